What follows belongs to an exercise in optimizing a design on an open flow for small area, a short achievable clock period and few clock cycles per item; a production flow would make more cautious choices.
The RTL was checked by simulation tests, not by an equivalence proof against the original design.
The runs stand in the order in which they began. Some may have run side by side, so a run need not build on the results above it, and the first need not be the original design.
Some runs may be left out. An edit can pass the tests and still lose a function that they never use.

$ cat flow/config.mk
export PLATFORM = sky130hd
export DESIGN_NAME = frame_decoder
export DESIGN_NICKNAME = frame_decoder
export VERILOG_FILES = /design/flow/design.v
export SDC_FILE = /design/flow/constraint.sdc
export NUM_CORES = 4
export LEC_CHECK = 0
export CAP_MARGIN = 20
export CORE_MARGIN = 2
export CORE_UTILIZATION = 40
export PLACE_DENSITY = 0.6
export SLEW_MARGIN = 20
$ cat flow/run.sh
#!/bin/bash
# synth_recipe.tcl (not shown) runs the flow's synth.tcl, then flattens the netlist and writes it again
# the make line also repeats each setting of config.mk as NAME=value (left out here)
make -C /OpenROAD-flow-scripts/flow DESIGN_CONFIG=/design/flow/config.mk WORK_HOME=/design/flow/orfs CLKGATE_MAP_FILE= SYNTH_SCRIPT=/design/flow/synth_recipe.tcl finish
$ cat flow/constraint.sdc
create_clock -name core_clock -period 6.0 [get_ports {clk}]
set_input_delay 1.2000 -clock core_clock [delete_from_list [all_inputs] [get_ports {clk}]]
set_output_delay 1.2000 -clock core_clock [all_outputs]
set_load 0.01 [all_outputs]
$ cat flow/design.v
module frame_decoder #(
    parameter MAX_LEN = 64
) (
    input  wire       clk,
    input  wire       rst,
    input  wire       rx_valid,
    output wire       rx_ready,
    input  wire [7:0] rx_data,
    output reg        out_valid,
    input  wire       out_ready,
    output reg  [7:0] out_data,
    output reg  [1:0] out_status,
    output reg        out_last
);
    localparam MAX_SPAN = MAX_LEN + 3;   
    localparam PW       = $clog2(MAX_SPAN + 1);
    localparam ST_OK      = 2'd0;
    localparam ST_BAD     = 2'd1;
    localparam ST_BAD_CRC = 2'd2;
    localparam S_HUNT    = 3'd0;
    localparam S_ACCUM   = 3'd1;
    localparam S_CHECK   = 3'd2;
    localparam S_VERDICT = 3'd3;
    localparam S_OUT     = 3'd4;
    localparam S_RESULT  = 3'd5;
    function [15:0] crc_step(input [15:0] c, input [7:0] b);
        reg [7:0] x;
        begin
            x = c[15:8] ^ b;
            x = x ^ (x >> 4);
            crc_step = (c << 8) ^ ({8'd0, x} << 12) ^ ({8'd0, x} << 5) ^ {8'd0, x};
        end
    endfunction
    reg [7:0]    span [0:MAX_SPAN-1];
    reg [2:0]    state;
    reg [PW-1:0] span_len;
    reg [1:0]    result;
    reg [PW-1:0] p;
    reg [PW-1:0] next_code;
    reg          first;
    reg          fail;
    reg [15:0]   crc;
    reg [7:0]    u_old;       
    reg [7:0]    u_new;       
    reg [PW-1:0] ucount;
    reg [PW-1:0] ocount;
    wire out_free = !out_valid || out_ready;
    wire rx_fire  = rx_valid && rx_ready;
    assign rx_ready = (state == S_HUNT) || (state == S_ACCUM);
    wire [7:0] w_byte    = span[p];
    wire       w_code    = (p == next_code);
    wire       w_emit    = !w_code || !first;
    wire [7:0] w_out     = w_code ? 8'h00 : w_byte;
    wire       w_fail    = w_code && ({2'b00, p} + {1'b0, w_byte} > {2'b00, span_len});
    wire [PW-1:0] msg_len = span_len - 2'd3;
    always @(posedge clk) begin
        if (state == S_ACCUM && rx_fire && rx_data != 8'h00 && span_len != MAX_SPAN)
            span[span_len] <= rx_data;
    end
    task walker_start;
        begin
            p         <= 0;
            next_code <= 0;
            first     <= 1'b1;
        end
    endtask
    task walker_advance;
        begin
            if (w_code) begin
                next_code <= p + w_byte;
                first     <= 1'b0;
            end
            p <= p + 1'b1;
        end
    endtask
    always @(posedge clk) begin
        if (rst) begin
            state      <= S_HUNT;
            span_len   <= 0;
            result     <= ST_OK;
            p          <= 0;
            next_code  <= 0;
            first      <= 1'b1;
            fail       <= 1'b0;
            crc        <= 16'hFFFF;
            u_old      <= 8'h00;
            u_new      <= 8'h00;
            ucount     <= 0;
            ocount     <= 0;
            out_valid  <= 1'b0;
            out_data   <= 8'h00;
            out_status <= ST_OK;
            out_last   <= 1'b0;
        end else begin
            if (out_valid && out_ready) out_valid <= 1'b0;
            case (state)
                S_HUNT: begin
                    if (rx_fire && rx_data == 8'h00) begin
                        span_len <= 0;
                        state    <= S_ACCUM;
                    end
                end
                S_ACCUM: begin
                    if (rx_fire) begin
                        if (rx_data != 8'h00) begin
                            if (span_len == MAX_SPAN) begin
                                result <= ST_BAD;
                                state  <= S_RESULT;
                            end else begin
                                span_len <= span_len + 1'b1;
                            end
                        end else if (span_len != 0) begin
                            walker_start;
                            fail   <= 1'b0;
                            crc    <= 16'hFFFF;
                            ucount <= 0;
                            state  <= S_CHECK;
                        end
                    end
                end
                S_CHECK: begin
                    if (p == span_len || fail) begin
                        state <= S_VERDICT;
                    end else begin
                        if (w_fail) fail <= 1'b1;
                        if (w_emit) begin
                            if (ucount >= 2) crc <= crc_step(crc, u_old);
                            u_old  <= u_new;
                            u_new  <= w_out;
                            ucount <= ucount + 1'b1;
                        end
                        walker_advance;
                    end
                end
                S_VERDICT: begin
                    if (fail || span_len < 7) begin
                        result <= ST_BAD;
                        state  <= S_RESULT;
                    end else if (crc != {u_new, u_old}) begin
                        result <= ST_BAD_CRC;
                        state  <= S_RESULT;
                    end else begin
                        walker_start;
                        ocount <= 0;
                        state  <= S_OUT;
                    end
                end
                S_OUT: begin
                    if (out_free) begin
                        if (w_emit) begin
                            out_valid  <= 1'b1;
                            out_data   <= w_out;
                            out_status <= ST_OK;
                            out_last   <= (ocount == msg_len - 1'b1);
                            ocount     <= ocount + 1'b1;
                            if (ocount == msg_len - 1'b1) state <= S_HUNT;
                        end
                        walker_advance;
                    end
                end
                S_RESULT: begin
                    if (out_free) begin
                        out_valid  <= 1'b1;
                        out_data   <= 8'h00;
                        out_status <= result;
                        out_last   <= 1'b1;
                        state      <= S_HUNT;
                    end
                end
                default: state <= S_HUNT;
            endcase
        end
    end
endmodule
==> out/metrics.yaml, run 1 <==
clock_skew_ps: 27.4
antenna_found_initial: 1
drc: 0
reg2reg_to: "fail"
synth_nets: 1539
grt_max_degree: 68
port_buffers: 24
synthMuxAreaShare_pct: 14.4
synth_comb_area_leader: "multiplexers"
via_per_inst: 5.53
outcome: "no timing/DRC/antenna violations"
dieArea_mm2: 0.0665
cts_made_buffers: 68
die_h_um: 258
yosysWarnings: 1
finalSetupViolCount: 0
hold_viol: 0
yosys_most_used_dff: "edfxtp_1"
wire_per_inst_um: 24.2
wirelength_um: 59300
vias: 13600
synth.most_common_cell: "edfxtp_1"
syn_inst: 1503
reg2reg_depth: 19
yosys-top-cells-area: "edfxtp_1 62%, mux4_2 13%, dfxtp_1 7.2%"
ys_async_sr_fraction_pct: 0
hpwl_um: 37200
fin_nets: 1586
initial_utilization_pct: 40.2
core_mm2: 0.0641
min_period_over_period_pct: 84.0
critical_path_arrival_ps: 5520
grtUsageMet1_pct: 24.3
postCtsHoldBufs: 0
clk_latency_ps: 610
h-tree-depth: 3
r2r_slack_ps: 960
first_iter_violations: 1069
timing.max_slew.rel_slack_pct: 23.3
rsz0062_at_grt: "no"
cp-endpoint: "fail"
cp_max_fo: 17
synth_seq_area_share_pct: 69.7
path_clk_slew_ps: 60
synth-simple-area-share_pct: 6.22
grtUsageTotal_pct: 18.0
cap_violations: 0
worst_hold_path_type: "flip-flop to flip-flop"
grt_pass1_wl_um: 89200
drive_above_1_share_pct: 19.4
grt_pass1_vias: 13700
netlist_area_mm2: 0.0258
max_clock_freq_mhz: 198
die_w_um: 258
place_congestion: 0.860
synth_compound_area_share_pct: 3.96
worstPathRequired_ps: 6480
rows: 93
post_cts_buffers: 0
synth_cell_types: 67
grt_util_met3_pct: 4.16
ys_ff_latch: 629
drt-pass1-iter-count: 7
yosysTopAreaCellShare_pct: 62.4
cts_resized: 0
use_met2_pct: 29.1
synth-edff-count: 536
top_usage_layer: "met2"
finalMaxSlewViolations: 0
tns_ps: 0
path_class: "flip-flop to flip-flop"
num_io_pins: 25
synth_adder_area_share_pct: 1.19
end_kind: "flip-flop"
nFillCells: 5439
syn_to_final_growth_pct: 12.7
ys_top_cells_by_count: "536 x edfxtp_1, 154 x mux4_2, 133 x nor2_1"
period_needed_ps: 5040
grt-ovfl-total: 0
yosys.area.top_type: "edfxtp_1"
synth-xor-area-share_pct: 2.79
syn_avg_cell_area_um2: 17.1
worst-slew-pin-transition_ps: 1150
clock-sinks: 629
cts_tree: "done"
cts.path.max_buffers: 3
startpoint_type: "flip-flop"
cts_root_buf: "clkbuf_16"
ant_nets: 0
[area by class of cell]
cell class              count  area, um^2  share of cell area, %
well taps                 855        1070                   3.68
multi-input cells         777        7360                   25.3
inverters                  25        93.8                  0.323
clock buffers              88        1820                   6.26
flip-flops and latches    629       18000                   61.9
repair buffers             49         470                   1.62
clock inverters            30         263                  0.905
diodes                      1        2.50                0.00862
[registers in the layout, indices dropped and copies added (netlist names), named ones only]
signal,count
span,536
crc,16
out_data,8
u_new,8
u_old,8
next_code,7
ocount,7
p,7
span_len,7
ucount,7
state,3
out_status,2
result,2
fail,1
first,1
out_last,1
out_valid,1
[kinds of logic (layout without fill, tap and decap cells)]
group	count (synthesis)	after routing
xor+xnor	82	82
flops	629	629
compound gates	156	156
other cells	0	1
mux	178	178
buf+inv	97	192
simple gates	337	337
fa+ha+maj	24	24
[critical path, cell delays in order (launching register included)]
cell and delay, ps:
dfxtp_4 600, buf_4 370, mux4_2 540, mux4_2 540, a22oi_1 280, a21oi_1 130
a21oi_2 280, inv_1 80, ha_1 290, a21o_1 160, a21oi_1 210, o21ai_0 190
nor2_1 150, xnor2_1 160, ha_1 270, o21ai_0 80, a21oi_1 50, or3_1 310
o221ai_1 80, a31oi_1 100
[metal layers]
metal / wire length, um / vias to the layer above / share of wire [%]
met5: 0 / - / 0
met4: 1690 / 0 / 2.9
met3: 3620 / 96 / 6.1
met2: 28700 / 414 / 48
met1: 25300 / 7025 / 43
li1: - / 6027 / -
[worst min path at each step]
stage             startpoint             to  depth (start not counted)
2_1_floorplan      result[1]  out_status[1]                          2
3_3_place_gp   out_status[0]  out_status[0]                          2
3_5_place_dp   out_status[1]  out_status[1]                          2
4_1_cts        out_status[1]  out_status[1]                          2
5_1_grt        out_status[0]  out_status[0]                          2
6_report       out_status[1]  out_status[1]                          2
[cells in the final DEF, fill, tap and decap left out, types with 4 or more instances in the layout]
| cell | n |
|---|---|
| a21oi_1 | 40 |
| a21oi_2 | 8 |
| a22oi_1 | 14 |
| a31oi_1 | 12 |
| and2_1 | 8 |
| and3_1 | 5 |
| buf_12 | 7 |
| buf_2 | 9 |
| buf_4 | 18 |
| clkbuf_1 | 17 |
| clkbuf_16 | 69 |
| clkdlybuf4s50_1 | 15 |
| clkinv_1 | 9 |
| clkinv_2 | 13 |
| dfxtp_1 | 89 |
| edfxtp_1 | 536 |
| ha_1 | 23 |
| inv_1 | 24 |
| mux2i_1 | 22 |
| mux4_2 | 154 |
| nand2_1 | 69 |
| nand2b_1 | 5 |
| nand3_1 | 37 |
| nand3b_1 | 6 |
| nand4_1 | 11 |
| nor2_1 | 133 |
| nor2b_1 | 13 |
| nor3_1 | 23 |
| o21ai_0 | 32 |
| o21ai_1 | 6 |
| o22ai_1 | 4 |
| o2bb2ai_1 | 7 |
| o32ai_1 | 5 |
| or3_1 | 5 |
| xnor2_1 | 51 |
| xor2_1 | 31 |
[per-stage QoR]
stage	cells	area [um^2]	util, %	hold slack (ps)	setup WS [ps]
final	2454	29000	45.3	451	960
after global routing	2453	29000	45.3	470	673
after CTS	2452	29000	45.3	455	972
after detailed placement	2334	27000	42.0	447	999
after global placement	2334	27000	42.0	443	1010
after floorplan	1503	25800	-	447	1700
Testbench counts, summed over its fixed seeds: cycles 121,900, frames 1,200.
Power of run 1 is not shown: the default activity estimate is doubtful for this run.
==> run 2: changes to the inputs <==
==> flow/design.v (replaced) <==
module frame_decoder #(
    parameter MAX_LEN = 64
) (
    input  wire       clk,
    input  wire       rst,
    input  wire       rx_valid,
    output wire       rx_ready,
    input  wire [7:0] rx_data,
    output reg        out_valid,
    input  wire       out_ready,
    output reg  [7:0] out_data,
    output reg  [1:0] out_status,
    output reg        out_last
);
    localparam MAX_SPAN = MAX_LEN + 3;   
    localparam QA       = 2;             
    localparam QD       = 1 << QA;
    localparam ST_OK      = 2'd0;
    localparam ST_BAD     = 2'd1;
    localparam ST_BAD_CRC = 2'd2;
    function [15:0] crc_step(input [15:0] c, input [7:0] b);
        reg [7:0] x;
        begin
            x = c[15:8] ^ b;
            x = x ^ (x >> 4);
            crc_step = (c << 8) ^ ({8'd0, x} << 12) ^ ({8'd0, x} << 5) ^ {8'd0, x};
        end
    endfunction
    reg        rdy;
    reg        v0;
    reg [7:0]  d0;
    assign rx_ready = rdy;
    always @(posedge clk) begin
        v0 <= rx_valid & rdy & ~rst;
        d0 <= rx_data;
    end
    reg        hunt;
    reg [6:0]  slen;      
    reg [6:0]  cnt;       
    reg [2:0]  nu;        
    reg [7:0]  u_new;     
    reg [7:0]  u_old;     
    reg [15:0] crc;       
    reg [7:0]  mem [0:63];
    reg [6:0]  wptr;      
    reg [6:0]  cptr;      
    reg [6:0]  rptr;      
    reg [1:0]  q_st  [0:QD-1];
    reg [6:0]  q_end [0:QD-1];
    reg [QA:0] qw, qr;
    wire       z       = (d0 == 8'h00);
    wire       acc     = v0 & ~hunt;
    wire       is_code = (cnt == 7'd0);
    wire       full    = (slen == MAX_SPAN);
    wire       take    = acc & ~z & ~full;
    wire       emit    = take & (~is_code | (slen != 7'd0));
    wire [7:0] e       = is_code ? 8'h00 : d0;
    wire       nu2     = (nu >= 3'd2);
    wire       wr      = emit & nu2;
    wire       close   = acc & z & (slen != 7'd0);
    wire       over    = acc & ~z & full;
    wire       bad     = (cnt != 7'd0) | (nu != 3'd6);
    wire       crc_ok  = (crc == {u_new, u_old});
    wire [1:0] verdict = over ? ST_BAD : bad ? ST_BAD : crc_ok ? ST_OK : ST_BAD_CRC;
    wire       push    = close | over;
    wire       commit  = close & ~bad & crc_ok;
    always @(posedge clk) begin
        if (wr) mem[wptr[5:0]] <= u_old;
        if (push) begin
            q_st[qw[QA-1:0]]  <= verdict;
            q_end[qw[QA-1:0]] <= wptr;
        end
    end
    always @(posedge clk) begin
        if (rst) begin
            hunt <= 1'b1;
            slen <= 7'd0;
            cnt  <= 7'd0;
            nu   <= 3'd0;
            crc  <= 16'hFFFF;
            wptr <= 7'd0;
            cptr <= 7'd0;
            qw   <= 0;
        end else if (v0) begin
            if (hunt) begin
                if (z) begin
                    hunt <= 1'b0;
                    slen <= 7'd0;
                    cnt  <= 7'd0;
                    nu   <= 3'd0;
                    crc  <= 16'hFFFF;
                end
            end else if (~z) begin
                if (full) begin
                    hunt <= 1'b1;
                    wptr <= cptr;
                    qw   <= qw + 1'b1;
                end else begin
                    slen <= slen + 1'b1;
                    if (is_code) cnt <= d0[7] ? 7'h7F : (d0[6:0] - 1'b1);
                    else         cnt <= cnt - 1'b1;
                    if (emit) begin
                        if (nu2) begin
                            crc  <= crc_step(crc, u_old);
                            wptr <= wptr + 1'b1;
                        end
                        u_old <= u_new;
                        u_new <= e;
                        if (nu != 3'd6) nu <= nu + 1'b1;
                    end
                end
            end else if (slen != 7'd0) begin
                hunt <= 1'b1;
                qw   <= qw + 1'b1;
                if (commit) cptr <= wptr;
                else        wptr <= cptr;
            end
        end
    end
    wire       q_empty  = (qw == qr);
    wire [1:0] h_st     = q_st[qr[QA-1:0]];
    wire [6:0] h_end    = q_end[qr[QA-1:0]];
    wire [6:0] rptr_n   = rptr + 1'b1;
    wire       r_last   = (rptr_n == h_end);
    wire       out_free = ~out_valid | out_ready;
    always @(posedge clk) begin
        if (rst) begin
            rptr      <= 7'd0;
            qr        <= 0;
            out_valid <= 1'b0;
            out_data  <= 8'h00;
            out_status<= ST_OK;
            out_last  <= 1'b0;
        end else if (out_free) begin
            out_valid <= ~q_empty;
            if (~q_empty) begin
                if (h_st == ST_OK) begin
                    out_data   <= mem[rptr[5:0]];
                    out_status <= ST_OK;
                    out_last   <= r_last;
                    rptr       <= rptr_n;
                    if (r_last) qr <= qr + 1'b1;
                end else begin
                    out_status <= h_st;
                    out_last   <= 1'b1;
                    qr         <= qr + 1'b1;
                end
            end
        end
    end
    wire [6:0]  used  = wptr - rptr;
    wire [QA:0] qused = qw - qr;
    always @(posedge clk) begin
        if (rst) rdy <= 1'b0;
        else     rdy <= ((cptr == rptr) | (used <= 7'd61)) & (qused <= QD - 2);
    end
endmodule
==> out/metrics.yaml, run 2 <==
netlist_area_mm2: 0.0264  # +2.5%
fin_cells: 2418  # -1.5%
critPathMaxStageDelay_ps: 760  # +160 ps
yosys-top-cells-area: "edfxtp_1 64%, mux4_2 14%, dfxtp_1 6.4%"
syn_to_final_growth_pct: 12.2
r2r_slack_ps: 1820  # +860 ps
ys_ff_latch: 649  # +3.2%
path_clk_slew_ps: 60  # about the same
end_kind: "flip-flop"
cts_resized: 0  # unchanged
syn_avg_cell_area_um2: 18.0  # +5.0%
postCtsHoldBufs: 0  # unchanged
synth_cell_types: 70  # +4.5%
crit_start: "d0[0]"
min_to: "out_last"
max_clock_freq_mhz: 239  # +21%
rr_startpoint: "d0[0]"
syn_inst: 1468  # -2.3%
rows: 94  # +1.1%
die_h_um: 261  # +1.2%
mostFrequentLayoutCells: "564 x edfxtp_1, 162 x mux4_2, 127 x nor2_1, 82 x dfxtp_1, 70 x clkbuf_16"
h-tree-depth: 3  # unchanged
yosysTopAreaCellShare_pct: 64.1  # +1.6 points
critical_path_arrival_ps: 4400  # -1120 ps
synth_nets: 1504  # -2.3%
clock_skew_ps: 20.6  # -6.76 ps
reg2reg_to: "mem[33][3]"
finalSetupViolCount: 0  # unchanged
cts_tree: "done"
cap_violations: 0  # unchanged
startpoint_type: "flip-flop"
timing.max_slew.rel_slack_pct: 25.5  # +2.1 points
grt-ovfl-total: 0  # unchanged
outcome: "no timing/DRC/antenna violations"
num_io_pins: 25  # unchanged
whs_path_depth: 2  # unchanged
hpwl_um: 37000  # -0.65%
yosys.area.top_type: "edfxtp_1"
cts.path.max_buffers: 3  # unchanged
die_w_um: 261  # +1.2%
clock-sinks: 649  # +3.2%
grtUsageTotal_pct: 17.9  # -0.11 points
clk_latency_ps: 600  # about the same
crit_chain: "inv_1, ha_1, nand3_1, o2111ai_4, nor2_1, nand3_1, nor2_1"
post_cts_buffers: 0  # unchanged
min-delay-start: "out_last"
wirelength_um: 59500  # +0.22%
via_per_inst: 5.55  # +0.45%
cts_made_buffers: 66  # -2.9%
rsz0062_at_grt: "no"
worstPathRequired_ps: 6220  # -260 ps
yosysWarnings: 1  # unchanged
min_period_over_period_pct: 69.6  # -14 points
ys_async_sr_fraction_pct: 0  # unchanged
wire_per_inst_um: 24.6  # +1.7%
hold_viol: 0  # unchanged
ant_nets: 0  # unchanged
reg2reg_depth: 7  # -12
yosys_most_used_dff: "edfxtp_1"
place_congestion: 0.827  # -3.8%
drt-pass1-iter-count: 5  # -2
grt_pass1_wl_um: 90000  # +0.97%
first_iter_violations: 1160  # +8.5%
synth-edff-count: 564  # +5.2%
initial_utilization_pct: 40.3  # +0.065 points
ys_top_cells_by_count: "564 x edfxtp_1, 162 x mux4_2, 127 x nor2_1"
cpMaxStageDelayCell: "nor2_1"
core_mm2: 0.0656  # +2.4%
tns_ps: 0  # unchanged
final_common_cell: "edfxtp_1"
finalMaxSlewViolations: 0  # unchanged
antenna_found_initial: 0  # -1
cts_root_buf: "clkbuf_16"
port_buffers: 24  # unchanged
grt_pass1_vias: 13700  # +0.56%
vias: 13400  # -1.0%
cp_max_fo: 21  # +4
period_needed_ps: 4180  # -863 ps
dieArea_mm2: 0.0681  # +2.5%
place_inst: 2300  # -1.5%
fin_nets: 1540  # -2.9%
synth_seq_area_share_pct: 70.5  # +0.86 points
largest_register_ffs: 512  # -4.5%
diodes: 0  # -1
path_class: "flip-flop to flip-flop"
drc: 0  # unchanged
worst-slew-pin-transition_ps: 1120  # -29.5 ps
worst_hold_path_type: "flip-flop to flip-flop"
grt_max_degree: 67  # -1.5%
synth.most_common_cell: "edfxtp_1"
drive_above_1_share_pct: 19.2  # -0.22 points
## run 2: changes by cell type after synthesis, sizes merged, moves of 9 or more
cell    previous run  this run
nand2             69        37
a21oi             48        24
nand3             37        22
a31oi             12         1
edfxtp           536       564
mux4             154       166
a22oi             15         6
or3                5        16
## run 2: logic make-up (layout without fill, tap and decap cells)
family                   after synthesis  in the layout  share of synthesized area [%]
flip-flops                           649            649                           70.5
AND/OR/NAND/NOR                      293            293                           5.37
XOR/XNOR                              83             83                           2.91
buffers and inverters                107            193                           1.85
multiplexers                         185            185                           14.9
AO/OA/AOI/OAI                        127            127                           3.22
adder cells (fa/ha/maj)               24             24                           1.19
## run 2: area by class of cell
class / instances / area, um^2
Fill cell: 5599 / 36000
Sequential cell: 649 / 18600
Multi-Input combinational cell: 712 / 7300
Clock buffer: 91 / 1850
Tap cell: 864 / 1080
Timing Repair Buffer: 46 / 425
Clock inverter: 27 / 243
Inverter: 29 / 109
## run 2: routing by layer
metal | part of all wire, % | GRT usage [%] | up-vias | wire (um)
met5 | 0 | 0 | - | 0
met4 | 1.9 | 5.24 | 0 | 1140
met3 | 5.4 | 2.56 | 71 | 3200
met2 | 49 | 28.8 | 367 | 28900
met1 | 44 | 25.6 | 7077 | 26200
li1 | - | - | 5908 | -
## run 2: worst max path at each step
stage	to
final	mem[33][3]
after global routing	mem[33][5]
after CTS	mem[24][3]
after detailed placement	mem[24][3]
after global placement	mem[24][6]
after floorplan	rdy
## run 2: critical path: cells and delay by family, from the launching register on
kind	cells	cell delay (ps)
compound gates	1	320
simple gates	4	2770
fa+ha+maj	1	220
flops	1	390
buf+inv	1	110
## run 2: stage by stage
stage / area, um^2 / util (%) / setup WS, ps / hold WS, ps
after detailed placement: 27600 / 42.0 / 1830 / 454
after CTS: 29700 / 45.2 / 1840 / 462
final: 29700 / 45.2 / 1820 / 459
after floorplan: 26400 / - / 2970 / 449
after global routing: 29700 / 45.2 / 1500 / 494
after global placement: 27600 / 42.0 / 2000 / 446
Testbench counts for the RTL of run 2, summed over its fixed seeds: cycles 47,600, frames 1,200.
Power of run 2 is not shown: the default activity estimate is doubtful for this run.
==> run 3: changes to the inputs <==
==> flow/design.v (replaced) <==
module frame_decoder #(
    parameter MAX_LEN = 64
) (
    input  wire       clk,
    input  wire       rst,
    input  wire       rx_valid,
    output wire       rx_ready,
    input  wire [7:0] rx_data,
    output reg        out_valid,
    input  wire       out_ready,
    output reg  [7:0] out_data,
    output reg  [1:0] out_status,
    output reg        out_last
);
    localparam MAX_SPAN = MAX_LEN + 3;   
    localparam P        = MAX_LEN - 1;   
    localparam R        = P + 2;         
    localparam QA       = 3;             
    localparam QD       = 1 << QA;
    localparam ST_OK      = 2'd0;
    localparam ST_BAD     = 2'd1;
    localparam ST_BAD_CRC = 2'd2;
    function [15:0] crc_step(input [15:0] c, input [7:0] b);
        reg [7:0] x;
        begin
            x = c[15:8] ^ b;
            x = x ^ (x >> 4);
            crc_step = (c << 8) ^ ({8'd0, x} << 12) ^ ({8'd0, x} << 5) ^ {8'd0, x};
        end
    endfunction
    reg        h0;         
    reg [7:0]  d0;
    reg        w_ok;       
    reg        q_ok;       
    reg        hunt;
    reg [6:0]  slen;       
    reg [6:0]  cnt;        
    reg [2:0]  nu;         
    reg [7:0]  u_new;      
    reg [7:0]  u_old;      
    reg [15:0] crc;        
    reg        in_dp;      
    reg [8:0]  ring [0:R-1];   
    reg [6:0]  wl;         
    reg [6:0]  rl;         
    reg [6:0]  live;       
    reg [QD-1:0] q_okf;    
    reg [QA:0]   qw, qr;
    reg        hv;         
    reg [7:0]  hd;
    wire       go      = h0 & w_ok & q_ok;
    wire       z       = (d0 == 8'h00);
    wire       acc     = go & ~hunt;
    wire       is_code = (cnt == 7'd0);
    wire       full    = (slen == MAX_SPAN);
    wire       take    = acc & ~z & ~full;
    wire       emit    = take & (~is_code | (slen != 7'd0));
    wire [7:0] e       = is_code ? 8'h00 : d0;
    wire       nu2     = (nu >= 3'd2);
    wire       dwr     = emit & nu2;
    wire       close   = acc & z & (slen != 7'd0);
    wire       over    = acc & ~z & full;
    wire       bad     = (cnt != 7'd0) | (nu != 3'd6);
    wire       crc_ok  = (crc == {u_new, u_old});
    wire [1:0] verdict = (over | bad) ? ST_BAD : crc_ok ? ST_OK : ST_BAD_CRC;
    wire       mark    = close | over;
    wire       wr      = w_ok & (dwr | mark | ~in_dp);
    wire [8:0] wdata   = dwr  ? {1'b1, u_old} :
                         mark ? {1'b0, 5'd0, 1'b1, verdict} : 9'd0;
    wire [8:0] s       = ring[P];
    wire       s_byte  = s[8];
    wire       s_mark  = ~s[8] & s[2];
    wire       q_ne    = (qw != qr);
    wire       h_ok    = q_okf[qr[QA-1:0]];
    wire       out_free = ~out_valid | out_ready;
    wire       r_at    = (rl == 7'd0) & (live != 7'd0);
    wire       c_byte  = s_byte & (~hv | (q_ne & (~h_ok | out_free)));
    wire       c_mark  = s_mark & q_ne & out_free;
    wire       c_fill  = ~s_byte & ~s[2];
    wire       rd      = r_at & (c_fill | c_byte | c_mark);
    wire       emit_h  = rd & s_byte & hv & h_ok;
    wire       emit_m  = rd & s_mark;
    assign rx_ready = ~h0 | (w_ok & q_ok);
    integer k;
    always @(posedge clk) begin
        ring[0] <= wr ? wdata : ring[R-1];
        for (k = 1; k < R; k = k + 1) ring[k] <= ring[k-1];
    end
    always @(posedge clk) begin
        if (mark) q_okf[qw[QA-1:0]] <= (verdict == ST_OK);
    end
    wire [6:0] wl_n   = wr ? 7'd0 : (wl == R - 1) ? 7'd0 : wl + 1'b1;
    wire [6:0] live_n = live + {6'd0, wr} - {6'd0, rd};
    wire [QA:0] qw_n  = qw + {{QA{1'b0}}, mark};
    wire [QA:0] qr_n  = qr + {{QA{1'b0}}, emit_m};
    always @(posedge clk) begin
        if (rst) begin
            h0    <= 1'b0;
            w_ok  <= 1'b1;
            q_ok  <= 1'b1;
            hunt  <= 1'b1;
            slen  <= 7'd0;
            cnt   <= 7'd0;
            nu    <= 3'd0;
            crc   <= 16'hFFFF;
            in_dp <= 1'b0;
            wl    <= 7'd0;
            rl    <= R - P - 1;
            live  <= 7'd0;
            qw    <= 0;
            qr    <= 0;
            hv    <= 1'b0;
            out_valid <= 1'b0;
        end else begin
            if (rx_ready) begin
                h0 <= rx_valid;
                d0 <= rx_data;
            end
            if (go) begin
                if (hunt) begin
                    if (z) begin
                        hunt <= 1'b0;
                        slen <= 7'd0;
                        cnt  <= 7'd0;
                        nu   <= 3'd0;
                        crc  <= 16'hFFFF;
                    end
                end else if (~z) begin
                    if (full) begin
                        hunt <= 1'b1;
                    end else begin
                        slen <= slen + 1'b1;
                        if (is_code) cnt <= d0[7] ? 7'h7F : (d0[6:0] - 1'b1);
                        else         cnt <= cnt - 1'b1;
                        if (emit) begin
                            if (nu2) crc <= crc_step(crc, u_old);
                            u_old <= u_new;
                            u_new <= e;
                            if (nu != 3'd6) nu <= nu + 1'b1;
                        end
                    end
                end else if (slen != 7'd0) begin
                    hunt <= 1'b1;
                end
            end
            if (dwr)  in_dp <= 1'b1;
            if (mark) in_dp <= 1'b0;
            wl   <= wl_n;
            live <= live_n;
            w_ok <= (wl_n == 7'd0) & (live_n != R);
            qw   <= qw_n;
            q_ok <= ((qw_n - qr_n) != QD);
            rl <= rd ? 7'd0 : (rl == R - 1) ? 7'd0 : rl + 1'b1;
            qr <= qr_n;
            if (out_valid & out_ready) out_valid <= 1'b0;
            if (rd & s_byte) begin
                hv <= 1'b1;
                hd <= s[7:0];
            end
            if (emit_h) begin
                out_valid  <= 1'b1;
                out_data   <= hd;
                out_status <= ST_OK;
                out_last   <= 1'b0;
            end
            if (emit_m) begin
                hv         <= 1'b0;
                out_valid  <= 1'b1;
                out_data   <= hd;
                out_status <= s[1:0];
                out_last   <= 1'b1;
            end
        end
    end
endmodule
==> out/metrics.yaml, run 3 <==
max_clock_freq_mhz: 227  # -5.0%
clock-sinks: 705  # +8.6%
fin_area_mm2: 0.0208  # -30%
critical_path_arrival_ps: 4870  # +470 ps
wire_per_inst_um: 12.8  # -48%
critPathMaxStageDelay_ps: 610  # -150 ps
die_h_um: 215  # -17%
core_mm2: 0.0441  # -33%
first_iter_violations: 457  # -61%
cts_made_buffers: 60  # -9.1%
h-tree-depth: 2  # -1
finalMaxSlewViolations: 0  # unchanged
post_cts_buffers: 0  # unchanged
end_kind: "flip-flop"
worst_hold_path_type: "flip-flop to flip-flop"
cpMaxStageDelayCell: "a211oi_4"
grt_pass1_vias: 8094  # -41%
yosys-top-cells-area: "dfxtp_1 73%, edfxtp_1 8.6%, xnor2_1 2.8%"
hold_viol: 0  # unchanged
antenna_found_initial: 0  # unchanged
tns_ps: 0  # unchanged
synth-xor-area-share_pct: 3.92  # +1.0 points
whs_path_depth: 0  # -2
drc: 0  # unchanged
ant_nets: 0  # unchanged
outcome: "no timing/DRC/antenna violations"
cap_violations: 0  # unchanged
ys_async_sr_fraction_pct: 0  # unchanged
synth_cell_types: 63  # -10%
min_period_over_period_pct: 73.3  # +3.7 points
hpwl_um: 14100  # -62%
cts_tree: "done"
cts_resized: 0  # unchanged
postCtsHoldBufs: 0  # unchanged
synthMuxAreaShare_pct: 1.13  # -14 points
period_needed_ps: 4400  # +222 ps
drive_above_1_share_pct: 8.77  # -10 points
synth-simple-area-share_pct: 6.48  # +1.1 points
grt_max_degree: 55  # -18%
vias: 8062  # -40%
worst-slew-pin-transition_ps: 880  # -236 ps
final_common_cell: "dfxtp_1"
synth_adder_area_share_pct: 2.28  # +1.1 points
cts.path.max_buffers: 3  # unchanged
die_w_um: 215  # -17%
place_congestion: 0.770  # -6.9%
yosys_most_used_dff: "dfxtp_1"
netlist_area_mm2: 0.0179  # -32%
syn_to_final_growth_pct: 16.5
mostFrequentLayoutCells: "654 x dfxtp_1, 77 x nor2_1, 63 x clkbuf_16, 57 x xnor2_1, 51 x edfxtp_1"
timing.max_slew.rel_slack_pct: 40.9  # +15 points
yosysWarnings: 2  # +1
clk_latency_ps: 600  # about the same
yosysTopAreaCellShare_pct: 73.3  # +9.2 points
path_clk_slew_ps: 60  # about the same
synth.most_common_cell: "dfxtp_1"
port_buffers: 24  # unchanged
startpoint_type: "flip-flop"
rsz0062_at_grt: "no"
initial_utilization_pct: 40.5  # +0.24 points
via_per_inst: 4.23  # -24%
largest_register_ffs: 585  # +14%
wirelength_um: 24400  # -59%
worstPathRequired_ps: 6470  # +250 ps
synth_seq_area_share_pct: 81.8  # +11 points
dieArea_mm2: 0.0464  # -32%
dpl_cell_area_mm2: 0.0188  # -32%
grt_pass1_wl_um: 40600  # -55%
yosys.area.top_type: "dfxtp_1"
grtUsageTotal_pct: 10.7  # -7.2 points
drt-pass1-iter-count: 4  # -1
fin_nets: 1306  # -15%
post-place-ws_ps: 1590  # -240 ps
cp_max_fo: 14  # -33%
final.setup.worst_slack_ps: 1600  # -222 ps
synth_nets: 1237  # -18%
clock_skew_ps: 25.1  # +4.44 ps
synth_compound_area_share_pct: 3.16  # -0.062 points
rows: 77  # -18%
syn_inst: 1193  # -19%
reg2reg_depth: 16  # +9
path_delay_family: "compound AO/OA/AOI/OAI gates"
finalSetupViolCount: 0  # unchanged
grt-ovfl-total: 0  # unchanged
cts_root_buf: "clkbuf_16"
syn_avg_cell_area_um2: 15.0  # -17%
synth-edff-count: 51  # -91%
crit_chain: "inv_1, ha_1, or3b_2, or4b_1, and4_4, a211oi_4, ha_1, inv_1, ha_1, fa_1, a211o_1, a31oi_1, o21bai_1, xnor2_1, a32o_1, nand2_1"
ys_ff_latch: 705  # +8.6%
path_depth: 16  # +9
critPathBufInv: 2  # +1
ys_top_cells_by_count: "654 x dfxtp_1, 77 x nor2_1, 57 x xnor2_1"
synth_comb_area_leader: "simple AND/OR/NAND/NOR gates"
cp_common_cell: "ha_1"
path_class: "flip-flop to flip-flop"
num_io_pins: 25  # unchanged
==> run 3: cell count changes in the layout (fill, tap and decap cells not counted), sizes merged, moves of 13 or more <==
cell    before  now
mux4       166    0
or3         16    3
edfxtp     564   51
dfxtp       85  654
o21ai       36   17
buf         23    5
nor2       128   78
==> run 3: layout make-up <==
cell class	count	area [um^2]
multi-input combinational	438	3050
timing repair buffer	28	265
clock buffer	89	1790
inverter	29	109
tap	592	741
fill	3869	23300
clock inverter	23	241
antenna	1	2.50
sequential	705	14600
==> run 3: kinds of logic (layout without fill, tap and decap cells) <==
family / count (synthesis) / count (layout)
simple gates: 230 / 230
xor+xnor: 80 / 80
flops: 705 / 705
buf+inv: 50 / 169
fa+ha+maj: 32 / 32
other cells: 0 / 1
compound gates: 76 / 76
mux: 20 / 20
==> run 3: worst register-to-register path, stage by stage (launching register included) <==
cell and delay (ps):
dfxtp_1 330, inv_1 60, ha_1 190, or3b_2 480
or4b_1 480, and4_4 230, a211oi_4 610, ha_1 210
inv_1 40, ha_1 210, fa_1 430, a211o_1 320
a31oi_1 180, o21bai_1 90, xnor2_1 180, a32o_1 180
nand2_1 50
==> run 3: stage by stage <==
step / std cells / hold slack [ps] / util, %
after global routing: 1904 / 326 / 47.2
after detailed placement: 1792 / 312 / 42.6
after global placement: 1792 / 310 / 42.6
after floorplan: 1193 / 310 / -
after CTS: 1904 / 321 / 47.2
final: 1905 / 310 / 47.2
==> run 3: per-layer routing <==
| layer | vias up | GRT usage [%] | share of wire [%] |
|---|---|---|---|
| met3 | 64 | 2.49 | 4.6 |
| met1 | 3777 | 15.2 | 52 |
| met5 | - | 0 | 0 |
| met2 | 130 | 15.8 | 41 |
| li1 | 4091 | - | - |
| met4 | 0 | 4.53 | 2.9 |
==> run 3: worst paths after layout <==
kind | startpoint | slack (ps) | end
max | cnt[0] | 1600 | w_ok
min reg2reg | ring[1][7] | 310 | ring[2][7]
max reg2reg | cnt[0] | 1600 | w_ok
min | ring[1][7] | 310 | ring[2][7]
Testbench counts for the RTL of run 3, summed over its fixed seeds: cycles 46,880, frames 1,200.
Power of run 3 is not shown: the default activity estimate is doubtful for this run.
==> run 4: changes to the inputs <==
==> flow/design.v (replaced) <==
module frame_decoder #(
    parameter MAX_LEN = 64
) (
    input  wire       clk,
    input  wire       rst,
    input  wire       rx_valid,
    output wire       rx_ready,
    input  wire [7:0] rx_data,
    output reg        out_valid,
    input  wire       out_ready,
    output reg  [7:0] out_data,
    output reg  [1:0] out_status,
    output reg        out_last
);
    localparam MAX_SPAN = MAX_LEN + 3;   
    localparam P        = MAX_LEN - 1;   
    localparam R        = P + 2;         
    localparam QD       = 8;             
    localparam ST_OK      = 2'd0;
    localparam ST_BAD     = 2'd1;
    localparam ST_BAD_CRC = 2'd2;
    function [15:0] crc_step(input [15:0] c, input [7:0] b);
        reg [7:0] x;
        begin
            x = c[15:8] ^ b;
            x = x ^ (x >> 4);
            crc_step = (c << 8) ^ ({8'd0, x} << 12) ^ ({8'd0, x} << 5) ^ {8'd0, x};
        end
    endfunction
    reg        rdy;        
    reg        h0;         
    reg [7:0]  d0;
    reg        z0;         
    reg        o0;         
    reg        w_ok;       
    reg        q_ok;       
    reg        hunt;
    reg [6:0]  slen;       
    reg        s0;         
    reg        sf;         
    reg [6:0]  cnt;        
    reg        c0;         
    reg [5:0]  nt;         
    reg [7:0]  u_new;      
    reg [7:0]  u_old;      
    reg [15:0] crc;        
    reg        in_dp;      
    reg [8:0]  ring [0:R-1];   
    reg [6:0]  wl;         
    reg        wl_last;    
    reg [6:0]  rl;         
    reg        rl0;        
    reg [6:0]  live;       
    reg        l0;         
    reg [QD-1:0] q;        
    reg [3:0]    qn;       
    reg          q_ne;     
    reg        hv;         
    reg [7:0]  hd;
    assign rx_ready = rdy;
    wire       go      = h0 & w_ok & q_ok;
    wire       enter   = go & hunt & z0;
    wire       acc     = go & ~hunt;
    wire       take    = acc & ~z0 & ~sf;
    wire       emit    = take & ~(c0 & s0);
    wire [7:0] e       = c0 ? 8'h00 : d0;
    wire       dwr     = emit & nt[1];
    wire       close   = acc & z0 & ~s0;
    wire       over    = acc & ~z0 & sf;
    wire       bad     = ~c0 | ~nt[5];
    wire       crc_ok  = (crc == {u_new, u_old});
    wire [1:0] verdict = (over | bad) ? ST_BAD : crc_ok ? ST_OK : ST_BAD_CRC;
    wire       mark    = close | over;
    wire       wr      = w_ok & (dwr | mark | ~in_dp);
    wire [8:0] wdata   = dwr  ? {1'b1, u_old} :
                         mark ? {1'b0, 5'd0, 1'b1, verdict} : 9'd0;
    wire [8:0] s       = ring[P];
    wire       s_byte  = s[8];
    wire       s_mark  = ~s[8] & s[2];
    wire       s_fill  = ~s[8] & ~s[2];
    wire       out_free = ~out_valid | out_ready;
    wire       r_at    = rl0 & ~l0;
    wire       c_byte  = s_byte & (~hv | (q_ne & (~q[0] | out_free)));
    wire       c_mark  = s_mark & q_ne & out_free;
    wire       rd      = r_at & (s_fill | c_byte | c_mark);
    wire       emit_h  = r_at & s_byte & hv & q_ne & q[0] & out_free;
    wire       emit_m  = r_at & c_mark;
    integer k;
    always @(posedge clk) begin
        ring[0] <= wr ? wdata : ring[R-1];
        for (k = 1; k < R; k = k + 1) ring[k] <= ring[k-1];
    end
    wire       up      = wr & ~rd;
    wire       dn      = ~wr & rd;
    wire       full_n  = up ? (live == R - 1) : dn ? 1'b0 : (live == R);
    wire       l0_n    = up ? 1'b0 : dn ? (live == 7'd1) : l0;
    wire       w_ok_n  = (wr | wl_last) & ~full_n;
    wire       okb     = (verdict == ST_OK);
    wire [3:0] qn_n    = qn + {3'd0, mark} - {3'd0, emit_m};
    wire       q_ok_n  = (qn_n != QD);
    wire       h0_n    = rdy ? rx_valid : h0;
    integer j;
    always @(posedge clk) begin
        if (rst) begin
            rdy   <= 1'b1;
            h0    <= 1'b0;
            w_ok  <= 1'b1;
            q_ok  <= 1'b1;
            hunt  <= 1'b1;
            slen  <= 7'd0;
            s0    <= 1'b1;
            sf    <= 1'b0;
            cnt   <= 7'd0;
            c0    <= 1'b1;
            nt    <= 6'd0;
            crc   <= 16'hFFFF;
            in_dp <= 1'b0;
            wl    <= 7'd0;
            wl_last <= 1'b0;
            rl    <= R - P - 1;
            rl0   <= 1'b0;
            live  <= 7'd0;
            l0    <= 1'b1;
            qn    <= 4'd0;
            q_ne  <= 1'b0;
            hv    <= 1'b0;
            out_valid <= 1'b0;
        end else begin
            rdy <= ~h0_n | (w_ok_n & q_ok_n);
            h0  <= h0_n;
            if (rdy) begin
                d0 <= rx_data;
                z0 <= (rx_data == 8'h00);
                o0 <= (rx_data == 8'h01);
            end
            if (enter) begin
                hunt <= 1'b0;
                slen <= 7'd0;
                s0   <= 1'b1;
                sf   <= 1'b0;
                cnt  <= 7'd0;
                c0   <= 1'b1;
                nt   <= 6'd0;
                crc  <= 16'hFFFF;
            end
            if (mark) hunt <= 1'b1;
            if (take) begin
                slen <= slen + 1'b1;
                s0   <= 1'b0;
                sf   <= (slen == MAX_SPAN - 1);
                if (c0) begin
                    cnt <= d0[7] ? 7'h7F : (d0[6:0] - 1'b1);
                    c0  <= o0;
                end else begin
                    cnt <= cnt - 1'b1;
                    c0  <= (cnt == 7'd1);
                end
            end
            if (emit) begin
                if (nt[1]) crc <= crc_step(crc, u_old);
                u_old <= u_new;
                u_new <= e;
                nt    <= {nt[4:0], 1'b1};
            end
            if (dwr)  in_dp <= 1'b1;
            if (mark) in_dp <= 1'b0;
            wl      <= wr ? 7'd0 : wl_last ? 7'd0 : wl + 1'b1;
            wl_last <= ~wr & (wl == R - 2);
            live    <= live + {6'd0, wr} - {6'd0, rd};
            l0      <= l0_n;
            w_ok    <= w_ok_n;
            for (j = 0; j < QD; j = j + 1) begin
                if (mark && (qn - {3'd0, emit_m}) == j)
                    q[j] <= okb;
                else if (emit_m)
                    q[j] <= (j == QD - 1) ? 1'b0 : q[j+1];
            end
            qn   <= qn_n;
            q_ne <= (qn_n != 4'd0);
            q_ok <= q_ok_n;
            rl  <= rd ? 7'd0 : (rl == R - 1) ? 7'd0 : rl + 1'b1;
            rl0 <= rd | (rl == R - 1);
            if (out_valid & out_ready) out_valid <= 1'b0;
            if (rd & s_byte) begin
                hv <= 1'b1;
                hd <= s[7:0];
            end
            if (emit_h | emit_m) begin
                out_valid  <= 1'b1;
                out_data   <= hd;
                out_status <= emit_m ? s[1:0] : ST_OK;
                out_last   <= emit_m;
            end
            if (emit_m) hv <= 1'b0;
        end
    end
endmodule
==> out/metrics.yaml, run 4 <==
final_common_cell: "dfxtp_1"
synth_cell_types: 66  # +4.8%
ys_async_sr_fraction_pct: 0  # unchanged
cts_made_buffers: 69  # +15%
rows: 77  # unchanged
synth_nets: 1222  # -1.2%
largest_register_ffs: 585  # unchanged
grtUsageTotal_pct: 10.7  # about the same
worstPathRequired_ps: 6290  # -180 ps
syn_inst: 1181  # -1.0%
outcome: "no timing/DRC/antenna violations"
ys_ff_latch: 714  # +1.3%
fin_nets: 1297  # -0.69%
worst_hold_path_type: "flip-flop to flip-flop"
max_clock_freq_mhz: 263  # +16%
hpwl_um: 14000  # -0.74%
worst-slew-pin-transition_ps: 917  # +36.6 ps
die_h_um: 216  # +0.26%
wirelength_um: 24300  # -0.41%
place_inst: 1777  # -0.84%
via_per_inst: 4.29  # +1.4%
clk_latency_ps: 580  # -20 ps
cts_resized: 0  # unchanged
finalSetupViolCount: 0  # unchanged
grt_pass1_wl_um: 40600  # about the same
syn_avg_cell_area_um2: 15.2  # +1.6%
syn_to_final_growth_pct: 17.9
drt-pass1-iter-count: 4  # unchanged
vias: 8168  # +1.3%
yosys_most_used_dff: "dfxtp_1"
die_w_um: 216  # +0.26%
multi_input_area_mm2: 0.00291  # -4.4%
yosysTopAreaCellShare_pct: 73.6  # +0.39 points
final-seq-area_mm2: 0.0148  # +1.4%
place_congestion: 0.794  # +3.1%
path_clk_slew_ps: 60  # about the same
synth.most_common_cell: "dfxtp_1"
finalMaxSlewViolations: 0  # unchanged
ant_nets: 0  # unchanged
rsz0062_at_grt: "no"
port_buffers: 24  # unchanged
clock-sinks: 714  # +1.3%
core_mm2: 0.0443  # +0.44%
netlist_area_mm2: 0.0180  # +0.54%
drive_above_1_share_pct: 9.92  # +1.2 points
mostFrequentLayoutCells: "661 x dfxtp_1, 71 x clkbuf_16, 53 x edfxtp_1, 40 x nor2_1, 34 x inv_1"
cp_max_fo: 9  # -5
min_period_over_period_pct: 63.3  # -10 points
dieArea_mm2: 0.0466  # +0.53%
final_core_util_pct: 47.8  # +0.60 points
num_io_pins: 25  # unchanged
end_kind: "flip-flop"
tns_ps: 0  # unchanged
clock_skew_ps: 20.0  # -5.03 ps
grt_pass1_vias: 8113  # +0.23%
wire_per_inst_um: 12.8  # -0.31%
drc: 0  # unchanged
fin_cells: 1903  # -0.10%
initial_utilization_pct: 40.5  # +0.041 points
synth-edff-count: 53  # +3.9%
grt_max_degree: 39  # -29%
period_needed_ps: 3800  # -601 ps
nFillCells: 3792  # -2.0%
hold_viol: 0  # unchanged
critical_path_arrival_ps: 4080  # -790 ps
synth_seq_area_share_pct: 82.5  # +0.68 points
timing.max_slew.rel_slack_pct: 38.6  # -2.3 points
startpoint_type: "input pin"
yosysWarnings: 2  # unchanged
yosys-top-cells-area: "dfxtp_1 74%, edfxtp_1 8.9%, ha_1 1.9%"
cts.path.max_buffers: 3  # unchanged
path_class: "input pin to flip-flop"
post_cts_buffers: 0  # unchanged
diodes: 0  # -1
first_iter_violations: 380  # -17%
h-tree-depth: 3  # +1
cap_violations: 0  # unchanged
cts_tree: "done"
yosys.area.top_type: "dfxtp_1"
grt-ovfl-total: 0  # unchanged
ys_top_cells_by_count: "661 x dfxtp_1, 53 x edfxtp_1, 40 x nor2_1"
postCtsHoldBufs: 0  # unchanged
antenna_found_initial: 1  # +1
cts_root_buf: "clkbuf_16"
[run 4: cell count changes in the layout (fill, tap and decap cells not counted), sizes merged, moves of 12 or more]
cell | before | now
mux2i | 18 | 1
nor2 | 78 | 41
a21oi | 14 | 26
and2 | 17 | 2
a2bb2oi | 0 | 14
xnor2 | 57 | 30
[run 4: area by class of cell]
class	count	area share, %
Clock buffer	96	9.45
Clock inverter	30	1.43
Inverter	35	0.632
Multi-Input combinational cell	408	13.7
Sequential cell	714	70.0
Tap cell	592	3.50
Timing Repair Buffer	28	1.25
[run 4: metal layers]
| metal | track usage (%) | share of wire [%] | vias up |
|---|---|---|---|
| li1 | - | - | 4153 |
| met1 | 15.2 | 52 | 3832 |
| met2 | 15.2 | 41 | 124 |
| met3 | 2.71 | 3.8 | 59 |
| met4 | 5.16 | 3.2 | 0 |
| met5 | 0 | 0 | - |
[run 4: worst paths after layout]
kind | start | end | slack, ps | depth (start not counted)
worst max-delay path | out_ready | q[6] | 2200 | 11
worst min-delay path | ring[47][1] | ring[48][1] | 310 | 0
worst max register to register | z0 | live[6] | 2530 | 11
worst min register to register | ring[47][1] | ring[48][1] | 310 | 0
[run 4: logic make-up after synthesis]
group	synth area share, %
flops	82.5
simple gates	6.02
compound gates	4.99
xor+xnor	2.97
buf+inv	1.36
fa+ha+maj	2.10
mux	0.0557
[run 4: stage by stage]
step	hold slack (ps)	instance area, um^2	setup WS [ps]
after floorplan	310	18000	2190
after global placement	311	18900	1400
after detailed placement	312	18900	1280
after CTS	316	21200	1880
after global routing	324	21200	1890
final	315	21200	2200
[run 4: critical path, stage by stage]
cell	delay [ps]
clkdlybuf4s50_1	390
nand2b_1	170
and3_1	230
nand2_1	290
inv_1	170
ha_1	270
ha_1	260
a21bo_2	220
nor4_2	490
nand2_1	170
a21oi_1	210
Testbench counts for the RTL of run 4, summed over its fixed seeds: cycles 46,880, frames 1,200.
Power of run 4 is not shown: the default activity estimate is doubtful for this run.
==> run 5: changes to the inputs <==
--- a/flow/config.mk
+++ b/flow/config.mk
@@ -5,8 +5,10 @@
 export SDC_FILE = /design/flow/constraint.sdc
 export NUM_CORES = 4
 export LEC_CHECK = 0
+export ABC_CLOCK_PERIOD_IN_PS = 2300
 export CAP_MARGIN = 20
 export CORE_MARGIN = 2
 export CORE_UTILIZATION = 40
 export PLACE_DENSITY = 0.6
+export SETUP_SLACK_MARGIN = 3.7
 export SLEW_MARGIN = 20
==> out/metrics.yaml, run 5 <==
outcome: "no timing/DRC/antenna violations"
first_iter_violations: 563  # +48%
worst-slew-pin-transition_ps: 887  # -30.4 ps
tns_ps: 0  # unchanged
clock_skew_ps: 15.4  # -4.68 ps
final-seq-area_mm2: 0.0148  # about the same
yosysTopAreaCellShare_pct: 73.6  # unchanged
cap_violations: 0  # unchanged
num_io_pins: 25  # unchanged
critical_path_arrival_ps: 3270  # -810 ps
drt-pass1-iter-count: 4  # unchanged
place_congestion: 0.800  # +0.81%
dpl_cell_area_mm2: 0.0190  # +0.66%
netlist_area_mm2: 0.0180  # unchanged
syn_avg_cell_area_um2: 15.2  # unchanged
startpoint_type: "input pin"
grtUsageTotal_pct: 11.5  # +0.83 points
fin_nets: 1329  # +2.5%
yosys_most_used_dff: "dfxtp_1"
rows: 77  # unchanged
diodes: 0  # unchanged
yosys-top-cells-area: "dfxtp_1 74%, edfxtp_1 8.9%, ha_1 1.9%"
synth_seq_area_share_pct: 82.5  # unchanged
hold_viol: 0  # unchanged
path_delay_family: "simple AND/OR/NAND/NOR gates"
multi_input_area_mm2: 0.00340  # +17%
dieArea_mm2: 0.0466  # unchanged
syn_inst: 1181  # unchanged
worst_hold_path_type: "flip-flop to flip-flop"
worstPathRequired_ps: 6460  # +170 ps
end_kind: "flip-flop"
synth-edff-count: 53  # unchanged
path_class: "input pin to flip-flop"
mostFrequentLayoutCells: "658 x dfxtp_1, 68 x clkbuf_16, 53 x edfxtp_1, 37 x nor2_1"
max_clock_freq_mhz: 355  # +35%
grt_pass1_wl_um: 43100  # +6.3%
yosys.area.top_type: "dfxtp_1"
initial_utilization_pct: 40.5  # unchanged
crit_chain: "buf_6, nand2b_4, and3_4, nand2_8, inv_8, ha_4, inv_2, ha_4, and3b_1, or4_4, and2_4, or3_1"
grt-ovfl-total: 0  # unchanged
synth_nets: 1222  # unchanged
fin_area_mm2: 0.0218  # +2.9%
hpwl_um: 14600  # +3.7%
via_per_inst: 4.37  # +1.8%
clk_latency_ps: 580  # about the same
synth_cell_types: 66  # unchanged
cpMaxStageDelayCell: "or4_4"
die_w_um: 216  # unchanged
drc: 0  # unchanged
antenna_found_initial: 0  # -1
postCtsHoldBufs: 0  # unchanged
syn_to_final_growth_pct: 21.3
drive_above_1_share_pct: 18.6  # +8.7 points
ys_top_cells_by_count: "661 x dfxtp_1, 53 x edfxtp_1, 40 x nor2_1"
place_inst: 1776  # -0.056%
cts_root_buf: "clkbuf_16"
finalSetupViolCount: 0  # unchanged
vias: 8433  # +3.2%
h-tree-depth: 3  # unchanged
critPathMaxStageDelay_ps: 510  # +20 ps
cts_made_buffers: 66  # -4.3%
synth.most_common_cell: "dfxtp_1"
nFillCells: 3734  # -1.5%
cp_common_cell: "ha_4"
fin_cells: 1930  # +1.4%
yosysWarnings: 2  # unchanged
cts.path.max_buffers: 3  # unchanged
wirelength_um: 26300  # +8.2%
cts_tree: "done"
critPathBufInv: 3  # +1
whs_ps: 314  # -0.193 ps
wire_per_inst_um: 13.6  # +6.7%
clock-sinks: 714  # unchanged
die_h_um: 216  # unchanged
rsz0062_at_grt: "yes"
ys_async_sr_fraction_pct: 0  # unchanged
period_needed_ps: 2820  # -978 ps
finalMaxSlewViolations: 0  # unchanged
path_clk_slew_ps: 70  # about the same
timing.max_slew.rel_slack_pct: 40.7  # +2.1 points
min_period_over_period_pct: 47.0  # -16 points
ys_ff_latch: 714  # unchanged
core_mm2: 0.0443  # unchanged
final_common_cell: "dfxtp_1"
grt_max_degree: 39  # unchanged
ant_nets: 0  # unchanged
port_buffers: 24  # unchanged
largest_register_ffs: 585  # unchanged
cp_max_fo: 2  # -7
grt_pass1_vias: 8587  # +5.8%
## run 5: cell counts after synthesis
Identical to the previous run, type by type.
## run 5: cells by family (layout without fill, tap and decap cells)
family / count (synthesis) / count (layout) / share of synthesized area [%]
AO/OA/AOI/OAI: 119 / 119 / 4.99
adder cells (fa/ha/maj): 29 / 29 / 2.10
buffers and inverters: 59 / 216 / 1.36
flip-flops: 714 / 714 / 82.5
multiplexers: 1 / 1 / 0.0557
XOR/XNOR: 61 / 61 / 2.97
AND/OR/NAND/NOR: 198 / 198 / 6.02
## run 5: per-stage QoR
step	setup slack, ps	util [%]
after floorplan	2580	-
after global placement	2120	42.9
after detailed placement	2060	42.9
after CTS	3190	48.8
after global routing	3130	49.2
final	3180	49.2
## run 5: what timing repair did
item,4_1_cts,5_1_grt
pin swaps,46,20
cloned,0,0
setup buffers,33,3
setup endpoints to repair,102,63
resized for setup,133,29
## run 5: final cells by class
class | count | share of cell area (%)
inverter | 35 | 0.706
clock buffer | 93 | 8.70
tap | 592 | 3.40
clock inverter | 25 | 1.06
sequential | 714 | 68.0
multi-input combinational | 408 | 15.6
timing repair buffer | 63 | 2.49
## run 5: path summary, 6_finish.rpt
kind | cells past startpoint | endpoint | start | slack (ps)
min | 0 | ring[34][7] | ring[33][7] | 310
max | 12 | q_ok | out_ready | 3180
max reg2reg | 11 | q_ok | z0 | 3280
min reg2reg | 0 | ring[34][7] | ring[33][7] | 310
## run 5: metal layers
| metal | up-vias | part of all wire [%] | GRT usage (%) |
|---|---|---|---|
| met3 | 76 | 4.3 | 3.41 |
| met5 | - | 0 | 0 |
| met2 | 134 | 43 | 16.9 |
| met4 | 0 | 3.9 | 5.78 |
| met1 | 4009 | 49 | 15.5 |
| li1 | 4214 | - | - |
Power of run 5 is not shown: the default activity estimate is doubtful for this run.
==> run 6: changes to the inputs <==
--- a/flow/design.v
+++ b/flow/design.v
@@ -57,6 +57,10 @@
     reg          q_ne;     
     reg        hv;         
     reg [7:0]  hd;
+    reg        bv;         
+    reg [7:0]  bd;
+    reg [1:0]  bs;
+    reg        bl;
     assign rx_ready = rdy;
     wire       go      = h0 & w_ok & q_ok;
     wire       enter   = go & hunt & z0;
@@ -78,13 +82,16 @@
     wire       s_byte  = s[8];
     wire       s_mark  = ~s[8] & s[2];
     wire       s_fill  = ~s[8] & ~s[2];
-    wire       out_free = ~out_valid | out_ready;
+    wire       room    = ~bv;      
     wire       r_at    = rl0 & ~l0;
-    wire       c_byte  = s_byte & (~hv | (q_ne & (~q[0] | out_free)));
-    wire       c_mark  = s_mark & q_ne & out_free;
+    wire       c_byte  = s_byte & (~hv | (q_ne & (~q[0] | room)));
+    wire       c_mark  = s_mark & q_ne & room;
     wire       rd      = r_at & (s_fill | c_byte | c_mark);
-    wire       emit_h  = r_at & s_byte & hv & q_ne & q[0] & out_free;
+    wire       emit_h  = r_at & s_byte & hv & q_ne & q[0] & room;
     wire       emit_m  = r_at & c_mark;
+    wire       push    = emit_h | emit_m;
+    wire [1:0] p_st    = emit_m ? s[1:0] : ST_OK;
+    wire       pop     = out_valid & out_ready;
     integer k;
     always @(posedge clk) begin
         ring[0] <= wr ? wdata : ring[R-1];
@@ -124,6 +131,7 @@
             qn    <= 4'd0;
             q_ne  <= 1'b0;
             hv    <= 1'b0;
+            bv    <= 1'b0;
             out_valid <= 1'b0;
         end else begin
             rdy <= ~h0_n | (w_ok_n & q_ok_n);
@@ -180,18 +188,32 @@
             q_ok <= q_ok_n;
             rl  <= rd ? 7'd0 : (rl == R - 1) ? 7'd0 : rl + 1'b1;
             rl0 <= rd | (rl == R - 1);
-            if (out_valid & out_ready) out_valid <= 1'b0;
             if (rd & s_byte) begin
                 hv <= 1'b1;
                 hd <= s[7:0];
             end
-            if (emit_h | emit_m) begin
-                out_valid  <= 1'b1;
-                out_data   <= hd;
-                out_status <= emit_m ? s[1:0] : ST_OK;
-                out_last   <= emit_m;
-            end
             if (emit_m) hv <= 1'b0;
+            if (~out_valid | pop) begin
+                if (bv) begin
+                    out_valid  <= 1'b1;
+                    out_data   <= bd;
+                    out_status <= bs;
+                    out_last   <= bl;
+                    bv         <= push;
+                end else begin
+                    out_valid  <= push;
+                    out_data   <= hd;
+                    out_status <= p_st;
+                    out_last   <= emit_m;
+                end
+            end else if (push) begin
+                bv <= 1'b1;
+            end
+            if (push) begin
+                bd <= hd;
+                bs <= p_st;
+                bl <= emit_m;
+            end
         end
     end
 endmodule
==> out/metrics.yaml, run 6 <==
reg2reg_depth: 10  # -1
ant_nets: 0  # unchanged
final.setup.worst_slack_ps: 3460  # +276 ps
yosys.area.top_type: "dfxtp_1"
clock-sinks: 726  # +1.7%
max_clock_freq_mhz: 393  # +11%
yosys-top-cells-area: "dfxtp_1 71%, edfxtp_1 10%, ha_1 1.8%"
min_period_over_period_pct: 42.4  # -4.6 points
top_usage_layer: "met1"
ys_ff_latch: 726  # +1.7%
final_core_util_pct: 48.9  # -0.24 points
cpMaxStageDelayCell: "edfxtp_1"
cap_violations: 0  # unchanged
rr_startpoint: "z0"
ys_async_sr_fraction_pct: 0  # unchanged
clk_latency_ps: 590  # about the same
worst-slew-pin-transition_ps: 736  # -151 ps
synth-edff-count: 64  # +21%
path_clk_slew_ps: 60  # about the same
hold_viol: 0  # unchanged
die_h_um: 219  # +1.6%
outcome: "no timing/DRC/antenna violations"
clock_skew_ps: 14.6  # -0.735 ps
cts.path.max_buffers: 3  # unchanged
use_met2_pct: 15.4  # -1.5 points
path_class: "flip-flop to flip-flop"
core_mm2: 0.0456  # +2.8%
largest_register_ffs: 585  # unchanged
syn_inst: 1231  # +4.2%
tns_ps: 0  # unchanged
end_kind: "flip-flop"
antenna_found_initial: 0  # unchanged
port_buffers: 24  # unchanged
syn_avg_cell_area_um2: 15.1  # -0.93%
drc: 0  # unchanged
finalSetupViolCount: 0  # unchanged
place_inst: 1832  # +3.2%
rsz0062_at_grt: "yes"
timing.max_slew.rel_slack_pct: 51.0  # +10 points
wire_per_inst_um: 13.0  # -4.5%
fin_cells: 1996  # +3.4%
netlist_area_mm2: 0.0186  # +3.3%
worst_hold_path_type: "flip-flop to flip-flop"
cp_max_fo: 3  # +1
r2r_slack_ps: 3460  # +180 ps
num_io_pins: 25  # unchanged
post-place-ws_ps: 2840  # +782 ps
yosysWarnings: 2  # unchanged
final_common_cell: "dfxtp_1"
fin_nets: 1382  # +4.0%
crit_chain: "or2_4, and3_4, inv_4, ha_4, inv_2, ha_4, and3b_2, or4_4, and2_4, or3_1"
dieArea_mm2: 0.0481  # +3.2%
postCtsHoldBufs: 0  # unchanged
drive_above_1_share_pct: 17.9  # -0.69 points
cp_common_cell: "ha_4"
grt_pass1_vias: 8592  # +0.058%
mostFrequentLayoutCells: "650 x dfxtp_1, 68 x clkbuf_16, 64 x edfxtp_1, 39 x a21oi_1, 38 x nor2_1"
min-delay-start: "ring[44][8]"
grt_max_degree: 61  # +56%
synth_seq_area_share_pct: 81.8  # -0.72 points
cts_root_buf: "clkbuf_16"
place_congestion: 0.797  # -0.37%
finalMaxSlewViolations: 0  # unchanged
rows: 78  # +1.3%
critical_path_arrival_ps: 3000  # -270 ps
grtUsageMet1_pct: 15.8  # +0.26 points
min_to: "ring[45][8]"
yosysTopAreaCellShare_pct: 71.4  # -2.2 points
grtUsageTotal_pct: 11.0  # -0.51 points
vias: 8753  # +3.8%
syn_to_final_growth_pct: 20.2
synth_cell_types: 75  # +14%
startpoint_type: "flip-flop"
reg2reg_to: "q_ok"
grt_pass1_wl_um: 42800  # -0.86%
grt-ovfl-total: 0  # unchanged
ys_top_cells_by_count: "662 x dfxtp_1, 64 x edfxtp_1, 44 x a21oi_1"
h-tree-depth: 3  # unchanged
grt_util_met3_pct: 3.52  # +0.11 points
whs_path_depth: 0  # unchanged
die_w_um: 219  # +1.6%
initial_utilization_pct: 40.7  # +0.17 points
first_iter_violations: 502  # -11%
synth.most_common_cell: "dfxtp_1"
cts_tree: "done"
cts_made_buffers: 66  # unchanged
drt-pass1-iter-count: 4  # unchanged
hpwl_um: 14800  # +1.4%
via_per_inst: 4.39  # +0.36%
critPathMaxStageDelay_ps: 450  # -60 ps
wirelength_um: 26000  # -1.2%
synth_nets: 1272  # +4.1%
period_needed_ps: 2540  # -276 ps
worstPathRequired_ps: 6460  # about the same
yosys_most_used_dff: "dfxtp_1"
-- run 6: stage by stage --
| stage | area, um^2 | hold WS, ps |
|---|---|---|
| finish | 22300 | 319 |
| global placement | 19600 | 310 |
| detailed placement | 19600 | 312 |
| CTS | 22100 | 317 |
| floorplan | 18800 | 310 |
| global route | 22300 | 323 |
-- run 6: worst max-delay path: cells and delay by family, from the launching register on --
family / cells / cell delay [ps]
flops: 1 / 450
simple gates: 6 / 1560
buf+inv: 2 / 100
fa+ha+maj: 2 / 320
-- run 6: cells by family after synthesis --
| family | Yosys count | share of synthesized area (%) |
|---|---|---|
| DFF | 726 | 81.8 |
| and+or+nand+nor | 230 | 6.80 |
| muxes | 9 | 0.539 |
| xor gates and xnor gates | 61 | 2.88 |
| adders and majority gates | 29 | 2.04 |
| AOI/OAI and AO/OA | 119 | 4.57 |
| buffers and inverters | 57 | 1.40 |
-- run 6: worst max-delay path by stage --
stage / startpoint / end / slack, ps / cells past startpoint
after floorplan: z0 / q_ok / 3300 / 11
after global placement: z0 / q_ok / 2940 / 10
after detailed placement: z0 / q_ok / 2840 / 10
after CTS: z0 / q_ok / 3410 / 11
after global routing: z0 / q_ok / 3400 / 11
final: z0 / q_ok / 3460 / 10
-- run 6: repair_timing --
| action | CTS | global route |
|---|---|---|
| setup buffers | 27 | 14 |
| setup endpoints to repair | 53 | 40 |
| pin swaps | 20 | 29 |
| cloned | 0 | 0 |
| hold endpoints to repair | 0 | 0 |
| gates resized for setup | 77 | 30 |
-- run 6: cell type report --
cell class,instances,area [um^2]
fillers,3785,23300
flip-flops and latches,726,15200
multi-input cells,448,3470
clock buffers,94,1870
well taps,600,751
repair buffers,66,524
clock inverters,28,355
inverters,33,143
diodes,1,2.50
-- run 6: layer usage --
metal | part of all wire (%) | vias up
met5 | 0 | -
met4 | 2.5 | 0
met3 | 5.4 | 58
met2 | 41 | 156
met1 | 51 | 4144
li1 | - | 4395
Testbench counts for the RTL of run 6, summed over its fixed seeds: cycles 46,880, frames 1,200.
Power of run 6 is not shown: the default activity estimate is doubtful for this run.
==> run 7: changes to the inputs <==
--- a/flow/config.mk
+++ b/flow/config.mk
@@ -9,6 +9,8 @@
 export CAP_MARGIN = 20
 export CORE_MARGIN = 2
 export CORE_UTILIZATION = 40
+export CTS_BUF_LIST = sky130_fd_sc_hd__clkbuf_4 sky130_fd_sc_hd__clkbuf_8
+export CTS_CLUSTER_SIZE = 24
 export PLACE_DENSITY = 0.6
 export SETUP_SLACK_MARGIN = 3.7
 export SLEW_MARGIN = 20
==> out/metrics.yaml, run 7 <==
vias: 8903  # +1.7%
wirelength_um: 26500  # +2.1%
r2r_slack_ps: 3460  # about the same
ys_ff_latch: 726  # unchanged
yosys.area.top_type: "dfxtp_1"
cts_made_buffers: 101  # +53%
rows: 78  # unchanged
yosys-top-cells-area: "dfxtp_1 71%, edfxtp_1 10%, ha_1 1.8%"
finalMaxSlewViolations: 0  # unchanged
cts.path.max_buffers: 3  # unchanged
dieArea_mm2: 0.0481  # unchanged
clk_latency_ps: 650  # +60 ps
critical_path_arrival_ps: 3040  # +40 ps
path_clk_slew_ps: 60  # about the same
first_iter_violations: 432  # -14%
tns_ps: 0  # unchanged
finalSetupViolCount: 0  # unchanged
diodes: 0  # -1
synth-edff-count: 64  # unchanged
path_class: "flip-flop to flip-flop"
clock-sinks: 726  # unchanged
cts_root_buf: "clkbuf_8"
largest_register_ffs: 585  # unchanged
end_kind: "flip-flop"
die_h_um: 219  # unchanged
syn_avg_cell_area_um2: 15.1  # unchanged
yosysTopAreaCellShare_pct: 71.4  # unchanged
synth_cell_types: 75  # unchanged
critPathBufInv: 2  # unchanged
initial_utilization_pct: 40.7  # unchanged
grt_pass1_wl_um: 44000  # +2.8%
cts_tree: "done"
die_w_um: 219  # unchanged
num_io_pins: 25  # unchanged
max_clock_freq_mhz: 394  # +0.32%
critPathMaxStageDelay_ps: 420  # -30 ps
mostFrequentLayoutCells: "652 x dfxtp_1, 131 x clkbuf_8, 64 x edfxtp_1, 38 x nor2_1, 34 x buf_4"
cap_violations: 0  # unchanged
grtUsageTotal_pct: 11.3  # +0.31 points
rsz0062_at_grt: "yes"
fin_nets: 1417  # +2.5%
clock_skew_ps: 18.3  # +3.71 ps
crit_chain: "and4b_2, and3_4, inv_4, ha_4, inv_2, ha_4, and3b_2, or4_4, and2_4, or3_1"
cp_max_fo: 4  # +1
timing.max_slew.rel_slack_pct: 47.4  # -3.6 points
yosys_most_used_dff: "dfxtp_1"
synth.most_common_cell: "dfxtp_1"
antenna_found_initial: 0  # unchanged
final_common_cell: "dfxtp_1"
grt-ovfl-total: 0  # unchanged
grt_max_degree: 61  # unchanged
hpwl_um: 14800  # unchanged
synth_seq_area_share_pct: 81.8  # unchanged
place_congestion: 0.797  # unchanged
yosysWarnings: 2  # unchanged
path_delay_family: "simple AND/OR/NAND/NOR gates"
core_mm2: 0.0456  # unchanged
worstPathRequired_ps: 6510  # +50 ps
min_period_over_period_pct: 42.3  # -0.13 points
cpMaxStageDelayCell: "or4_4"
drive_above_1_share_pct: 23.1  # +5.2 points
drc: 0  # unchanged
syn_to_final_growth_pct: 20.4
drt-pass1-iter-count: 5  # +1
ys_async_sr_fraction_pct: 0  # unchanged
outcome: "no timing/DRC/antenna violations"
h-tree-depth: 3  # unchanged
worst-slew-pin-transition_ps: 789  # +53.4 ps
syn_inst: 1231  # unchanged
ys_top_cells_by_count: "662 x dfxtp_1, 64 x edfxtp_1, 44 x a21oi_1"
netlist_area_mm2: 0.0186  # unchanged
port_buffers: 24  # unchanged
cp_common_cell: "ha_4"
hold_viol: 0  # unchanged
period_needed_ps: 2540  # -8.04 ps
grt_pass1_vias: 8989  # +4.6%
ant_nets: 0  # unchanged
startpoint_type: "flip-flop"
worst_hold_path_type: "flip-flop to flip-flop"
synth_nets: 1272  # unchanged
wire_per_inst_um: 12.9  # -0.88%
via_per_inst: 4.33  # -1.3%
## run 7: cell count changes in the layout (fill, tap and decap cells not counted), moves of 6 or more
cell | previous run | this run
a21oi_2 | 5 | 11
clkbuf_8 | 7 | 131
clkbuf_16 | 68 | 0
a21oi_1 | 39 | 33
clkbuf_1 | 19 | 0
clkbuf_4 | 0 | 33
## run 7: path summary, 6_finish.rpt
| path | startpoint | depth (start not counted) | to |
|---|---|---|---|
| setup / recovery | hunt | 10 | q_ok |
| hold / removal | ring[43][7] | 0 | ring[44][7] |
| setup reg to reg | hunt | 10 | q_ok |
| hold reg to reg | ring[43][7] | 0 | ring[44][7] |
## run 7: per-layer routing
layer | track usage [%] | vias to the layer above | part of all wire [%]
li1 | - | 4471 | -
met1 | 15.9 | 4224 | 52
met2 | 15.7 | 155 | 41
met3 | 3.96 | 53 | 5.4
met4 | 5.00 | 0 | 2.2
met5 | 0 | - | 0
## run 7: area by class of cell
type / count / area [um^2]
sequential: 726 / 15200
fill: 3819 / 23200
multi-input combinational: 448 / 3490
inverter: 33 / 145
tap: 600 / 751
timing repair buffer: 66 / 532
clock buffer: 164 / 2050
clock inverter: 19 / 170
## run 7: through the flow
stage,setup WS [ps],instances,hold slack [ps],instance area (um^2),utilization (%)
after detailed placement,2840,1832,312,19600,43.1
after CTS,3400,2042,305,22100,48.4
after floorplan,3300,1231,310,18800,-
final,3460,2056,313,22300,49.0
after global routing,3400,2056,317,22300,49.0
after global placement,2940,1832,310,19600,43.1
## run 7: repair_timing
item / 4_1_cts / 5_1_grt
resized for setup: 81 / 37
pin swaps: 24 / 29
endpoints found under the setup margin: 53 / 40
setup buffers: 27 / 14
hold buffers: 0 / 0
## run 7: kinds of logic after synthesis
logic type | share of synthesized area, %
adders and majority gates | 2.04
DFF | 81.8
xor gates and xnor gates | 2.88
buffers and inverters | 1.40
AOI/OAI and AO/OA | 4.57
and+or+nand+nor | 6.80
muxes | 0.539
Power of run 7 is not shown: the default activity estimate is doubtful for this run.
==> run 8: changes to the inputs <==
--- a/flow/design.v
+++ b/flow/design.v
@@ -99,12 +99,18 @@
     end
     wire       up      = wr & ~rd;
     wire       dn      = ~wr & rd;
+    wire [6:0] live_p  = live + 1'b1;
+    wire [6:0] live_m  = live - 1'b1;
+    wire [6:0] live_n  = up ? live_p : dn ? live_m : live;
     wire       full_n  = up ? (live == R - 1) : dn ? 1'b0 : (live == R);
     wire       l0_n    = up ? 1'b0 : dn ? (live == 7'd1) : l0;
     wire       w_ok_n  = (wr | wl_last) & ~full_n;
     wire       okb     = (verdict == ST_OK);
-    wire [3:0] qn_n    = qn + {3'd0, mark} - {3'd0, emit_m};
-    wire       q_ok_n  = (qn_n != QD);
+    wire [3:0] qn_p    = qn + 1'b1;
+    wire [3:0] qn_m    = qn - 1'b1;
+    wire [3:0] qn_n    = (mark & ~emit_m) ? qn_p : (~mark & emit_m) ? qn_m : qn;
+    wire       q_ne_n  = mark | (qn > 4'd1) | ((qn == 4'd1) & ~emit_m);
+    wire       q_ok_n  = (qn < QD - 1);      
     wire       h0_n    = rdy ? rx_valid : h0;
     integer j;
     always @(posedge clk) begin
@@ -174,17 +180,17 @@
             if (mark) in_dp <= 1'b0;
             wl      <= wr ? 7'd0 : wl_last ? 7'd0 : wl + 1'b1;
             wl_last <= ~wr & (wl == R - 2);
-            live    <= live + {6'd0, wr} - {6'd0, rd};
+            live    <= live_n;
             l0      <= l0_n;
             w_ok    <= w_ok_n;
             for (j = 0; j < QD; j = j + 1) begin
-                if (mark && (qn - {3'd0, emit_m}) == j)
+                if (mark && (emit_m ? (qn == j + 1) : (qn == j)))
                     q[j] <= okb;
                 else if (emit_m)
                     q[j] <= (j == QD - 1) ? 1'b0 : q[j+1];
             end
             qn   <= qn_n;
-            q_ne <= (qn_n != 4'd0);
+            q_ne <= q_ne_n;
             q_ok <= q_ok_n;
             rl  <= rd ? 7'd0 : (rl == R - 1) ? 7'd0 : rl + 1'b1;
             rl0 <= rd | (rl == R - 1);
--- a/flow/config.mk
+++ b/flow/config.mk
@@ -9,8 +9,6 @@
 export CAP_MARGIN = 20
 export CORE_MARGIN = 2
 export CORE_UTILIZATION = 40
-export CTS_BUF_LIST = sky130_fd_sc_hd__clkbuf_4 sky130_fd_sc_hd__clkbuf_8
-export CTS_CLUSTER_SIZE = 24
 export PLACE_DENSITY = 0.6
 export SETUP_SLACK_MARGIN = 3.7
 export SLEW_MARGIN = 20
==> out/metrics.yaml, run 8 <==
synth-simple-area-share_pct: 6.17  # -0.64 points
drc: 0  # unchanged
drive_above_1_share_pct: 12.9  # -10 points
rows: 78  # unchanged
vias: 8402  # -5.6%
dieArea_mm2: 0.0474  # -1.5%
grt-ovfl-total: 0  # unchanged
core_mm2: 0.0453  # -0.64%
grt_max_degree: 49  # -20%
cts.path.max_buffers: 3  # unchanged
ys_async_sr_fraction_pct: 0  # unchanged
ys_top_cells_by_count: "662 x dfxtp_1, 76 x nor2_1, 64 x edfxtp_1"
die_h_um: 218  # -0.75%
timing.max_slew.rel_slack_pct: 46.4  # -0.97 points
yosys-top-cells-area: "dfxtp_1 73%, edfxtp_1 11%, xor2_1 1.8%"
cap_violations: 0  # unchanged
yosys_most_used_dff: "dfxtp_1"
min_period_over_period_pct: 39.1  # -3.2 points
nFillCells: 3932  # +3.0%
clock_skew_ps: 16.2  # -2.10 ps
grt_pass1_vias: 8294  # -7.7%
hpwl_um: 14100  # -4.3%
diodes: 0  # unchanged
yosysWarnings: 2  # unchanged
cts_root_buf: "clkbuf_16"
netlist_area_mm2: 0.0183  # -1.5%
wire_per_inst_um: 12.7  # -1.8%
synth.most_common_cell: "dfxtp_1"
first_iter_violations: 443  # +2.5%
syn_inst: 1217  # -1.1%
synth-edff-count: 64  # unchanged
clk_latency_ps: 570  # -80 ps
clock-sinks: 726  # unchanged
syn_avg_cell_area_um2: 15.0  # -0.38%
ys_ff_latch: 726  # unchanged
place_congestion: 0.774  # -2.9%
synth_compound_area_share_pct: 4.01  # -0.56 points
synth_cell_types: 56  # -25%
drt-pass1-iter-count: 4  # -1
cp_max_fo: 6  # +2
final-seq-area_mm2: 0.0152  # about the same
port_buffers: 24  # unchanged
final.setup.worst_slack_ps: 3650  # +190 ps
max_clock_freq_mhz: 426  # +8.1%
finalMaxSlewViolations: 0  # unchanged
multi_input_area_mm2: 0.00299  # -15%
via_per_inst: 4.31  # -0.50%
synthMuxAreaShare_pct: 0.938  # +0.40 points
wirelength_um: 24700  # -6.8%
worstPathRequired_ps: 6430  # -80 ps
antenna_found_initial: 1  # +1
largest_register_ffs: 585  # unchanged
synth_nets: 1249  # -1.8%
path_class: "flip-flop to flip-flop"
post-place-ws_ps: 3120  # +274 ps
outcome: "no timing/DRC/antenna violations"
path_clk_slew_ps: 60  # about the same
cts_tree: "done"
synth_comb_area_leader: "simple AND/OR/NAND/NOR gates"
startpoint_type: "flip-flop"
yosys.area.top_type: "dfxtp_1"
hold_viol: 0  # unchanged
ant_nets: 0  # unchanged
initial_utilization_pct: 40.4  # -0.36 points
worst_hold_path_type: "flip-flop to flip-flop"
grt_pass1_wl_um: 41500  # -5.7%
finalSetupViolCount: 0  # unchanged
synth_adder_area_share_pct: 1.37  # -0.67 points
cts_made_buffers: 67  # -34%
tns_ps: 0  # unchanged
end_kind: "flip-flop"
h-tree-depth: 3  # unchanged
syn_to_final_growth_pct: 17.8
period_needed_ps: 2350  # -190 ps
rsz0062_at_grt: "yes"
synth-xor-area-share_pct: 3.31  # +0.43 points
yosysTopAreaCellShare_pct: 72.5  # +1.1 points
worst-slew-pin-transition_ps: 801  # +11.9 ps
final_common_cell: "dfxtp_1"
critical_path_arrival_ps: 2770  # -270 ps
postCtsHoldBufs: 0  # unchanged
num_io_pins: 25  # unchanged
synth_seq_area_share_pct: 83.0  # +1.3 points
grtUsageTotal_pct: 10.9  # -0.47 points
fin_nets: 1331  # -6.1%
mostFrequentLayoutCells: "658 x dfxtp_1, 72 x nor2_1, 69 x clkbuf_16, 64 x edfxtp_1, 46 x a21oi_1"
die_w_um: 218  # -0.75%
-- run 8: through the flow --
stage	util (%)	hold slack, ps	instances	instance area [um^2]
global route	47.5	318	1950	21500
finish	47.5	313	1950	21500
CTS	47.3	310	1945	21400
floorplan	-	310	1217	18400
detailed placement	42.5	312	1816	19200
global placement	42.5	310	1816	19200
-- run 8: cells by family after synthesis --
family          after synthesis
compound gates              114
xor+xnor                     69
fa+ha+maj                    20
buf+inv                      52
flops                       726
mux                          16
simple gates                220
-- run 8: critical path, cell delays in order (launching register included) --
cell and delay (ps):
edfxtp_1 510, nor2_4 170, a211o_4 140, inv_6 30, or3_4 340, ha_4 180, or4_4 410, a21oi_2 140
buf_4 130, xnor2_2 100, nor2_1 50
-- run 8: per-layer routing --
layer / global-route usage, % / wire length (um) / share of wire [%]
met3: 2.98 / 1210 / 4.9
met5: 0 / 0 / 0
met1: 15.7 / 12900 / 52
met4: 4.78 / 653 / 2.6
met2: 15.1 / 9930 / 40
-- run 8: path summary, 6_finish.rpt --
| check | startpoint | end | slack [ps] | cells after the start |
|---|---|---|---|---|
| setup reg to reg | z0 | live[3] | 3650 | 10 |
| setup / recovery | z0 | live[3] | 3650 | 10 |
| hold reg to reg | ring[50][1] | ring[51][1] | 310 | 0 |
| hold / removal | ring[50][1] | ring[51][1] | 310 | 0 |
-- run 8: timing repair --
item / 4_1_cts / 5_1_grt
gates resized for setup: 59 / 12
endpoints found under the setup margin: 25 / 26
pin swaps: 6 / 6
setup buffers: 9 / 5
endpoints found under the hold margin: 0 / 0
-- run 8: layout make-up --
cell class | count | area share [%]
Clock inverter | 33 | 1.54
Sequential cell | 726 | 70.6
Timing Repair Buffer | 43 | 1.45
Multi-Input combinational cell | 439 | 13.9
Tap cell | 600 | 3.49
Inverter | 22 | 0.430
Clock buffer | 87 | 8.66
Testbench counts for the RTL of run 8, summed over its fixed seeds: cycles 46,880, frames 1,200.
Power of run 8 is not shown: the default activity estimate is doubtful for this run.
==> run 9: changes to the inputs <==
--- a/flow/design.v
+++ b/flow/design.v
@@ -31,7 +31,6 @@
     reg        h0;         
     reg [7:0]  d0;
     reg        z0;         
-    reg        o0;         
     reg        w_ok;       
     reg        q_ok;       
     reg        hunt;
@@ -50,8 +49,9 @@
     reg        wl_last;    
     reg [6:0]  rl;         
     reg        rl0;        
-    reg [6:0]  live;       
     reg        l0;         
+    reg        lfull;      
+    reg        ldir;       
     reg [QD-1:0] q;        
     reg [3:0]    qn;       
     reg          q_ne;     
@@ -99,11 +99,11 @@
     end
     wire       up      = wr & ~rd;
     wire       dn      = ~wr & rd;
-    wire [6:0] live_p  = live + 1'b1;
-    wire [6:0] live_m  = live - 1'b1;
-    wire [6:0] live_n  = up ? live_p : dn ? live_m : live;
-    wire       full_n  = up ? (live == R - 1) : dn ? 1'b0 : (live == R);
-    wire       l0_n    = up ? 1'b0 : dn ? (live == 7'd1) : l0;
+    wire [6:0] wl_i    = wl_last ? 7'd0 : wl + 1'b1;
+    wire       lz_n    = up ? (rl == 7'd0) : dn ? (wl == R - 2) : (l0 | lfull);
+    wire       ldir_n  = up | (ldir & ~dn);
+    wire       full_n  = lz_n & ldir_n;
+    wire       l0_n    = lz_n & ~ldir_n;
     wire       w_ok_n  = (wr | wl_last) & ~full_n;
     wire       okb     = (verdict == ST_OK);
     wire [3:0] qn_p    = qn + 1'b1;
@@ -132,8 +132,9 @@
             wl_last <= 1'b0;
             rl    <= R - P - 1;
             rl0   <= 1'b0;
-            live  <= 7'd0;
             l0    <= 1'b1;
+            lfull <= 1'b0;
+            ldir  <= 1'b0;
             qn    <= 4'd0;
             q_ne  <= 1'b0;
             hv    <= 1'b0;
@@ -145,7 +146,6 @@
             if (rdy) begin
                 d0 <= rx_data;
                 z0 <= (rx_data == 8'h00);
-                o0 <= (rx_data == 8'h01);
             end
             if (enter) begin
                 hunt <= 1'b0;
@@ -164,7 +164,7 @@
                 sf   <= (slen == MAX_SPAN - 1);
                 if (c0) begin
                     cnt <= d0[7] ? 7'h7F : (d0[6:0] - 1'b1);
-                    c0  <= o0;
+                    c0  <= (d0 == 8'h01);
                 end else begin
                     cnt <= cnt - 1'b1;
                     c0  <= (cnt == 7'd1);
@@ -178,10 +178,11 @@
             end
             if (dwr)  in_dp <= 1'b1;
             if (mark) in_dp <= 1'b0;
-            wl      <= wr ? 7'd0 : wl_last ? 7'd0 : wl + 1'b1;
+            wl      <= wr ? 7'd0 : wl_i;
             wl_last <= ~wr & (wl == R - 2);
-            live    <= live_n;
             l0      <= l0_n;
+            lfull   <= full_n;
+            ldir    <= ldir_n;
             w_ok    <= w_ok_n;
             for (j = 0; j < QD; j = j + 1) begin
                 if (mark && (emit_m ? (qn == j + 1) : (qn == j)))
==> out/metrics.yaml, run 9 <==
outcome: "no timing/DRC/antenna violations"
max_clock_freq_mhz: 436  # +2.2%
cts_made_buffers: 66  # -1.5%
dieArea_mm2: 0.0467  # -1.4%
yosys-top-cells-area: "dfxtp_1 73%, edfxtp_1 11%, xnor2_1 1.8%"
ys_async_sr_fraction_pct: 0  # unchanged
clock-sinks: 720  # -0.83%
postCtsHoldBufs: 0  # unchanged
clk_latency_ps: 570  # about the same
reg2reg_to: "q[4]"
reg2reg_depth: 5  # -5
hold_viol: 0  # unchanged
finalMaxSlewViolations: 0  # unchanged
fin_nets: 1306  # -1.9%
synth-edff-count: 63  # -1.6%
syn_avg_cell_area_um2: 15.0  # +0.10%
clock_skew_ps: 18.6  # +2.39 ps
synth.most_common_cell: "dfxtp_1"
critical_path_arrival_ps: 1090  # -1680 ps
rows: 77  # -1.3%
grt_max_degree: 50  # +2.0%
die_w_um: 216  # -0.72%
worst_hold_path_type: "flip-flop to flip-flop"
drive_above_1_share_pct: 13.1  # +0.19 points
mostFrequentLayoutCells: "653 x dfxtp_1, 70 x nor2_1, 67 x clkbuf_16, 63 x edfxtp_1"
ys_top_cells_by_count: "657 x dfxtp_1, 77 x nor2_1, 63 x edfxtp_1"
yosys_most_used_dff: "dfxtp_1"
yosys.area.top_type: "dfxtp_1"
wire_per_inst_um: 12.7  # +0.26%
timing.max_slew.rel_slack_pct: 46.2  # -0.21 points
first_iter_violations: 484  # +9.3%
wirelength_um: 24400  # -1.2%
worstPathRequired_ps: 4800  # -1630 ps
path_class: "flip-flop to output port"
period_needed_ps: 2290  # -50.9 ps
rr_startpoint: "z0"
r2r_slack_ps: 3800  # +150 ps
die_h_um: 216  # -0.72%
largest_register_ffs: 585  # unchanged
end_kind: "output port"
grt_pass1_vias: 8078  # -2.6%
port_buffers: 24  # unchanged
final.setup.worst_slack_ps: 3710  # +50.9 ps
cts_tree: "done"
cp_max_fo: 1  # -5
critPathBufInv: 1  # -1
nFillCells: 3827  # -2.7%
num_io_pins: 25  # unchanged
tns_ps: 0  # unchanged
whs_path_depth: 0  # unchanged
core_mm2: 0.0443  # -2.1%
diodes: 0  # unchanged
finalSetupViolCount: 0  # unchanged
path_clk_slew_ps: 60  # about the same
synth_nets: 1225  # -1.9%
crit_chain: "buf_2"
startpoint_type: "flip-flop"
final_common_cell: "dfxtp_1"
hpwl_um: 13700  # -2.7%
synth_cell_types: 64  # +14%
via_per_inst: 4.30  # about the same
place_congestion: 0.792  # +2.2%
grt_pass1_wl_um: 40500  # -2.3%
syn_inst: 1198  # -1.6%
vias: 8274  # -1.5%
min_to: "ring[53][6]"
grt-ovfl-total: 0  # unchanged
cts.path.max_buffers: 3  # unchanged
ys_ff_latch: 720  # -0.83%
cpMaxStageDelayCell: "edfxtp_1"
cts_root_buf: "clkbuf_16"
min-delay-start: "ring[52][6]"
cap_violations: 0  # unchanged
crit_start: "out_status[0]"
h-tree-depth: 3  # unchanged
synth_seq_area_share_pct: 83.5  # +0.51 points
worst-slew-pin-transition_ps: 805  # +4.14 ps
drt-pass1-iter-count: 5  # +1
critPathMaxStageDelay_ps: 380  # -130 ps
netlist_area_mm2: 0.0180  # -1.5%
antenna_found_initial: 1  # unchanged
yosysTopAreaCellShare_pct: 73.0  # +0.52 points
min_period_over_period_pct: 38.2  # -0.85 points
syn_to_final_growth_pct: 17.9  # about the same
post-place-ws_ps: 2720  # -401 ps
yosysWarnings: 2  # unchanged
rsz0062_at_grt: "yes"
path_delay_family: "flip-flops"
drc: 0  # unchanged
ant_nets: 0  # unchanged
initial_utilization_pct: 40.6  # +0.28 points
grtUsageTotal_pct: 10.6  # -0.22 points
==> run 9: cell families (layout without fill, tap and decap cells) <==
kind of cell	count (synthesis)	in the layout	share of synthesized area (%)
AOI/OAI and AO/OA	102	102	3.64
and+or+nand+nor	228	228	6.40
muxes	21	21	1.27
xor gates and xnor gates	59	59	2.87
DFF	720	720	83.5
buffers and inverters	51	183	1.12
adders and majority gates	17	17	1.16
==> run 9: final cells by class <==
class,count,area (um^2),share of cell area [%]
Clock buffer,94,1890,8.90
Clock inverter,25,298,1.40
Inverter,24,97.6,0.460
Multi-Input combinational cell,427,2840,13.4
Sequential cell,720,15100,70.9
Tap cell,592,741,3.49
Timing Repair Buffer,39,300,1.41
Timing Repair inverter,1,5.00,0.0236
==> run 9: how the worst max path moves through the flow <==
| stage | to | slack (ps) | cells after the start |
|---|---|---|---|
| after floorplan | u_new[0] | 3690 | 3 |
| after global placement | bd[6] | 2800 | 5 |
| after detailed placement | bd[4] | 2720 | 5 |
| after CTS | rx_ready | 3580 | 1 |
| after global routing | out_status[0] | 3650 | 1 |
| final | out_status[0] | 3710 | 1 |
==> run 9: through the flow <==
step	util [%]	hold slack [ps]	std cells	instance area, um^2
6_report	47.9	309	1922	21200
5_1_grt	47.9	317	1922	21200
4_1_cts	47.6	310	1913	21100
3_5_place_dp	42.7	312	1790	18900
3_3_place_gp	42.7	310	1790	18900
2_1_floorplan	-	310	1198	18000
==> run 9: repair_timing <==
action	4_1_cts	5_1_grt
setup buffers	2	9
setup endpoints to repair	46	59
cloned	2	0
pin swaps	0	3
resized for setup	63	13
==> run 9: metal layers <==
layer	part of all wire (%)	global-route usage (%)	vias up
met5	0	0	-
met4	2.7	4.63	0
met3	5.0	2.96	54
met2	39	14.6	162
met1	53	15.6	3903
li1	-	-	4155
Testbench counts for the RTL of run 9, summed over its fixed seeds: cycles 46,880, frames 1,200.
Power of run 9 is not shown: the default activity estimate is doubtful for this run.
==> run 10: changes to the inputs <==
--- a/flow/config.mk
+++ b/flow/config.mk
@@ -9,6 +9,8 @@
 export CAP_MARGIN = 20
 export CORE_MARGIN = 2
 export CORE_UTILIZATION = 40
+export CTS_CLUSTER_DIAMETER = 70
+export CTS_CLUSTER_SIZE = 26
 export PLACE_DENSITY = 0.6
 export SETUP_SLACK_MARGIN = 3.7
 export SLEW_MARGIN = 20
==> out/metrics.yaml, run 10 <==
grt_pass1_wl_um: 38800  # -4.2%
yosysTopAreaCellShare_pct: 73.0  # unchanged
cpMaxStageDelayCell: "edfxtp_1"
core_mm2: 0.0443  # unchanged
outcome: "no timing/DRC/antenna violations"
final_core_util_pct: 45.4  # -2.5 points
antenna_found_initial: 1  # unchanged
cts_made_buffers: 35  # -47%
finalSetupViolCount: 0  # unchanged
critPathBufInv: 1  # unchanged
grt_pass1_vias: 7712  # -4.5%
port_buffers: 24  # unchanged
final-seq-area_mm2: 0.0151  # about the same
drive_above_1_share_pct: 9.58  # -3.5 points
timing.max_slew.rel_slack_pct: 46.1  # -0.15 points
h-tree-depth: 2  # -1
die_w_um: 216  # unchanged
syn_inst: 1198  # unchanged
final_common_cell: "dfxtp_1"
yosys.area.top_type: "dfxtp_1"
synth_seq_area_share_pct: 83.5  # unchanged
grt-ovfl-total: 0  # unchanged
ant_nets: 0  # unchanged
startpoint_type: "flip-flop"
cts_tree: "done"
syn_avg_cell_area_um2: 15.0  # unchanged
die_h_um: 216  # unchanged
path_class: "flip-flop to output port"
reg2reg_depth: 5  # unchanged
drc: 0  # unchanged
rr_startpoint: "z0"
wirelength_um: 23700  # -2.9%
multi_input_area_mm2: 0.00283  # -0.57%
syn_to_final_growth_pct: 11.6
place_inst: 1790  # unchanged
worstPathRequired_ps: 4800  # about the same
synth_nets: 1225  # unchanged
nFillCells: 3932  # +2.7%
path_clk_slew_ps: 90  # +30 ps
yosysWarnings: 2  # unchanged
r2r_slack_ps: 3780  # -20 ps
dieArea_mm2: 0.0467  # unchanged
largest_register_ffs: 585  # unchanged
clock_skew_ps: 21.5  # +2.90 ps
crit_chain: "buf_2"
ys_ff_latch: 720  # unchanged
critPathMaxStageDelay_ps: 390  # about the same
cp_max_fo: 1  # unchanged
via_per_inst: 4.35  # +0.97%
num_io_pins: 25  # unchanged
max_clock_freq_mhz: 437  # +0.17%
grtUsageTotal_pct: 10.1  # -0.56 points
min_to: "ring[53][5]"
rsz0062_at_grt: "yes"
fin_cells: 1855  # -3.5%
finalMaxSlewViolations: 0  # unchanged
clock-sinks: 720  # unchanged
diodes: 0  # unchanged
ys_top_cells_by_count: "657 x dfxtp_1, 77 x nor2_1, 63 x edfxtp_1"
synth_cell_types: 64  # unchanged
critical_path_arrival_ps: 1090  # about the same
hold_viol: 0  # unchanged
clk_latency_ps: 560  # about the same
period_needed_ps: 2290  # -3.79 ps
grt_max_degree: 50  # unchanged
whs_path_depth: 0  # unchanged
ys_async_sr_fraction_pct: 0  # unchanged
min_period_over_period_pct: 38.2  # -0.063 points
tns_ps: 0  # unchanged
cts.path.max_buffers: 3  # unchanged
rows: 77  # unchanged
path_delay_family: "flip-flops"
drt-pass1-iter-count: 7  # +2
end_kind: "output port"
reg2reg_to: "q[2]"
worst_hold_path_type: "flip-flop to flip-flop"
min-delay-start: "ring[52][5]"
hpwl_um: 13700  # unchanged
synth.most_common_cell: "dfxtp_1"
worst-slew-pin-transition_ps: 807  # +2.21 ps
fin_nets: 1275  # -2.4%
wire_per_inst_um: 12.8  # +0.58%
initial_utilization_pct: 40.6  # unchanged
synth-edff-count: 63  # unchanged
cap_violations: 0  # unchanged
postCtsHoldBufs: 0  # unchanged
place_congestion: 0.792  # unchanged
vias: 8063  # -2.6%
yosys-top-cells-area: "dfxtp_1 73%, edfxtp_1 11%, xnor2_1 1.8%"
netlist_area_mm2: 0.0180  # unchanged
mostFrequentLayoutCells: "652 x dfxtp_1, 71 x nor2_1, 63 x edfxtp_1, 39 x a21oi_1, 38 x xnor2_1"
first_iter_violations: 483  # -0.21%
cts_root_buf: "clkbuf_16"
yosys_most_used_dff: "dfxtp_1"
==> run 10: cell counts after synthesis <==
Identical to the previous run, type by type.
==> run 10: through the flow <==
stage,instance area (um^2),setup WS [ps],hold WS (ps)
CTS,20000,3570,315
global route,20100,3650,322
floorplan,18000,3690,310
finish,20100,3710,315
global placement,18900,2800,310
detailed placement,18900,2720,312
==> run 10: routing by layer <==
layer | global-route usage (%) | routed length, um | up-vias
met5 | 0 | 0 | -
li1 | - | - | 4062
met3 | 2.33 | 1090 | 38
met2 | 14.0 | 9370 | 128
met4 | 3.47 | 546 | 0
met1 | 15.4 | 12700 | 3835
==> run 10: timing repair <==
item | CTS | global route
hold endpoints to repair | 0 | 0
setup buffers | 0 | 11
cloned | 2 | 0
pin swaps | 0 | 3
resized for setup | 63 | 9
endpoints found under the setup margin | 51 | 74
==> run 10: worst register-to-register path, cell delays in order, from the launching register on <==
cell and delay [ps]:
edfxtp_1 480, buf_4 210, a211o_4 400, or3_1 370, nor2_1 170, mux2_2 340
==> run 10: area by class of cell <==
type / instances / area share (%)
clock buffers: 44 / 4.78
clock inverters: 8 / 0.579
inverters: 24 / 0.485
multi-input cells: 427 / 14.1
flip-flops and latches: 720 / 74.9
well taps: 592 / 3.68
repair buffers: 39 / 1.49
repair inverters: 1 / 0.0249
==> run 10: how the worst max path moves through the flow <==
stage,startpoint,endpoint,cells past startpoint
detailed placement,rst,bd[4],5
CTS,rdy,rx_ready,1
floorplan,rst,u_new[0],3
finish,out_status[0],out_status[0],1
global placement,rst,bd[6],5
global route,out_data[3],out_data[3],1
==> run 10: cells by family (layout without fill, tap and decap cells) <==
kind of cell,after synthesis,in the layout,synth area share [%]
multiplexers,21,21,1.27
buffers and inverters,51,116,1.12
AO/OA/AOI/OAI,102,102,3.64
XOR/XNOR,59,59,2.87
flip-flops,720,720,83.5
adder cells (fa/ha/maj),17,17,1.16
AND/OR/NAND/NOR,228,228,6.40
Power of run 10 is not shown: the default activity estimate is doubtful for this run.
==> run 11: changes to the inputs <==
--- a/flow/config.mk
+++ b/flow/config.mk
@@ -9,8 +9,8 @@
 export CAP_MARGIN = 20
 export CORE_MARGIN = 2
 export CORE_UTILIZATION = 40
-export CTS_CLUSTER_DIAMETER = 70
-export CTS_CLUSTER_SIZE = 26
+export CTS_CLUSTER_DIAMETER = 60
+export CTS_CLUSTER_SIZE = 36
 export PLACE_DENSITY = 0.6
 export SETUP_SLACK_MARGIN = 3.7
 export SLEW_MARGIN = 20
==> out/metrics.yaml, run 11 <==
outcome: "no timing/DRC/antenna violations"
drt-pass1-iter-count: 4  # -3
path_clk_slew_ps: 120  # +30 ps
clock-sinks: 720  # unchanged
fin_nets: 1270  # -0.39%
first_iter_violations: 443  # -8.3%
antenna_found_initial: 1  # unchanged
finalMaxSlewViolations: 0  # unchanged
grtUsageTotal_pct: 9.97  # -0.12 points
yosys.area.top_type: "dfxtp_1"
nFillCells: 3891  # -1.0%
cts.path.max_buffers: 3  # unchanged
yosysWarnings: 2  # unchanged
syn_to_final_growth_pct: 12.3
end_kind: "output port"
path_delay_family: "flip-flops"
finalSetupViolCount: 0  # unchanged
initial_utilization_pct: 40.6  # unchanged
synth-edff-count: 63  # unchanged
final_common_cell: "dfxtp_1"
cts_made_buffers: 31  # -11%
worstPathRequired_ps: 4800  # about the same
grt_pass1_vias: 7592  # -1.6%
synth_nets: 1225  # unchanged
rsz0062_at_grt: "yes"
ant_nets: 0  # unchanged
cts_tree: "done"
whs_path_depth: 0  # unchanged
cp_max_fo: 1  # unchanged
critPathBufInv: 1  # unchanged
drc: 0  # unchanged
path_depth: 1  # unchanged
min_period_over_period_pct: 39.5  # +1.3 points
grt-ovfl-total: 0  # unchanged
rows: 77  # unchanged
crit_chain: "buf_2"
mostFrequentLayoutCells: "652 x dfxtp_1, 72 x nor2_1, 63 x edfxtp_1, 38 x xnor2_1, 38 x a21oi_1"
ys_top_cells_by_count: "657 x dfxtp_1, 77 x nor2_1, 63 x edfxtp_1"
largest_register_ffs: 585  # unchanged
period_needed_ps: 2370  # +77.3 ps
place_congestion: 0.792  # unchanged
min-delay-start: "ring[62][8]"
die_h_um: 216  # unchanged
syn_inst: 1198  # unchanged
synth_seq_area_share_pct: 83.5  # unchanged
syn_avg_cell_area_um2: 15.0  # unchanged
synth.most_common_cell: "dfxtp_1"
clk_latency_ps: 620  # +60 ps
clock_skew_ps: 27.9  # +6.41 ps
drive_above_1_share_pct: 9.82  # +0.24 points
wirelength_um: 23400  # -1.1%
port_buffers: 24  # unchanged
cap_violations: 0  # unchanged
wire_per_inst_um: 12.6  # -1.1%
vias: 7958  # -1.3%
startpoint_type: "flip-flop"
yosys_most_used_dff: "dfxtp_1"
timing.max_slew.rel_slack_pct: 46.1  # about the same
ys_ff_latch: 720  # unchanged
ys_async_sr_fraction_pct: 0  # unchanged
h-tree-depth: 1  # -1
reg2reg_to: "q[2]"
num_io_pins: 25  # unchanged
hpwl_um: 13700  # unchanged
r2r_slack_ps: 3760  # -20 ps
dieArea_mm2: 0.0467  # unchanged
worst_hold_path_type: "flip-flop to flip-flop"
critical_path_arrival_ps: 1170  # +80 ps
diodes: 0  # unchanged
min_to: "ring[63][8]"
core_mm2: 0.0443  # unchanged
rr_startpoint: "z0"
die_w_um: 216  # unchanged
worst-slew-pin-transition_ps: 807  # -0.0227 ps
yosysTopAreaCellShare_pct: 73.0  # unchanged
via_per_inst: 4.29  # -1.3%
synth_cell_types: 64  # unchanged
hold_viol: 0  # unchanged
path_class: "flip-flop to output port"
reg2reg_depth: 5  # unchanged
tns_ps: 0  # unchanged
yosys-top-cells-area: "dfxtp_1 73%, edfxtp_1 11%, xnor2_1 1.8%"
netlist_area_mm2: 0.0180  # unchanged
max_clock_freq_mhz: 422  # -3.3%
cpMaxStageDelayCell: "edfxtp_1"
grt_pass1_wl_um: 38700  # -0.41%
cts_root_buf: "clkbuf_16"
critPathMaxStageDelay_ps: 400  # about the same
grt_max_degree: 50  # unchanged
run 11: worst max-delay path by stage:
stage             startpoint  slack [ps]            end
2_1_floorplan            rst        3690       u_new[0]
3_3_place_gp             rst        2800          bd[6]
3_5_place_dp             rst        2720          bd[4]
4_1_cts        out_status[0]        3570  out_status[0]
5_1_grt        out_status[0]        3560  out_status[0]
6_report       out_status[0]        3630  out_status[0]
run 11: cell type report:
type	instances	area [um^2]	area share [%]
clock inverters	18	369	1.83
well taps	592	741	3.66
inverters	24	97.6	0.483
repair inverters	1	5.00	0.0248
clock buffers	35	801	3.96
repair buffers	38	305	1.51
flip-flops and latches	720	15100	74.5
multi-input cells	427	2840	14.1
run 11: logic make-up (layout without fill, tap and decap cells):
kind of cell	after synthesis	count (layout)	synth area share (%)
flops	720	720	83.5
simple gates	228	228	6.40
compound gates	102	102	3.64
xor+xnor	59	59	2.87
buf+inv	51	116	1.12
mux	21	21	1.27
fa+ha+maj	17	17	1.16
run 11: repair_timing:
action	CTS	global route
setup endpoints to repair	45	62
gates cloned	2	0
resized for setup	65	12
hold endpoints to repair	0	0
pin swaps	0	4
hold buffers	0	0
setup buffers	2	8
run 11: through the flow:
step	hold slack (ps)	std cells	instance area, um^2	setup slack (ps)	utilization (%)
2_1_floorplan	310	1198	18000	3690	-
3_3_place_gp	310	1790	18900	2800	42.7
3_5_place_dp	312	1790	18900	2720	42.7
4_1_cts	309	1847	20100	3570	45.4
5_1_grt	307	1855	20200	3560	45.6
6_report	307	1855	20200	3630	45.6
run 11: metal layers:
metal / GRT usage [%] / wire [um] / up-vias
met2: 14.0 / 9260 / 92
met5: 0 / 0 / -
met4: 3.15 / 629 / 0
met3: 2.11 / 952 / 36
li1: - / - / 4047
met1: 15.3 / 12600 / 3783
Power of run 11 is not shown: the default activity estimate is doubtful for this run.
==> run 12: changes to the inputs <==
--- a/flow/design.v
+++ b/flow/design.v
@@ -57,10 +57,6 @@
     reg          q_ne;     
     reg        hv;         
     reg [7:0]  hd;
-    reg        bv;         
-    reg [7:0]  bd;
-    reg [1:0]  bs;
-    reg        bl;
     assign rx_ready = rdy;
     wire       go      = h0 & w_ok & q_ok;
     wire       enter   = go & hunt & z0;
@@ -82,16 +78,13 @@
     wire       s_byte  = s[8];
     wire       s_mark  = ~s[8] & s[2];
     wire       s_fill  = ~s[8] & ~s[2];
-    wire       room    = ~bv;      
+    wire       room    = ~out_valid | out_ready;
     wire       r_at    = rl0 & ~l0;
     wire       c_byte  = s_byte & (~hv | (q_ne & (~q[0] | room)));
     wire       c_mark  = s_mark & q_ne & room;
     wire       rd      = r_at & (s_fill | c_byte | c_mark);
     wire       emit_h  = r_at & s_byte & hv & q_ne & q[0] & room;
     wire       emit_m  = r_at & c_mark;
-    wire       push    = emit_h | emit_m;
-    wire [1:0] p_st    = emit_m ? s[1:0] : ST_OK;
-    wire       pop     = out_valid & out_ready;
     integer k;
     always @(posedge clk) begin
         ring[0] <= wr ? wdata : ring[R-1];
@@ -138,7 +131,6 @@
             qn    <= 4'd0;
             q_ne  <= 1'b0;
             hv    <= 1'b0;
-            bv    <= 1'b0;
             out_valid <= 1'b0;
         end else begin
             rdy <= ~h0_n | (w_ok_n & q_ok_n);
@@ -200,26 +192,11 @@
                 hd <= s[7:0];
             end
             if (emit_m) hv <= 1'b0;
-            if (~out_valid | pop) begin
-                if (bv) begin
-                    out_valid  <= 1'b1;
-                    out_data   <= bd;
-                    out_status <= bs;
-                    out_last   <= bl;
-                    bv         <= push;
-                end else begin
-                    out_valid  <= push;
-                    out_data   <= hd;
-                    out_status <= p_st;
-                    out_last   <= emit_m;
-                end
-            end else if (push) begin
-                bv <= 1'b1;
-            end
-            if (push) begin
-                bd <= hd;
-                bs <= p_st;
-                bl <= emit_m;
+            if (room) begin
+                out_valid  <= emit_h | emit_m;
+                out_data   <= hd;
+                out_status <= emit_m ? s[1:0] : ST_OK;
+                out_last   <= emit_m;
             end
         end
     end
--- a/flow/config.mk
+++ b/flow/config.mk
@@ -9,8 +9,8 @@
 export CAP_MARGIN = 20
 export CORE_MARGIN = 2
 export CORE_UTILIZATION = 40
-export CTS_CLUSTER_DIAMETER = 60
-export CTS_CLUSTER_SIZE = 36
+export CTS_CLUSTER_DIAMETER = 70
+export CTS_CLUSTER_SIZE = 26
 export PLACE_DENSITY = 0.6
 export SETUP_SLACK_MARGIN = 3.7
 export SLEW_MARGIN = 20
==> out/metrics.yaml, run 12 <==
finalMaxSlewViolations: 0  # unchanged
cts.path.max_buffers: 3  # unchanged
synth_nets: 1188  # -3.0%
yosys-top-cells-area: "dfxtp_1 75%, edfxtp_1 8.9%, xnor2_1 1.9%"
path_clk_slew_ps: 90  # -30 ps
synth-simple-area-share_pct: 6.21  # -0.19 points
final_common_cell: "dfxtp_1"
yosysTopAreaCellShare_pct: 75.1  # +2.1 points
die_w_um: 213  # -1.5%
postCtsHoldBufs: 0  # unchanged
syn_avg_cell_area_um2: 15.1  # +0.15%
synth.most_common_cell: "dfxtp_1"
startpoint_type: "flip-flop"
max_clock_freq_mhz: 415  # -1.8%
synth_adder_area_share_pct: 1.13  # -0.029 points
drt-pass1-iter-count: 4  # unchanged
yosys_most_used_dff: "dfxtp_1"
synth_seq_area_share_pct: 84.1  # +0.53 points
fin_area_mm2: 0.0196  # -3.1%
die_h_um: 213  # -1.5%
cap_violations: 0  # unchanged
ys_async_sr_fraction_pct: 0  # unchanged
hold_viol: 0  # unchanged
h-tree-depth: 2  # +1
clock-sinks: 708  # -1.7%
fin_cells: 1810  # -2.4%
port_buffers: 24  # unchanged
drive_above_1_share_pct: 9.88  # +0.060 points
timing.max_slew.rel_slack_pct: 50.9  # +4.9 points
grt_pass1_wl_um: 38100  # -1.4%
diodes: 0  # unchanged
cpMaxStageDelayCell: "edfxtp_1"
critical_path_arrival_ps: 1210  # +40 ps
num_io_pins: 25  # unchanged
netlist_area_mm2: 0.0175  # -2.9%
ys_top_cells_by_count: "656 x dfxtp_1, 79 x nor2_1, 52 x edfxtp_1"
path_delay_family: "flip-flops"
synth_comb_area_leader: "simple AND/OR/NAND/NOR gates"
cts_tree: "done"
ant_nets: 0  # unchanged
path_class: "flip-flop to output port"
critPathBufInv: 1  # unchanged
synth_compound_area_share_pct: 3.72  # +0.082 points
rows: 76  # -1.3%
nFillCells: 3806  # -2.2%
tns_ps: 0  # unchanged
cp_max_fo: 1  # unchanged
final.setup.worst_slack_ps: 3590  # -43.9 ps
worstPathRequired_ps: 4800  # about the same
syn_to_final_growth_pct: 12.1
dpl_cell_area_mm2: 0.0184  # -2.9%
cts_made_buffers: 35  # +13%
grt_pass1_vias: 7562  # -0.40%
place_congestion: 0.730  # -7.8%
end_kind: "output port"
grt-ovfl-total: 0  # unchanged
synthMuxAreaShare_pct: 0.859  # -0.41 points
post-place-ws_ps: 2180  # -537 ps
first_iter_violations: 459  # +3.6%
grtUsageTotal_pct: 10.4  # +0.47 points
clock_skew_ps: 15.9  # -12.1 ps
ys_ff_latch: 708  # -1.7%
clk_latency_ps: 550  # -70 ps
period_needed_ps: 2410  # +43.9 ps
vias: 7783  # -2.2%
crit_chain: "buf_2"
yosys.area.top_type: "dfxtp_1"
cts_root_buf: "clkbuf_16"
wirelength_um: 23100  # -1.5%
critPathMaxStageDelay_ps: 480  # +80 ps
syn_inst: 1161  # -3.1%
yosysWarnings: 2  # unchanged
antenna_found_initial: 0  # -1
hpwl_um: 13400  # -2.2%
worst_hold_path_type: "flip-flop to flip-flop"
rsz0062_at_grt: "yes"
core_mm2: 0.0431  # -2.8%
synth_cell_types: 62  # -3.1%
via_per_inst: 4.30  # +0.23%
min_period_over_period_pct: 40.2  # +0.73 points
outcome: "no timing/DRC/antenna violations"
drc: 0  # unchanged
grt_max_degree: 48  # -4.0%
synth-xor-area-share_pct: 2.91  # +0.037 points
fin_nets: 1239  # -2.4%
initial_utilization_pct: 40.6  # -0.058 points
finalSetupViolCount: 0  # unchanged
dieArea_mm2: 0.0454  # -2.9%
r2r_slack_ps: 3670  # -90 ps
worst-slew-pin-transition_ps: 736  # -71.5 ps
place_inst: 1746  # -2.5%
largest_register_ffs: 585  # unchanged
mostFrequentLayoutCells: "654 x dfxtp_1, 78 x nor2_1, 52 x edfxtp_1, 37 x xnor2_1, 36 x clkbuf_16"
wire_per_inst_um: 12.8  # +0.97%
synth-edff-count: 52  # -17%
## run 12: final cells by class
cell class	instances	area, um^2	share of cell area [%]
sequential	708	14700	75.0
inverter	18	86.3	0.441
multi-input combinational	409	2690	13.7
clock buffer	41	920	4.69
tap	585	732	3.74
clock inverter	9	114	0.581
timing repair buffer	40	345	1.76
## run 12: timing repair
action                                 CTS  global route
gates cloned                             1             1
pin swaps                                5             2
setup endpoints to repair              106            48
resized for setup                       75            17
endpoints found under the hold margin    0             0
setup buffers                           12             0
## run 12: kinds of logic after synthesis
| group | count (synthesis) |
|---|---|
| compound gates | 104 |
| xor+xnor | 58 |
| fa+ha+maj | 16 |
| buf+inv | 44 |
| flops | 708 |
| mux | 14 |
| simple gates | 217 |
## run 12: per-stage QoR
step | utilization (%) | hold WS (ps)
floorplan | - | 310
finish | 45.5 | 323
detailed placement | 42.7 | 312
global route | 45.5 | 334
CTS | 45.3 | 330
global placement | 42.7 | 310
## run 12: final timing paths
path / start / end / depth (start not counted)
worst max-delay path: out_data[6] / out_data[6] / 1
worst min-delay path: ring[7][2] / ring[8][2] / 0
worst max register to register: z0 / qn[3] / 8
worst min register to register: ring[7][2] / ring[8][2] / 0
## run 12: worst register-to-register path: cells and delay by family, from the launching register on
family / cells / cell delay, ps
flip-flops: 1 / 490
adder cells (fa/ha/maj): 1 / 210
AND/OR/NAND/NOR: 3 / 770
XOR/XNOR: 1 / 140
AO/OA/AOI/OAI: 2 / 390
buffers and inverters: 1 / 220
## run 12: routing by layer
layer	wire, um	part of all wire [%]	global-route usage (%)	vias up
li1	-	-	-	3910
met3	820	3.6	2.18	42
met5	0	0	0	-
met2	9680	42	15.3	108
met4	623	2.7	4.00	0
met1	12000	52	15.2	3723
Testbench counts for the RTL of run 12, summed over its fixed seeds: cycles 46,880, frames 1,200.
Power of run 12 is not shown: the default activity estimate is doubtful for this run.
==> run 13: changes to the inputs <==
--- a/flow/design.v
+++ b/flow/design.v
@@ -28,9 +28,6 @@
         end
     endfunction
     reg        rdy;        
-    reg        h0;         
-    reg [7:0]  d0;
-    reg        z0;         
     reg        w_ok;       
     reg        q_ok;       
     reg        hunt;
@@ -57,13 +54,18 @@
     reg          q_ne;     
     reg        hv;         
     reg [7:0]  hd;
+    reg        bv;         
+    reg [7:0]  bd;
+    reg [1:0]  bs;
+    reg        bl;
     assign rx_ready = rdy;
-    wire       go      = h0 & w_ok & q_ok;
+    wire       go      = rx_valid & rdy;
+    wire       z0      = (rx_data == 8'h00);
     wire       enter   = go & hunt & z0;
     wire       acc     = go & ~hunt;
     wire       take    = acc & ~z0 & ~sf;
     wire       emit    = take & ~(c0 & s0);
-    wire [7:0] e       = c0 ? 8'h00 : d0;
+    wire [7:0] e       = c0 ? 8'h00 : rx_data;
     wire       dwr     = emit & nt[1];
     wire       close   = acc & z0 & ~s0;
     wire       over    = acc & ~z0 & sf;
@@ -78,13 +80,16 @@
     wire       s_byte  = s[8];
     wire       s_mark  = ~s[8] & s[2];
     wire       s_fill  = ~s[8] & ~s[2];
-    wire       room    = ~out_valid | out_ready;
+    wire       room    = ~bv;      
     wire       r_at    = rl0 & ~l0;
     wire       c_byte  = s_byte & (~hv | (q_ne & (~q[0] | room)));
     wire       c_mark  = s_mark & q_ne & room;
     wire       rd      = r_at & (s_fill | c_byte | c_mark);
     wire       emit_h  = r_at & s_byte & hv & q_ne & q[0] & room;
     wire       emit_m  = r_at & c_mark;
+    wire       push    = emit_h | emit_m;
+    wire [1:0] p_st    = emit_m ? s[1:0] : ST_OK;
+    wire       pop     = out_valid & out_ready;
     integer k;
     always @(posedge clk) begin
         ring[0] <= wr ? wdata : ring[R-1];
@@ -104,12 +109,10 @@
     wire [3:0] qn_n    = (mark & ~emit_m) ? qn_p : (~mark & emit_m) ? qn_m : qn;
     wire       q_ne_n  = mark | (qn > 4'd1) | ((qn == 4'd1) & ~emit_m);
     wire       q_ok_n  = (qn < QD - 1);      
-    wire       h0_n    = rdy ? rx_valid : h0;
     integer j;
     always @(posedge clk) begin
         if (rst) begin
             rdy   <= 1'b1;
-            h0    <= 1'b0;
             w_ok  <= 1'b1;
             q_ok  <= 1'b1;
             hunt  <= 1'b1;
@@ -131,14 +134,10 @@
             qn    <= 4'd0;
             q_ne  <= 1'b0;
             hv    <= 1'b0;
+            bv    <= 1'b0;
             out_valid <= 1'b0;
         end else begin
-            rdy <= ~h0_n | (w_ok_n & q_ok_n);
-            h0  <= h0_n;
-            if (rdy) begin
-                d0 <= rx_data;
-                z0 <= (rx_data == 8'h00);
-            end
+            rdy <= w_ok_n & q_ok_n;
             if (enter) begin
                 hunt <= 1'b0;
                 slen <= 7'd0;
@@ -155,8 +154,8 @@
                 s0   <= 1'b0;
                 sf   <= (slen == MAX_SPAN - 1);
                 if (c0) begin
-                    cnt <= d0[7] ? 7'h7F : (d0[6:0] - 1'b1);
-                    c0  <= (d0 == 8'h01);
+                    cnt <= rx_data[7] ? 7'h7F : (rx_data[6:0] - 1'b1);
+                    c0  <= (rx_data == 8'h01);
                 end else begin
                     cnt <= cnt - 1'b1;
                     c0  <= (cnt == 7'd1);
@@ -192,11 +191,26 @@
                 hd <= s[7:0];
             end
             if (emit_m) hv <= 1'b0;
-            if (room) begin
-                out_valid  <= emit_h | emit_m;
-                out_data   <= hd;
-                out_status <= emit_m ? s[1:0] : ST_OK;
-                out_last   <= emit_m;
+            if (~out_valid | pop) begin
+                if (bv) begin
+                    out_valid  <= 1'b1;
+                    out_data   <= bd;
+                    out_status <= bs;
+                    out_last   <= bl;
+                    bv         <= push;
+                end else begin
+                    out_valid  <= push;
+                    out_data   <= hd;
+                    out_status <= p_st;
+                    out_last   <= emit_m;
+                end
+            end else if (push) begin
+                bv <= 1'b1;
+            end
+            if (push) begin
+                bd <= hd;
+                bs <= p_st;
+                bl <= emit_m;
             end
         end
     end
--- a/flow/config.mk
+++ b/flow/config.mk
@@ -8,9 +8,9 @@
 export ABC_CLOCK_PERIOD_IN_PS = 2300
 export CAP_MARGIN = 20
 export CORE_MARGIN = 2
-export CORE_UTILIZATION = 40
+export CORE_UTILIZATION = 60
 export CTS_CLUSTER_DIAMETER = 70
 export CTS_CLUSTER_SIZE = 26
-export PLACE_DENSITY = 0.6
+export PLACE_DENSITY = 0.75
 export SETUP_SLACK_MARGIN = 3.7
 export SLEW_MARGIN = 20
==> out/metrics.yaml, run 13 <==
critical_path_arrival_ps: 3160  # +1950 ps
rows: 62  # -18%
r2r_slack_ps: 3250  # -420 ps
nFillCells: 1781  # -53%
vias: 8485  # +9.0%
die_w_um: 176  # -17%
hold_viol: 0  # unchanged
synth_cell_types: 66  # +6.5%
whs_ps: 323  # +0.281 ps
min_period_over_period_pct: 48.0  # +7.8 points
port_buffers: 24  # unchanged
fin_area_mm2: 0.0209  # +6.5%
yosysWarnings: 2  # unchanged
syn_to_final_growth_pct: 17.9
finalMaxSlewViolations: 0  # unchanged
outcome: "no timing/DRC/antenna violations"
synth-edff-count: 54  # +3.8%
tns_ps: 0  # unchanged
initial_utilization_pct: 61.4  # +21 points
clk_latency_ps: 540  # about the same
dieArea_mm2: 0.0309  # -32%
netlist_area_mm2: 0.0177  # +1.3%
worst_hold_path_type: "flip-flop to flip-flop"
grt_pass1_vias: 8188  # +8.3%
drc: 0  # unchanged
yosys_most_used_dff: "dfxtp_1"
crit_chain: "buf_12, inv_12, ha_4, nor3b_4, buf_6, and2_4, a211o_4, or3_4, nor2_4, mux2_4"
yosys.area.top_type: "dfxtp_1"
critPathMaxStageDelay_ps: 420  # -60 ps
rsz0062_at_grt: "yes"
synth.most_common_cell: "dfxtp_1"
grt-ovfl-total: 0  # unchanged
antenna_found_initial: 0  # unchanged
worst-slew-pin-transition_ps: 862  # +126 ps
clock_skew_ps: 23.8  # +7.96 ps
wire_per_inst_um: 16.5  # +29%
grt_pass1_wl_um: 42200  # +11%
worstPathRequired_ps: 6280  # +1480 ps
ys_top_cells_by_count: "655 x dfxtp_1, 54 x edfxtp_1, 50 x nor2_1"
period_needed_ps: 2880  # +468 ps
finalSetupViolCount: 0  # unchanged
dpl_cell_area_mm2: 0.0185  # +0.41%
place_congestion: 0.821  # +13%
cts_tree: "done"
ys_async_sr_fraction_pct: 0  # unchanged
h-tree-depth: 2  # unchanged
hpwl_um: 14000  # +4.5%
wirelength_um: 27600  # +19%
timing.max_slew.rel_slack_pct: 42.5  # -8.5 points
end_kind: "flip-flop"
cap_violations: 0  # unchanged
min-delay-start: "ring[4][5]"
diodes: 0  # unchanged
startpoint_type: "input pin"
final_common_cell: "dfxtp_1"
yosysTopAreaCellShare_pct: 74.1  # -1.1 points
path_class: "input pin to flip-flop"
drive_above_1_share_pct: 20.8  # +11 points
grtUsageTotal_pct: 17.1  # +6.6 points
cp_max_fo: 6  # +5
syn_avg_cell_area_um2: 15.3  # +1.7%
fin_nets: 1300  # +4.9%
largest_register_ffs: 585  # unchanged
core_mm2: 0.0289  # -33%
ys_ff_latch: 709  # +0.14%
rr_startpoint: "c0"
max_clock_freq_mhz: 347  # -16%
cts_made_buffers: 34  # -2.9%
grt_max_degree: 37  # -23%
cpMaxStageDelayCell: "a211o_4"
yosys-top-cells-area: "dfxtp_1 74%, edfxtp_1 9.2%, xor2_1 1.7%"
ant_nets: 0  # unchanged
syn_inst: 1156  # -0.43%
die_h_um: 176  # -17%
mostFrequentLayoutCells: "652 x dfxtp_1, 54 x edfxtp_1, 40 x buf_6, 39 x nor2_1"
drt-pass1-iter-count: 7  # +3
clock-sinks: 709  # +0.14%
cts_root_buf: "clkbuf_16"
via_per_inst: 5.08  # +18%
cts.path.max_buffers: 3  # unchanged
synth_seq_area_share_pct: 83.2  # -0.85 points
crit_start: "rx_data[1]"
path_clk_slew_ps: 90  # about the same
first_iter_violations: 502  # +9.4%
synth_nets: 1183  # -0.42%
num_io_pins: 25  # unchanged
[run 13: cell types whose count changed after synthesis, sizes merged, moves of 9 or more]
| cell | previous run | this run |
|---|---|---|
| nor2 | 80 | 50 |
| o21ai | 31 | 16 |
| xor2 | 21 | 35 |
| xnor2 | 37 | 26 |
| nand2b | 4 | 14 |
| buf | 13 | 4 |
| nor3 | 23 | 14 |
[run 13: worst paths after layout]
path | to | depth (start not counted)
worst max-delay path | q[6] | 10
worst max register to register | w_ok | 8
worst min-delay path | ring[5][5] | 0
worst min register to register | ring[5][5] | 0
[run 13: cell type report]
type | count | area, um^2 | share of cell area (%)
sequential | 709 | 14700 | 70.6
multi-input combinational | 406 | 3580 | 17.2
timing repair buffer | 102 | 980 | 4.69
clock buffer | 45 | 913 | 4.38
tap | 384 | 480 | 2.30
inverter | 20 | 108 | 0.516
clock inverter | 5 | 65.1 | 0.312
[run 13: routing by layer]
metal  up-vias  routed length, um  GRT usage, %
li1       4097                  -             -
met1      4082              12700          24.2
met2       228              12800          27.0
met3        78               1220          2.92
met4         0                845          5.41
met5         -                  0             0
[run 13: worst max-delay path, delay by kind of cell]
kind	cells	cell delay, ps
buffers and inverters	3	260
adders and majority gates	1	150
and+or+nand+nor	4	810
muxes	1	310
AOI/OAI and AO/OA	1	420
[run 13: kinds of logic (layout without fill, tap and decap cells)]
| logic type | Yosys count | in the layout | share of synthesized area [%] |
|---|---|---|---|
| flip-flops | 709 | 709 | 83.2 |
| AND/OR/NAND/NOR | 183 | 185 | 5.37 |
| AO/OA/AOI/OAI | 125 | 125 | 5.07 |
| XOR/XNOR | 61 | 61 | 3.02 |
| buffers and inverters | 43 | 172 | 1.02 |
| multiplexers | 20 | 20 | 1.24 |
| adder cells (fa/ha/maj) | 15 | 15 | 1.06 |
[run 13: timing repair]
| item | in CTS | in global routing |
|---|---|---|
| hold buffers | 0 | 0 |
| setup endpoints to repair | 124 | 113 |
| pin swaps | 38 | 53 |
| gates cloned | 2 | 1 |
| gates resized for setup | 197 | 75 |
| setup buffers | 42 | 34 |
[run 13: per-stage QoR]
| stage | setup WS, ps | std cells | utilization, % |
|---|---|---|---|
| 6_report | 3120 | 1671 | 72.3 |
| 5_1_grt | 3100 | 1671 | 72.3 |
| 4_1_cts | 3180 | 1636 | 70.3 |
| 3_5_place_dp | 1700 | 1542 | 64.0 |
| 3_3_place_gp | 1860 | 1542 | 64.0 |
| 2_1_floorplan | 2700 | 1156 | - |
Testbench counts for the RTL of run 13, summed over its fixed seeds: cycles 46,872, frames 1,200.
Power of run 13 is not shown: the default activity estimate is doubtful for this run.
==> run 14: changes to the inputs <==
==> flow/design.v: back to that of run 12 <==
==> out/metrics.yaml, run 14 <==
outcome: "no timing/DRC/antenna violations"
finalMaxSlewViolations: 0  # unchanged
path_depth: 11  # +1
netlist_area_mm2: 0.0175  # -1.3%
wirelength_um: 22900  # -17%
cap_violations: 0  # unchanged
worst-slew-pin-transition_ps: 729  # -133 ps
reg2reg_to: "qn[3]"
crit_start: "out_ready"
grt-ovfl-total: 0  # unchanged
path_delay_family: "simple AND/OR/NAND/NOR gates"
synth_seq_area_share_pct: 84.1  # +0.85 points
syn_to_final_growth_pct: 10.0
path_class: "input pin to flip-flop"
rr_startpoint: "z0"
tns_ps: 0  # unchanged
first_iter_violations: 497  # -1.0%
place_congestion: 0.844  # +2.7%
syn_inst: 1161  # +0.43%
critical_path_arrival_ps: 2790  # -370 ps
yosysWarnings: 2  # unchanged
cp-endpoint: "qn[3]"
cp_max_fo: 2  # -4
ys_ff_latch: 708  # -0.14%
wire_per_inst_um: 14.3  # -14%
yosys_most_used_dff: "dfxtp_1"
synth_nets: 1188  # +0.42%
rows: 62  # unchanged
ant_nets: 0  # unchanged
vias: 7711  # -9.1%
clk_latency_ps: 540  # about the same
syn_avg_cell_area_um2: 15.1  # -1.7%
hpwl_um: 13000  # -7.1%
rsz0062_at_grt: "yes"
synth-edff-count: 52  # -3.7%
r2r_slack_ps: 3690  # +440 ps
reg2reg_depth: 8  # unchanged
synth_cell_types: 62  # -6.1%
die_w_um: 175  # -0.63%
port_buffers: 24  # unchanged
hold_viol: 0  # unchanged
num_io_pins: 25  # unchanged
startpoint_type: "input pin"
ys_async_sr_fraction_pct: 0  # unchanged
grt_pass1_wl_um: 37900  # -10%
timing.max_slew.rel_slack_pct: 51.4  # +9.0 points
drive_above_1_share_pct: 9.36  # -11 points
diodes: 0  # unchanged
clock-sinks: 708  # -0.14%
die_h_um: 175  # -0.63%
yosysTopAreaCellShare_pct: 75.1  # +1.1 points
finalSetupViolCount: 0  # unchanged
cts_root_buf: "clkbuf_16"
yosys.area.top_type: "dfxtp_1"
worstPathRequired_ps: 6430  # +150 ps
drt-pass1-iter-count: 5  # -2
cts.path.max_buffers: 3  # unchanged
dieArea_mm2: 0.0305  # -1.3%
synth.most_common_cell: "dfxtp_1"
grtUsageTotal_pct: 15.3  # -1.8 points
cts_made_buffers: 34  # unchanged
cp_common_cell: "buf_6"
core_mm2: 0.0287  # -0.54%
ys_top_cells_by_count: "656 x dfxtp_1, 79 x nor2_1, 52 x edfxtp_1"
period_needed_ps: 2360  # -524 ps
cts_tree: "done"
path_clk_slew_ps: 90  # about the same
clock_skew_ps: 16.3  # -7.56 ps
worst_hold_path_type: "flip-flop to flip-flop"
initial_utilization_pct: 60.9  # -0.46 points
min_period_over_period_pct: 39.3  # -8.7 points
largest_register_ffs: 585  # unchanged
yosys-top-cells-area: "dfxtp_1 75%, edfxtp_1 8.9%, xnor2_1 1.9%"
grt_max_degree: 48  # +30%
critPathBufInv: 3  # unchanged
postCtsHoldBufs: 0  # unchanged
critPathMaxStageDelay_ps: 510  # +90 ps
final_common_cell: "dfxtp_1"
max_clock_freq_mhz: 425  # +22%
via_per_inst: 4.81  # -5.2%
fin_nets: 1233  # -5.2%
drc: 0  # unchanged
end_kind: "flip-flop"
h-tree-depth: 2  # unchanged
grt_pass1_vias: 7600  # -7.2%
mostFrequentLayoutCells: "654 x dfxtp_1, 79 x nor2_1, 52 x edfxtp_1, 37 x xnor2_1, 36 x clkbuf_16"
cpMaxStageDelayCell: "or4_4"
crit_chain: "buf_6, nand2b_4, nand2_4, nor3_4, buf_6, inv_4, ha_4, or4_4, a21oi_2, xnor2_1, nor2_1"
antenna_found_initial: 0  # unchanged
==> run 14: changes by cell type in the layout (fill, tap and decap cells not counted), moves of 10 or more <==
cell	change
a21oi_1	+10
xor2_1	-14
nand2b_1	-10
nor2_1	+40
nor3_1	+12
o21ai_0	+24
buf_4	-25
buf_6	-38
xnor2_1	+11
==> run 14: worst min-delay path by stage <==
| stage | startpoint | endpoint | slack, ps | cells past startpoint |
|---|---|---|---|---|
| 2_1_floorplan | ring[9][0] | ring[10][0] | 310 | 0 |
| 3_3_place_gp | ring[4][5] | ring[5][5] | 310 | 0 |
| 3_5_place_dp | ring[27][6] | ring[28][6] | 310 | 0 |
| 4_1_cts | ring[30][3] | ring[31][3] | 320 | 0 |
| 5_1_grt | ring[21][7] | ring[22][7] | 330 | 0 |
| 6_report | ring[9][7] | ring[10][7] | 320 | 0 |
==> run 14: cell type report <==
class                      count  area (um^2)
clock inverter                 6         78.8
clock buffer                  42          933
sequential                   708        14700
multi-input combinational    409         2680
tap                          384          480
inverter                      18         82.6
fill                        1969         9480
timing repair buffer          35          273
==> run 14: cell families after synthesis <==
family | count (synthesis) | synth area share (%)
adder cells (fa/ha/maj) | 16 | 1.13
multiplexers | 14 | 0.859
flip-flops | 708 | 84.1
buffers and inverters | 44 | 1.11
AO/OA/AOI/OAI | 104 | 3.72
XOR/XNOR | 58 | 2.91
AND/OR/NAND/NOR | 217 | 6.21
==> run 14: through the flow <==
stage / cell area [um^2] / std cells / utilization [%] / hold slack [ps] / setup slack [ps]
finish: 19200 / 1602 / 67.0 / 324 / 3640
global route: 19200 / 1602 / 67.0 / 333 / 3580
CTS: 19200 / 1602 / 66.9 / 321 / 3630
detailed placement: 18100 / 1545 / 63.2 / 312 / 2230
global placement: 18100 / 1545 / 63.2 / 310 / 2250
floorplan: 17500 / 1161 / - / 310 / 3280
==> run 14: timing repair <==
item	in CTS	in global routing
gates resized for setup	71	7
cloned	1	0
setup endpoints to repair	105	47
pin swaps	5	0
setup buffers	8	0
==> run 14: per-layer routing <==
| metal | vias to the layer above | wire length, um | global-route usage [%] |
|---|---|---|---|
| met5 | - | 0 | 0 |
| met4 | 0 | 560 | 5.03 |
| met3 | 41 | 927 | 2.52 |
| met2 | 141 | 9740 | 23.1 |
| met1 | 3635 | 11600 | 22.7 |
| li1 | 3894 | - | - |
==> run 14: worst reg2reg max path, cell delays in order, from the launching register on <==
cell      delay [ps]
edfxtp_1         550
nor2_1           230
a211o_4          220
inv_1            170
ha_4             200
or4_4            510
a21oi_2          160
xnor2_1          120
nor2_1            50
Testbench counts for the RTL of run 14, summed over its fixed seeds: cycles 46,880, frames 1,200.
Power of run 14 is not shown: the default activity estimate is doubtful for this run.
==> run 15: changes to the inputs <==
--- a/flow/design.v
+++ b/flow/design.v
@@ -57,6 +57,10 @@
     reg          q_ne;     
     reg        hv;         
     reg [7:0]  hd;
+    reg        bv;         
+    reg [7:0]  bd;
+    reg [1:0]  bs;
+    reg        bl;
     assign rx_ready = rdy;
     wire       go      = h0 & w_ok & q_ok;
     wire       enter   = go & hunt & z0;
@@ -78,13 +82,16 @@
     wire       s_byte  = s[8];
     wire       s_mark  = ~s[8] & s[2];
     wire       s_fill  = ~s[8] & ~s[2];
-    wire       room    = ~out_valid | out_ready;
+    wire       room    = ~bv;      
     wire       r_at    = rl0 & ~l0;
     wire       c_byte  = s_byte & (~hv | (q_ne & (~q[0] | room)));
     wire       c_mark  = s_mark & q_ne & room;
     wire       rd      = r_at & (s_fill | c_byte | c_mark);
     wire       emit_h  = r_at & s_byte & hv & q_ne & q[0] & room;
     wire       emit_m  = r_at & c_mark;
+    wire       push    = emit_h | emit_m;
+    wire [1:0] p_st    = emit_m ? s[1:0] : ST_OK;
+    wire       pop     = out_valid & out_ready;
     integer k;
     always @(posedge clk) begin
         ring[0] <= wr ? wdata : ring[R-1];
@@ -131,6 +138,7 @@
             qn    <= 4'd0;
             q_ne  <= 1'b0;
             hv    <= 1'b0;
+            bv    <= 1'b0;
             out_valid <= 1'b0;
         end else begin
             rdy <= ~h0_n | (w_ok_n & q_ok_n);
@@ -192,11 +200,26 @@
                 hd <= s[7:0];
             end
             if (emit_m) hv <= 1'b0;
-            if (room) begin
-                out_valid  <= emit_h | emit_m;
-                out_data   <= hd;
-                out_status <= emit_m ? s[1:0] : ST_OK;
-                out_last   <= emit_m;
+            if (~out_valid | pop) begin
+                if (bv) begin
+                    out_valid  <= 1'b1;
+                    out_data   <= bd;
+                    out_status <= bs;
+                    out_last   <= bl;
+                    bv         <= push;
+                end else begin
+                    out_valid  <= push;
+                    out_data   <= hd;
+                    out_status <= p_st;
+                    out_last   <= emit_m;
+                end
+            end else if (push) begin
+                bv <= 1'b1;
+            end
+            if (push) begin
+                bd <= hd;
+                bs <= p_st;
+                bl <= emit_m;
             end
         end
     end
==> out/metrics.yaml, run 15 <==
ys_async_sr_fraction_pct: 0  # unchanged
min_period_over_period_pct: 38.1  # -1.1 points
rows: 63  # +1.6%
clock_skew_ps: 18.1  # +1.81 ps
path_delay_family: "flip-flops"
synth_cell_types: 64  # +3.2%
crit_chain: "buf_2"
core_mm2: 0.0296  # +3.0%
worstPathRequired_ps: 4800  # -1630 ps
cts_root_buf: "clkbuf_16"
fin_nets: 1265  # +2.6%
h-tree-depth: 2  # unchanged
synth.most_common_cell: "dfxtp_1"
grt_pass1_wl_um: 39500  # +4.4%
grt_util_met3_pct: 2.86  # +0.33 points
wirelength_um: 24100  # +5.4%
crit_start: "out_data[2]"
dieArea_mm2: 0.0314  # +3.0%
final-seq-area_mm2: 0.0151  # +2.4%
diodes: 0  # unchanged
outcome: "no timing/DRC/antenna violations"
synth_seq_area_share_pct: 83.5  # -0.53 points
worst_hold_path_type: "flip-flop to flip-flop"
syn_inst: 1198  # +3.2%
drc: 0  # unchanged
multi_input_area_mm2: 0.00282  # +5.0%
tns_ps: 0  # unchanged
yosysTopAreaCellShare_pct: 73.0  # -2.1 points
antenna_found_initial: 0  # unchanged
grtUsageMet1_pct: 22.6  # about the same
netlist_area_mm2: 0.0180  # +3.0%
clk_latency_ps: 540  # about the same
yosys.area.top_type: "dfxtp_1"
finalSetupViolCount: 0  # unchanged
ys_top_cells_by_count: "657 x dfxtp_1, 77 x nor2_1, 63 x edfxtp_1"
rr_startpoint: "z0"
largest_register_ffs: 585  # unchanged
startpoint_type: "flip-flop"
grt_pass1_vias: 7869  # +3.5%
clock-sinks: 720  # +1.7%
reg2reg_depth: 6  # -2
dpl_cell_area_mm2: 0.0187  # +3.0%
fin_area_mm2: 0.0196  # +2.1%
r2r_slack_ps: 3740  # +50 ps
yosysWarnings: 2  # unchanged
yosys_most_used_dff: "dfxtp_1"
die_w_um: 177  # +1.5%
final_common_cell: "dfxtp_1"
use_met2_pct: 24.1  # +0.97 points
critPathMaxStageDelay_ps: 400  # -110 ps
cts_tree: "done"
ant_nets: 0  # unchanged
synth_nets: 1225  # +3.1%
path_class: "flip-flop to output port"
vias: 8052  # +4.4%
rsz0062_at_grt: "yes"
hold_viol: 0  # unchanged
grt-ovfl-total: 0  # unchanged
nFillCells: 2050  # +4.1%
hpwl_um: 13900  # +6.9%
first_iter_violations: 507  # +2.0%
wire_per_inst_um: 14.7  # +3.0%
timing.max_slew.rel_slack_pct: 49.5  # -2.0 points
whs_ps: 318  # -5.87 ps
cpMaxStageDelayCell: "edfxtp_1"
path_clk_slew_ps: 90  # about the same
top_usage_layer: "met2"
cap_violations: 0  # unchanged
period_needed_ps: 2290  # -69.0 ps
postCtsHoldBufs: 0  # unchanged
drt-pass1-iter-count: 5  # unchanged
end_kind: "output port"
cts.path.max_buffers: 3  # unchanged
critical_path_arrival_ps: 1090  # -1700 ps
worst-slew-pin-transition_ps: 756  # +27.9 ps
place_congestion: 0.826  # -2.1%
cp-endpoint: "out_data[2]"
max_clock_freq_mhz: 437  # +3.0%
critPathBufInv: 1  # -2
port_buffers: 24  # unchanged
synth-edff-count: 63  # +21%
cts_made_buffers: 34  # unchanged
reg2reg_to: "w_ok"
die_h_um: 177  # +1.5%
syn_avg_cell_area_um2: 15.0  # -0.15%
via_per_inst: 4.91  # +2.0%
initial_utilization_pct: 60.9  # about the same
num_io_pins: 25  # unchanged
path_depth: 1  # -10
grt_max_degree: 50  # +4.2%
syn_to_final_growth_pct: 9.06
finalMaxSlewViolations: 0  # unchanged
drive_above_1_share_pct: 8.16  # -1.2 points
ys_ff_latch: 720  # +1.7%
grtUsageTotal_pct: 15.7  # +0.41 points
yosys-top-cells-area: "dfxtp_1 73%, edfxtp_1 11%, xnor2_1 1.8%"
mostFrequentLayoutCells: "654 x dfxtp_1, 72 x nor2_1, 63 x edfxtp_1, 38 x xnor2_1, 38 x a21oi_1"
cp_max_fo: 1  # -1
[run 15: cell types whose count changed in the layout (fill, tap and decap cells not counted), sizes merged, moves of 4 or more]
cell,before,now
edfxtp,52,63
mux2,8,15
o21ai,31,24
a21oi,33,39
buf,25,19
inv,21,27
or3,4,9
a22oi,4,0
nor3,23,27
or2,1,5
[run 15: repair_timing]
| action | in CTS | in global routing |
|---|---|---|
| pin swaps | 1 | 0 |
| setup buffers | 1 | 2 |
| cloned | 1 | 0 |
| endpoints found under the hold margin | 0 | 0 |
| resized for setup | 62 | 5 |
| endpoints found under the setup margin | 46 | 60 |
[run 15: final cells by class]
class / instances / area share, %
Clock inverter: 6 / 0.369
Inverter: 24 / 0.478
Tap cell: 390 / 2.48
Timing Repair inverter: 1 / 0.0255
Multi-Input combinational cell: 427 / 14.3
Sequential cell: 720 / 76.6
Clock buffer: 42 / 4.54
Timing Repair Buffer: 30 / 1.12
[run 15: per-stage QoR]
stage / setup slack [ps] / util [%] / cells
after global placement: 2860 / 63.2 / 1588
after global routing: 3610 / 66.4 / 1640
after floorplan: 3690 / - / 1198
after CTS: 3600 / 66.4 / 1638
final: 3710 / 66.4 / 1640
after detailed placement: 2790 / 63.2 / 1588
[run 15: kinds of logic (layout without fill, tap and decap cells)]
logic type      after synthesis  count (layout)  share of synthesized area [%]
flops                       720             720                           83.5
simple gates                228             228                           6.40
compound gates              102             102                           3.64
xor+xnor                     59              59                           2.87
buf+inv                      51             103                           1.12
mux                          21              21                           1.27
fa+ha+maj                    17              17                           1.16
[run 15: metal layers]
layer / routed length (um) / vias up
li1: - / 4033
met4: 660 / 0
met5: 0 / -
met2: 10400 / 149
met3: 1000 / 54
met1: 12100 / 3816
[run 15: worst reg2reg max path, stage by stage, from the launching register on]
cell and delay, ps:
edfxtp_1 500, buf_2 230, o2bb2ai_1 100, a221oi_2 360
nor2_2 190, maj3_2 370, o41a_1 400
[run 15: how the worst min path moves through the flow]
stage / start / endpoint / slack, ps / cells after the start
floorplan: ring[9][0] / ring[10][0] / 310 / 0
global placement: ring[28][8] / ring[29][8] / 310 / 0
detailed placement: ring[20][0] / ring[21][0] / 310 / 0
CTS: ring[4][7] / ring[5][7] / 320 / 0
global route: ring[53][0] / ring[54][0] / 330 / 0
finish: ring[4][7] / ring[5][7] / 320 / 0
Testbench counts for the RTL of run 15, summed over its fixed seeds: cycles 46,880, frames 1,200.
Power of run 15 is not shown: the default activity estimate is doubtful for this run.
==> run 16: changes to the inputs <==
--- a/flow/config.mk
+++ b/flow/config.mk
@@ -5,7 +5,7 @@
 export SDC_FILE = /design/flow/constraint.sdc
 export NUM_CORES = 4
 export LEC_CHECK = 0
-export ABC_CLOCK_PERIOD_IN_PS = 2300
+export ABC_AREA = 1
 export CAP_MARGIN = 20
 export CORE_MARGIN = 2
 export CORE_UTILIZATION = 60
==> out/metrics.yaml, run 16 <==
outcome: "no timing/DRC/antenna violations"
final.setup.worst_slack_ps: 3710  # -8.00 ps
largest_register_ffs: 585  # unchanged
cts_made_buffers: 34  # unchanged
ys_async_sr_fraction_pct: 0  # unchanged
synth-edff-count: 63  # unchanged
yosys.area.top_type: "dfxtp_1"
h-tree-depth: 2  # unchanged
clock-sinks: 720  # unchanged
timing.max_slew.rel_slack_pct: 57.9  # +8.4 points
diodes: 0  # unchanged
yosysWarnings: 2  # unchanged
whs_ps: 324  # +5.99 ps
cp_max_fo: 1  # unchanged
tns_ps: 0  # unchanged
place_congestion: 0.827  # +0.13%
worst-slew-pin-transition_ps: 630  # -126 ps
drive_above_1_share_pct: 7.17  # -0.99 points
multi_input_area_mm2: 0.00253  # -10%
worstPathRequired_ps: 4800  # about the same
hold_viol: 0  # unchanged
rows: 63  # unchanged
dieArea_mm2: 0.0313  # -0.43%
antenna_found_initial: 0  # unchanged
post-place-ws_ps: 2350  # -439 ps
synth_nets: 1302  # +6.3%
fin_nets: 1354  # +7.0%
grt_max_degree: 28  # -44%
ys_top_cells_by_count: "657 x dfxtp_1, 123 x nand2_1, 85 x inv_1"
path_delay_family: "flip-flops"
grtUsageMet1_pct: 23.5  # +0.87 points
ys_ff_latch: 720  # unchanged
critical_path_arrival_ps: 1090  # about the same
cap_violations: 0  # unchanged
final_common_cell: "dfxtp_1"
wirelength_um: 24300  # +0.76%
use_met2_pct: 24.6  # +0.58 points
path_class: "flip-flop to output port"
vias: 8258  # +2.6%
initial_utilization_pct: 60.7  # -0.27 points
yosys_most_used_dff: "dfxtp_1"
cpMaxStageDelayCell: "edfxtp_1"
synth_seq_area_share_pct: 83.9  # +0.37 points
syn_inst: 1275  # +6.4%
via_per_inst: 4.78  # -2.7%
dpl_cell_area_mm2: 0.0186  # -0.31%
finalSetupViolCount: 0  # unchanged
end_kind: "output port"
clk_latency_ps: 540  # about the same
fin_area_mm2: 0.0196  # about the same
clock_skew_ps: 25.1  # +6.99 ps
path_clk_slew_ps: 100  # about the same
drt-pass1-iter-count: 6  # +1
die_w_um: 177  # -0.21%
top_usage_layer: "met2"
first_iter_violations: 564  # +11%
grt-ovfl-total: 0  # unchanged
yosys-top-cells-area: "dfxtp_1 73%, edfxtp_1 11%, nand2_1 2.6%"
cts.path.max_buffers: 3  # unchanged
netlist_area_mm2: 0.0179  # -0.44%
port_buffers: 24  # unchanged
mostFrequentLayoutCells: "653 x dfxtp_1, 122 x nand2_1, 84 x inv_1, 65 x nor2_1, 63 x edfxtp_1"
max_clock_freq_mhz: 436  # -0.35%
synth_cell_types: 46  # -28%
critPathBufInv: 1  # unchanged
startpoint_type: "flip-flop"
rsz0062_at_grt: "yes"
syn_avg_cell_area_um2: 14.1  # -6.5%
final-seq-area_mm2: 0.0150  # about the same
wire_per_inst_um: 14.0  # -4.4%
grt_pass1_vias: 8252  # +4.9%
yosysTopAreaCellShare_pct: 73.4  # +0.32 points
syn_to_final_growth_pct: 9.43
crit_chain: "buf_2"
drc: 0  # unchanged
core_mm2: 0.0296  # unchanged
hpwl_um: 14700  # +5.2%
ant_nets: 0  # unchanged
synth.most_common_cell: "dfxtp_1"
min_period_over_period_pct: 38.2  # +0.13 points
critPathMaxStageDelay_ps: 400  # about the same
cts_tree: "done"
cts_root_buf: "clkbuf_16"
nFillCells: 2057  # +0.34%
die_h_um: 177  # -0.21%
grtUsageTotal_pct: 16.1  # +0.38 points
num_io_pins: 25  # unchanged
grt_util_met3_pct: 2.32  # -0.54 points
period_needed_ps: 2290  # +8.00 ps
postCtsHoldBufs: 0  # unchanged
grt_pass1_wl_um: 40500  # +2.6%
worst_hold_path_type: "flip-flop to flip-flop"
finalMaxSlewViolations: 0  # unchanged
run 16: cell count changes after synthesis, moves of 9 or more:
cell     delta
xnor2_1    -25
inv_1      +61
or3_1       -9
mux2_2     -15
nand3_1    +16
o21ai_0    +20
nor2_1     -10
nor3_1     -12
nand2_1    +89
nor2b_1    -10
run 16: metrics by stage:
| stage | instances | util (%) |
|---|---|---|
| floorplan | 1275 | - |
| global placement | 1675 | 63.0 |
| detailed placement | 1675 | 63.0 |
| CTS | 1725 | 66.1 |
| global route | 1729 | 66.4 |
| finish | 1729 | 66.4 |
run 16: routing by layer:
layer,up-vias,part of all wire (%)
li1,4196,-
met1,3877,51
met2,135,43
met3,50,3.4
met4,0,2.6
met5,-,0
run 16: worst paths after layout:
path | startpoint | end | slack [ps] | depth (start not counted)
worst min register to register | ring[35][8] | ring[36][8] | 320 | 0
worst min-delay path | ring[35][8] | ring[36][8] | 320 | 0
worst max-delay path | out_data[2] | out_data[2] | 3710 | 1
worst max register to register | rl0 | qn[2] | 3890 | 10
run 16: kinds of logic after synthesis:
| kind of cell | count (synthesis) | synth area share (%) |
|---|---|---|
| DFF | 720 | 83.9 |
| and+or+nand+nor | 267 | 6.49 |
| AOI/OAI and AO/OA | 125 | 4.15 |
| buffers and inverters | 106 | 2.32 |
| xor gates and xnor gates | 42 | 2.09 |
| adders and majority gates | 15 | 1.05 |
run 16: area by class of cell:
cell class,count,share of cell area [%]
Tap cell,390,2.49
Sequential cell,720,76.7
Timing Repair inverter,1,0.0383
Clock inverter,6,0.370
Timing Repair Buffer,30,1.26
Multi-Input combinational cell,449,12.9
Inverter,91,1.79
Clock buffer,42,4.49
run 16: repair_timing:
item | CTS | global route
setup buffers | 1 | 4
setup endpoints to repair | 126 | 45
cloned | 1 | 0
pin swaps | 1 | 1
resized for setup | 63 | 7
Power of run 16 is not shown: the default activity estimate is doubtful for this run.
==> run 17: changes to the inputs <==
--- a/flow/design.v
+++ b/flow/design.v
@@ -32,7 +32,6 @@
     reg [7:0]  d0;
     reg        z0;         
     reg        w_ok;       
-    reg        q_ok;       
     reg        hunt;
     reg [6:0]  slen;       
     reg        s0;         
@@ -53,16 +52,12 @@
     reg        lfull;      
     reg        ldir;       
     reg [QD-1:0] q;        
-    reg [3:0]    qn;       
-    reg          q_ne;     
+    reg [QD-1:0] qv;       
     reg        hv;         
     reg [7:0]  hd;
-    reg        bv;         
-    reg [7:0]  bd;
-    reg [1:0]  bs;
-    reg        bl;
     assign rx_ready = rdy;
-    wire       go      = h0 & w_ok & q_ok;
+    wire       q_ne    = qv[0];
+    wire       go      = h0 & rdy;     
     wire       enter   = go & hunt & z0;
     wire       acc     = go & ~hunt;
     wire       take    = acc & ~z0 & ~sf;
@@ -82,16 +77,13 @@
     wire       s_byte  = s[8];
     wire       s_mark  = ~s[8] & s[2];
     wire       s_fill  = ~s[8] & ~s[2];
-    wire       room    = ~bv;      
+    wire       room    = ~out_valid | out_ready;
     wire       r_at    = rl0 & ~l0;
     wire       c_byte  = s_byte & (~hv | (q_ne & (~q[0] | room)));
     wire       c_mark  = s_mark & q_ne & room;
     wire       rd      = r_at & (s_fill | c_byte | c_mark);
     wire       emit_h  = r_at & s_byte & hv & q_ne & q[0] & room;
     wire       emit_m  = r_at & c_mark;
-    wire       push    = emit_h | emit_m;
-    wire [1:0] p_st    = emit_m ? s[1:0] : ST_OK;
-    wire       pop     = out_valid & out_ready;
     integer k;
     always @(posedge clk) begin
         ring[0] <= wr ? wdata : ring[R-1];
@@ -106,11 +98,7 @@
     wire       l0_n    = lz_n & ~ldir_n;
     wire       w_ok_n  = (wr | wl_last) & ~full_n;
     wire       okb     = (verdict == ST_OK);
-    wire [3:0] qn_p    = qn + 1'b1;
-    wire [3:0] qn_m    = qn - 1'b1;
-    wire [3:0] qn_n    = (mark & ~emit_m) ? qn_p : (~mark & emit_m) ? qn_m : qn;
-    wire       q_ne_n  = mark | (qn > 4'd1) | ((qn == 4'd1) & ~emit_m);
-    wire       q_ok_n  = (qn < QD - 1);      
+    wire       q_ok_n  = ~qv[QD-2];          
     wire       h0_n    = rdy ? rx_valid : h0;
     integer j;
     always @(posedge clk) begin
@@ -118,7 +106,6 @@
             rdy   <= 1'b1;
             h0    <= 1'b0;
             w_ok  <= 1'b1;
-            q_ok  <= 1'b1;
             hunt  <= 1'b1;
             slen  <= 7'd0;
             s0    <= 1'b1;
@@ -135,10 +122,8 @@
             l0    <= 1'b1;
             lfull <= 1'b0;
             ldir  <= 1'b0;
-            qn    <= 4'd0;
-            q_ne  <= 1'b0;
+            qv    <= {QD{1'b0}};
             hv    <= 1'b0;
-            bv    <= 1'b0;
             out_valid <= 1'b0;
         end else begin
             rdy <= ~h0_n | (w_ok_n & q_ok_n);
@@ -185,14 +170,16 @@
             ldir    <= ldir_n;
             w_ok    <= w_ok_n;
             for (j = 0; j < QD; j = j + 1) begin
-                if (mark && (emit_m ? (qn == j + 1) : (qn == j)))
+                if (mark && (emit_m ? (qv[j] && (j == QD - 1 || !qv[j+1]))
+                                    : ((j == 0 || qv[j-1]) && !qv[j])))
                     q[j] <= okb;
                 else if (emit_m)
                     q[j] <= (j == QD - 1) ? 1'b0 : q[j+1];
+                if (emit_m)
+                    qv[j] <= (j == QD - 1) ? mark & qv[j] : (qv[j+1] | (mark & qv[j]));
+                else
+                    qv[j] <= qv[j] | (mark & (j == 0 || qv[j-1]));
             end
-            qn   <= qn_n;
-            q_ne <= q_ne_n;
-            q_ok <= q_ok_n;
             rl  <= rd ? 7'd0 : (rl == R - 1) ? 7'd0 : rl + 1'b1;
             rl0 <= rd | (rl == R - 1);
             if (rd & s_byte) begin
@@ -200,26 +187,11 @@
                 hd <= s[7:0];
             end
             if (emit_m) hv <= 1'b0;
-            if (~out_valid | pop) begin
-                if (bv) begin
-                    out_valid  <= 1'b1;
-                    out_data   <= bd;
-                    out_status <= bs;
-                    out_last   <= bl;
-                    bv         <= push;
-                end else begin
-                    out_valid  <= push;
-                    out_data   <= hd;
-                    out_status <= p_st;
-                    out_last   <= emit_m;
-                end
-            end else if (push) begin
-                bv <= 1'b1;
-            end
-            if (push) begin
-                bd <= hd;
-                bs <= p_st;
-                bl <= emit_m;
+            if (room) begin
+                out_valid  <= emit_h | emit_m;
+                out_data   <= hd;
+                out_status <= emit_m ? s[1:0] : ST_OK;
+                out_last   <= emit_m;
             end
         end
     end
--- a/flow/config.mk
+++ b/flow/config.mk
@@ -5,7 +5,7 @@
 export SDC_FILE = /design/flow/constraint.sdc
 export NUM_CORES = 4
 export LEC_CHECK = 0
-export ABC_AREA = 1
+export ABC_CLOCK_PERIOD_IN_PS = 2300
 export CAP_MARGIN = 20
 export CORE_MARGIN = 2
 export CORE_UTILIZATION = 60
==> out/metrics.yaml, run 17 <==
outcome: "no timing/DRC/antenna violations"
initial_utilization_pct: 61.0  # +0.35 points
clock_skew_ps: 20.9  # -4.14 ps
timing.max_slew.rel_slack_pct: 52.6  # -5.3 points
grt_pass1_vias: 7736  # -6.3%
drive_above_1_share_pct: 9.76  # +2.6 points
synth.most_common_cell: "dfxtp_1"
yosysWarnings: 5  # +3
critical_path_arrival_ps: 1140  # +50 ps
final-seq-area_mm2: 0.0147  # -2.0%
end_kind: "output port"
port_buffers: 24  # unchanged
yosysTopAreaCellShare_pct: 75.0  # +1.7 points
path_clk_slew_ps: 100  # about the same
ys_top_cells_by_count: "658 x dfxtp_1, 63 x nor2_1, 52 x edfxtp_1"
drc: 0  # unchanged
num_io_pins: 25  # unchanged
multi_input_area_mm2: 0.00274  # +8.3%
critPathBufInv: 1  # unchanged
via_per_inst: 4.87  # +2.1%
cts_root_buf: "clkbuf_16"
grt_pass1_wl_um: 39400  # -2.9%
synth_seq_area_share_pct: 83.9  # about the same
syn_inst: 1174  # -7.9%
ant_nets: 0  # unchanged
yosys_most_used_dff: "dfxtp_1"
syn_to_final_growth_pct: 10.7
hpwl_um: 12900  # -12%
synth_cell_types: 53  # +15%
place_congestion: 0.812  # -1.8%
diodes: 0  # unchanged
critPathMaxStageDelay_ps: 450  # +50 ps
syn_avg_cell_area_um2: 15.0  # +6.4%
worst-slew-pin-transition_ps: 709  # +78.7 ps
period_needed_ps: 2340  # +50.2 ps
h-tree-depth: 2  # unchanged
die_h_um: 175  # -1.0%
largest_register_ffs: 585  # unchanged
core_mm2: 0.0288  # -2.6%
drt-pass1-iter-count: 5  # -1
synth_nets: 1195  # -8.2%
wirelength_um: 23800  # -1.8%
path_class: "flip-flop to output port"
cpMaxStageDelayCell: "edfxtp_1"
crit_chain: "buf_6"
post-place-ws_ps: 2780  # +426 ps
nFillCells: 1939  # -5.7%
worstPathRequired_ps: 4800  # about the same
min_period_over_period_pct: 39.1  # +0.84 points
cts_made_buffers: 34  # unchanged
dieArea_mm2: 0.0306  # -2.0%
rsz0062_at_grt: "yes"
cts.path.max_buffers: 3  # unchanged
tns_ps: 0  # unchanged
finalSetupViolCount: 0  # unchanged
grt-ovfl-total: 0  # unchanged
fin_nets: 1249  # -7.8%
cts_tree: "done"
grt_max_degree: 45  # +61%
finalMaxSlewViolations: 0  # unchanged
max_clock_freq_mhz: 426  # -2.1%
rows: 62  # -1.6%
cp_max_fo: 1  # unchanged
hold_viol: 0  # unchanged
worst_hold_path_type: "flip-flop to flip-flop"
cap_violations: 0  # unchanged
netlist_area_mm2: 0.0176  # -2.1%
mostFrequentLayoutCells: "653 x dfxtp_1, 59 x nor2_1, 52 x edfxtp_1, 45 x a21oi_1, 41 x xnor2_1"
path_delay_family: "flip-flops"
antenna_found_initial: 0  # unchanged
final.setup.worst_slack_ps: 3660  # -50.2 ps
vias: 7916  # -4.1%
die_w_um: 175  # -1.0%
final_common_cell: "dfxtp_1"
ys_async_sr_fraction_pct: 0  # unchanged
clk_latency_ps: 540  # about the same
ys_ff_latch: 710  # -1.4%
clock-sinks: 710  # -1.4%
wire_per_inst_um: 14.7  # +4.5%
yosys.area.top_type: "dfxtp_1"
postCtsHoldBufs: 0  # unchanged
startpoint_type: "flip-flop"
yosys-top-cells-area: "dfxtp_1 75%, edfxtp_1 8.9%, xnor2_1 2.0%"
synth-edff-count: 52  # -17%
grtUsageTotal_pct: 15.8  # -0.21 points
first_iter_violations: 545  # -3.4%
==> run 17: changes by cell type after synthesis, moves of 10 or more <==
cell	previous run	this run
nand2b_1	0	13
xnor2_1	13	41
nand3_1	36	24
xor2_1	28	18
o21ai_0	44	19
nand3b_1	0	13
clkbuf_1	9	22
inv_1	85	14
nand2_1	123	40
edfxtp_1	63	52
==> run 17: kinds of logic (layout without fill, tap and decap cells) <==
family          after synthesis  count (layout)  synth area share, %
mux                          10              10                0.634
fa+ha+maj                    10              10                0.705
buf+inv                      47             112                 1.09
compound gates              114             114                 4.15
xor+xnor                     59              59                 2.94
flops                       710             710                 83.9
simple gates                224             225                 6.56
==> run 17: timing repair <==
item / 4_1_cts / 5_1_grt
resized for setup: 71 / 7
cloned: 4 / 0
endpoints found under the setup margin: 41 / 24
pin swaps: 3 / 3
setup buffers: 12 / 5
==> run 17: layout make-up <==
type	count	area share (%)
Inverter	15	0.328
Timing Repair Buffer	49	2.23
Tap cell	384	2.47
Sequential cell	710	75.9
Clock inverter	6	0.354
Clock buffer	42	4.64
Multi-Input combinational cell	418	14.1
==> run 17: final timing paths <==
kind                      start             to  slack (ps)  cells after the start
setup reg to reg       u_old[6]           q[7]        3770                      6
hold / removal       ring[6][0]     ring[7][0]         320                      0
setup / recovery  out_status[0]  out_status[0]        3660                      1
hold reg to reg      ring[6][0]     ring[7][0]         320                      0
==> run 17: metrics by stage <==
stage          util, %  hold WS (ps)  cell area, um^2  cells
2_1_floorplan        -           310            17600   1174
3_3_place_gp      63.3           312            18200   1555
3_5_place_dp      63.3           312            18200   1555
4_1_cts           67.3           315            19400   1619
5_1_grt           67.5           319            19400   1624
6_report          67.5           318            19400   1624
==> run 17: routing by layer <==
layer  part of all wire [%]  global-route usage [%]
met5                      0                       0
met4                    2.2                    4.65
met1                     51                    23.5
met3                    4.0                    2.98
met2                     43                    23.9
Testbench counts for the RTL of run 17, summed over its fixed seeds: cycles 46,880, frames 1,200.
Power of run 17 is not shown: the default activity estimate is doubtful for this run.
==> run 18: changes to the inputs <==
--- a/flow/config.mk
+++ b/flow/config.mk
@@ -5,7 +5,7 @@
 export SDC_FILE = /design/flow/constraint.sdc
 export NUM_CORES = 4
 export LEC_CHECK = 0
-export ABC_CLOCK_PERIOD_IN_PS = 2300
+export ABC_AREA = 1
 export CAP_MARGIN = 20
 export CORE_MARGIN = 2
 export CORE_UTILIZATION = 60
==> out/metrics.yaml, run 18 <==
outcome: "no timing/DRC/antenna violations"
via_per_inst: 4.79  # -1.7%
worst_hold_path_type: "flip-flop to flip-flop"
max_clock_freq_mhz: 431  # +1.1%
cts.path.max_buffers: 3  # unchanged
antenna_found_initial: 0  # unchanged
rsz0062_at_grt: "yes"
rows: 62  # unchanged
vias: 7974  # +0.73%
postCtsHoldBufs: 0  # unchanged
cts_tree: "done"
cp-endpoint: "out_status[0]"
initial_utilization_pct: 60.8  # -0.23 points
reg2reg_to: "q[5]"
yosysTopAreaCellShare_pct: 75.7  # +0.69 points
reg2reg_depth: 6  # unchanged
drive_above_1_share_pct: 8.44  # -1.3 points
min_period_over_period_pct: 38.7  # -0.42 points
netlist_area_mm2: 0.0174  # -0.91%
grt_pass1_vias: 7880  # +1.9%
grt_pass1_wl_um: 38900  # -1.2%
end_kind: "output port"
syn_to_final_growth_pct: 10.4
finalMaxSlewViolations: 0  # unchanged
cts_made_buffers: 35  # +2.9%
largest_register_ffs: 585  # unchanged
ys_ff_latch: 710  # unchanged
wire_per_inst_um: 13.8  # -5.8%
dieArea_mm2: 0.0304  # -0.89%
first_iter_violations: 445  # -18%
mostFrequentLayoutCells: "655 x dfxtp_1, 90 x nand2_1, 75 x inv_1, 52 x edfxtp_1, 47 x nor2_1"
rr_startpoint: "u_old[3]"
tns_ps: 0  # unchanged
startpoint_type: "flip-flop"
port_buffers: 24  # unchanged
ys_top_cells_by_count: "658 x dfxtp_1, 93 x nand2_1, 78 x inv_1"
cap_violations: 0  # unchanged
critPathMaxStageDelay_ps: 430  # -20 ps
synth_seq_area_share_pct: 84.7  # +0.77 points
worstPathRequired_ps: 4800  # about the same
worst-slew-pin-transition_ps: 582  # -127 ps
path_depth: 1  # unchanged
h-tree-depth: 2  # unchanged
drc: 0  # unchanged
yosys_most_used_dff: "dfxtp_1"
synth_nets: 1231  # +3.0%
cp_max_fo: 1  # unchanged
core_mm2: 0.0286  # -0.54%
critPathBufInv: 1  # unchanged
grt_max_degree: 28  # -38%
clock-sinks: 710  # unchanged
hold_viol: 0  # unchanged
hpwl_um: 12900  # -0.58%
synth_cell_types: 42  # -21%
wirelength_um: 23000  # -3.4%
path_clk_slew_ps: 100  # about the same
yosys.area.top_type: "dfxtp_1"
grt-ovfl-total: 0  # unchanged
crit_chain: "buf_6"
r2r_slack_ps: 4000  # +230 ps
clk_latency_ps: 540  # about the same
period_needed_ps: 2320  # -25.3 ps
clock_skew_ps: 25.0  # +4.08 ps
place_congestion: 0.859  # +5.8%
cts_root_buf: "clkbuf_16"
die_w_um: 174  # -0.45%
yosys-top-cells-area: "dfxtp_1 76%, edfxtp_1 9.0%, nand2_1 2.0%"
grtUsageTotal_pct: 15.7  # -0.15 points
die_h_um: 174  # -0.45%
fin_nets: 1287  # +3.0%
finalSetupViolCount: 0  # unchanged
critical_path_arrival_ps: 1120  # -20 ps
ys_async_sr_fraction_pct: 0  # unchanged
drt-pass1-iter-count: 5  # unchanged
syn_inst: 1210  # +3.1%
final_common_cell: "dfxtp_1"
num_io_pins: 25  # unchanged
ant_nets: 0  # unchanged
synth.most_common_cell: "dfxtp_1"
crit_start: "out_status[0]"
cpMaxStageDelayCell: "edfxtp_1"
timing.max_slew.rel_slack_pct: 61.2  # +8.6 points
path_delay_family: "flip-flops"
path_class: "flip-flop to output port"
yosysWarnings: 5  # unchanged
syn_avg_cell_area_um2: 14.4  # -3.9%
synth-edff-count: 52  # unchanged
==> run 18: cell types whose count changed after synthesis, sizes merged, moves of 13 or more <==
cell and change:
nand2 +56, nand3 +17, inv +63, nand3b -13, o22ai +17, o21ai +23, nand2b -13
==> run 18: timing repair <==
| item | 4_1_cts | 5_1_grt |
|---|---|---|
| cloned | 3 | 0 |
| setup endpoints to repair | 130 | 74 |
| pin swaps | 2 | 3 |
| resized for setup | 67 | 10 |
| setup buffers | 5 | 4 |
==> run 18: how the worst min path moves through the flow <==
stage | slack (ps) | cells past startpoint | to | startpoint
5_1_grt | 330 | 0 | ring[8][8] | ring[7][8]
6_report | 320 | 0 | ring[37][1] | ring[36][1]
2_1_floorplan | 310 | 0 | ring[10][0] | ring[9][0]
3_5_place_dp | 310 | 0 | ring[7][3] | ring[6][3]
3_3_place_gp | 310 | 0 | ring[16][5] | ring[15][5]
4_1_cts | 320 | 0 | ring[37][1] | ring[36][1]
==> run 18: cell families (layout without fill, tap and decap cells) <==
group / count (synthesis) / count (layout) / share of synthesized area [%]
AO/OA/AOI/OAI: 126 / 126 / 4.22
XOR/XNOR: 44 / 44 / 2.22
adder cells (fa/ha/maj): 9 / 9 / 0.647
buffers and inverters: 96 / 166 / 2.16
flip-flops: 710 / 710 / 84.7
other: 0 / 1 / 0
AND/OR/NAND/NOR: 225 / 225 / 6.07
==> run 18: routing by layer <==
metal / routed length, um / part of all wire, % / track usage (%)
met3: 882 / 3.8 / 2.82
met1: 11400 / 50 / 22.8
met4: 534 / 2.3 / 5.50
met5: 0 / 0 / 0
met2: 10200 / 44 / 24.0
==> run 18: metrics by stage <==
stage          hold WS [ps]  utilization [%]  cell area, um^2  instances  setup slack [ps]
2_1_floorplan           310                -            17400       1210              3690
4_1_cts                 318             66.8            19100       1660              3640
5_1_grt                 327             67.1            19200       1664              3600
3_3_place_gp            310             63.1            18100       1601              2370
6_report                320             67.1            19200       1665              3680
3_5_place_dp            312             63.1            18100       1601              2280
==> run 18: area by class of cell <==
| type | instances | area, um^2 |
|---|---|---|
| diodes | 1 | 2.50 |
| clock inverters | 9 | 118 |
| multi-input cells | 404 | 2350 |
| repair inverters | 3 | 22.5 |
| clock buffers | 42 | 923 |
| well taps | 384 | 480 |
| inverters | 78 | 300 |
| flip-flops and latches | 710 | 14700 |
| fillers | 1929 | 9420 |
| repair buffers | 34 | 263 |
Power of run 18 is not shown: the default activity estimate is doubtful for this run.
==> run 19: changes to the inputs <==
--- a/flow/design.v
+++ b/flow/design.v
@@ -100,6 +100,35 @@
     wire       okb     = (verdict == ST_OK);
     wire       q_ok_n  = ~qv[QD-2];          
     wire       h0_n    = rdy ? rx_valid : h0;
+    always @(posedge clk) begin
+            if (enter) begin
+                slen <= 7'd0;
+                s0   <= 1'b1;
+                sf   <= 1'b0;
+                cnt  <= 7'd0;
+                c0   <= 1'b1;
+                nt   <= 6'd0;
+                crc  <= 16'hFFFF;
+            end
+            if (take) begin
+                slen <= slen + 1'b1;
+                s0   <= 1'b0;
+                sf   <= (slen == MAX_SPAN - 1);
+                if (c0) begin
+                    cnt <= d0[7] ? 7'h7F : (d0[6:0] - 1'b1);
+                    c0  <= (d0 == 8'h01);
+                end else begin
+                    cnt <= cnt - 1'b1;
+                    c0  <= (cnt == 7'd1);
+                end
+            end
+            if (emit) begin
+                if (nt[1]) crc <= crc_step(crc, u_old);
+                u_old <= u_new;
+                u_new <= e;
+                nt    <= {nt[4:0], 1'b1};
+            end
+    end
     integer j;
     always @(posedge clk) begin
         if (rst) begin
@@ -107,13 +136,6 @@
             h0    <= 1'b0;
             w_ok  <= 1'b1;
             hunt  <= 1'b1;
-            slen  <= 7'd0;
-            s0    <= 1'b1;
-            sf    <= 1'b0;
-            cnt   <= 7'd0;
-            c0    <= 1'b1;
-            nt    <= 6'd0;
-            crc   <= 16'hFFFF;
             in_dp <= 1'b0;
             wl    <= 7'd0;
             wl_last <= 1'b0;
@@ -132,35 +154,8 @@
                 d0 <= rx_data;
                 z0 <= (rx_data == 8'h00);
             end
-            if (enter) begin
-                hunt <= 1'b0;
-                slen <= 7'd0;
-                s0   <= 1'b1;
-                sf   <= 1'b0;
-                cnt  <= 7'd0;
-                c0   <= 1'b1;
-                nt   <= 6'd0;
-                crc  <= 16'hFFFF;
-            end
-            if (mark) hunt <= 1'b1;
-            if (take) begin
-                slen <= slen + 1'b1;
-                s0   <= 1'b0;
-                sf   <= (slen == MAX_SPAN - 1);
-                if (c0) begin
-                    cnt <= d0[7] ? 7'h7F : (d0[6:0] - 1'b1);
-                    c0  <= (d0 == 8'h01);
-                end else begin
-                    cnt <= cnt - 1'b1;
-                    c0  <= (cnt == 7'd1);
-                end
-            end
-            if (emit) begin
-                if (nt[1]) crc <= crc_step(crc, u_old);
-                u_old <= u_new;
-                u_new <= e;
-                nt    <= {nt[4:0], 1'b1};
-            end
+            if (enter) hunt <= 1'b0;
+            if (mark)  hunt <= 1'b1;
             if (dwr)  in_dp <= 1'b1;
             if (mark) in_dp <= 1'b0;
             wl      <= wr ? 7'd0 : wl_i;
==> out/metrics.yaml, run 19 <==
critPathBufInv: 1  # unchanged
synth_seq_area_share_pct: 85.6  # +0.92 points
startpoint_type: "flip-flop"
whs_ps: 324  # +3.90 ps
die_w_um: 175  # +0.16%
reg2reg_depth: 5  # -1
wirelength_um: 22400  # -2.8%
syn_inst: 1182  # -2.3%
cts_made_buffers: 31  # -11%
grt_max_degree: 28  # unchanged
diodes: 0  # -1
clock-sinks: 710  # unchanged
mostFrequentLayoutCells: "635 x dfxtp_1, 80 x inv_1, 73 x edfxtp_1, 70 x nand2_1, 69 x nor2_1"
worstPathRequired_ps: 4800  # about the same
rows: 62  # unchanged
postCtsHoldBufs: 0  # unchanged
end_kind: "output port"
tns_ps: 0  # unchanged
num_io_pins: 25  # unchanged
via_per_inst: 4.69  # -2.2%
path_clk_slew_ps: 90  # about the same
rsz0062_at_grt: "yes"
timing.max_slew.rel_slack_pct: 52.9  # -8.4 points
grt_pass1_wl_um: 37200  # -4.4%
hpwl_um: 13100  # +1.5%
finalMaxSlewViolations: 0  # unchanged
cpMaxStageDelayCell: "edfxtp_1"
largest_register_ffs: 585  # unchanged
first_iter_violations: 395  # -11%
period_needed_ps: 2350  # +33.4 ps
synth_cell_types: 44  # +4.8%
final_common_cell: "dfxtp_1"
path_delay_family: "flip-flops"
cap_violations: 0  # unchanged
synth_nets: 1203  # -2.3%
path_class: "flip-flop to output port"
nFillCells: 1956  # +1.4%
path_depth: 1  # unchanged
initial_utilization_pct: 60.8  # about the same
post-place-ws_ps: 2850  # +572 ps
yosys.area.top_type: "dfxtp_1"
clk_latency_ps: 600  # +60 ps
die_h_um: 175  # +0.16%
cts_tree: "done"
min_period_over_period_pct: 39.2  # +0.56 points
synth.most_common_cell: "dfxtp_1"
yosysTopAreaCellShare_pct: 73.1  # -2.7 points
syn_to_final_growth_pct: 9.22
dpl_cell_area_mm2: 0.0181  # +0.43%
hold_viol: 0  # unchanged
ant_nets: 0  # unchanged
ys_async_sr_fraction_pct: 0  # unchanged
ys_ff_latch: 710  # unchanged
antenna_found_initial: 0  # unchanged
vias: 7661  # -3.9%
syn_avg_cell_area_um2: 14.8  # +2.7%
cts_root_buf: "clkbuf_16"
ys_top_cells_by_count: "637 x dfxtp_1, 82 x inv_1, 73 x edfxtp_1, 73 x nor2_1, 70 x nand2_1"
yosys-top-cells-area: "dfxtp_1 73%, edfxtp_1 13%, inv_1 1.8%"
dieArea_mm2: 0.0305  # +0.33%
port_buffers: 24  # unchanged
crit_chain: "buf_2"
yosys_most_used_dff: "dfxtp_1"
max_clock_freq_mhz: 425  # -1.4%
final.setup.worst_slack_ps: 3650  # -33.4 ps
place_congestion: 0.842  # -2.0%
drive_above_1_share_pct: 7.83  # -0.60 points
outcome: "no timing/DRC/antenna violations"
grt_pass1_vias: 7457  # -5.4%
fin_nets: 1259  # -2.2%
worst-slew-pin-transition_ps: 705  # +124 ps
worst_hold_path_type: "flip-flop to flip-flop"
drc: 0  # unchanged
yosysWarnings: 5  # unchanged
whs_path_depth: 0  # unchanged
drt-pass1-iter-count: 4  # -1
finalSetupViolCount: 0  # unchanged
clock_skew_ps: 20.3  # -4.65 ps
cp_max_fo: 1  # unchanged
cts.path.max_buffers: 3  # unchanged
fin_area_mm2: 0.0191  # -0.70%
grtUsageTotal_pct: 14.9  # -0.75 points
wire_per_inst_um: 13.7  # -1.0%
synth-edff-count: 73  # +40%
netlist_area_mm2: 0.0175  # +0.34%
grt-ovfl-total: 0  # unchanged
h-tree-depth: 1  # -1
critical_path_arrival_ps: 1150  # +30 ps
critPathMaxStageDelay_ps: 400  # -30 ps
core_mm2: 0.0287  # +0.27%
-- run 19: changes by cell type in the layout (fill, tap and decap cells not counted), moves of 6 or more --
| cell | previous run | this run |
|---|---|---|
| a21oi_2 | 1 | 7 |
| dfxtp_1 | 655 | 635 |
| edfxtp_1 | 52 | 73 |
| nor2_1 | 47 | 69 |
| xor2_1 | 9 | 23 |
| nand2_1 | 90 | 70 |
| xnor2_1 | 35 | 17 |
| a21oi_1 | 37 | 29 |
-- run 19: layout make-up --
class / instances / area, um^2 / area share (%)
flip-flops and latches: 710 / 14900 / 78.4
multi-input cells: 376 / 2180 / 11.4
clock buffers: 42 / 817 / 4.29
well taps: 384 / 480 / 2.52
inverters: 86 / 333 / 1.75
repair buffers: 32 / 236 / 1.24
clock inverters: 4 / 67.6 / 0.354
repair inverters: 1 / 6.26 / 0.0328
-- run 19: path summary, 6_finish.rpt --
kind | slack (ps) | start | to
setup reg to reg | 3940 | z0 | q[1]
hold / removal | 320 | ring[32][0] | ring[33][0]
hold reg to reg | 320 | ring[32][0] | ring[33][0]
setup / recovery | 3650 | out_status[0] | out_status[0]
-- run 19: cells by family after synthesis --
logic type / Yosys count / synth area share (%)
simple gates: 216 / 5.86
xor+xnor: 40 / 2.01
flops: 710 / 85.6
fa+ha+maj: 9 / 0.645
compound gates: 111 / 3.69
buf+inv: 96 / 2.19
-- run 19: routing by layer --
layer / up-vias / share of wire [%] / track usage [%]
li1: 3908 / - / -
met1: 3573 / 50 / 22.1
met2: 134 / 44 / 23.1
met3: 46 / 4.0 / 2.39
met4: 0 / 2.4 / 4.27
met5: - / 0 / 0
-- run 19: repair_timing --
| item | CTS | global route |
|---|---|---|
| gates resized for setup | 59 | 12 |
| pin swaps | 1 | 4 |
| hold endpoints to repair | 0 | 0 |
| endpoints found under the setup margin | 70 | 57 |
| setup buffers | 1 | 7 |
| gates cloned | 0 | 1 |
-- run 19: through the flow --
stage / cells / utilization (%)
6_report: 1635 / 66.4
5_1_grt: 1635 / 66.4
4_1_cts: 1627 / 66.2
3_5_place_dp: 1580 / 63.2
3_3_place_gp: 1580 / 63.2
2_1_floorplan: 1182 / -
Testbench counts for the RTL of run 19, summed over its fixed seeds: cycles 46,880, frames 1,200.
Power of run 19 is not shown: the default activity estimate is doubtful for this run.
==> run 20: changes to the inputs <==
--- a/flow/config.mk
+++ b/flow/config.mk
@@ -8,9 +8,9 @@
 export ABC_AREA = 1
 export CAP_MARGIN = 20
 export CORE_MARGIN = 2
-export CORE_UTILIZATION = 60
+export CORE_UTILIZATION = 70
 export CTS_CLUSTER_DIAMETER = 70
 export CTS_CLUSTER_SIZE = 26
-export PLACE_DENSITY = 0.75
+export PLACE_DENSITY = 0.85
 export SETUP_SLACK_MARGIN = 3.7
 export SLEW_MARGIN = 20
==> out/metrics.yaml, run 20 <==
die_h_um: 162  # -7.2%
worstPathRequired_ps: 4800  # about the same
final-seq-area_mm2: 0.0149  # about the same
h-tree-depth: 1  # unchanged
rsz0062_at_grt: "yes"
finalMaxSlewViolations: 0  # unchanged
timing.max_slew.rel_slack_pct: 54.8  # +2.0 points
period_needed_ps: 2380  # +22.4 ps
drc: 0  # unchanged
clk_latency_ps: 590  # about the same
syn_inst: 1182  # unchanged
reg2reg_to: "crc[7]"
wire_per_inst_um: 17.5  # +28%
first_iter_violations: 656  # +66%
yosys.area.top_type: "dfxtp_1"
tns_ps: 0  # unchanged
rows: 57  # -8.1%
max_clock_freq_mhz: 421  # -0.94%
worst-slew-pin-transition_ps: 676  # -29.3 ps
drt-pass1-iter-count: 5  # +1
startpoint_type: "flip-flop"
cts_made_buffers: 31  # unchanged
min_period_over_period_pct: 39.6  # +0.37 points
ant_nets: 0  # unchanged
synth_cell_types: 44  # unchanged
diodes: 0  # unchanged
drt-met1-wl_um: 11800  # +6.5%
drive_above_1_share_pct: 8.02  # +0.19 points
num_io_pins: 25  # unchanged
place_congestion: 0.852  # +1.2%
die_w_um: 162  # -7.2%
grt_pass1_wl_um: 44000  # +18%
finalSetupViolCount: 0  # unchanged
wirelength_um: 27500  # +23%
cts_root_buf: "clkbuf_16"
top_layer: "met4"
antenna_found_initial: 0  # unchanged
syn_to_final_growth_pct: 8.55
r2r_slack_ps: 3930  # about the same
path_clk_slew_ps: 110  # +20 ps
cp_max_fo: 1  # unchanged
ys_top_cells_by_count: "637 x dfxtp_1, 82 x inv_1, 73 x edfxtp_1, 73 x nor2_1, 70 x nand2_1"
vias: 8075  # +5.4%
met3WireLength_um: 1090  # +22%
nFillCells: 1335  # -32%
yosysTopAreaCellShare_pct: 73.1  # unchanged
cts_tree: "done"
whs_path_depth: 0  # unchanged
grt_pass1_vias: 8291  # +11%
yosys_most_used_dff: "dfxtp_1"
hold_viol: 0  # unchanged
fin_cells: 1571  # -3.9%
path_class: "flip-flop to output port"
dieArea_mm2: 0.0262  # -14%
mostFrequentLayoutCells: "635 x dfxtp_1, 80 x inv_1, 73 x edfxtp_1, 69 x nor2_1, 68 x nand2_1"
clock_skew_ps: 21.2  # +0.821 ps
reg2reg_depth: 9  # +4
cpMaxStageDelayCell: "edfxtp_1"
grt-ovfl-total: 0  # unchanged
critPathMaxStageDelay_ps: 420  # +20 ps
min-delay-start: "ring[0][8]"
critical_path_arrival_ps: 1180  # +30 ps
core_mm2: 0.0244  # -15%
netlist_area_mm2: 0.0175  # unchanged
syn_avg_cell_area_um2: 14.8  # unchanged
largest_register_ffs: 585  # unchanged
critPathBufInv: 1  # unchanged
final_common_cell: "dfxtp_1"
min_to: "ring[1][8]"
clock-sinks: 710  # unchanged
synth.most_common_cell: "dfxtp_1"
via_per_inst: 5.14  # +9.7%
port_buffers: 24  # unchanged
worst_hold_path_type: "flip-flop to flip-flop"
place_inst: 1520  # -3.8%
synth-edff-count: 73  # unchanged
ys_ff_latch: 710  # unchanged
synth_seq_area_share_pct: 85.6  # unchanged
crit_chain: "buf_2"
initial_utilization_pct: 71.6  # +11 points
end_kind: "output port"
cap_violations: 0  # unchanged
multi_input_area_mm2: 0.00219  # +0.80%
cts.path.max_buffers: 3  # unchanged
ys_async_sr_fraction_pct: 0  # unchanged
yosysWarnings: 5  # unchanged
grtUsageTotal_pct: 21.5  # +6.5 points
hpwl_um: 15300  # +18%
yosys-top-cells-area: "dfxtp_1 73%, edfxtp_1 13%, inv_1 1.8%"
fin_nets: 1256  # -0.24%
grt_max_degree: 28  # unchanged
path_delay_family: "flip-flops"
wl_met2_um: 13500  # +38%
outcome: "no timing/DRC/antenna violations"
rr_startpoint: "c0"
synth_nets: 1203  # unchanged
run 20: changes by cell type in the layout (fill, tap and decap cells not counted), sizes merged:
| cell | previous run | this run |
|---|---|---|
| clkinv | 2 | 5 |
| buf | 20 | 17 |
| dlymetal6s2s | 1 | 0 |
| dlygate4sd2 | 0 | 1 |
| inv | 88 | 87 |
| clkbuf | 44 | 41 |
| clkdlybuf4s15 | 0 | 1 |
| bufinv | 1 | 0 |
run 20: how the worst max path moves through the flow:
| stage | startpoint | end | slack (ps) | depth (start not counted) |
|---|---|---|---|---|
| 2_1_floorplan | rst | out_data[0] | 3650 | 3 |
| 6_report | out_data[2] | out_data[2] | 3620 | 1 |
| 5_1_grt | out_data[2] | out_data[2] | 3590 | 1 |
| 4_1_cts | rdy | rx_ready | 3530 | 1 |
| 3_3_place_gp | out_ready | q[0] | 2960 | 9 |
| 3_5_place_dp | out_ready | q[0] | 2730 | 9 |
run 20: what timing repair did:
item | CTS | global route
cloned | 1 | 0
setup buffers | 3 | 2
resized for setup | 72 | 3
hold buffers | 0 | 0
endpoints found under the setup margin | 71 | 31
pin swaps | 8 | 1
run 20: worst reg2reg max path, stage by stage (launching register included):
cell      delay [ps]
edfxtp_1         680
nand2_1          100
inv_1            160
nor2_8            60
nand2_4          150
inv_6            110
nor2_2           260
inv_2            180
o22ai_1          220
inv_1             60
run 20: kinds of logic after synthesis:
kind of cell | count (synthesis) | synth area share (%)
AND/OR/NAND/NOR | 216 | 5.86
flip-flops | 710 | 85.6
AO/OA/AOI/OAI | 111 | 3.69
adder cells (fa/ha/maj) | 9 | 0.645
buffers and inverters | 96 | 2.19
XOR/XNOR | 40 | 2.01
run 20: per-layer routing:
layer  GRT usage, %  vias to the layer above
met5              0                        -
met4           7.76                        0
met3           2.73                       95
met2           37.3                      256
met1           28.1                     3828
li1               -                     3896
run 20: area by class of cell:
type / instances / area share [%]
clock buffer: 40 / 4.27
timing repair inverter: 1 / 0.0330
tap: 324 / 2.14
clock inverter: 5 / 0.191
inverter: 86 / 1.77
multi-input combinational: 376 / 11.6
sequential: 710 / 78.9
timing repair buffer: 29 / 1.14
run 20: stage by stage:
stage | util (%) | hold slack (ps) | cell area [um^2] | worst slack [ps]
floorplan | - | 310 | 17500 | 3650
global placement | 74.1 | 311 | 18100 | 2960
detailed placement | 74.1 | 312 | 18100 | 2730
CTS | 77.6 | 324 | 18900 | 3530
global route | 77.7 | 326 | 18900 | 3590
finish | 77.7 | 323 | 18900 | 3620
Power of run 20 is not shown: the default activity estimate is doubtful for this run.
==> run 21: changes to the inputs <==
--- a/flow/config.mk
+++ b/flow/config.mk
@@ -8,9 +8,9 @@
 export ABC_AREA = 1
 export CAP_MARGIN = 20
 export CORE_MARGIN = 2
-export CORE_UTILIZATION = 70
+export CORE_UTILIZATION = 60
 export CTS_CLUSTER_DIAMETER = 70
 export CTS_CLUSTER_SIZE = 26
-export PLACE_DENSITY = 0.85
-export SETUP_SLACK_MARGIN = 3.7
+export PLACE_DENSITY = 0.75
+export SETUP_SLACK_MARGIN = 3.9
 export SLEW_MARGIN = 20
==> out/metrics.yaml, run 21 <==
outcome: "no timing/DRC/antenna violations"
mostFrequentLayoutCells: "635 x dfxtp_1, 80 x inv_1, 73 x edfxtp_1, 69 x nor2_1, 68 x nand2_1"
worstPathRequired_ps: 4800  # about the same
reg2reg_to: "sf"
path_clk_slew_ps: 100  # about the same
ys_top_cells_by_count: "637 x dfxtp_1, 82 x inv_1, 73 x edfxtp_1, 73 x nor2_1, 70 x nand2_1"
initial_utilization_pct: 60.8  # -11 points
ant_nets: 0  # unchanged
yosys_most_used_dff: "dfxtp_1"
crit_chain: "buf_2"
clk_latency_ps: 600  # about the same
critPathMaxStageDelay_ps: 410  # about the same
grt-ovfl-total: 0  # unchanged
cp_max_fo: 1  # unchanged
core_mm2: 0.0287  # +18%
port_buffers: 24  # unchanged
die_h_um: 175  # +7.8%
finalMaxSlewViolations: 0  # unchanged
syn_inst: 1182  # unchanged
post-place-ws_ps: 2860  # +138 ps
synth_nets: 1203  # unchanged
largest_register_ffs: 585  # unchanged
grt_max_degree: 28  # unchanged
cap_violations: 0  # unchanged
first_iter_violations: 450  # -31%
synth_cell_types: 44  # unchanged
yosys.area.top_type: "dfxtp_1"
h-tree-depth: 1  # unchanged
nFillCells: 1990  # +49%
via_per_inst: 4.72  # -8.2%
max_clock_freq_mhz: 424  # +0.73%
multi_input_area_mm2: 0.00219  # -0.34%
r2r_slack_ps: 4050  # +120 ps
cts_made_buffers: 31  # unchanged
path_class: "flip-flop to output port"
postCtsHoldBufs: 0  # unchanged
min_to: "ring[63][6]"
rows: 62  # +8.8%
final.setup.worst_slack_ps: 3640  # +17.3 ps
cts_tree: "done"
synth_seq_area_share_pct: 85.6  # unchanged
wirelength_um: 22600  # -18%
yosysTopAreaCellShare_pct: 73.1  # unchanged
grt_pass1_wl_um: 37000  # -16%
clock-sinks: 710  # unchanged
grtUsageTotal_pct: 14.9  # -6.6 points
timing.max_slew.rel_slack_pct: 53.9  # -0.88 points
end_kind: "output port"
reg2reg_depth: 5  # -4
synth.most_common_cell: "dfxtp_1"
critical_path_arrival_ps: 1160  # -20 ps
hpwl_um: 12900  # -16%
place_congestion: 0.854  # +0.21%
period_needed_ps: 2360  # -17.3 ps
die_w_um: 175  # +7.8%
clock_skew_ps: 20.8  # -0.324 ps
ys_async_sr_fraction_pct: 0  # unchanged
drive_above_1_share_pct: 8.08  # +0.061 points
syn_to_final_growth_pct: 9.37
startpoint_type: "flip-flop"
cpMaxStageDelayCell: "edfxtp_1"
worst-slew-pin-transition_ps: 689  # +13.1 ps
final_common_cell: "dfxtp_1"
wire_per_inst_um: 13.8  # -21%
vias: 7714  # -4.5%
syn_avg_cell_area_um2: 14.8  # unchanged
min-delay-start: "ring[62][6]"
final-seq-area_mm2: 0.0149  # about the same
fin_nets: 1262  # +0.48%
grt_pass1_vias: 7487  # -9.7%
worst_hold_path_type: "flip-flop to flip-flop"
yosys-top-cells-area: "dfxtp_1 73%, edfxtp_1 13%, inv_1 1.8%"
tns_ps: 0  # unchanged
finalSetupViolCount: 0  # unchanged
min_period_over_period_pct: 39.3  # -0.29 points
whs_path_depth: 0  # unchanged
hold_viol: 0  # unchanged
synth-edff-count: 73  # unchanged
rr_startpoint: "rdy"
ys_ff_latch: 710  # unchanged
drc: 0  # unchanged
yosysWarnings: 5  # unchanged
diodes: 0  # unchanged
cts.path.max_buffers: 3  # unchanged
path_delay_family: "flip-flops"
cts_root_buf: "clkbuf_16"
num_io_pins: 25  # unchanged
rsz0062_at_grt: "yes"
dieArea_mm2: 0.0305  # +16%
critPathBufInv: 1  # unchanged
antenna_found_initial: 1  # +1
drt-pass1-iter-count: 5  # unchanged
netlist_area_mm2: 0.0175  # unchanged
[run 21: layer usage]
metal / GRT usage (%) / vias up / routed length, um
met3: 2.02 / 37 / 814
met1: 21.7 / 3649 / 11200
met4: 3.82 / 0 / 511
li1: - / 3893 / -
met5: 0 / - / 0
met2: 24.0 / 135 / 10000
[run 21: worst register-to-register path: stages, from the launching register on]
cell,delay [ps]
dfxtp_4,380
buf_4,110
nand2_2,70
nor3_2,360
inv_1,120
nand2_1,540
[run 21: logic make-up (layout without fill, tap and decap cells)]
family	count (synthesis)	in the layout	synth area share (%)
buffers and inverters	96	164	2.19
adders and majority gates	9	9	0.645
and+or+nand+nor	216	216	5.86
AOI/OAI and AO/OA	111	111	3.69
xor gates and xnor gates	40	40	2.01
DFF	710	710	85.6
[run 21: through the flow]
step | area, um^2 | util, % | instances | hold WS, ps
after floorplan | 17500 | - | 1182 | 310
after global routing | 19100 | 66.5 | 1634 | 322
after CTS | 19000 | 66.3 | 1628 | 325
after detailed placement | 18200 | 63.3 | 1581 | 312
after global placement | 18200 | 63.3 | 1581 | 311
final | 19100 | 66.5 | 1634 | 321
[run 21: worst max path at each step]
stage	from	end	slack (ps)	depth (start not counted)
floorplan	out_ready	q[2]	3660	9
global placement	out_ready	q[0]	2950	9
detailed placement	out_ready	q[4]	2860	9
CTS	out_data[6]	out_data[6]	3610	1
global route	out_status[1]	out_status[1]	3590	1
finish	out_data[6]	out_data[6]	3640	1
[run 21: what timing repair did]
action | CTS | global route
endpoints found under the hold margin | 0 | 0
gates cloned | 1 | 0
pin swaps | 4 | 2
setup buffers | 4 | 6
endpoints found under the setup margin | 63 | 40
gates resized for setup | 60 | 6
[run 21: cell type report]
class / count / share of cell area (%)
Multi-Input combinational cell: 376 / 11.4
Inverter: 86 / 1.74
Timing Repair Buffer: 35 / 1.44
Clock inverter: 3 / 0.197
Tap cell: 384 / 2.52
Clock buffer: 39 / 4.33
Timing Repair inverter: 1 / 0.0197
Sequential cell: 710 / 78.3
Power of run 21 is not shown: the default activity estimate is doubtful for this run.
==> run 22: changes to the inputs <==
--- a/flow/config.mk
+++ b/flow/config.mk
@@ -12,5 +12,5 @@
 export CTS_CLUSTER_DIAMETER = 70
 export CTS_CLUSTER_SIZE = 26
 export PLACE_DENSITY = 0.75
-export SETUP_SLACK_MARGIN = 3.9
+export SETUP_SLACK_MARGIN = 4.2
 export SLEW_MARGIN = 20
==> out/metrics.yaml, run 22 <==
outcome: "no timing/DRC/antenna violations"
drive_above_1_share_pct: 14.6  # +6.5 points
post-place-ws_ps: 2860  # -0.0300 ps
cp_max_fo: 1  # unchanged
num_io_pins: 25  # unchanged
grtUsageMet1_pct: 22.0  # +0.37 points
via_per_inst: 4.74  # +0.44%
min_period_over_period_pct: 38.0  # -1.3 points
place_congestion: 0.844  # -1.2%
rsz0062_at_grt: "yes"
cts_made_buffers: 34  # +9.7%
hpwl_um: 12900  # -0.34%
mostFrequentLayoutCells: "633 x dfxtp_1, 74 x inv_1, 73 x edfxtp_1, 66 x nor2_1, 56 x nand2_1"
ys_ff_latch: 710  # unchanged
diodes: 0  # unchanged
end_kind: "output port"
final.setup.worst_slack_ps: 3720  # +78.2 ps
h-tree-depth: 2  # +1
largest_register_ffs: 585  # unchanged
postCtsHoldBufs: 0  # unchanged
cts_root_buf: "clkbuf_16"
worst-slew-pin-transition_ps: 531  # -159 ps
first_iter_violations: 490  # +8.9%
dieArea_mm2: 0.0305  # unchanged
finalMaxSlewViolations: 0  # unchanged
core_mm2: 0.0287  # unchanged
ys_async_sr_fraction_pct: 0  # unchanged
path_class: "flip-flop to output port"
initial_utilization_pct: 60.8  # unchanged
crit_chain: "buf_2"
cpMaxStageDelayCell: "edfxtp_1"
path_clk_slew_ps: 100  # about the same
vias: 7852  # +1.8%
synth_seq_area_share_pct: 85.6  # unchanged
min-delay-start: "ring[43][3]"
clock-sinks: 710  # unchanged
antenna_found_initial: 0  # -1
grt_util_met3_pct: 2.63  # +0.61 points
yosysWarnings: 5  # unchanged
grtUsageTotal_pct: 15.2  # +0.29 points
max_clock_freq_mhz: 439  # +3.4%
period_needed_ps: 2280  # -78.2 ps
worst_hold_path_type: "flip-flop to flip-flop"
yosys.area.top_type: "dfxtp_1"
final_common_cell: "dfxtp_1"
use_met2_pct: 23.3  # -0.71 points
tns_ps: 0  # unchanged
top_usage_layer: "met2"
crit_start: "out_data[1]"
cts.path.max_buffers: 3  # unchanged
synth_nets: 1203  # unchanged
syn_inst: 1182  # unchanged
finalSetupViolCount: 0  # unchanged
place_inst: 1581  # unchanged
synth-edff-count: 73  # unchanged
yosys_most_used_dff: "dfxtp_1"
wire_per_inst_um: 14.1  # +2.3%
rr_startpoint: "u_new[5]"
synth.most_common_cell: "dfxtp_1"
die_h_um: 175  # unchanged
hold_viol: 0  # unchanged
nFillCells: 1897  # -4.7%
synth_cell_types: 44  # unchanged
ys_top_cells_by_count: "637 x dfxtp_1, 82 x inv_1, 73 x edfxtp_1, 73 x nor2_1, 70 x nand2_1"
port_buffers: 24  # unchanged
die_w_um: 175  # unchanged
grt-ovfl-total: 0  # unchanged
grt_pass1_vias: 7749  # +3.5%
final_core_util_pct: 68.9  # +2.4 points
grt_pass1_wl_um: 37400  # +1.1%
fin_nets: 1281  # +1.5%
startpoint_type: "flip-flop"
critPathBufInv: 1  # unchanged
cts_tree: "done"
critPathMaxStageDelay_ps: 390  # -20 ps
syn_to_final_growth_pct: 13.3
yosys-top-cells-area: "dfxtp_1 73%, edfxtp_1 13%, inv_1 1.8%"
drc: 0  # unchanged
r2r_slack_ps: 4210  # +160 ps
clk_latency_ps: 540  # -60 ps
drt-pass1-iter-count: 4  # -1
cap_violations: 0  # unchanged
fin_cells: 1656  # +1.3%
wirelength_um: 23400  # +3.7%
timing.max_slew.rel_slack_pct: 64.4  # +10 points
critical_path_arrival_ps: 1080  # -80 ps
rows: 62  # unchanged
clock_skew_ps: 22.7  # +1.89 ps
worstPathRequired_ps: 4800  # about the same
grt_max_degree: 28  # unchanged
ant_nets: 0  # unchanged
path_delay_family: "flip-flops"
yosysTopAreaCellShare_pct: 73.1  # unchanged
netlist_area_mm2: 0.0175  # unchanged
syn_avg_cell_area_um2: 14.8  # unchanged
==> run 22: cell counts after synthesis <==
Identical to the previous run, type by type.
==> run 22: layout make-up <==
| type | instances | area (um^2) | share of cell area [%] |
|---|---|---|---|
| Clock buffer | 41 | 898 | 4.54 |
| Clock inverter | 7 | 80.1 | 0.405 |
| Inverter | 86 | 354 | 1.79 |
| Multi-Input combinational cell | 376 | 2550 | 12.9 |
| Sequential cell | 710 | 15000 | 75.6 |
| Tap cell | 384 | 480 | 2.43 |
| Timing Repair Buffer | 50 | 459 | 2.32 |
| Timing Repair inverter | 2 | 12.5 | 0.0632 |
==> run 22: cells by family (layout without fill, tap and decap cells) <==
logic type      count (synthesis)  in the layout  share of synthesized area [%]
buf+inv                        96            186                           2.19
compound gates                111            111                           3.69
fa+ha+maj                       9              9                          0.645
xor+xnor                       40             40                           2.01
simple gates                  216            216                           5.86
flops                         710            710                           85.6
==> run 22: path summary, 6_finish.rpt <==
kind / endpoint / cells past startpoint
worst min-delay path: ring[44][3] / 0
worst min register to register: ring[44][3] / 0
worst max register to register: q[5] / 6
worst max-delay path: out_data[1] / 1
==> run 22: routing by layer <==
layer  up-vias  part of all wire, %
met5         -                    0
met3        52                  4.0
met4         0                  2.5
li1       3958                    -
met1      3694                   49
met2       148                   45
==> run 22: timing repair <==
action / in CTS / in global routing
pin swaps: 16 / 31
endpoints found under the hold margin: 0 / 0
endpoints found under the setup margin: 141 / 90
setup buffers: 11 / 13
gates resized for setup: 107 / 82
gates cloned: 3 / 0
==> run 22: metrics by stage <==
| stage | area, um^2 | hold slack (ps) |
|---|---|---|
| CTS | 19300 | 316 |
| detailed placement | 18200 | 312 |
| finish | 19800 | 309 |
| floorplan | 17600 | 310 |
| global placement | 18200 | 310 |
| global route | 19800 | 315 |
Power of run 22 is not shown: the default activity estimate is doubtful for this run.
==> run 23: changes to the inputs <==
--- a/flow/design.v
+++ b/flow/design.v
@@ -13,7 +13,7 @@
     output reg        out_last
 );
     localparam MAX_SPAN = MAX_LEN + 3;   
-    localparam P        = MAX_LEN - 1;   
+    localparam P        = MAX_LEN;       
     localparam R        = P + 2;         
     localparam QD       = 8;             
     localparam ST_OK      = 2'd0;
@@ -49,12 +49,11 @@
     reg [6:0]  rl;         
     reg        rl0;        
     reg        l0;         
+    reg        l1;         
     reg        lfull;      
     reg        ldir;       
     reg [QD-1:0] q;        
     reg [QD-1:0] qv;       
-    reg        hv;         
-    reg [7:0]  hd;
     assign rx_ready = rdy;
     wire       q_ne    = qv[0];
     wire       go      = h0 & rdy;     
@@ -79,11 +78,13 @@
     wire       s_fill  = ~s[8] & ~s[2];
     wire       room    = ~out_valid | out_ready;
     wire       r_at    = rl0 & ~l0;
-    wire       c_byte  = s_byte & (~hv | (q_ne & (~q[0] | room)));
-    wire       c_mark  = s_mark & q_ne & room;
+    wire       nx_mark = ~ring[P-1][8] & ring[P-1][2];    
+    wire       c_byte  = s_byte & q_ne & ~l1 & (~q[0] | room);
+    wire       c_mark  = s_mark & q_ne & (q[0] | room);
     wire       rd      = r_at & (s_fill | c_byte | c_mark);
-    wire       emit_h  = r_at & s_byte & hv & q_ne & q[0] & room;
-    wire       emit_m  = r_at & c_mark;
+    wire       emit_d  = r_at & s_byte & q_ne & ~l1 & q[0] & room;
+    wire       emit_e  = r_at & s_mark & q_ne & ~q[0] & room;
+    wire       emit_m  = r_at & c_mark;                    
     integer k;
     always @(posedge clk) begin
         ring[0] <= wr ? wdata : ring[R-1];
@@ -96,6 +97,7 @@
     wire       ldir_n  = up | (ldir & ~dn);
     wire       full_n  = lz_n & ldir_n;
     wire       l0_n    = lz_n & ~ldir_n;
+    wire       l1_n    = up ? l0 : dn ? (wl == R - 3) : l1;
     wire       w_ok_n  = (wr | wl_last) & ~full_n;
     wire       okb     = (verdict == ST_OK);
     wire       q_ok_n  = ~qv[QD-2];          
@@ -142,10 +144,10 @@
             rl    <= R - P - 1;
             rl0   <= 1'b0;
             l0    <= 1'b1;
+            l1    <= 1'b0;
             lfull <= 1'b0;
             ldir  <= 1'b0;
             qv    <= {QD{1'b0}};
-            hv    <= 1'b0;
             out_valid <= 1'b0;
         end else begin
             rdy <= ~h0_n | (w_ok_n & q_ok_n);
@@ -161,6 +163,7 @@
             wl      <= wr ? 7'd0 : wl_i;
             wl_last <= ~wr & (wl == R - 2);
             l0      <= l0_n;
+            l1      <= l1_n;
             lfull   <= full_n;
             ldir    <= ldir_n;
             w_ok    <= w_ok_n;
@@ -177,16 +180,11 @@
             end
             rl  <= rd ? 7'd0 : (rl == R - 1) ? 7'd0 : rl + 1'b1;
             rl0 <= rd | (rl == R - 1);
-            if (rd & s_byte) begin
-                hv <= 1'b1;
-                hd <= s[7:0];
-            end
-            if (emit_m) hv <= 1'b0;
             if (room) begin
-                out_valid  <= emit_h | emit_m;
-                out_data   <= hd;
-                out_status <= emit_m ? s[1:0] : ST_OK;
-                out_last   <= emit_m;
+                out_valid  <= emit_d | emit_e;
+                out_data   <= s[7:0];
+                out_status <= emit_e ? s[1:0] : ST_OK;
+                out_last   <= emit_e | nx_mark;
             end
         end
     end
--- a/flow/config.mk
+++ b/flow/config.mk
@@ -12,5 +12,5 @@
 export CTS_CLUSTER_DIAMETER = 70
 export CTS_CLUSTER_SIZE = 26
 export PLACE_DENSITY = 0.75
-export SETUP_SLACK_MARGIN = 4.2
+export SETUP_SLACK_MARGIN = 3.7
 export SLEW_MARGIN = 20
==> out/metrics.yaml, run 23 <==
outcome: "no timing/DRC/antenna violations"
ant_nets: 0  # unchanged
critical_path_arrival_ps: 1100  # +20 ps
final_core_util_pct: 67.0  # -1.9 points
finalMaxSlewViolations: 0  # unchanged
synth.most_common_cell: "dfxtp_1"
worstPathRequired_ps: 4800  # about the same
first_iter_violations: 484  # -1.2%
synth-edff-count: 65  # -11%
netlist_area_mm2: 0.0179  # +2.7%
grt-ovfl-total: 0  # unchanged
wire_per_inst_um: 13.5  # -4.3%
fin_nets: 1437  # +12%
critPathMaxStageDelay_ps: 400  # about the same
ys_ff_latch: 711  # +0.14%
min_period_over_period_pct: 38.4  # +0.36 points
initial_utilization_pct: 60.6  # -0.18 points
cts_tree: "done"
whs_ps: 319  # +9.80 ps
drc: 0  # unchanged
largest_register_ffs: 594  # +1.5%
clock_skew_ps: 17.8  # -4.88 ps
cap_violations: 0  # unchanged
vias: 8492  # +8.2%
die_w_um: 177  # +1.3%
synth_nets: 1373  # +14%
yosys.area.top_type: "dfxtp_1"
clk_latency_ps: 540  # about the same
syn_avg_cell_area_um2: 13.3  # -10%
end_kind: "output port"
cts_made_buffers: 36  # +5.9%
final.setup.worst_slack_ps: 3700  # -21.9 ps
drive_above_1_share_pct: 8.06  # -6.6 points
rsz0062_at_grt: "yes"
via_per_inst: 4.68  # -1.4%
cp_max_fo: 1  # unchanged
cpMaxStageDelayCell: "edfxtp_1"
drt-met1-wl_um: 12100  # +6.0%
syn_to_final_growth_pct: 10.4
grt_max_degree: 28  # unchanged
max_clock_freq_mhz: 434  # -0.95%
drt-pass1-iter-count: 5  # +1
syn_inst: 1348  # +14%
post-place-ws_ps: 2430  # -437 ps
ys_top_cells_by_count: "646 x dfxtp_1, 174 x nand2_1, 126 x inv_1"
worst-slew-pin-transition_ps: 669  # +138 ps
clock-sinks: 711  # +0.14%
met3WireLength_um: 1020  # +7.8%
grt_pass1_vias: 8344  # +7.7%
rows: 63  # +1.6%
period_needed_ps: 2300  # +21.9 ps
top_layer: "met4"
critPathBufInv: 1  # unchanged
place_congestion: 0.849  # +0.68%
cts_root_buf: "clkbuf_16"
worst_hold_path_type: "flip-flop to flip-flop"
path_clk_slew_ps: 90  # about the same
die_h_um: 177  # +1.3%
wirelength_um: 24600  # +5.0%
dieArea_mm2: 0.0313  # +2.6%
final_common_cell: "dfxtp_1"
grtUsageTotal_pct: 16.3  # +1.1 points
grt_pass1_wl_um: 40800  # +8.9%
wl_met2_um: 11000  # +4.9%
synth_seq_area_share_pct: 83.0  # -2.6 points
synth_cell_types: 46  # +4.5%
mostFrequentLayoutCells: "644 x dfxtp_1, 171 x nand2_1, 124 x inv_1, 100 x nor2_1, 65 x edfxtp_1"
port_buffers: 24  # unchanged
hpwl_um: 14300  # +11%
core_mm2: 0.0296  # +3.0%
hold_viol: 0  # unchanged
ys_async_sr_fraction_pct: 0  # unchanged
yosysWarnings: 5  # unchanged
h-tree-depth: 2  # unchanged
yosysTopAreaCellShare_pct: 72.1  # -0.91 points
yosys-top-cells-area: "dfxtp_1 72%, edfxtp_1 11%, nand2_1 3.6%"
timing.max_slew.rel_slack_pct: 55.3  # -9.1 points
startpoint_type: "flip-flop"
tns_ps: 0  # unchanged
path_class: "flip-flop to output port"
diodes: 0  # unchanged
num_io_pins: 25  # unchanged
antenna_found_initial: 0  # unchanged
yosys_most_used_dff: "dfxtp_1"
crit_chain: "buf_2"
finalSetupViolCount: 0  # unchanged
cts.path.max_buffers: 3  # unchanged
path_delay_family: "flip-flops"
[run 23: cell types whose count changed after synthesis, sizes merged, moves of 5 or more]
cell | previous run | this run
nand3 | 35 | 55
o22ai | 16 | 1
nand2 | 75 | 180
xor2 | 23 | 9
buf | 5 | 11
and2 | 1 | 6
dfxtp | 637 | 646
nor2 | 79 | 107
o21ai | 40 | 31
edfxtp | 73 | 65
inv | 85 | 130
[run 23: cells by family after synthesis]
family,after synthesis,share of synthesized area [%]
and+or+nand+nor,378,9.30
xor gates and xnor gates,23,1.12
buffers and inverters,145,3.25
AOI/OAI and AO/OA,78,2.39
adders and majority gates,13,0.907
DFF,711,83.0
[run 23: metrics by stage]
stage / cell area (um^2) / std cells
2_1_floorplan: 17900 / 1348
3_3_place_gp: 18600 / 1750
3_5_place_dp: 18600 / 1750
4_1_cts: 19700 / 1809
5_1_grt: 19800 / 1816
6_report: 19800 / 1816
[run 23: per-layer routing]
| layer | global-route usage (%) | up-vias |
|---|---|---|
| li1 | - | 4335 |
| met1 | 23.1 | 3960 |
| met2 | 25.9 | 152 |
| met3 | 2.81 | 45 |
| met4 | 4.79 | 0 |
| met5 | 0 | - |
[run 23: final timing paths]
check                   start  cells past startpoint  slack, ps     endpoint
setup / recovery  out_data[3]                      1       3700  out_data[3]
hold / removal     ring[1][3]                      0        320   ring[2][3]
setup reg to reg           z0                     13       3820           l0
hold reg to reg    ring[1][3]                      0        320   ring[2][3]
[run 23: final cells by class]
class	instances	area, um^2
Tap cell	390	488
Multi-Input combinational cell	493	2530
Fill cell	2043	9760
Inverter	132	502
Timing Repair Buffer	38	282
Clock inverter	9	124
Sequential cell	711	14900
Clock buffer	43	980
[run 23: what timing repair did]
item / CTS / global route
endpoints found under the setup margin: 54 / 26
cloned: 1 / 0
gates resized for setup: 63 / 7
pin swaps: 6 / 8
setup buffers: 6 / 7
hold buffers: 0 / 0
Testbench counts for the RTL of run 23, summed over its fixed seeds: cycles 46,882, frames 1,200.
Power of run 23 is not shown: the default activity estimate is doubtful for this run.
==> run 24: changes to the inputs <==
--- a/flow/config.mk
+++ b/flow/config.mk
@@ -5,7 +5,7 @@
 export SDC_FILE = /design/flow/constraint.sdc
 export NUM_CORES = 4
 export LEC_CHECK = 0
-export ABC_AREA = 1
+export ABC_CLOCK_PERIOD_IN_PS = 2300
 export CAP_MARGIN = 20
 export CORE_MARGIN = 2
 export CORE_UTILIZATION = 60
==> out/metrics.yaml, run 24 <==
grt_max_degree: 38  # +36%
clock_skew_ps: 20.1  # +2.29 ps
critPathMaxStageDelay_ps: 470  # +70 ps
num_io_pins: 25  # unchanged
yosysTopAreaCellShare_pct: 74.1  # +1.9 points
core_mm2: 0.0287  # -2.9%
min-delay-start: "ring[21][2]"
path_clk_slew_ps: 90  # about the same
end_kind: "flip-flop"
initial_utilization_pct: 60.8  # +0.18 points
drc: 0  # unchanged
grtUsageTotal_pct: 15.2  # -1.1 points
finalSetupViolCount: 0  # unchanged
synth-edff-count: 65  # unchanged
die_h_um: 175  # -1.3%
cpMaxStageDelayCell: "or4_4"
mostFrequentLayoutCells: "642 x dfxtp_1, 65 x edfxtp_1, 53 x nor2_1, 36 x xor2_1, 36 x clkbuf_16"
die_w_um: 175  # -1.3%
vias: 7509  # -12%
port_buffers: 24  # unchanged
grt-ovfl-total: 0  # unchanged
hpwl_um: 12300  # -14%
worst-slew-pin-transition_ps: 749  # +80.2 ps
r2r_slack_ps: 3750  # -70 ps
final_common_cell: "dfxtp_1"
diodes: 0  # unchanged
synth_comb_area_leader: "simple AND/OR/NAND/NOR gates"
final_core_util_pct: 67.7  # +0.74 points
max_clock_freq_mhz: 436  # +0.43%
wire_per_inst_um: 14.4  # +6.5%
synth.most_common_cell: "dfxtp_1"
startpoint_type: "input pin"
timing.max_slew.rel_slack_pct: 50.0  # -5.3 points
synth_seq_area_share_pct: 85.3  # +2.2 points
reg2reg_depth: 11  # -2
tns_ps: 0  # unchanged
largest_register_ffs: 594  # unchanged
worstPathRequired_ps: 6280  # +1480 ps
cts.path.max_buffers: 3  # unchanged
ys_ff_latch: 711  # unchanged
rows: 62  # -1.6%
critical_path_arrival_ps: 2580  # +1480 ps
crit_chain: "buf_8, nor3b_4, or4_4, buf_6, mux2_2, nand2_2, mux2_4"
yosys-top-cells-area: "dfxtp_1 74%, edfxtp_1 11%, xor2_1 1.8%"
min_period_over_period_pct: 38.2  # -0.17 points
grt_pass1_wl_um: 37500  # -8.1%
drt-pass1-iter-count: 4  # -1
ys_async_sr_fraction_pct: 0  # unchanged
place_congestion: 0.787  # -7.3%
yosys_most_used_dff: "dfxtp_1"
synth-xor-area-share_pct: 3.26  # +2.1 points
wirelength_um: 22800  # -7.0%
syn_avg_cell_area_um2: 15.6  # +17%
hold_viol: 0  # unchanged
worst_hold_path_type: "flip-flop to flip-flop"
synth-simple-area-share_pct: 5.71  # -3.6 points
cts_root_buf: "clkbuf_16"
antenna_found_initial: 0  # unchanged
reg2reg_to: "rdy"
whs_path_depth: 0  # unchanged
grt_pass1_vias: 7389  # -11%
yosys.area.top_type: "dfxtp_1"
min_to: "ring[22][2]"
synthMuxAreaShare_pct: 0.810  # +0.81 points
rr_startpoint: "hunt"
synth_nets: 1144  # -17%
netlist_area_mm2: 0.0175  # -2.6%
synth_cell_types: 54  # +17%
clock-sinks: 711  # unchanged
synth_adder_area_share_pct: 0.932  # +0.024 points
finalMaxSlewViolations: 0  # unchanged
cts_made_buffers: 34  # -5.6%
whs_ps: 324  # +5.18 ps
dieArea_mm2: 0.0305  # -2.6%
syn_inst: 1119  # -17%
ys_top_cells_by_count: "646 x dfxtp_1, 65 x edfxtp_1, 55 x nor2_1"
path_class: "input pin to flip-flop"
outcome: "no timing/DRC/antenna violations"
drive_above_1_share_pct: 10.4  # +2.3 points
synth_compound_area_share_pct: 3.10  # +0.72 points
h-tree-depth: 2  # unchanged
period_needed_ps: 2290  # -9.93 ps
cp_max_fo: 3  # +2
syn_to_final_growth_pct: 11.3
rsz0062_at_grt: "yes"
cap_violations: 0  # unchanged
ant_nets: 0  # unchanged
first_iter_violations: 456  # -5.8%
clk_latency_ps: 550  # about the same
yosysWarnings: 5  # unchanged
cts_tree: "done"
via_per_inst: 4.74  # +1.3%
fin_nets: 1212  # -16%
==> run 24: cell types whose count changed after synthesis, sizes merged, moves of 11 or more <==
| cell | change |
|---|---|
| nand2 | -148 |
| o21ai | -13 |
| xor2 | +27 |
| nor2 | -52 |
| nand2b | +11 |
| xnor2 | +15 |
| nor2b | +13 |
| nand3 | -41 |
| inv | -112 |
==> run 24: how the worst max path moves through the flow <==
| stage | cells after the start | slack (ps) | startpoint | to |
|---|---|---|---|---|
| 5_1_grt | 10 | 3640 | hunt | rdy |
| 4_1_cts | 7 | 3640 | out_ready | q[1] |
| 3_3_place_gp | 10 | 2500 | out_ready | rdy |
| 6_report | 7 | 3710 | out_ready | q[1] |
| 3_5_place_dp | 10 | 2430 | out_ready | rdy |
| 2_1_floorplan | 9 | 3110 | out_ready | l1 |
==> run 24: critical path: cells and delay by family <==
family	cells	cell delay [ps]
simple gates	3	580
mux	2	560
buf+inv	2	230
==> run 24: timing repair <==
item / in CTS / in global routing
resized for setup: 79 / 15
endpoints found under the setup margin: 98 / 52
cloned: 2 / 1
hold buffers: 0 / 0
hold endpoints to repair: 0 / 0
setup buffers: 13 / 7
pin swaps: 7 / 4
==> run 24: cell type report <==
| cell class | instances | area (um^2) |
|---|---|---|
| clock inverters | 7 | 87.6 |
| multi-input cells | 373 | 2580 |
| clock buffers | 43 | 906 |
| fillers | 1902 | 9270 |
| well taps | 384 | 480 |
| repair buffers | 49 | 418 |
| inverters | 18 | 70.1 |
| flip-flops and latches | 711 | 14900 |
==> run 24: cell families (layout without fill, tap and decap cells) <==
kind of cell / count (synthesis) / in the layout
AO/OA/AOI/OAI: 86 / 87
XOR/XNOR: 65 / 65
adder cells (fa/ha/maj): 13 / 13
buffers and inverters: 37 / 117
flip-flops: 711 / 711
multiplexers: 13 / 13
AND/OR/NAND/NOR: 194 / 195
==> run 24: per-layer routing <==
layer / track usage (%) / up-vias / share of wire (%)
met5: 0 / - / 0
met4: 4.83 / 0 / 2.1
met3: 2.92 / 43 / 3.2
met2: 23.1 / 93 / 43
met1: 22.3 / 3569 / 51
li1: - / 3804 / -
==> run 24: metrics by stage <==
| step | std cells | cell area (um^2) | worst slack [ps] |
|---|---|---|---|
| 5_1_grt | 1585 | 19400 | 3640 |
| 3_5_place_dp | 1512 | 18200 | 2430 |
| 3_3_place_gp | 1512 | 18200 | 2500 |
| 2_1_floorplan | 1119 | 17500 | 3110 |
| 6_report | 1585 | 19400 | 3710 |
| 4_1_cts | 1577 | 19300 | 3640 |
Power of run 24 is not shown: the default activity estimate is doubtful for this run.
==> run 25: changes to the inputs <==
--- a/flow/design.v
+++ b/flow/design.v
@@ -13,9 +13,9 @@
     output reg        out_last
 );
     localparam MAX_SPAN = MAX_LEN + 3;   
-    localparam P        = MAX_LEN;       
+    localparam P        = MAX_LEN - 1;   
     localparam R        = P + 2;         
-    localparam QD       = 8;             
+    localparam QD       = 6;             
     localparam ST_OK      = 2'd0;
     localparam ST_BAD     = 2'd1;
     localparam ST_BAD_CRC = 2'd2;
@@ -49,11 +49,12 @@
     reg [6:0]  rl;         
     reg        rl0;        
     reg        l0;         
-    reg        l1;         
     reg        lfull;      
     reg        ldir;       
     reg [QD-1:0] q;        
     reg [QD-1:0] qv;       
+    reg        hv;         
+    reg [7:0]  hd;
     assign rx_ready = rdy;
     wire       q_ne    = qv[0];
     wire       go      = h0 & rdy;     
@@ -78,13 +79,11 @@
     wire       s_fill  = ~s[8] & ~s[2];
     wire       room    = ~out_valid | out_ready;
     wire       r_at    = rl0 & ~l0;
-    wire       nx_mark = ~ring[P-1][8] & ring[P-1][2];    
-    wire       c_byte  = s_byte & q_ne & ~l1 & (~q[0] | room);
-    wire       c_mark  = s_mark & q_ne & (q[0] | room);
+    wire       c_byte  = s_byte & (~hv | (q_ne & (~q[0] | room)));
+    wire       c_mark  = s_mark & q_ne & room;
     wire       rd      = r_at & (s_fill | c_byte | c_mark);
-    wire       emit_d  = r_at & s_byte & q_ne & ~l1 & q[0] & room;
-    wire       emit_e  = r_at & s_mark & q_ne & ~q[0] & room;
-    wire       emit_m  = r_at & c_mark;                    
+    wire       emit_h  = r_at & s_byte & hv & q_ne & q[0] & room;
+    wire       emit_m  = r_at & c_mark;
     integer k;
     always @(posedge clk) begin
         ring[0] <= wr ? wdata : ring[R-1];
@@ -97,7 +96,6 @@
     wire       ldir_n  = up | (ldir & ~dn);
     wire       full_n  = lz_n & ldir_n;
     wire       l0_n    = lz_n & ~ldir_n;
-    wire       l1_n    = up ? l0 : dn ? (wl == R - 3) : l1;
     wire       w_ok_n  = (wr | wl_last) & ~full_n;
     wire       okb     = (verdict == ST_OK);
     wire       q_ok_n  = ~qv[QD-2];          
@@ -144,10 +142,10 @@
             rl    <= R - P - 1;
             rl0   <= 1'b0;
             l0    <= 1'b1;
-            l1    <= 1'b0;
             lfull <= 1'b0;
             ldir  <= 1'b0;
             qv    <= {QD{1'b0}};
+            hv    <= 1'b0;
             out_valid <= 1'b0;
         end else begin
             rdy <= ~h0_n | (w_ok_n & q_ok_n);
@@ -163,7 +161,6 @@
             wl      <= wr ? 7'd0 : wl_i;
             wl_last <= ~wr & (wl == R - 2);
             l0      <= l0_n;
-            l1      <= l1_n;
             lfull   <= full_n;
             ldir    <= ldir_n;
             w_ok    <= w_ok_n;
@@ -180,11 +177,16 @@
             end
             rl  <= rd ? 7'd0 : (rl == R - 1) ? 7'd0 : rl + 1'b1;
             rl0 <= rd | (rl == R - 1);
+            if (rd & s_byte) begin
+                hv <= 1'b1;
+                hd <= s[7:0];
+            end
+            if (emit_m) hv <= 1'b0;
             if (room) begin
-                out_valid  <= emit_d | emit_e;
-                out_data   <= s[7:0];
-                out_status <= emit_e ? s[1:0] : ST_OK;
-                out_last   <= emit_e | nx_mark;
+                out_valid  <= emit_h | emit_m;
+                out_data   <= hd;
+                out_status <= emit_m ? s[1:0] : ST_OK;
+                out_last   <= emit_m;
             end
         end
     end
--- a/flow/config.mk
+++ b/flow/config.mk
@@ -5,7 +5,7 @@
 export SDC_FILE = /design/flow/constraint.sdc
 export NUM_CORES = 4
 export LEC_CHECK = 0
-export ABC_CLOCK_PERIOD_IN_PS = 2300
+export ABC_AREA = 1
 export CAP_MARGIN = 20
 export CORE_MARGIN = 2
 export CORE_UTILIZATION = 60
==> out/metrics.yaml, run 25 <==
rows: 61  # -1.6%
cts_root_buf: "clkbuf_16"
num_io_pins: 25  # unchanged
rr_startpoint: "z0"
crit_chain: "buf_2"
final_common_cell: "dfxtp_1"
synth.most_common_cell: "dfxtp_1"
syn_avg_cell_area_um2: 14.9  # -4.3%
met3WireLength_um: 827  # +14%
worst-slew-pin-transition_ps: 688  # -60.7 ps
grt-ovfl-total: 0  # unchanged
worstPathRequired_ps: 4800  # -1480 ps
reg2reg_depth: 9  # -2
yosys_most_used_dff: "dfxtp_1"
top_layer: "met4"
antenna_found_initial: 0  # unchanged
wl_met2_um: 9130  # -8.0%
path_class: "flip-flop to output port"
drt-met1-wl_um: 11200  # -4.0%
ant_nets: 0  # unchanged
place_congestion: 0.837  # +6.4%
critPathBufInv: 1  # -1
critPathMaxStageDelay_ps: 390  # -80 ps
diodes: 0  # unchanged
ys_top_cells_by_count: "635 x dfxtp_1, 81 x inv_1, 75 x nor2_1"
synth_seq_area_share_pct: 86.3  # +1.1 points
cpMaxStageDelayCell: "edfxtp_1"
fin_nets: 1244  # +2.6%
synth_nets: 1173  # +2.5%
yosysWarnings: 5  # unchanged
grt_max_degree: 28  # -26%
path_delay_family: "flip-flops"
finalSetupViolCount: 0  # unchanged
grtUsageTotal_pct: 14.5  # -0.73 points
min_period_over_period_pct: 38.1  # -0.14 points
r2r_slack_ps: 3930  # +180 ps
min-delay-start: "ring[31][7]"
die_h_um: 173  # -0.73%
ys_async_sr_fraction_pct: 0  # unchanged
whs_path_depth: 0  # unchanged
dieArea_mm2: 0.0300  # -1.5%
wire_per_inst_um: 13.4  # -6.8%
grt_pass1_vias: 7169  # -3.0%
cts.path.max_buffers: 3  # unchanged
period_needed_ps: 2280  # -8.24 ps
clk_latency_ps: 540  # about the same
via_per_inst: 4.59  # -3.0%
synthMuxAreaShare_pct: 0  # -0.81 points
crit_start: "out_last"
die_w_um: 173  # -0.73%
syn_inst: 1152  # +2.9%
vias: 7418  # -1.2%
synth-edff-count: 71  # +9.2%
synth_comb_area_leader: "simple AND/OR/NAND/NOR gates"
mostFrequentLayoutCells: "633 x dfxtp_1, 79 x inv_1, 71 x nand2_1, 71 x nor2_1, 71 x edfxtp_1"
wirelength_um: 21700  # -5.0%
outcome: "no timing/DRC/antenna violations"
postCtsHoldBufs: 0  # unchanged
cts_tree: "done"
initial_utilization_pct: 61.4  # +0.57 points
rsz0062_at_grt: "yes"
clock-sinks: 706  # -0.70%
max_clock_freq_mhz: 438  # +0.36%
tns_ps: 0  # unchanged
h-tree-depth: 2  # unchanged
ys_ff_latch: 706  # -0.70%
startpoint_type: "flip-flop"
cp_max_fo: 1  # -2
core_mm2: 0.0280  # -2.4%
cap_violations: 0  # unchanged
netlist_area_mm2: 0.0172  # -1.5%
first_iter_violations: 452  # -0.88%
critical_path_arrival_ps: 1080  # -1500 ps
synth_compound_area_share_pct: 3.13  # +0.025 points
yosysTopAreaCellShare_pct: 73.9  # -0.15 points
yosys.area.top_type: "dfxtp_1"
reg2reg_to: "wl[4]"
cts_made_buffers: 34  # unchanged
timing.max_slew.rel_slack_pct: 54.0  # +4.0 points
synth_cell_types: 43  # -20%
drt-pass1-iter-count: 4  # unchanged
grt_pass1_wl_um: 35600  # -5.1%
synth-simple-area-share_pct: 5.64  # -0.073 points
min_to: "ring[32][7]"
hpwl_um: 12300  # -0.26%
clock_skew_ps: 26.5  # +6.39 ps
drive_above_1_share_pct: 8.65  # -1.8 points
path_clk_slew_ps: 90  # about the same
drc: 0  # unchanged
worst_hold_path_type: "flip-flop to flip-flop"
port_buffers: 24  # unchanged
hold_viol: 0  # unchanged
largest_register_ffs: 585  # -1.5%
syn_to_final_growth_pct: 10.5
synth-xor-area-share_pct: 2.14  # -1.1 points
synth_adder_area_share_pct: 0.655  # -0.28 points
yosys-top-cells-area: "dfxtp_1 74%, edfxtp_1 12%, inv_1 1.8%"
finalMaxSlewViolations: 0  # unchanged
end_kind: "output port"
run 25: cell types whose count changed in the layout (fill, tap and decap cells not counted), moves of 11 or more:
cell	delta
inv_1	+63
nand2_1	+41
nor2_1	+18
o21ai_0	+17
o22ai_1	+13
nor2b_1	-12
xor2_1	-12
xnor2_1	-11
run 25: kinds of logic after synthesis:
| logic type | count (synthesis) |
|---|---|
| fa+ha+maj | 9 |
| simple gates | 210 |
| xor+xnor | 42 |
| flops | 706 |
| compound gates | 92 |
| buf+inv | 93 |
run 25: cell type report:
cell class | instances | area [um^2]
well taps | 378 | 473
fillers | 1898 | 9020
flip-flops and latches | 706 | 14800
clock buffers | 43 | 906
multi-input cells | 353 | 2040
repair buffers | 44 | 320
clock inverters | 7 | 88.8
inverters | 84 | 320
run 25: repair_timing:
| item | 4_1_cts | 5_1_grt |
|---|---|---|
| pin swaps | 4 | 6 |
| endpoints found under the setup margin | 80 | 70 |
| setup buffers | 8 | 12 |
| resized for setup | 61 | 11 |
| endpoints found under the hold margin | 0 | 0 |
run 25: routing by layer:
layer  vias up  GRT usage (%)
li1       3819              -
met1      3447           21.8
met2       112           21.2
met3        40           2.68
met4         0           5.08
met5         -              0
run 25: worst max path at each step:
stage                  end  slack [ps]  cells after the start
2_1_floorplan  out_data[0]        3700                      3
3_3_place_gp         wl[4]        2910                      4
3_5_place_dp         wl[3]        2850                      4
4_1_cts           rx_ready        3610                      1
5_1_grt           out_last        3660                      1
6_report          out_last        3720                      1
run 25: metrics by stage:
stage	utilization (%)	setup WS, ps	cells	cell area, um^2	hold slack (ps)
finish	67.8	3720	1615	19000	322
global route	67.8	3660	1615	19000	331
CTS	67.4	3610	1603	18900	325
detailed placement	63.8	2850	1545	17900	312
global placement	63.8	2910	1545	17900	311
floorplan	-	3700	1152	17200	310
Testbench counts for the RTL of run 25, summed over its fixed seeds: cycles 46,885, frames 1,200.
Power of run 25 is not shown: the default activity estimate is doubtful for this run.
==> run 26: changes to the inputs <==
--- a/flow/config.mk
+++ b/flow/config.mk
@@ -5,7 +5,7 @@
 export SDC_FILE = /design/flow/constraint.sdc
 export NUM_CORES = 4
 export LEC_CHECK = 0
-export ABC_AREA = 1
+export ABC_CLOCK_PERIOD_IN_PS = 2300
 export CAP_MARGIN = 20
 export CORE_MARGIN = 2
 export CORE_UTILIZATION = 60
==> out/metrics.yaml, run 26 <==
via_per_inst: 4.75  # +3.3%
finalSetupViolCount: 0  # unchanged
hold_viol: 0  # unchanged
crit_chain: "buf_2"
dpl_cell_area_mm2: 0.0179  # about the same
period_needed_ps: 2340  # +59.1 ps
ys_ff_latch: 706  # unchanged
cap_violations: 0  # unchanged
h-tree-depth: 1  # -1
mostFrequentLayoutCells: "633 x dfxtp_1, 71 x edfxtp_1, 54 x nor2_1, 33 x xor2_1, 32 x xnor2_1"
yosysTopAreaCellShare_pct: 73.9  # about the same
dieArea_mm2: 0.0300  # about the same
drt-pass1-iter-count: 4  # unchanged
core_mm2: 0.0280  # unchanged
grtUsageTotal_pct: 14.5  # +0.024 points
cts_tree: "done"
syn_inst: 1078  # -6.4%
synth_nets: 1099  # -6.3%
first_iter_violations: 475  # +5.1%
largest_register_ffs: 585  # unchanged
yosys_most_used_dff: "dfxtp_1"
finalMaxSlewViolations: 0  # unchanged
place_inst: 1462  # -5.4%
tns_ps: 0  # unchanged
critPathBufInv: 1  # unchanged
wire_per_inst_um: 14.2  # +5.6%
startpoint_type: "flip-flop"
clk_latency_ps: 590  # +50 ps
antenna_found_initial: 0  # unchanged
syn_avg_cell_area_um2: 15.9  # +6.9%
yosys-top-cells-area: "dfxtp_1 74%, edfxtp_1 12%, xor2_1 1.7%"
yosysWarnings: 5  # unchanged
grt_pass1_wl_um: 36000  # +1.0%
nFillCells: 1934  # +1.9%
num_io_pins: 25  # unchanged
reg2reg_to: "w_ok"
path_clk_slew_ps: 100  # about the same
initial_utilization_pct: 61.4  # about the same
rr_startpoint: "rdy"
drc: 0  # unchanged
worstPathRequired_ps: 4800  # about the same
ant_nets: 0  # unchanged
fin_area_mm2: 0.0188  # -0.79%
ys_async_sr_fraction_pct: 0  # unchanged
max_clock_freq_mhz: 427  # -2.5%
crit_start: "out_last"
wirelength_um: 21500  # -1.1%
final_common_cell: "dfxtp_1"
yosys.area.top_type: "dfxtp_1"
cts_root_buf: "clkbuf_16"
ys_top_cells_by_count: "635 x dfxtp_1, 71 x edfxtp_1, 56 x nor2_1"
synth_seq_area_share_pct: 86.3  # about the same
die_h_um: 173  # about the same
fin_cells: 1514  # -6.3%
drive_above_1_share_pct: 7.75  # -0.90 points
worst-slew-pin-transition_ps: 633  # -55.2 ps
diodes: 0  # unchanged
cts_made_buffers: 31  # -8.8%
die_w_um: 173  # about the same
critPathMaxStageDelay_ps: 400  # about the same
clock-sinks: 706  # unchanged
min_to: "ring[2][8]"
rsz0062_at_grt: "yes"
hpwl_um: 12300  # -0.38%
synth.most_common_cell: "dfxtp_1"
rows: 61  # unchanged
path_delay_family: "flip-flops"
timing.max_slew.rel_slack_pct: 57.8  # +3.8 points
netlist_area_mm2: 0.0172  # about the same
end_kind: "output port"
min-delay-start: "ring[1][8]"
synth-edff-count: 71  # unchanged
outcome: "no timing/DRC/antenna violations"
r2r_slack_ps: 3780  # -150 ps
place_congestion: 0.780  # -6.8%
fin_nets: 1148  # -7.7%
port_buffers: 24  # unchanged
worst_hold_path_type: "flip-flop to flip-flop"
syn_to_final_growth_pct: 9.60
critical_path_arrival_ps: 1140  # +60 ps
postCtsHoldBufs: 0  # unchanged
reg2reg_depth: 7  # -2
min_period_over_period_pct: 39.0  # +0.99 points
grt-ovfl-total: 0  # unchanged
vias: 7187  # -3.1%
clock_skew_ps: 19.2  # -7.35 ps
path_class: "flip-flop to output port"
grt_pass1_vias: 7150  # -0.27%
synth_cell_types: 51  # +19%
cp_max_fo: 1  # unchanged
grt_max_degree: 31  # +11%
cts.path.max_buffers: 3  # unchanged
whs_path_depth: 0  # unchanged
cpMaxStageDelayCell: "edfxtp_1"
-- run 26: cell count changes after synthesis, sizes merged, moves of 13 or more --
cell	delta
xnor2	+14
nor2b	+13
o22ai	-13
clkbuf	+14
inv	-70
nor3	+14
nand3	-14
nor2	-22
nand2	-53
-- run 26: worst max path at each step --
stage                        to  slack (ps)  cells after the start
floorplan                   rdy        3470                      6
global placement            rdy        2980                      6
detailed placement          rdy        2940                      6
CTS                    rx_ready        3610                      1
global route        out_data[0]        3600                      1
finish                 out_last        3660                      1
-- run 26: through the flow --
| stage | setup slack, ps | hold slack [ps] | util [%] |
|---|---|---|---|
| floorplan | 3470 | 310 | - |
| detailed placement | 2940 | 312 | 63.8 |
| CTS | 3610 | 317 | 67.2 |
| finish | 3660 | 324 | 67.3 |
| global route | 3600 | 324 | 67.3 |
| global placement | 2980 | 310 | 63.8 |
-- run 26: routing by layer --
metal | vias to the layer above | global-route usage (%) | share of wire, %
li1 | 3634 | - | -
met1 | 3428 | 21.7 | 51
met2 | 96 | 22.4 | 43
met3 | 29 | 2.59 | 3.8
met4 | 0 | 3.35 | 1.9
met5 | - | 0 | 0
-- run 26: layout make-up --
class                           instances  area, um^2  share of cell area (%)
Clock buffer                           38         802                    4.26
Multi-Input combinational cell        336        2290                    12.1
Inverter                               14        65.1                   0.345
Timing Repair Buffer                   38         293                    1.55
Clock inverter                          4        72.6                   0.385
Sequential cell                       706       14900                    78.8
Tap cell                              378         473                    2.51
-- run 26: kinds of logic (layout without fill, tap and decap cells) --
group | after synthesis | in the layout | synth area share, %
compound gates | 82 | 82 | 3.31
xor+xnor | 65 | 65 | 3.31
fa+ha+maj | 10 | 10 | 0.713
buf+inv | 36 | 94 | 0.830
flops | 706 | 706 | 86.3
mux | 8 | 8 | 0.502
simple gates | 171 | 171 | 5.00
-- run 26: what timing repair did --
action,in CTS,in global routing
gates resized for setup,67,8
setup endpoints to repair,58,47
pin swaps,1,1
hold endpoints to repair,0,0
setup buffers,8,1
gates cloned,0,1
Power of run 26 is not shown: the default activity estimate is doubtful for this run.

[re-timing with driven ports]
In the flow no input, the clock included, has a driving cell. The finished layouts below were timed again as built, in two steps. Step 1 assumes that a clkbuf_16 drives the clock port and a buf_2 every other input. Step 2, shift: input delay + t, output delay - t, t = (earliest + latest rising clock arrival at the registers) / 2. This alone moves slack from input paths to output paths. Slacks: ideal / step 1 / step 2; pairs: ideal / step 1.
run	shift t [ns]	setup slack, ns	worst register clock-pin slew, ns	cell pins on the clock port's net
run 1	0.656	0.960 / 0.960 / 0.960	0.06 / 0.06	1
run 2	0.646	1.824 / 1.824 / 1.824	0.07 / 0.07	1
run 3	0.636	1.602 / 1.602 / 1.602	0.07 / 0.07	1
run 4	0.623	2.203 / 2.230 / 1.607	0.07 / 0.07	1
run 5	0.621	3.181 / 3.202 / 2.581	0.07 / 0.07	1
run 6	0.623	3.457 / 3.457 / 3.213	0.06 / 0.06	1
run 7	0.684	3.465 / 3.465 / 3.181	0.07 / 0.07	1
run 8	0.614	3.655 / 3.652 / 3.244	0.07 / 0.07	1
run 9	0.615	3.706 / 3.654 / 3.374	0.07 / 0.07	1
run 10	0.597	3.710 / 3.660 / 3.359	0.10 / 0.10	1
run 11	0.655	3.632 / 3.583 / 3.233	0.12 / 0.12	1
run 12	0.595	3.588 / 3.538 / 3.043	0.10 / 0.10	1
run 13	0.574	3.121 / 3.104 / 2.530	0.11 / 0.11	1
run 14	0.581	3.644 / 3.613 / 3.071	0.10 / 0.10	1
run 15	0.575	3.713 / 3.667 / 3.252	0.10 / 0.10	1
run 16	0.579	3.705 / 3.657 / 3.308	0.10 / 0.10	1
run 17	0.574	3.655 / 3.607 / 3.209	0.10 / 0.10	1
run 18	0.576	3.680 / 3.634 / 3.187	0.10 / 0.10	1
run 19	0.635	3.647 / 3.601 / 3.272	0.10 / 0.10	1
run 20	0.629	3.625 / 3.578 / 3.187	0.11 / 0.11	1
run 21	0.631	3.642 / 3.595 / 3.336	0.10 / 0.10	1
run 22	0.575	3.720 / 3.674 / 3.456	0.10 / 0.10	1
run 23	0.579	3.698 / 3.652 / 3.255	0.09 / 0.09	1
run 24	0.585	3.708 / 3.665 / 3.118	0.10 / 0.10	1
run 25	0.577	3.717 / 3.669 / 3.392	0.10 / 0.10	1
run 26	0.631	3.657 / 3.609 / 3.235	0.10 / 0.10	1
After both steps setup and hold are still met in every run listed. For run 5, which loses most, drivers alone change the setup slack by +0.021 ns; drivers and shift together by -0.600 ns.
